This design comes from an exercise in tuning for small area, a short achievable clock period and few clock cycles on the open sky130 flow, not from production work. At most, simulation tests tie the RTL to the original design; equivalence was not proved. The runs stand in the order in which they began. Some may have run side by side, so a run need not build on the results above it, and the first need not be the original design. Some runs may be left out. An edit can pass the tests and still lose a function that they never use. Only the layout flow was run in run 3; the RTL was not checked for function there.

**flow/run.sh**
```bash
#!/bin/bash
# synth_recipe.tcl (not shown) runs the flow's synth.tcl, then flattens the netlist and writes it again
# the make line also repeats each setting of config.mk as NAME=value (left out here)
make -C /OpenROAD-flow-scripts/flow DESIGN_CONFIG=/design/flow/config.mk WORK_HOME=/design/flow/orfs CLKGATE_MAP_FILE= SYNTH_SCRIPT=/design/flow/synth_recipe.tcl finish
```
**flow/config.mk**
```make
export PLATFORM = sky130hd
export DESIGN_NAME = helix_core
export DESIGN_NICKNAME = helix_core
export VERILOG_FILES = /design/flow/design.v
export SDC_FILE = /design/flow/constraint.sdc
export NUM_CORES = 4
export LEC_CHECK = 0
export CAP_MARGIN = 20
export CORE_MARGIN = 2
export CORE_UTILIZATION = 40
export PLACE_DENSITY = 0.6
export SLEW_MARGIN = 20
```
**flow/constraint.sdc**
```tcl
create_clock -name core_clock -period 20.0 [get_ports {clk}]
set_input_delay 4.0000 -clock core_clock [delete_from_list [all_inputs] [get_ports {clk}]]
set_output_delay 4.0000 -clock core_clock [all_outputs]
set_load 0.01 [all_outputs]
```
**flow/design.v**
```verilog
module helix_block (
    input  wire [159:0] z_in,    
    input  wire [31:0]  x0,
    input  wire [31:0]  w,
    input  wire [31:0]  x1,
    output wire [159:0] z_out
);
    function [31:0] rol;
        input [31:0] v;
        input integer n;
        begin
            rol = (v << n) | (v >> (32 - n));
        end
    endfunction
    function [159:0] half;
        input [159:0] z;
        input [31:0]  a;
        input [31:0]  b;
        reg [31:0] z0, z1, z2, z3, z4;
        begin
            z0 = z[31:0];
            z1 = z[63:32];
            z2 = z[95:64];
            z3 = z[127:96];
            z4 = z[159:128];
            z0 = z0 + (z3 ^ a);  z3 = rol(z3, 15);
            z1 = z1 + z4;        z4 = rol(z4, 25);
            z2 = z2 ^ z0;        z0 = rol(z0, 9);
            z3 = z3 ^ z1;        z1 = rol(z1, 10);
            z4 = z4 + z2;        z2 = rol(z2, 17);
            z0 = z0 ^ (z3 + b);  z3 = rol(z3, 30);
            z1 = z1 ^ z4;        z4 = rol(z4, 13);
            z2 = z2 + z0;        z0 = rol(z0, 20);
            z3 = z3 + z1;        z1 = rol(z1, 11);
            z4 = z4 ^ z2;        z2 = rol(z2, 5);
            half = {z4, z3, z2, z1, z0};
        end
    endfunction
    wire [159:0] mid = half(z_in, 32'd0, x0);
    assign z_out = half(mid, w, x1);
endmodule
module helix_core (
    input  wire         clk,
    input  wire         rst,           
    input  wire         in_valid,
    output wire         in_ready,
    input  wire [1:0]   in_op,         
    input  wire         in_dir,        
    input  wire         in_xmv,        
    input  wire [255:0] in_key,        
    input  wire [5:0]   in_klen,       
    input  wire [127:0] in_nonce,      
    input  wire [127:0] in_mac,        
    input  wire [31:0]  in_data,       
    input  wire [1:0]   in_nbytes,     
    output reg          out_valid,
    output reg  [2:0]   out_status,    
    output reg  [31:0]  out_data,
    output reg  [127:0] out_mac
);
    localparam OP_INIT   = 2'd0;
    localparam OP_WORD   = 2'd1;
    localparam OP_FINISH = 2'd2;
    localparam ST_OK    = 3'd0;
    localparam ST_VALID = 3'd1;
    localparam ST_STATE = 3'd2;
    localparam ST_AUTH  = 3'd3;
    localparam ST_ILL   = 3'd4;
    localparam PH_IDLE      = 2'd0;
    localparam PH_ACTIVE    = 2'd1;
    localparam PH_COMPLETED = 2'd2;
    localparam S_READY  = 3'd0;
    localparam S_KEYMIX = 3'd1;
    localparam S_NONCE  = 3'd2;
    localparam S_PRIME  = 3'd3;
    localparam S_MAC    = 3'd4;
    localparam [31:0] MAC_CONST = 32'h912d94f1;
    reg  [2:0]   state;
    reg  [3:0]   cnt;
    reg  [1:0]   phase;
    reg          dir;
    reg          xmv;
    reg  [127:0] expmac;
    reg  [5:0]   klen;
    reg  [1:0]   lw;           
    reg  [159:0] z;            
    reg  [255:0] k;            
    reg  [255:0] sa;           
    reg  [31:0]  ctr;
    assign in_ready = (state == S_READY);
    wire accept = in_valid && in_ready;
    wire [2:0]  j      = ctr[2:0];
    wire [31:0] kj     = k[32*j +: 32];
    wire [31:0] saj    = sa[32*j +: 32];
    wire [31:0] corr   = {31'd0, (ctr[1:0] == 2'd3) & ctr[31]};
    wire [31:0] x1_blk = saj + ctr + corr;
    wire [31:0] fin_mask = (in_nbytes == 2'd1) ? 32'h000000ff :
                           (in_nbytes == 2'd2) ? 32'h0000ffff :
                           (in_nbytes == 2'd3) ? 32'h00ffffff : 32'hffffffff;
    wire [31:0] word_mask = (in_op == OP_FINISH) ? fin_mask : 32'hffffffff;
    wire [31:0] w_in      = in_data & word_mask;
    wire [31:0] o_word    = (w_in ^ z[31:0]) & word_mask;
    wire [31:0] d_word    = dir ? o_word : w_in;
    reg  [159:0] blk_z;
    reg  [31:0]  blk_x0, blk_w, blk_x1;
    wire [159:0] blk_out;
    always @* begin
        if (state == S_KEYMIX) begin
            blk_z  = {{26'd0, klen} + 32'd64, k[127:96], k[95:64], k[63:32], k[31:0]};
            blk_x0 = 32'd0;
            blk_w  = 32'd0;
            blk_x1 = 32'd0;
        end else begin
            blk_z  = z;
            blk_x0 = kj;
            blk_x1 = x1_blk;
            if (state == S_PRIME)
                blk_w = 32'd0;
            else if (state == S_MAC)
                blk_w = {30'd0, lw};
            else
                blk_w = d_word;
        end
    end
    helix_block u_block (
        .z_in (blk_z),
        .x0   (blk_x0),
        .w    (blk_w),
        .x1   (blk_x1),
        .z_out(blk_out)
    );
    reg [255:0] key_masked;
    integer b;
    always @* begin
        for (b = 0; b < 32; b = b + 1)
            key_masked[8*b +: 8] = (b < in_klen) ? in_key[8*b +: 8] : 8'd0;
    end
    reg [255:0] sa_mix;
    reg [31:0]  n_i;
    integer i;
    always @* begin
        for (i = 0; i < 8; i = i + 1) begin
            if (i < 4)
                n_i = sa[32*i +: 32];
            else
                n_i = i - 4 - sa[32*(i-4) +: 32];
            sa_mix[32*i +: 32] = k[32*((i+4)%8) +: 32] + n_i +
                                 (((i % 4) == 1) ? {24'd0, klen, 2'b00} : 32'd0);
        end
    end
    wire [159:0] z_mix = {k[255:224],
                          k[223:192] ^ sa[127:96],
                          k[191:160] ^ sa[95:64],
                          k[159:128] ^ sa[63:32],
                          k[127:96]  ^ sa[31:0]};
    always @(posedge clk) begin
        if (rst) begin
            state      <= S_READY;
            cnt        <= 4'd0;
            phase      <= PH_IDLE;
            dir        <= 1'b0;
            xmv        <= 1'b0;
            expmac     <= 128'd0;
            klen       <= 6'd0;
            lw         <= 2'd0;
            z          <= 160'd0;
            k          <= 256'd0;
            sa         <= 256'd0;
            ctr        <= 32'd0;
            out_valid  <= 1'b0;
            out_status <= ST_OK;
            out_data   <= 32'd0;
            out_mac    <= 128'd0;
        end else begin
            out_valid <= 1'b0;
            case (state)
            S_READY: begin
                if (accept) begin
                    out_data <= 32'd0;
                    case (in_op)
                    OP_INIT: begin
                        if (in_klen > 6'd32 || (in_xmv && !in_dir)) begin
                            out_valid  <= 1'b1;
                            out_status <= (in_klen > 6'd32) ? ST_VALID : ST_ILL;
                        end else begin
                            k      <= key_masked;
                            sa     <= {128'd0, in_nonce};
                            klen   <= in_klen;
                            dir    <= in_dir;
                            xmv    <= in_xmv;
                            expmac <= in_xmv ? in_mac : 128'd0;
                            phase  <= PH_IDLE;
                            cnt    <= 4'd0;
                            state  <= S_KEYMIX;
                        end
                    end
                    OP_WORD: begin
                        out_valid <= 1'b1;
                        if (phase != PH_ACTIVE) begin
                            out_status <= ST_STATE;
                        end else begin
                            out_status <= ST_OK;
                            out_data   <= o_word;
                            z          <= blk_out;
                            ctr        <= ctr + 32'd1;
                        end
                    end
                    OP_FINISH: begin
                        if (phase != PH_ACTIVE) begin
                            out_valid  <= 1'b1;
                            out_status <= ST_STATE;
                        end else begin
                            out_data <= (in_nbytes != 2'd0) ? o_word : 32'd0;
                            lw       <= in_nbytes;
                            if (in_nbytes != 2'd0) begin
                                z   <= blk_out ^ {128'd0, MAC_CONST};
                                ctr <= ctr + 32'd1;
                            end else begin
                                z   <= z ^ {128'd0, MAC_CONST};
                            end
                            cnt   <= 4'd0;
                            state <= S_MAC;
                        end
                    end
                    default: begin
                        out_valid  <= 1'b1;
                        out_status <= ST_ILL;
                    end
                    endcase
                end
            end
            S_KEYMIX: begin
                k   <= {k[127:0],
                        k[255:128] ^ blk_out[127:0]};
                cnt <= cnt + 4'd1;
                if (cnt == 4'd7)
                    state <= S_NONCE;
            end
            S_NONCE: begin
                sa    <= sa_mix;
                z     <= z_mix;
                ctr   <= 32'd0;
                cnt   <= 4'd0;
                state <= S_PRIME;
            end
            S_PRIME: begin
                z   <= blk_out;
                ctr <= ctr + 32'd1;
                cnt <= cnt + 4'd1;
                if (cnt == 4'd7) begin
                    phase      <= PH_ACTIVE;
                    state      <= S_READY;
                    out_valid  <= 1'b1;
                    out_status <= ST_OK;
                end
            end
            S_MAC: begin
                if (cnt >= 4'd8)
                    out_mac[32*(cnt-8) +: 32] <= z[31:0];
                z   <= blk_out;
                ctr <= ctr + 32'd1;
                cnt <= cnt + 4'd1;
                if (cnt == 4'd11) begin
                    phase      <= PH_COMPLETED;
                    state      <= S_READY;
                    out_valid  <= 1'b1;
                    out_status <= (dir && xmv &&
                                   expmac != {z[31:0], out_mac[95:0]}) ? ST_AUTH : ST_OK;
                end
            end
            default: state <= S_READY;
            endcase
        end
    end
endmodule
```
==> results of run 1 <==
==> cell usage after synthesis (246+ instances only) <==
cell                       number
sky130_fd_sc_hd__nor2_1      1089
sky130_fd_sc_hd__dfxtp_1     1015
sky130_fd_sc_hd__nand2_1      997
sky130_fd_sc_hd__ha_1         767
sky130_fd_sc_hd__xor2_1       764
sky130_fd_sc_hd__a21oi_1      759
sky130_fd_sc_hd__xnor2_1      602
sky130_fd_sc_hd__clkbuf_1     508
sky130_fd_sc_hd__nor3_1       388
sky130_fd_sc_hd__o21ai_0      376
sky130_fd_sc_hd__inv_1        359
sky130_fd_sc_hd__a221oi_1     280
sky130_fd_sc_hd__nand3_1      246
==> sequential cells by signal (all words and copies together), names as in the netlist <==
| signal | flops |
|---|---|
| cnt | 4 |
| ctr | 32 |
| dir | 1 |
| expmac | 128 |
| k | 256 |
| klen | 6 |
| lw | 2 |
| out_data | 32 |
| out_mac | 128 |
| out_status | 3 |
| out_valid | 1 |
| phase | 2 |
| sa | 256 |
| state | 3 |
| xmv | 1 |
| z | 160 |
==> stage by stage <==
step           util (%)  setup WS, ns  cell area, um^2  hold WS, ns
2_1_floorplan         -          4.47            83200        0.420
3_3_place_gp       46.0          1.09            95200        0.432
3_5_place_dp       46.0          1.64            95300        0.443
4_1_cts            48.0          1.56            99400        0.453
5_1_grt            48.0         0.308            99400        0.466
6_report           48.0          1.00            99500        0.452
==> kinds of logic (layout without fill, tap and decap cells) <==
family | Yosys count | after routing | share of synthesized area [%]
DFF | 1015 | 1015 | 24.4
muxes | 217 | 217 | 4.54
adders and majority gates | 810 | 810 | 12.4
AOI/OAI and AO/OA | 2691 | 2691 | 22.0
and+or+nand+nor | 3230 | 3230 | 17.2
other | 0 | 39 | 0
xor gates and xnor gates | 1402 | 1402 | 15.3
buffers and inverters | 915 | 1685 | 4.13
==> cells in the final DEF, fill, tap and decap left out, types with 35 or more instances in the layout <==
master / count
sky130_fd_sc_hd__a31oi_1: 59
sky130_fd_sc_hd__a21oi_1: 759
sky130_fd_sc_hd__diode_2: 39
sky130_fd_sc_hd__clkbuf_16: 119
sky130_fd_sc_hd__or3_1: 51
sky130_fd_sc_hd__mux4_2: 128
sky130_fd_sc_hd__a22oi_1: 243
sky130_fd_sc_hd__a211oi_1: 151
sky130_fd_sc_hd__xnor2_1: 577
sky130_fd_sc_hd__nor3_1: 383
sky130_fd_sc_hd__clkdlybuf4s50_1: 721
sky130_fd_sc_hd__o21bai_1: 89
sky130_fd_sc_hd__buf_4: 373
sky130_fd_sc_hd__o211ai_1: 43
sky130_fd_sc_hd__nand2_1: 994
sky130_fd_sc_hd__a221oi_1: 280
sky130_fd_sc_hd__o21a_1: 85
sky130_fd_sc_hd__xnor2_2: 35
sky130_fd_sc_hd__mux2i_1: 73
sky130_fd_sc_hd__ha_1: 766
sky130_fd_sc_hd__and2_1: 73
sky130_fd_sc_hd__nor2b_1: 70
sky130_fd_sc_hd__and3_1: 64
sky130_fd_sc_hd__inv_1: 358
sky130_fd_sc_hd__a21o_1: 179
sky130_fd_sc_hd__nor2_1: 1085
sky130_fd_sc_hd__xor2_1: 755
sky130_fd_sc_hd__dfxtp_1: 1012
sky130_fd_sc_hd__nand3_1: 246
sky130_fd_sc_hd__o21ai_0: 372
sky130_fd_sc_hd__nor4_1: 45
sky130_fd_sc_hd__nand2b_1: 79
sky130_fd_sc_hd__a222oi_1: 120
sky130_fd_sc_hd__nand4_1: 45
==> layout make-up <==
class                   count  area, um^2
diodes                     39        97.6
clock buffers             178        3490
clock inverters            39         552
fillers                 20200      108000
inverters                 361        1360
multi-input cells        8350       59900
flip-flops and latches   1015       20300
well taps                2788        3490
repair buffers           1107       10300
==> critical path: cells and delay by family (launching register included) <==
kind	cells	cell delay (ns)
and+or+nand+nor	10	1.96
AOI/OAI and AO/OA	32	9.36
DFF	1	0.72
xor gates and xnor gates	9	3.81
adders and majority gates	7	2.74
buffers and inverters	1	0.27
==> layer usage <==
layer  vias up  track usage, %  share of wire, %  routed length [um]
met3      1418            15.2                13               71600
met1     45000            61.9                38              203000
met2      7223            68.3                40              214000
li1      38600               -                 -                   -
met5         -               0             0.016                  87
met4        12            35.3               8.9               48000
==> path summary, 6_finish.rpt <==
| path | from | cells past startpoint | end | slack, ns |
|---|---|---|---|---|
| worst max-delay path | state[0] | 59 | k[127] | 1.00 |
| worst min-delay path | phase[0] | 2 | phase[0] | 0.45 |
| worst max register to register | state[0] | 59 | k[127] | 1.00 |
| worst min register to register | phase[0] | 2 | phase[0] | 0.45 |
==> out/qor.log, run 1 <==
qor: outcome.run_status complete, no violations
qor: die.die_x 460 um
qor: critical_path.cpPeakStageDelay 0.99 ns
qor: sta.min_period_over_period 95.0%
qor: clock_tree.cts_clock_pin_slew_for_the_worst_setup_and_hold_paths 0.07 ns
qor: sta.final_hold_vios 0
qor: critical_path.worst-endpoint-arrival 19.70 ns
qor: drt.vias 92200
qor: die.coreArea 207000 um^2
qor: drt.first_pass_iteration_count_of_the_detailed_router 10
qor: synth.post_synthesis_mean_instance_area 8.10 um^2
qor: synth.synth-warning-count 2
qor: grt.global_route.overflow_total 0
qor: clock_tree.cts_num_sinks 1015
qor: die.start_util 40.2%
qor: synth.synthesis.instances 10300
qor: clock_tree.tritoncts_clock_tree done
qor: critical_path.timing.critical_path.to_type flip-flop
qor: placement.detailedPlacementHpwl 441000 um
qor: drt.drcViolationCount 0
qor: drt.first_iter_violations 15700
qor: die.die_boundary_height 460 um
qor: grt.grt_antenna_before_repair 60
qor: clock_tree.cts_inserted_buffers 119
qor: hold_path.worstHoldPathType reg2reg
qor: synth.yosysUniqueCellTypes 102
qor: grt.grt_first_pass_wirelength 707000 um
qor: critical_path.worstSetupStartpointType flip-flop
qor: synth.yosysTopAreaCell sky130_fd_sc_hd__dfxtp_1
qor: synth.synth.top_cell.area_share 24.4%
qor: die.ios 724
qor: clock_tree.postCtsHoldBufs 0
qor: final_layout.design.final.nets 12300
qor: sta.setup_viol 0
qor: final_layout.fin_cells 13900
qor: drt.drtAntennaViolNets 0
qor: synth.postSynthNetCount 11600
qor: sta.max-slew-margin-rel 9.49%
qor: die.placement_rows 167
qor: grt.grt_pass1_vias 83300
qor: placement.place.port_buffers 723
qor: synth.async_reset_ff_share 0%
qor: drt.wl 537000 um
qor: critical_path.worst-path-max-fanout 45
qor: placement.place.detailed.instances 13600
qor: grt.grt_max_degree 228
qor: drt.viasPerCell 6.65
qor: final_layout.syn_to_final_growth 19.5%
qor: sta.min_period 19.00 ns
qor: sta.max_clock_freq 0.0526 GHz
qor: clock_tree.cts_max_path_buffers 3
qor: synth.synth-seq-area-share 24.4%
qor: synth.synth-seq-cells 1015
qor: clock_tree.cts_resized 0
qor: flow_run.cap_viol_max_count 0
qor: drt.route.detailed.wl_per_inst 38.7 um
qor: clock_tree.h_tree_lvls 3
qor: synth.synth-edff-count 0
qor: sta.rsz0062_at_grt false
qor: synth.post_synth_main_area_contributors sky130_fd_sc_hd__dfxtp_1 (24%), sky130_fd_sc_hd__ha_1 (12%), sky130_fd_sc_hd__xor2_1 (8.0%), sky130_fd_sc_hd__xnor2_1 (6.3%), sky130_fd_sc_hd__nor2_1 (4.9%)
qor: sta.timing.clock.skew 0.0802 ns
qor: sta.number_of_pins_with_negative_max_slew_slack_in_the_final_report 0
qor: final_layout.final_layout_size_suffix_gt1_share 7.84%
qor: synth.synth_flop_cell sky130_fd_sc_hd__dfxtp_1
qor: synth.post_synthesis_cell_area 83200 um^2
qor: die.die_area 212000 um^2
qor: sta.worst_slew_pin_tran 1.35 ns
qor: critical_path.cp.required 20.71 ns
qor: critical_path.critPathSlowestCell sky130_fd_sc_hd__o21ai_0
qor: clock_tree.clk-insertion-delay-late 0.83 ns
qor: sta.setup_total_negative_slack 0 ns
qor: critical_path.critPathKind reg2reg
qor: clock_tree.ctsRootBufferMaster sky130_fd_sc_hd__clkbuf_16
qor: grt.global_route.usage.total 48.5%
qor: placement.gp_routability_congestion 1.16
qor: clock_tree.post_cts.repair.setup_buffers 0
Testbench counts, summed over its fixed seeds: cycles 6,944.
Power of run 1 is left out: the tool's default activity adds up to more than one toggle a clock period on the data nets, which glitch-free logic cannot reach.
==> run 2: changes to the inputs <==
==> flow/design.v (replaced) <==
module helix_half (
    input  wire [159:0] z_in,    
    input  wire [31:0]  a,
    input  wire [31:0]  b,
    output wire [159:0] z_out
);
    wire [31:0] z0 = z_in[31:0];
    wire [31:0] z1 = z_in[63:32];
    wire [31:0] z2 = z_in[95:64];
    wire [31:0] z3 = z_in[127:96];
    wire [31:0] z4 = z_in[159:128];
    wire [31:0] l0 = z0 + (z3 ^ a);
    wire [31:0] r3 = {z3[16:0], z3[31:17]};                  
    wire [31:0] l1 = z1 + z4;
    wire [31:0] r4 = {z4[6:0], z4[31:7]};                    
    wire [31:0] l2 = z2 ^ l0;
    wire [31:0] r0 = {l0[22:0], l0[31:23]};                  
    wire [31:0] l3 = r3 ^ l1;
    wire [31:0] r1 = {l1[21:0], l1[31:22]};                  
    wire [31:0] l4 = r4 + l2;
    wire [31:0] r2 = {l2[14:0], l2[31:15]};                  
    wire [31:0] m0 = r0 ^ (l3 + b);
    wire [31:0] s3 = {l3[1:0], l3[31:2]};                    
    wire [31:0] m1 = r1 ^ l4;
    wire [31:0] s4 = {l4[18:0], l4[31:19]};                  
    wire [31:0] m2 = r2 + m0;
    wire [31:0] s0 = {m0[11:0], m0[31:12]};                  
    wire [31:0] m3 = s3 + m1;
    wire [31:0] s1 = {m1[20:0], m1[31:21]};                  
    wire [31:0] m4 = s4 ^ m2;
    wire [31:0] s2 = {m2[26:0], m2[31:27]};                  
    assign z_out = {m4, m3, s2, s1, s0};
endmodule
module helix_core (
    input  wire         clk,
    input  wire         rst,           
    input  wire         in_valid,
    output wire         in_ready,
    input  wire [1:0]   in_op,         
    input  wire         in_dir,        
    input  wire         in_xmv,        
    input  wire [255:0] in_key,        
    input  wire [5:0]   in_klen,       
    input  wire [127:0] in_nonce,      
    input  wire [127:0] in_mac,        
    input  wire [31:0]  in_data,       
    input  wire [1:0]   in_nbytes,     
    output reg          out_valid,
    output reg  [2:0]   out_status,    
    output reg  [31:0]  out_data,
    output wire [127:0] out_mac
);
    localparam OP_INIT   = 2'd0;
    localparam OP_WORD   = 2'd1;
    localparam OP_FINISH = 2'd2;
    localparam ST_OK    = 3'd0;
    localparam ST_VALID = 3'd1;
    localparam ST_STATE = 3'd2;
    localparam ST_AUTH  = 3'd3;
    localparam ST_ILL   = 3'd4;
    localparam S_IDLE   = 3'd0;    
    localparam S_DATA2  = 3'd1;    
    localparam S_KEYMIX = 3'd2;
    localparam S_NONCE  = 3'd3;
    localparam S_PRIME  = 3'd4;
    localparam S_MAC    = 3'd5;
    localparam S_MACFIN = 3'd6;
    localparam [31:0] MAC_CONST = 32'h912d94f1;
    reg  [2:0]   state;
    reg          rdy;
    reg          h;            
    reg  [3:0]   cnt;          
    reg          active;       
    reg          fin;          
    reg          dir;
    reg          xmv;
    reg          mism;         
    reg  [5:0]   klen;
    reg  [1:0]   lw;
    reg  [159:0] z;            
    reg  [255:0] k;            
    reg  [127:0] n;            
    reg  [31:0]  ctr;
    reg  [127:0] mac;          
    reg  [31:0]  wreg;         
    reg  [31:0]  xreg;         
    assign in_ready = rdy;
    assign out_mac  = mac;
    wire accept = in_valid & rdy;
    wire [31:0]  half_a = h ? wreg : 32'd0;
    wire [31:0]  half_b = h ? xreg : ((state == S_KEYMIX) ? 32'd0 : k[31:0]);
    wire [159:0] hout;
    helix_half u_half (
        .z_in (z),
        .a    (half_a),
        .b    (half_b),
        .z_out(hout)
    );
    wire [2:0]  j = ctr[2:0];
    wire        corr = ctr[31];
    reg  [7:0]  xsmall;
    always @* begin
        case (j)
        3'd0: xsmall = 8'd0;
        3'd1: xsmall = {klen, 2'b00};
        3'd2: xsmall = 8'd0;
        3'd3: xsmall = {7'd0, corr};
        3'd4: xsmall = 8'd1;
        3'd5: xsmall = {klen, 2'b10};
        3'd6: xsmall = 8'd3;
        default: xsmall = {5'd0, 1'b1, 1'b0, corr};
        endcase
    end
    wire [31:0] nj = n[31:0] ^ {32{j[2]}};
    wire [31:0] x1 = k[159:128] + nj + ctr + {24'd0, xsmall};
    wire [31:0] fin_mask = (in_nbytes == 2'd1) ? 32'h000000ff :
                           (in_nbytes == 2'd2) ? 32'h0000ffff :
                           (in_nbytes == 2'd3) ? 32'h00ffffff : 32'hffffffff;
    wire [31:0] word_mask = (in_op == OP_FINISH) ? fin_mask : 32'hffffffff;
    wire [31:0] w_in      = in_data & word_mask;
    wire [31:0] o_word    = (w_in ^ z[31:0]) & word_mask;
    wire [31:0] d_word    = dir ? o_word : w_in;
    reg [255:0] key_masked;
    integer b;
    always @* begin
        for (b = 0; b < 32; b = b + 1)
            key_masked[8*b +: 8] = (b < in_klen) ? in_key[8*b +: 8] : 8'd0;
    end
    wire init_bad  = (in_klen > 6'd32) | (in_xmv & ~in_dir);
    wire acc_init  = accept & (in_op == OP_INIT) & ~init_bad;
    wire acc_data  = accept & active & ((in_op == OP_WORD) |
                                        ((in_op == OP_FINISH) & (in_nbytes != 2'd0)));
    wire acc_fin0  = accept & active & (in_op == OP_FINISH) & (in_nbytes == 2'd0);
    wire acc_fin   = accept & active & (in_op == OP_FINISH);
    wire blk_end   = h & ((state == S_DATA2) | (state == S_PRIME) | (state == S_MAC));
    wire tag_cap   = ((state == S_MAC) & ~h & (cnt >= 4'd8)) | (state == S_MACFIN);
    wire tag_diff  = (mac[31:0] != z[31:0]);
    always @(posedge clk) begin
        xreg <= (state == S_KEYMIX) ? 32'd0 : x1;
        wreg <= (state == S_IDLE) ? d_word :
                (state == S_MAC)  ? {30'd0, lw} : 32'd0;
        if (state == S_IDLE) begin
            if (acc_init)
                z <= {{26'd0, in_klen} + 32'd64, key_masked[127:0]};
            else if (acc_data)
                z <= hout;
            else if (acc_fin0)
                z <= {z[159:32], z[31:0] ^ MAC_CONST};
        end else if (state == S_KEYMIX) begin
            if (h)
                z <= {{26'd0, klen} + 32'd64, hout[127:0] ^ k[255:128]};
            else
                z <= hout;
        end else if (state == S_NONCE) begin
            z <= {k[255:224],
                  k[223:192] ^ n[127:96],
                  k[191:160] ^ n[95:64],
                  k[159:128] ^ n[63:32],
                  k[127:96]  ^ n[31:0]};
        end else if (state == S_DATA2) begin
            z <= fin ? (hout ^ {128'd0, MAC_CONST}) : hout;
        end else if ((state == S_PRIME) | (state == S_MAC)) begin
            z <= hout;
        end
        if (acc_init) begin
            k <= key_masked;
            n <= in_nonce;
        end else if ((state == S_KEYMIX) & h) begin
            k <= {k[127:0], k[255:128] ^ hout[127:0]};
        end else if (blk_end) begin
            k <= {k[31:0], k[255:32]};
            n <= {n[31:0], n[127:32]};
        end
        if (state == S_NONCE)
            ctr <= 32'd0;
        else if (blk_end)
            ctr <= ctr + 32'd1;
        if (acc_init)
            mac <= in_mac;
        else if (tag_cap)
            mac <= {z[31:0], mac[127:32]};
        if (acc_init) begin
            klen <= in_klen;
            dir  <= in_dir;
            xmv  <= in_xmv;
        end
        if (acc_fin) begin
            lw   <= in_nbytes;
            mism <= 1'b0;
        end else if (tag_cap) begin
            mism <= mism | tag_diff;
        end
        if (state == S_IDLE)
            fin <= (in_op == OP_FINISH);
        if (accept)
            out_data <= ((in_op == OP_FINISH) & (in_nbytes == 2'd0)) ? 32'd0 : o_word;
        if (state == S_IDLE) begin
            if (in_op == OP_INIT)
                out_status <= (in_klen > 6'd32) ? ST_VALID : ST_ILL;
            else if (in_op == 2'd3)
                out_status <= ST_ILL;
            else
                out_status <= active ? ST_OK : ST_STATE;
        end else begin
            out_status <= ((state == S_MACFIN) & dir & xmv & (mism | tag_diff)) ? ST_AUTH : ST_OK;
        end
    end
    always @(posedge clk) begin
        if (rst) begin
            state     <= S_IDLE;
            rdy       <= 1'b1;
            h         <= 1'b0;
            cnt       <= 4'd0;
            active    <= 1'b0;
            out_valid <= 1'b0;
        end else begin
            out_valid <= 1'b0;
            case (state)
            S_IDLE: begin
                h   <= 1'b0;
                cnt <= 4'd0;
                if (accept) begin
                    if (acc_init) begin
                        active <= 1'b0;
                        state  <= S_KEYMIX;
                        rdy    <= 1'b0;
                    end else if (acc_data) begin
                        out_valid <= (in_op == OP_WORD);
                        h         <= 1'b1;
                        state     <= S_DATA2;
                        rdy       <= 1'b0;
                    end else if (acc_fin0) begin
                        state <= S_MAC;
                        rdy   <= 1'b0;
                    end else begin
                        out_valid <= 1'b1;    
                    end
                end
            end
            S_DATA2: begin
                h <= 1'b0;
                if (fin) begin
                    state <= S_MAC;
                end else begin
                    state <= S_IDLE;
                    rdy   <= 1'b1;
                end
            end
            S_KEYMIX: begin
                h <= ~h;
                if (h) begin
                    cnt <= cnt + 4'd1;
                    if (cnt == 4'd7)
                        state <= S_NONCE;
                end
            end
            S_NONCE: begin
                h     <= 1'b0;
                cnt   <= 4'd0;
                state <= S_PRIME;
            end
            S_PRIME: begin
                h <= ~h;
                if (h) begin
                    cnt <= cnt + 4'd1;
                    if (cnt == 4'd7) begin
                        active    <= 1'b1;
                        out_valid <= 1'b1;
                        state     <= S_IDLE;
                        rdy       <= 1'b1;
                    end
                end
            end
            S_MAC: begin
                h <= ~h;
                if (h) begin
                    cnt <= cnt + 4'd1;
                    if (cnt == 4'd10)
                        state <= S_MACFIN;
                end
            end
            S_MACFIN: begin
                active    <= 1'b0;
                out_valid <= 1'b1;
                state     <= S_IDLE;
                rdy       <= 1'b1;
            end
            default: begin
                state <= S_IDLE;
                rdy   <= 1'b1;
            end
            endcase
        end
    end
endmodule
==> run 2 against run 1 <==
- cell count down 34%
- sequential share of layout area up 13 points
- clock-buffer cell count decreased by 47
- sequential cell count down 189
- worst setup slack improved by 8.4 ns
- final area decreased by 29%
- die area down 31%
- critical path type unchanged
- critical endpoint is now z[127]
- largest cell class unchanged
- highest routed layer unchanged
==> out/qor.log, run 2 <==
qor: critical_path.critPathSlowestCell sky130_fd_sc_hd__xor2_1
qor: sta.number_of_pins_with_negative_max_slew_slack_in_the_final_report 0 [unchanged]
qor: sta.setup_total_negative_slack 0 ns [unchanged]
qor: clock_tree.cts_inserted_buffers 100 [-16%]
qor: synth.post_synth_main_area_contributors sky130_fd_sc_hd__edfxtp_1 (37%), sky130_fd_sc_hd__nand2_1 (10%), sky130_fd_sc_hd__xnor2_1 (7.2%), sky130_fd_sc_hd__ha_1 (5.5%), sky130_fd_sc_hd__a21oi_1 (5.0%)
qor: critical_path.worst-path-max-fanout 44 [-2.2%]
qor: critical_path.worst-path-buf-inv 2 [+1]
qor: synth.post_synthesis_mean_instance_area 8.77 um^2 [+8.3%]
qor: synth.postSynthNetCount 7422 [-36%]
qor: synth.synth-seq-cells 826 [-19%]
qor: drt.viasPerCell 6.26 [-5.8%]
qor: clock_tree.ctsRootBufferMaster sky130_fd_sc_hd__clkbuf_16
qor: sta.rsz0062_at_grt false
qor: placement.gp_routability_congestion 1.14 [-1.4%]
qor: hold_path.worstHoldPathType reg2reg
qor: clock_tree.post_cts.repair.setup_buffers 0 [unchanged]
qor: placement.place.port_buffers 723 [unchanged]
qor: sta.max-slew-margin-rel 14.4% [+4.9 points]
qor: clock_tree.h_tree_lvls 3 [unchanged]
qor: clock_tree.cts_clock_pin_slew_for_the_worst_setup_and_hold_paths 0.06 ns [about the same]
qor: die.die_boundary_height 383 um [-17%]
qor: outcome.run_status complete, no violations
qor: critical_path.worst-endpoint-arrival 11.10 ns [-8.60 ns]
qor: sta.min_period 10.64 ns [-8.35 ns]
qor: sta.hold_slack 0.491 ns [+0.0388 ns]
qor: sta.worst_slew_pin_tran 1.27 ns [-0.0766 ns]
qor: grt.grt_antenna_before_repair 38 [-37%]
qor: critical_path.critical-path-top-delay-family compound AO/OA/AOI/OAI gates
qor: sta.setup_viol 0 [unchanged]
qor: placement.detailedPlacementHpwl 258000 um [-42%]
qor: drt.route.detailed.wl_per_inst 35.2 um [-9.2%]
qor: final_layout.number_of_flip_flops_under_the_largest_register_name 256
qor: grt.global_route.usage.total 42.5% [-6.0 points]
qor: critical_path.critPathKind reg2reg
qor: final_layout.syn_to_final_growth 23.1%
qor: clock_tree.tritoncts_clock_tree done
qor: grt.global_route.usage.met2 60.4% [-7.9 points]
qor: sta.setup_ws 9.36 ns [+8.35 ns]
qor: die.start_util 40.2% [about the same]
qor: critical_path.timing.critical_path.to_type flip-flop
qor: clock_tree.cts_resized 0 [unchanged]
qor: synth.synth-seq-area-share 41.1% [+17 points]
qor: sta.timing.clock.skew 0.0707 ns [-0.00955 ns]
qor: grt.global_route.overflow_total 0 [unchanged]
qor: drt.vias 57600 [-38%]
qor: synth.synth.top_cell.area_share 37.3% [+13 points]
qor: die.die_x 383 um [-17%]
qor: synth.synth-warning-count 1 [-1]
qor: die.placement_rows 139 [-17%]
qor: drt.drcViolationCount 0 [unchanged]
qor: clock_tree.clk-insertion-delay-late 0.76 ns [-0.07 ns]
qor: drt.first_pass_iteration_count_of_the_detailed_router 13 [+3]
qor: final_layout.fillers 13600 [-32%]
qor: synth.async_reset_ff_share 0% [unchanged]
qor: synth.post_synth_most_frequent_cells sky130_fd_sc_hd__nand2_1 (1553), sky130_fd_sc_hd__edfxtp_1 (715), sky130_fd_sc_hd__a21oi_1 (575)
qor: synth.post_synthesis_cell_area 57600 um^2 [-31%]
qor: synth.synth_flop_cell sky130_fd_sc_hd__edfxtp_1
qor: final_layout.design.final.nets 8055 [-35%]
qor: final_layout.commonest_non_fill_non_tap_cell_in_the_layout sky130_fd_sc_hd__nand2_1
qor: critical_path.crit_top_cell sky130_fd_sc_hd__a21oi_1
qor: drt.first_iter_violations 9778 [-38%]
qor: final_layout.reg.largest.list k (256), z (160)
qor: flow_run.cap_viol_max_count 0 [unchanged]
qor: die.coreArea 143000 um^2 [-31%]
qor: clock_tree.postCtsHoldBufs 0 [unchanged]
qor: grt.grt_max_degree 167 [-27%]
qor: grt.grt_first_pass_wirelength 432000 um [-39%]
qor: sta.final_hold_vios 0 [unchanged]
qor: synth.yosysTopAreaCell sky130_fd_sc_hd__edfxtp_1
qor: sta.min_period_over_period 53.2% [-42 points]
qor: sta.max_clock_freq 0.0940 GHz [+78%]
qor: clock_tree.cts_num_sinks 826 [-19%]
qor: final_layout.top_register k
qor: die.ios 724 [unchanged]
qor: final_layout.layout.cells.most_common_list sky130_fd_sc_hd__nand2_1 (1549), sky130_fd_sc_hd__clkdlybuf4s50_1 (723), sky130_fd_sc_hd__edfxtp_1 (715)
qor: synth.synth-edff-count 715 [+715]
qor: critical_path.cp.required 20.46 ns [-0.25 ns]
qor: drt.wl 324000 um [-40%]
qor: final_layout.final_layout_size_suffix_gt1_share 5.23% [-2.6 points]
qor: synth.yosys.cell_count.top_type sky130_fd_sc_hd__nand2_1
qor: synth.yosysUniqueCellTypes 86 [-16%]
qor: placement.dp_slack 9.70 ns [+8.06 ns]
qor: critical_path.cpPeakStageDelay 0.91 ns [-0.08 ns]
qor: die.die_area 147000 um^2 [-31%]
qor: grt.met3_usage 14.7% [-0.51 points]
qor: grt.globalRoute.busiestLayer met2
qor: grt.grt_pass1_vias 52900 [-37%]
qor: critical_path.worstSetupStartpointType flip-flop
qor: drt.drtAntennaViolNets 0 [unchanged]
qor: grt.groute.layer.met1.usage 55.4% [-6.5 points]
qor: clock_tree.cts_max_path_buffers 3 [unchanged]
qor: synth.synthesis.instances 6567 [-36%]
[run 2: changes by cell type after synthesis, sizes merged, moves of 443 or more]
cell and change:
xor2 -443, nor2 -661, nand2 +556, edfxtp +715, dfxtp -904, ha -516
[run 2: per-stage QoR]
step	instances	util, %	area (um^2)
global route	9191	49.5	70900
finish	9203	49.5	70900
CTS	9186	49.4	70800
detailed placement	8998	47.0	67300
global placement	8995	46.9	67300
floorplan	6567	-	57600
[run 2: layer usage]
| metal | vias to the layer above | share of wire [%] |
|---|---|---|
| met2 | 4521 | 41 |
| met5 | - | 0.058 |
| met3 | 827 | 14 |
| met4 | 24 | 7.2 |
| met1 | 27800 | 38 |
| li1 | 24400 | - |
[run 2: cells by family (layout without fill, tap and decap cells)]
kind of cell | Yosys count | after routing | synth area share [%]
mux | 47 | 47 | 0.823
buf+inv | 548 | 1267 | 3.57
xor+xnor | 810 | 810 | 12.6
flops | 826 | 826 | 41.1
compound gates | 1695 | 1695 | 18.2
other cells | 0 | 14 | 0
fa+ha+maj | 296 | 296 | 7.02
simple gates | 2345 | 2345 | 16.7
[run 2: worst register-to-register path, delay by kind of cell (launching register included)]
| family | cells | cell delay (ns) |
|---|---|---|
| adders and majority gates | 4 | 1.16 |
| muxes | 1 | 0.24 |
| and+or+nand+nor | 8 | 1.76 |
| DFF | 1 | 0.69 |
| AOI/OAI and AO/OA | 16 | 4.28 |
| buffers and inverters | 2 | 0.28 |
| xor gates and xnor gates | 5 | 1.97 |
[run 2: worst paths after layout]
kind	cells after the start	start	slack, ns	endpoint
worst min register to register	2	mism	0.49	mism
worst max register to register	36	h	9.36	z[127]
worst min-delay path	2	mism	0.49	mism
worst max-delay path	36	h	9.36	z[127]
[run 2: cell type report]
| type | count | area [um^2] | share of cell area (%) |
|---|---|---|---|
| Sequential cell | 826 | 23700 | 33.4 |
| Clock buffer | 131 | 2720 | 3.84 |
| Multi-Input combinational cell | 5193 | 32100 | 45.3 |
| Inverter | 221 | 840 | 1.18 |
| Tap cell | 1903 | 2380 | 3.36 |
| Timing Repair Buffer | 858 | 8350 | 11.8 |
| Clock inverter | 57 | 762 | 1.07 |
| Antenna cell | 14 | 35.0 | 0.0494 |
Testbench counts for the RTL of run 2, summed over its fixed seeds: cycles 13,468.
Power of run 2 is left out for the same reason.
==> run 3: changes to the inputs <==
--- a/flow/design.v
+++ b/flow/design.v
@@ -63,3 +63,2 @@
     localparam S_KEYMIX = 3'd2;
-    localparam S_NONCE  = 3'd3;
     localparam S_PRIME  = 3'd4;
@@ -74,2 +73,3 @@
     reg          fin;          
+    reg          xc;           
     reg          dir;
@@ -92,4 +92,13 @@
     wire [159:0] hout;
+    wire [159:0] z_nonce = {k[255:224],
+                            k[223:192] ^ n[127:96],
+                            k[191:160] ^ n[95:64],
+                            k[159:128] ^ n[63:32],
+                            k[127:96]  ^ n[31:0]};
+    wire [159:0] z_kmix  = {{26'd0, klen} + 32'd64, k[127:0]};
+    wire [159:0] z_xc    = {z[159:32], z[31:0] ^ (xc ? MAC_CONST : 32'd0)};
+    wire [159:0] half_z  = (state == S_KEYMIX && !h) ? z_kmix :
+                           (state == S_PRIME && !h && cnt == 4'd0) ? z_nonce : z_xc;
     helix_half u_half (
-        .z_in (z),
+        .z_in (half_z),
         .a    (half_a),
@@ -113,3 +122,3 @@
     end
-    wire [31:0] nj = n[31:0] ^ {32{j[2]}};
+    wire [31:0] nj = n[32*j[1:0] +: 32] ^ {32{j[2]}};
     wire [31:0] x1 = k[159:128] + nj + ctr + {24'd0, xsmall};
@@ -141,25 +150,5 @@
                 (state == S_MAC)  ? {30'd0, lw} : 32'd0;
-        if (state == S_IDLE) begin
-            if (acc_init)
-                z <= {{26'd0, in_klen} + 32'd64, key_masked[127:0]};
-            else if (acc_data)
-                z <= hout;
-            else if (acc_fin0)
-                z <= {z[159:32], z[31:0] ^ MAC_CONST};
-        end else if (state == S_KEYMIX) begin
-            if (h)
-                z <= {{26'd0, klen} + 32'd64, hout[127:0] ^ k[255:128]};
-            else
-                z <= hout;
-        end else if (state == S_NONCE) begin
-            z <= {k[255:224],
-                  k[223:192] ^ n[127:96],
-                  k[191:160] ^ n[95:64],
-                  k[159:128] ^ n[63:32],
-                  k[127:96]  ^ n[31:0]};
-        end else if (state == S_DATA2) begin
-            z <= fin ? (hout ^ {128'd0, MAC_CONST}) : hout;
-        end else if ((state == S_PRIME) | (state == S_MAC)) begin
+        if ((state == S_IDLE) ? acc_data : (state != S_MACFIN))
             z <= hout;
-        end
+        xc <= (state == S_IDLE) ? acc_fin0 : ((state == S_DATA2) & fin);
         if (acc_init) begin
@@ -171,5 +160,4 @@
             k <= {k[31:0], k[255:32]};
-            n <= {n[31:0], n[127:32]};
-        end
-        if (state == S_NONCE)
+        end
+        if (acc_init)
             ctr <= 32'd0;
@@ -252,10 +240,7 @@
                     cnt <= cnt + 4'd1;
-                    if (cnt == 4'd7)
-                        state <= S_NONCE;
-                end
-            end
-            S_NONCE: begin
-                h     <= 1'b0;
-                cnt   <= 4'd0;
-                state <= S_PRIME;
+                    if (cnt == 4'd7) begin
+                        cnt   <= 4'd0;
+                        state <= S_PRIME;
+                    end
+                end
             end
==> flow/flow/run.sh (new file) <==
#!/bin/bash
# Standard ORFS layout (standard synthesis, floorplan, placement, CTS, routing) with a larger
# setup margin for the resizer's timing repair, so that it works on paths well inside the
# 20 ns clock. The SDC and every other setting are the standard flow's.
set -euo pipefail
MARGIN=$(cat flow/margin.txt 2>/dev/null || echo 13)
bash standard.sh SETUP_SLACK_MARGIN=$MARGIN finish > flow_make.log 2>&1
==> flow/flow/margin.txt (new file) <==
13
==> flow/standard.sh (new file) <==
#!/bin/bash
# synth_recipe.tcl (not shown) runs the flow's synth.tcl, then flattens the netlist and writes it again
# the make line also repeats each setting of config.mk as NAME=value (left out here)
make -C /OpenROAD-flow-scripts/flow DESIGN_CONFIG=/design/flow/config.mk WORK_HOME=/design/flow/orfs CLKGATE_MAP_FILE= SYNTH_SCRIPT=/design/flow/synth_recipe.tcl "${@:-finish}"
removed: flow/run.sh
==> run 3 against run 2 <==
- maximum frequency grew 23%
- synthesized cell count shrank 13%
- register-to-register slack gained 2.0 ns
- via count shrank 10%
- non-clock buffer count grew 406
- synthesized area shrank 6.2%
- clock skew shrank 0.032 ns
- cell count shrank 5.6%
==> out/qor.log, run 3 <==
qor: die.die_boundary_height 372 um [-3.1%]
qor: clock_tree.clk-insertion-delay-late 0.75 ns [about the same]
qor: outcome.run_status complete, no violations
qor: clock_tree.cts_clock_pin_slew_for_the_worst_setup_and_hold_paths 0.06 ns [about the same]
qor: synth.synth-seq-cells 827 [+0.12%]
qor: critical_path.reg2regPathDepth 48 [+33%]
qor: critical_path.critPathSlowestCell sky130_fd_sc_hd__a221o_1
qor: hold_path.worst_hold_path.num_cells 2 [unchanged]
qor: synth.synth-edff-count 715 [unchanged]
qor: drt.wl 302000 um [-6.7%]
qor: synth.yosysTopAreaCell sky130_fd_sc_hd__edfxtp_1
qor: grt.grt_antenna_before_repair 18 [-53%]
qor: synth.post_synthesis_cell_area 54000 um^2 [-6.2%]
qor: sta.setup_ws 11.33 ns [+1.97 ns]
qor: sta.min_period 8.67 ns [-1.97 ns]
qor: synth.postSynthNetCount 6584 [-11%]
qor: final_layout.postLayoutCoreUtil 58.3% [+8.8 points]
qor: final_layout.layout.cells.most_common_list sky130_fd_sc_hd__nand2_1 (1056), sky130_fd_sc_hd__clkdlybuf4s50_1 (723), sky130_fd_sc_hd__edfxtp_1 (715)
qor: sta.number_of_pins_with_negative_max_slew_slack_in_the_final_report 0 [unchanged]
qor: sta.min_period_over_period 43.4% [-9.8 points]
qor: drt.vias 51900 [-10%]
qor: synth.synth_flop_cell sky130_fd_sc_hd__edfxtp_1
qor: hold_path.worstHoldPathType reg2reg
qor: placement.dp_slack 8.45 ns [-1.25 ns]
qor: clock_tree.tritoncts_clock_tree done
qor: grt.grt_max_degree 80 [-52%]
qor: grt.global_route.usage.met2 64.3% [+3.9 points]
qor: drt.first_pass_iteration_count_of_the_detailed_router 8 [-5]
qor: drt.viasPerCell 5.97 [-4.6%]
qor: synth.async_reset_ff_share 0% [unchanged]
qor: final_layout.fillers 11700 [-14%]
qor: synth.yosysUniqueCellTypes 89 [+3.5%]
qor: final_layout.number_of_flip_flops_under_the_largest_register_name 256 [unchanged]
qor: synth.synthesis.instances 5731 [-13%]
qor: critical_path.timing.critical_path.to_type flip-flop
qor: synth.synth-seq-area-share 43.9% [+2.8 points]
qor: final_layout.design.final.nets 7677 [-4.7%]
qor: die.die_x 372 um [-3.1%]
qor: synth.post_synthesis_mean_instance_area 9.43 um^2 [+7.5%]
qor: placement.detailedPlacementHpwl 235000 um [-9.0%]
qor: clock_tree.postCtsHoldBufs 0 [unchanged]
qor: sta.worst_slew_pin_tran 1.28 ns [+0.0122 ns]
qor: clock_tree.cts_max_path_buffers 3 [unchanged]
qor: clock_tree.ctsRootBufferMaster sky130_fd_sc_hd__clkbuf_16
qor: clock_tree.cts_inserted_buffers 99 [-1.0%]
qor: grt.groute.layer.met1.usage 53.7% [-1.7 points]
qor: die.ios 724 [unchanged]
qor: grt.global_route.overflow_total 0 [unchanged]
qor: die.placement_rows 134 [-3.6%]
qor: die.die_area 138000 um^2 [-6.1%]
qor: flow_run.cap_viol_max_count 0 [unchanged]
qor: grt.globalRoute.busiestLayer met2
qor: final_layout.syn_to_final_growth 44.4%
qor: final_layout.reg.largest.list k (256), z (160)
qor: placement.place.port_buffers 723 [unchanged]
qor: grt.grt_pass1_vias 49400 [-6.6%]
qor: critical_path.cpPeakStageDelay 0.39 ns [-0.52 ns]
qor: grt.global_route.usage.total 42.4% [-0.11 points]
qor: drt.drtAntennaViolNets 0 [unchanged]
qor: sta.max-slew-margin-rel 13.5% [-0.82 points]
qor: critical_path.worst-path-max-fanout 6 [-86%]
qor: sta.final_hold_vios 0 [unchanged]
qor: drt.first_iter_violations 6506 [-33%]
qor: critical_path.crit_top_cell sky130_fd_sc_hd__buf_4
qor: sta.max_clock_freq 0.115 GHz [+23%]
qor: critical_path.worst-endpoint-arrival 9.14 ns [-1.96 ns]
qor: synth.synth.top_cell.area_share 39.7% [+2.5 points]
qor: critical_path.critPathKind reg2reg
qor: sta.rsz0062_at_grt true
qor: sta.setup_viol 0 [unchanged]
qor: synth.yosys.cell_count.top_type sky130_fd_sc_hd__nand2_1
qor: drt.drcViolationCount 0 [unchanged]
qor: placement.dpl_cell_area 63900 um^2 [-5.1%]
qor: final_layout.finish.instance_area 78000 um^2 [+10%]
qor: placement.gp_routability_congestion 1.10 [-3.8%]
qor: synth.synth-warning-count 1 [unchanged]
qor: synth.post_synth_most_frequent_cells sky130_fd_sc_hd__nand2_1 (1082), sky130_fd_sc_hd__edfxtp_1 (715), sky130_fd_sc_hd__xnor2_1 (573)
qor: critical_path.cp.required 20.47 ns [about the same]
qor: critical_path.worstSetupStartpointType flip-flop
qor: die.start_util 40.4% [+0.19 points]
qor: final_layout.final_layout_size_suffix_gt1_share 21.9% [+17 points]
qor: grt.grt_first_pass_wirelength 402000 um [-7.0%]
qor: sta.timing.clock.skew 0.0382 ns [-0.0325 ns]
qor: die.coreArea 134000 um^2 [-6.6%]
qor: clock_tree.h_tree_lvls 3 [unchanged]
qor: final_layout.top_register k
qor: grt.met3_usage 11.9% [-2.8 points]
qor: clock_tree.cts_num_sinks 827 [+0.12%]
qor: synth.post_synth_main_area_contributors sky130_fd_sc_hd__edfxtp_1 (40%), sky130_fd_sc_hd__xnor2_1 (9.3%), sky130_fd_sc_hd__nand2_1 (7.5%), sky130_fd_sc_hd__ha_1 (5.8%), sky130_fd_sc_hd__a21oi_1 (4.7%)
qor: sta.setup_total_negative_slack 0 ns [unchanged]
qor: final_layout.commonest_non_fill_non_tap_cell_in_the_layout sky130_fd_sc_hd__nand2_1
qor: drt.route.detailed.wl_per_inst 34.8 um [-1.1%]
-- run 3: cell count changes after synthesis, moves of 25 or more --
cell,change
sky130_fd_sc_hd__xor2_1,-88
sky130_fd_sc_hd__mux4_2,+32
sky130_fd_sc_hd__nor3_1,-32
sky130_fd_sc_hd__o21ai_0,+25
sky130_fd_sc_hd__a31oi_1,-44
sky130_fd_sc_hd__clkbuf_1,-43
sky130_fd_sc_hd__a22oi_1,+49
sky130_fd_sc_hd__nand2_1,-471
sky130_fd_sc_hd__o22ai_1,-31
sky130_fd_sc_hd__a221oi_1,-78
sky130_fd_sc_hd__a21oi_1,-63
sky130_fd_sc_hd__o211ai_1,-25
sky130_fd_sc_hd__xnor2_1,+102
-- run 3: worst paths after layout --
path	endpoint	startpoint	slack, ns
worst min-delay path	ctr[30]	ctr[30]	0.50
worst min register to register	ctr[30]	ctr[30]	0.50
worst max register to register	k[127]	cnt[0]	11.33
worst max-delay path	k[127]	cnt[0]	11.33
-- run 3: what timing repair did --
action	4_1_cts	5_1_grt
setup buffers	265	168
gates resized for setup	749	425
setup endpoints to repair	758	383
cloned	12	6
pin swaps	217	224
-- run 3: critical path: cells and delay by family (launching register included) --
family	cells	cell delay, ns
compound gates	15	2.95
simple gates	15	1.98
fa+ha+maj	4	1.21
buf+inv	9	1.15
xor+xnor	5	0.76
flops	1	0.32
-- run 3: kinds of logic after synthesis --
group | count (synthesis) | share of synthesized area [%]
AO/OA/AOI/OAI | 1425 | 15.7
XOR/XNOR | 829 | 13.8
flip-flops | 827 | 43.9
AND/OR/NAND/NOR | 1792 | 13.7
buffers and inverters | 498 | 3.49
multiplexers | 65 | 1.95
adder cells (fa/ha/maj) | 295 | 7.46
-- run 3: final cells by class --
cell class,count,area (um^2),share of cell area [%]
multi-input cells,4411,35100,45.0
repair buffers,1264,12700,16.2
clock buffers,126,2680,3.44
repair inverters,1,5.00,0.00642
inverters,220,868,1.11
diodes,8,20.0,0.0257
clock inverters,60,686,0.879
well taps,1768,2210,2.84
flip-flops and latches,827,23700,30.4
-- run 3: stage by stage --
stage,hold WS (ns),cells
5_1_grt,0.533,8680
2_1_floorplan,0.437,5731
3_3_place_gp,0.460,8036
4_1_cts,0.491,8502
6_report,0.495,8685
3_5_place_dp,0.482,8039
-- run 3: routing by layer --
| layer | share of wire, % | up-vias | wire length [um] |
|---|---|---|---|
| met5 | 0.031 | - | 95 |
| met3 | 12 | 704 | 35100 |
| met1 | 38 | 25600 | 114000 |
| met2 | 43 | 3234 | 130000 |
| li1 | - | 22300 | - |
| met4 | 7.6 | 16 | 23000 |
Power of run 3 is left out for the same reason.
==> run 4: changes to the inputs <==
--- a/flow/design.v
+++ b/flow/design.v
@@ -60,8 +60,7 @@
     localparam ST_ILL   = 3'd4;
-    localparam S_IDLE   = 3'd0;    
-    localparam S_DATA2  = 3'd1;    
+    localparam S_IDLE  = 3'd0;    
+    localparam S_DATA2 = 3'd1;    
     localparam S_KEYMIX = 3'd2;
-    localparam S_PRIME  = 3'd4;
-    localparam S_MAC    = 3'd5;
-    localparam S_MACFIN = 3'd6;
+    localparam S_PRIME = 3'd3;
+    localparam S_MAC   = 3'd4;
     localparam [31:0] MAC_CONST = 32'h912d94f1;
@@ -73,3 +72,2 @@
     reg          fin;          
-    reg          xc;           
     reg          dir;
@@ -89,17 +87,13 @@
     wire accept = in_valid & rdy;
-    wire [31:0]  half_a = h ? wreg : 32'd0;
-    wire [31:0]  half_b = h ? xreg : ((state == S_KEYMIX) ? 32'd0 : k[31:0]);
+    wire st_idle  = (state == S_IDLE);
+    wire st_data2 = (state == S_DATA2);
+    wire st_km    = (state == S_KEYMIX);
+    wire st_prime = (state == S_PRIME);
+    wire st_mac   = (state == S_MAC);
+    wire         second = st_data2 | ((st_prime | st_mac) & h);
+    wire [31:0]  half_b = second ? xreg : (st_km ? 32'd0 : k[31:0]);
     wire [159:0] hout;
-    wire [159:0] z_nonce = {k[255:224],
-                            k[223:192] ^ n[127:96],
-                            k[191:160] ^ n[95:64],
-                            k[159:128] ^ n[63:32],
-                            k[127:96]  ^ n[31:0]};
-    wire [159:0] z_kmix  = {{26'd0, klen} + 32'd64, k[127:0]};
-    wire [159:0] z_xc    = {z[159:32], z[31:0] ^ (xc ? MAC_CONST : 32'd0)};
-    wire [159:0] half_z  = (state == S_KEYMIX && !h) ? z_kmix :
-                           (state == S_PRIME && !h && cnt == 4'd0) ? z_nonce : z_xc;
     helix_half u_half (
-        .z_in (half_z),
-        .a    (half_a),
+        .z_in (z),
+        .a    (wreg),
         .b    (half_b),
@@ -143,12 +137,32 @@
     wire acc_fin   = accept & active & (in_op == OP_FINISH);
-    wire blk_end   = h & ((state == S_DATA2) | (state == S_PRIME) | (state == S_MAC));
-    wire tag_cap   = ((state == S_MAC) & ~h & (cnt >= 4'd8)) | (state == S_MACFIN);
-    wire tag_diff  = (mac[31:0] != z[31:0]);
+    wire blk_end   = st_data2 | ((st_prime | st_mac) & h);
+    wire km_last   = (cnt == 4'd7);
+    wire tag_cap   = st_mac & h & (cnt >= 4'd7);
+    wire mac_last  = st_mac & h & (cnt == 4'd10);
+    wire tag_diff  = (mac[31:0] != hout[31:0]);
+    wire [127:0] t_new  = hout[127:0] ^ k[255:128];
+    wire [159:0] z_kmix = {{26'd0, klen} + 32'd64, t_new};
+    wire [159:0] z_nonce = {k[127:96],
+                            k[95:64] ^ n[127:96],
+                            k[63:32] ^ n[95:64],
+                            k[31:0]  ^ n[63:32],
+                            hout[127:96] ^ (k[255:224] ^ n[31:0])};
     always @(posedge clk) begin
-        xreg <= (state == S_KEYMIX) ? 32'd0 : x1;
-        wreg <= (state == S_IDLE) ? d_word :
-                (state == S_MAC)  ? {30'd0, lw} : 32'd0;
-        if ((state == S_IDLE) ? acc_data : (state != S_MACFIN))
+        xreg <= x1;
+        wreg <= st_idle ? (acc_data ? d_word : 32'd0) :
+                (st_mac & ~h) ? {30'd0, lw} : 32'd0;
+        if (st_idle) begin
+            if (acc_init)
+                z <= {{26'd0, in_klen} + 32'd64, key_masked[127:0]};
+            else if (acc_data)
+                z <= hout;
+            else if (acc_fin0)
+                z <= {z[159:32], z[31:0] ^ MAC_CONST};
+        end else if (st_km & h) begin
+            z <= km_last ? z_nonce : z_kmix;
+        end else if (st_data2 & fin) begin
+            z <= {hout[159:32], hout[31:0] ^ MAC_CONST};
+        end else begin
             z <= hout;
-        xc <= (state == S_IDLE) ? acc_fin0 : ((state == S_DATA2) & fin);
+        end
         if (acc_init) begin
@@ -156,4 +170,4 @@
             n <= in_nonce;
-        end else if ((state == S_KEYMIX) & h) begin
-            k <= {k[127:0], k[255:128] ^ hout[127:0]};
+        end else if (st_km & h) begin
+            k <= {k[127:0], t_new};
         end else if (blk_end) begin
@@ -168,3 +182,3 @@
         else if (tag_cap)
-            mac <= {z[31:0], mac[127:32]};
+            mac <= {hout[31:0], mac[127:32]};
         if (acc_init) begin
@@ -180,3 +194,3 @@
         end
-        if (state == S_IDLE)
+        if (st_idle)
             fin <= (in_op == OP_FINISH);
@@ -184,3 +198,3 @@
             out_data <= ((in_op == OP_FINISH) & (in_nbytes == 2'd0)) ? 32'd0 : o_word;
-        if (state == S_IDLE) begin
+        if (st_idle) begin
             if (in_op == OP_INIT)
@@ -192,3 +206,3 @@
         end else begin
-            out_status <= ((state == S_MACFIN) & dir & xmv & (mism | tag_diff)) ? ST_AUTH : ST_OK;
+            out_status <= (mac_last & dir & xmv & (mism | tag_diff)) ? ST_AUTH : ST_OK;
         end
@@ -216,3 +230,2 @@
                         out_valid <= (in_op == OP_WORD);
-                        h         <= 1'b1;
                         state     <= S_DATA2;
@@ -228,3 +241,2 @@
             S_DATA2: begin
-                h <= 1'b0;
                 if (fin) begin
@@ -239,6 +251,7 @@
                 if (h) begin
-                    cnt <= cnt + 4'd1;
-                    if (cnt == 4'd7) begin
+                    if (km_last) begin
                         cnt   <= 4'd0;
                         state <= S_PRIME;
+                    end else begin
+                        cnt   <= cnt + 4'd1;
                     end
@@ -262,11 +275,9 @@
                     cnt <= cnt + 4'd1;
-                    if (cnt == 4'd10)
-                        state <= S_MACFIN;
-                end
-            end
-            S_MACFIN: begin
-                active    <= 1'b0;
-                out_valid <= 1'b1;
-                state     <= S_IDLE;
-                rdy       <= 1'b1;
+                    if (cnt == 4'd10) begin
+                        active    <= 1'b0;
+                        out_valid <= 1'b1;
+                        state     <= S_IDLE;
+                        rdy       <= 1'b1;
+                    end
+                end
             end
==> flow/flow/run.sh (replaced) <==
#!/bin/bash
# Standard ORFS layout (standard.sh: standard synthesis, floorplan, placement, CTS,
# routing) with two changes: the resizer's timing repair gets a larger setup margin, so
# that it works on the paths well inside the 20 ns clock, and the port buffers that
# every input and output gets are buf_1 cells. The SDC and every other setting are
# the standard flow's and flow/config.mk's. make's full output goes to flow_make.log; ORFS keeps each
# step's log under orfs/logs/.
set -euo pipefail
bash standard.sh SETUP_SLACK_MARGIN=13 "BUFFER_PORTS_ARGS=-buffer_cell sky130_fd_sc_hd__buf_1" finish > flow_make.log 2>&1
--- a/flow/config.mk
+++ b/flow/config.mk
@@ -9,4 +9,5 @@
 export CORE_MARGIN = 2
-export CORE_UTILIZATION = 40
-export PLACE_DENSITY = 0.6
+export CORE_UTILIZATION = 45
+export PLACE_DENSITY = 0.57
 export SLEW_MARGIN = 20
+export TNS_END_PERCENT = 0
removed: flow/flow/margin.txt
==> run 4 against run 3 <==
- sequential cell count shrank 1
- synthesized cell count rose by 7.4%
- sequential share of layout area grew 3.2 points
- cell count up 1.1%
- critical path depth shrank 37
- critical path type is now in2reg
- critical endpoint is now z[6]
- largest cell class unchanged
==> out/qor.log, run 4 <==
qor: outcome.run_status complete, no violations
qor: sta.setup_total_negative_slack 0 ns [unchanged]
qor: synth.synth-edff-count 715 [unchanged]
qor: clock_tree.ctsRootBufferMaster sky130_fd_sc_hd__clkbuf_16
qor: grt.grt_max_degree 145 [+81%]
qor: hold_path.hold_end ctr[27]
qor: synth.synth-seq-cells 826 [-0.12%]
qor: grt.global_route.overflow_total 0 [unchanged]
qor: placement.gp_routability_congestion 1.12 [+2.6%]
qor: clock_tree.cts_clock_pin_slew_for_the_worst_setup_and_hold_paths 0.06 ns [about the same]
qor: final_layout.final_layout_size_suffix_gt1_share 14.4% [-7.4 points]
qor: grt.global_route.usage.total 46.3% [+3.9 points]
qor: critical_path.cp.required 20.38 ns [-0.09 ns]
qor: drt.drcViolationCount 0 [unchanged]
qor: final_layout.number_of_flip_flops_under_the_largest_register_name 256 [unchanged]
qor: drt.viasPerCell 6.45 [+8.0%]
qor: final_layout.fillers 11400 [-1.9%]
qor: grt.grt_antenna_before_repair 34 [+16]
qor: synth.synth-warning-count 1 [unchanged]
qor: critical_path.worst-endpoint-arrival 8.04 ns [-1.10 ns]
qor: sta.setup_viol 0 [unchanged]
qor: drt.drtAntennaViolNets 0 [unchanged]
qor: grt.grt_pass1_vias 51300 [+3.8%]
qor: critical_path.critPathSlowestCell sky130_fd_sc_hd__a31oi_1
qor: critical_path.critPathKind in2reg
qor: hold_path.worstHoldPathType reg2reg
qor: clock_tree.postCtsHoldBufs 0 [unchanged]
qor: hold_path.worst_hold_path.num_cells 2 [unchanged]
qor: sta.max_clock_freq 0.131 GHz [+13%]
qor: critical_path.timing.critical_path.to_type flip-flop
qor: synth.yosys.cell_count.top_type sky130_fd_sc_hd__nand2_1
qor: clock_tree.h_tree_lvls 3 [unchanged]
qor: clock_tree.clk-insertion-delay-late 0.77 ns [+0.02 ns]
qor: sta.min_period 7.65 ns [-1.02 ns]
qor: synth.postSynthNetCount 7008 [+6.4%]
qor: synth.synth.top_cell.area_share 37.9% [-1.8 points]
qor: final_layout.syn_to_final_growth 24.3%
qor: final_layout.top_register k
qor: sta.rsz0062_at_grt true
qor: sta.timing.clock.skew 0.0586 ns [+0.0204 ns]
qor: synth.yosysTopAreaCell sky130_fd_sc_hd__edfxtp_1
qor: final_layout.finish.instance_area 70400 um^2 [-9.8%]
qor: critical_path.reg2regPathDepth 24 [-50%]
qor: drt.first_pass_iteration_count_of_the_detailed_router 8 [unchanged]
qor: clock_tree.cts_max_path_buffers 3 [unchanged]
qor: sta.final_hold_vios 0 [unchanged]
qor: synth.post_synthesis_cell_area 56600 um^2 [+4.8%]
qor: critical_path.worstSetupStartpointType input port
qor: sta.min_period_over_period 38.3% [-5.1 points]
qor: clock_tree.tritoncts_clock_tree done
qor: critical_path.worst-path-max-fanout 115 [+109]
qor: grt.grt_first_pass_wirelength 410000 um [+2.1%]
qor: synth.synth_flop_cell sky130_fd_sc_hd__edfxtp_1
qor: die.ios 724 [unchanged]
qor: synth.post_synth_main_area_contributors sky130_fd_sc_hd__edfxtp_1 (38%), sky130_fd_sc_hd__nand2_1 (7.6%), sky130_fd_sc_hd__xnor2_1 (7.3%), sky130_fd_sc_hd__ha_1 (5.5%), sky130_fd_sc_hd__xor2_1 (4.8%)
qor: final_layout.layout.cells.most_common_list sky130_fd_sc_hd__nand2_1 (1127), sky130_fd_sc_hd__buf_1 (721), sky130_fd_sc_hd__edfxtp_1 (715)
qor: sta.number_of_pins_with_negative_max_slew_slack_in_the_final_report 0 [unchanged]
qor: synth.async_reset_ff_share 0% [unchanged]
qor: final_layout.commonest_non_fill_non_tap_cell_in_the_layout sky130_fd_sc_hd__nand2_1
qor: critical_path.crit-reg2reg-launch z[142]
qor: drt.first_iter_violations 9351 [+44%]
qor: hold_path.worstHoldStart ctr[27]
qor: final_layout.multi_input_area 34600 um^2 [-1.4%]
qor: die.die_area 129000 um^2 [-6.8%]
qor: sta.worst_slew_pin_tran 1.29 ns [+0.00808 ns]
qor: die.coreArea 125000 um^2 [-6.4%]
qor: critical_path.cpPeakStageDelay 0.78 ns [+0.39 ns]
qor: placement.detailedPlacementHpwl 242000 um [+3.2%]
qor: critical_path.timing.critical_path.cells clkdlybuf4s15_2 -> nor2_4 -> nand2_2 -> o21ai_4 -> nand4_1 -> buf_4 -> inv_8 -> buf_12 -> nor3_2 -> a21oi_1 -> a31oi_1
qor: die.placement_rows 130 [-3.0%]
qor: synth.synthesis.instances 6154 [+7.4%]
qor: synth.post_synth_most_frequent_cells sky130_fd_sc_hd__nand2_1 (1139), sky130_fd_sc_hd__edfxtp_1 (715), sky130_fd_sc_hd__a21oi_1 (502)
qor: placement.place.port_buffers 723 [unchanged]
qor: die.die_x 359 um [-3.5%]
qor: sta.max-slew-margin-rel 13.5% [-0.058 points]
qor: drt.route.detailed.wl_per_inst 35.0 um [+0.72%]
qor: final_layout.final-seq-area 23700 um^2 [-0.17%]
qor: drt.wl 308000 um [+1.8%]
qor: drt.vias 56700 [+9.2%]
qor: placement.dpl_cell_area 61800 um^2 [-3.3%]
qor: synth.post_synthesis_mean_instance_area 9.20 um^2 [-2.4%]
qor: flow_run.cap_viol_max_count 0 [unchanged]
qor: synth.synth-seq-area-share 41.9% [-2.0 points]
qor: die.start_util 45.2% [+4.8 points]
qor: final_layout.reg.largest.list k (256), z (160)
qor: die.die_boundary_height 359 um [-3.5%]
qor: critical_path.worst_r2r_endpoint z[159]
qor: clock_tree.cts_inserted_buffers 97 [-2.0%]
qor: critical_path.regToRegSetupSlack 12.49 ns [+1.16 ns]
qor: clock_tree.cts_num_sinks 826 [-0.12%]
qor: synth.yosysUniqueCellTypes 88 [-1.1%]
qor: final_layout.design.final.nets 7892 [+2.8%]
==> run 4: cell count changes after synthesis, sizes merged, moves of 31 or more <==
| cell | delta |
|---|---|
| a221oi | +48 |
| a22oi | -62 |
| a31oi | +39 |
| clkbuf | +42 |
| mux2i | +33 |
| nand2 | +57 |
| nand3 | +52 |
| o211ai | +31 |
| o21ai | +65 |
| o22ai | +42 |
| xnor2 | -103 |
| xor2 | +72 |
==> run 4: worst max-delay path by stage <==
stage                           from     to  slack [ns]  depth (start not counted)
after detailed placement      z[128]  z[64]       10.20                         31
after floorplan           in_klen[2]   k[0]       12.46                          9
final                     in_klen[2]   z[6]       12.35                         11
after CTS                     z[128]  z[68]       12.55                         35
after global routing           z[96]  z[30]       12.42                         30
after global placement        z[128]  z[66]        9.84                         32
==> run 4: kinds of logic after synthesis <==
family                   count (synthesis)  synth area share [%]
AO/OA/AOI/OAI                         1652                  17.8
XOR/XNOR                               808                  13.0
adder cells (fa/ha/maj)                295                  7.12
buffers and inverters                  524                  3.49
flip-flops                             826                  41.9
multiplexers                            99                  2.46
AND/OR/NAND/NOR                       1950                  14.3
==> run 4: worst max-delay path, delay by kind of cell <==
kind            cells  cell delay [ns]
buf+inv             4             1.30
simple gates        4             1.18
compound gates      3             1.03
==> run 4: repair_timing <==
item / in CTS / in global routing
pin swaps: 98 / 123
setup buffers: 123 / 96
endpoints found under the hold margin: 0 / 0
resized for setup: 379 / 211
gates cloned: 3 / 0
endpoints found under the setup margin: 772 / 690
==> run 4: final cells by class <==
| class | count | area share, % |
|---|---|---|
| inverters | 208 | 1.12 |
| flip-flops and latches | 826 | 33.7 |
| clock buffers | 141 | 3.81 |
| well taps | 1650 | 2.93 |
| diodes | 10 | 0.0356 |
| repair buffers | 1099 | 8.45 |
| clock inverters | 41 | 0.758 |
| multi-input cells | 4806 | 49.2 |
==> run 4: metrics by stage <==
stage | utilization, % | hold slack [ns] | cells | setup slack [ns]
global placement | 49.3 | 0.470 | 8366 | 9.84
CTS | 54.6 | 0.506 | 8675 | 12.55
floorplan | - | 0.418 | 6154 | 12.46
global route | 56.2 | 0.538 | 8771 | 12.42
detailed placement | 49.3 | 0.498 | 8367 | 10.20
finish | 56.2 | 0.500 | 8781 | 12.35
==> run 4: metal layers <==
metal	wire, um	GRT usage [%]	part of all wire (%)
met1	117000	62.8	38
met2	121000	63.2	39
met3	48400	18.0	16
met4	20700	24.5	6.7
met5	201	0	0.065
Testbench counts for the RTL of run 4, summed over its fixed seeds: cycles 13,212.
Power of run 4 is left out for the same reason.
==> run 5: changes to the inputs <==
--- a/flow/config.mk
+++ b/flow/config.mk
@@ -9,4 +9,4 @@
 export CORE_MARGIN = 2
-export CORE_UTILIZATION = 45
-export PLACE_DENSITY = 0.57
+export CORE_UTILIZATION = 55
+export PLACE_DENSITY = 0.67
 export SLEW_MARGIN = 20
==> run 5 against run 4 <==
- register-to-register slack got worse by 0.32 ns
- global-route usage rose by 9.1 points
- clock skew is 0.0089 ns lower
- critical path type is now reg2reg
==> out/qor.log, run 5 <==
qor: critical_path.critPathKind reg2reg
qor: drt.viasPerCell 6.93 [+7.4%]
qor: grt.global_route.overflow_total 0 [unchanged]
qor: synth.synthesis.instances 6154 [unchanged]
qor: critical_path.regToRegSetupSlack 12.17 ns [-0.32 ns]
qor: sta.worst_slew_pin_tran 1.37 ns [+0.0755 ns]
qor: synth.synth.top_cell.area_share 37.9% [unchanged]
qor: sta.min_period 7.83 ns [+0.172 ns]
qor: synth.synth-seq-cells 826 [unchanged]
qor: sta.final_hold_vios 0 [unchanged]
qor: synth.yosysTopAreaCell sky130_fd_sc_hd__edfxtp_1
qor: clock_tree.h_tree_lvls 3 [unchanged]
qor: synth.yosys.cell_count.top_type sky130_fd_sc_hd__nand2_1
qor: final_layout.reg.largest.list k (256), z (160)
qor: sta.max_clock_freq 0.128 GHz [-2.2%]
qor: critical_path.cpPeakStageDelay 0.62 ns [-0.16 ns]
qor: die.start_util 55.6% [+10 points]
qor: final_layout.layout.cells.most_common_list sky130_fd_sc_hd__nand2_1 (1133), sky130_fd_sc_hd__buf_1 (722), sky130_fd_sc_hd__edfxtp_1 (715)
qor: grt.grt_max_degree 129 [-11%]
qor: clock_tree.cts_clock_pin_slew_for_the_worst_setup_and_hold_paths 0.06 ns [about the same]
qor: drt.drtAntennaViolNets 0 [unchanged]
qor: critical_path.worst-path-max-fanout 33 [-71%]
qor: final_layout.syn_to_final_growth 21.6%
qor: synth.synth_flop_cell sky130_fd_sc_hd__edfxtp_1
qor: final_layout.number_of_flip_flops_under_the_largest_register_name 256 [unchanged]
qor: drt.first_pass_iteration_count_of_the_detailed_router 9 [+1]
qor: critical_path.worstSetupStartpointType flip-flop
qor: sta.setup_viol 0 [unchanged]
qor: drt.first_iter_violations 12200 [+30%]
qor: clock_tree.clk-insertion-delay-late 0.74 ns [-0.03 ns]
qor: final_layout.design.final.nets 7825 [-0.85%]
qor: final_layout.top_register k
qor: clock_tree.ctsRootBufferMaster sky130_fd_sc_hd__clkbuf_16
qor: die.die_boundary_height 325 um [-9.4%]
qor: die.die_area 106000 um^2 [-18%]
qor: grt.grt_first_pass_wirelength 410000 um [about the same]
qor: die.coreArea 102000 um^2 [-19%]
qor: final_layout.final_layout_size_suffix_gt1_share 12.5% [-1.9 points]
qor: synth.post_synthesis_mean_instance_area 9.20 um^2 [unchanged]
qor: synth.post_synth_most_frequent_cells sky130_fd_sc_hd__nand2_1 (1139), sky130_fd_sc_hd__edfxtp_1 (715), sky130_fd_sc_hd__a21oi_1 (502)
qor: sta.hold_slack 0.497 ns [-0.00294 ns]
qor: clock_tree.cts_num_sinks 826 [unchanged]
qor: placement.place.port_buffers 723 [unchanged]
qor: grt.grt_pass1_vias 53900 [+5.1%]
qor: drt.vias 58500 [+3.3%]
qor: placement.detailedPlacementHpwl 235000 um [-2.9%]
qor: critical_path.cp.required 20.54 ns [+0.16 ns]
qor: sta.rsz0062_at_grt true
qor: placement.gp_routability_congestion 1.12 [-0.60%]
qor: flow_run.cap_viol_max_count 0 [unchanged]
qor: outcome.run_status complete, no violations
qor: grt.global_route.usage.total 55.4% [+9.1 points]
qor: die.die_x 325 um [-9.4%]
qor: drt.route.detailed.wl_per_inst 35.6 um [+1.7%]
qor: drt.drcViolationCount 0 [unchanged]
qor: sta.max-slew-margin-rel 7.90% [-5.6 points]
qor: hold_path.worstHoldPathType reg2reg
qor: critical_path.timing.critical_path.cells nor2_1 -> nand2_1 -> buf_4 -> nand2_1 -> o21ai_1 -> ha_2 -> xor2_1 -> or3_1 -> o2111ai_1 -> nor3_1 -> buf_4 -> xnor2_1 -> o211ai_1 -> or4_1 -> a2111oi_0 -> nand4_1 -> nor4_2 -> a41oi_1 -> a21o_1
qor: grt.grt_antenna_before_repair 39 [+15%]
qor: synth.yosysUniqueCellTypes 88 [unchanged]
qor: sta.setup_total_negative_slack 0 ns [unchanged]
qor: synth.synth-warning-count 1 [unchanged]
qor: sta.min_period_over_period 39.1% [+0.86 points]
qor: clock_tree.cts_max_path_buffers 3 [unchanged]
qor: synth.async_reset_ff_share 0% [unchanged]
qor: synth.synth-edff-count 715 [unchanged]
qor: clock_tree.cts_inserted_buffers 95 [-2.1%]
qor: critical_path.critPathSlowestCell sky130_fd_sc_hd__dfxtp_1
qor: die.placement_rows 117 [-10%]
qor: clock_tree.postCtsHoldBufs 0 [unchanged]
qor: synth.synth-seq-area-share 41.9% [unchanged]
qor: synth.post_synthesis_cell_area 56600 um^2 [unchanged]
qor: sta.timing.clock.skew 0.0497 ns [-0.00888 ns]
qor: final_layout.commonest_non_fill_non_tap_cell_in_the_layout sky130_fd_sc_hd__nand2_1
qor: die.ios 724 [unchanged]
qor: drt.wl 301000 um [-2.3%]
qor: sta.number_of_pins_with_negative_max_slew_slack_in_the_final_report 0 [unchanged]
qor: synth.postSynthNetCount 7008 [unchanged]
qor: synth.post_synth_main_area_contributors sky130_fd_sc_hd__edfxtp_1 (38%), sky130_fd_sc_hd__nand2_1 (7.6%), sky130_fd_sc_hd__xnor2_1 (7.3%), sky130_fd_sc_hd__ha_1 (5.5%), sky130_fd_sc_hd__xor2_1 (4.8%)
qor: critical_path.worst-endpoint-arrival 8.36 ns [+0.32 ns]
qor: critical_path.timing.critical_path.to_type flip-flop
qor: clock_tree.tritoncts_clock_tree done
==> run 5: timing repair <==
| action | CTS | global route |
|---|---|---|
| setup buffers | 150 | 27 |
| endpoints found under the hold margin | 0 | 0 |
| resized for setup | 383 | 84 |
| endpoints found under the setup margin | 771 | 797 |
| gates cloned | 2 | 0 |
| pin swaps | 109 | 63 |
==> run 5: cell families (layout without fill, tap and decap cells) <==
group / after synthesis / after routing / synth area share (%)
AND/OR/NAND/NOR: 1950 / 1951 / 14.3
AO/OA/AOI/OAI: 1652 / 1652 / 17.8
flip-flops: 826 / 826 / 41.9
XOR/XNOR: 808 / 808 / 13.0
buffers and inverters: 524 / 1420 / 3.49
adder cells (fa/ha/maj): 295 / 295 / 7.12
multiplexers: 99 / 99 / 2.46
other: 0 / 23 / 0
==> run 5: worst paths after layout <==
kind                                from  cells past startpoint            end
worst max-delay path            state[2]                     19  out_status[1]
worst min-delay path             ctr[27]                      2        ctr[27]
worst max register to register  state[2]                     19  out_status[1]
worst min register to register   ctr[27]                      2        ctr[27]
==> run 5: worst max-delay path: cells and delay by family (launching register included) <==
kind	cells	cell delay [ns]
adders and majority gates	1	0.47
AOI/OAI and AO/OA	6	2.81
DFF	1	0.62
xor gates and xnor gates	2	0.80
and+or+nand+nor	8	2.13
buffers and inverters	2	0.73
==> run 5: final cells by class <==
class / count / area (um^2)
Clock inverter: 56 / 719
Antenna cell: 23 / 57.6
Fill cell: 7978 / 33100
Multi-Input combinational cell: 4805 / 33900
Timing Repair Buffer: 1035 / 5360
Sequential cell: 826 / 23700
Clock buffer: 121 / 2530
Tap cell: 1368 / 1710
Inverter: 208 / 796
==> run 5: metrics by stage <==
step                std cells  setup WS [ns]  cell area, um^2  util (%)
CTS                      8390          12.56            68000      66.8
finish                   8442          12.17            68800      67.5
global route             8424          12.18            68800      67.5
detailed placement       8061          10.20            61200      60.0
floorplan                6154          12.46            56700         -
global placement         8061          10.15            61100      60.0
==> run 5: routing by layer <==
| layer | vias to the layer above | part of all wire (%) | global-route usage (%) |
|---|---|---|---|
| met5 | - | 0.13 | 0 |
| met4 | 30 | 9.1 | 36.0 |
| met3 | 1451 | 19 | 29.7 |
| met2 | 5875 | 38 | 73.7 |
| met1 | 27600 | 34 | 69.0 |
| li1 | 23600 | - | - |
Power of run 5 is left out for the same reason.
==> run 6: changes to the inputs <==
--- a/flow/design.v
+++ b/flow/design.v
@@ -143,3 +143,3 @@
     wire [127:0] t_new  = hout[127:0] ^ k[255:128];
-    wire [159:0] z_kmix = {{26'd0, klen} + 32'd64, t_new};
+    wire [159:0] z_kmix = {25'd0, 1'b1, klen, t_new};
     wire [159:0] z_nonce = {k[127:96],
@@ -154,8 +154,6 @@
         if (st_idle) begin
-            if (acc_init)
-                z <= {{26'd0, in_klen} + 32'd64, key_masked[127:0]};
-            else if (acc_data)
-                z <= hout;
-            else if (acc_fin0)
-                z <= {z[159:32], z[31:0] ^ MAC_CONST};
+            if (acc_init | acc_data | acc_fin0)
+                z <= (in_op == OP_INIT) ? {25'd0, 1'b1, in_klen, key_masked[127:0]} :
+                     (in_nbytes == 2'd0 && in_op == OP_FINISH) ? {z[159:32], z[31:0] ^ MAC_CONST} :
+                     hout;
         end else if (st_km & h) begin
@@ -167,5 +165,7 @@
         end
-        if (acc_init) begin
-            k <= key_masked;
-            n <= in_nonce;
+        if (st_idle) begin
+            if (acc_init) begin
+                k <= key_masked;
+                n <= in_nonce;
+            end
         end else if (st_km & h) begin
@@ -175,10 +175,14 @@
         end
-        if (acc_init)
-            ctr <= 32'd0;
-        else if (blk_end)
+        if (st_idle) begin
+            if (acc_init)
+                ctr <= 32'd0;
+        end else if (blk_end) begin
             ctr <= ctr + 32'd1;
-        if (acc_init)
-            mac <= in_mac;
-        else if (tag_cap)
+        end
+        if (st_idle) begin
+            if (acc_init)
+                mac <= in_mac;
+        end else if (tag_cap) begin
             mac <= {hout[31:0], mac[127:32]};
+        end
         if (acc_init) begin
--- a/flow/config.mk
+++ b/flow/config.mk
@@ -9,4 +9,5 @@
 export CORE_MARGIN = 2
-export CORE_UTILIZATION = 55
-export PLACE_DENSITY = 0.67
+export CORE_UTILIZATION = 45
+export CTS_BUF_LIST = sky130_fd_sc_hd__clkbuf_4
+export PLACE_DENSITY = 0.57
 export SLEW_MARGIN = 20
==> run 6 against run 5 <==
- the layout now fails its checks (capacitance limit, slew limit)
- worst setup slack better by 0.024 ns
- hold slack got worse by 0.0093 ns
- global-route usage down 5.9 points
- synthesized area is 1.2% lower
- synthesized cell count shrank 6.9%
==> out/qor.log, run 6 <==
qor: outcome.run_status failed layout checks
qor: outcome.failed_checks capacitance limit, slew limit
qor: synth.async_reset_ff_share 0% [unchanged]
qor: synth.synthesis.instances 5732 [-6.9%]
qor: critical_path.timing.critical_path.to_type flip-flop
qor: critical_path.cpPeakStageDelay 0.46 ns [-0.16 ns]
qor: flow_run.cap_viol_max_count 2 [+2]
qor: critical_path.worst_r2r_endpoint z[152]
qor: critical_path.worst-path-max-fanout 6 [-82%]
qor: synth.synth-seq-area-share 42.9% [+1.1 points]
qor: critical_path.crit-reg2reg-launch z[128]
qor: drt.first_pass_iteration_count_of_the_detailed_router 10 [+1]
qor: grt.grt_first_pass_wirelength 426000 um [+4.0%]
qor: sta.worst_slew_pin_tran 1.50 ns [+0.135 ns]
qor: grt.global_route.overflow_total 0 [unchanged]
qor: final_layout.commonest_non_fill_non_tap_cell_in_the_layout sky130_fd_sc_hd__nand2_1
qor: synth.synth_flop_cell sky130_fd_sc_hd__edfxtp_1
qor: synth.post_synthesis_mean_instance_area 9.76 um^2 [+6.1%]
qor: die.die_area 127000 um^2 [+20%]
qor: hold_path.worst_hold_path.num_cells 2 [unchanged]
qor: die.coreArea 123000 um^2 [+21%]
qor: sta.min_period 7.80 ns [-0.0245 ns]
qor: synth.post_synthesis_cell_area 55900 um^2 [-1.2%]
qor: sta.number_of_pins_with_negative_max_slew_slack_in_the_final_report 2 [+2]
qor: clock_tree.tritoncts_clock_tree done
qor: critical_path.crit_top_cell sky130_fd_sc_hd__a21oi_2
qor: drt.vias 56600 [-3.3%]
qor: critical_path.critPathSlowestCell sky130_fd_sc_hd__xor2_1
qor: placement.detailedPlacementHpwl 258000 um [+9.8%]
qor: clock_tree.clk-insertion-delay-late 1.37 ns [+0.63 ns]
qor: sta.timing.clock.skew 0.121 ns [+0.0713 ns]
qor: final_layout.final_layout_size_suffix_gt1_share 16.4% [+3.9 points]
qor: final_layout.reg.largest.list k (256), z (160)
qor: sta.max-slew-margin-rel -0.768% [-8.7 points]
qor: synth.postSynthNetCount 6586 [-6.0%]
qor: synth.yosysTopAreaCell sky130_fd_sc_hd__edfxtp_1
qor: die.start_util 45.3% [-10 points]
qor: grt.grt_pass1_vias 51400 [-4.6%]
qor: synth.post_synth_most_frequent_cells sky130_fd_sc_hd__nand2_1 (755), sky130_fd_sc_hd__edfxtp_1 (747), sky130_fd_sc_hd__nor2_1 (471)
qor: placement.dpl_cell_area 61200 um^2 [about the same]
qor: synth.synth.top_cell.area_share 40.1% [+2.2 points]
qor: hold_path.hold_end wreg[1]
qor: drt.drcViolationCount 0 [unchanged]
qor: clock_tree.cts_inserted_buffers 229 [+140%]
qor: sta.min_period_over_period 39.0% [-0.12 points]
qor: sta.hold_slack 0.487 ns [-0.00927 ns]
qor: final_layout.design.final.nets 7599 [-2.9%]
qor: drt.drtAntennaViolNets 0 [unchanged]
qor: sta.max_clock_freq 0.128 GHz [+0.31%]
qor: critical_path.critPathKind reg2reg
qor: sta.setup_total_negative_slack 0 ns [unchanged]
qor: placement.place.port_buffers 723 [unchanged]
qor: clock_tree.cts_max_path_buffers 3 [unchanged]
qor: grt.global_route.usage.total 49.5% [-5.9 points]
qor: critical_path.cp.required 21.00 ns [+0.46 ns]
qor: drt.viasPerCell 6.56 [-5.3%]
qor: hold_path.worstHoldPathType reg2reg
qor: clock_tree.h_tree_lvls 4 [+1]
qor: drt.first_iter_violations 11000 [-9.7%]
qor: critical_path.reg2regPathDepth 28 [+9]
qor: sta.final_hold_vios 0 [unchanged]
qor: synth.synth-edff-count 747 [+4.5%]
qor: clock_tree.cts_num_sinks 826 [unchanged]
qor: synth.yosys.cell_count.top_type sky130_fd_sc_hd__nand2_1
qor: clock_tree.cts_clock_pin_slew_for_the_worst_setup_and_hold_paths 0.07 ns [about the same]
qor: sta.setup_viol 0 [unchanged]
qor: critical_path.worst-endpoint-arrival 8.80 ns [+0.44 ns]
qor: critical_path.regToRegSetupSlack 12.20 ns [+0.02 ns]
qor: die.die_x 357 um [+9.8%]
qor: placement.gp_routability_congestion 1.09 [-2.3%]
qor: drt.route.detailed.wl_per_inst 37.6 um [+5.7%]
qor: synth.synth-warning-count 1 [unchanged]
qor: synth.yosysUniqueCellTypes 84 [-4.5%]
qor: drt.wl 324000 um [+7.9%]
qor: sta.rsz0062_at_grt true
qor: final_layout.finish.instance_area 68600 um^2 [-0.28%]
qor: grt.grt_antenna_before_repair 54 [+38%]
qor: final_layout.number_of_flip_flops_under_the_largest_register_name 256 [unchanged]
qor: final_layout.top_register k
qor: die.ios 724 [unchanged]
qor: synth.post_synth_main_area_contributors sky130_fd_sc_hd__edfxtp_1 (40%), sky130_fd_sc_hd__xnor2_1 (6.9%), sky130_fd_sc_hd__ha_1 (5.6%), sky130_fd_sc_hd__xor2_1 (5.1%), sky130_fd_sc_hd__nand2_1 (5.1%)
qor: final_layout.syn_to_final_growth 22.7%
qor: die.die_boundary_height 357 um [+9.8%]
qor: final_layout.layout.cells.most_common_list sky130_fd_sc_hd__nand2_1 (748), sky130_fd_sc_hd__edfxtp_1 (747), sky130_fd_sc_hd__buf_1 (723)
qor: critical_path.worstSetupStartpointType flip-flop
qor: grt.grt_max_degree 142 [+10%]
qor: clock_tree.postCtsHoldBufs 0 [unchanged]
qor: synth.synth-seq-cells 826 [unchanged]
qor: die.placement_rows 129 [+10%]
qor: clock_tree.ctsRootBufferMaster sky130_fd_sc_hd__clkbuf_4
qor: hold_path.worstHoldStart lw[1]
==> run 6: worst max-delay path by stage <==
| stage | from | slack (ns) | cells after the start | end |
|---|---|---|---|---|
| 2_1_floorplan | in_klen[1] | 10.99 | 6 | k[0] |
| 3_3_place_gp | z[96] | 9.73 | 32 | z[31] |
| 3_5_place_dp | z[96] | 9.95 | 33 | z[27] |
| 4_1_cts | z[96] | 12.58 | 35 | z[27] |
| 5_1_grt | z[96] | 12.18 | 32 | z[25] |
| 6_report | z[128] | 12.20 | 28 | z[152] |
==> run 6: cells by family after synthesis <==
group	after synthesis	share of synthesized area (%)
simple gates	1595	12.2
fa+ha+maj	295	7.20
xor+xnor	801	13.4
buf+inv	582	3.91
compound gates	1588	18.8
flops	826	42.9
mux	45	1.52
==> run 6: layout make-up <==
class,count,area (um^2)
Antenna cell,34,85.1
Clock buffer,314,2360
Multi-Input combinational cell,4325,33000
Clock inverter,116,663
Sequential cell,826,24000
Tap cell,1637,2050
Timing Repair Buffer,1036,5260
Fill cell,11100,54900
Inverter,327,1240
==> run 6: through the flow <==
step	setup WS, ns	util, %	cells
after floorplan	10.99	-	5732
after global placement	9.73	49.5	7984
after detailed placement	9.95	49.6	7986
after CTS	12.58	54.9	8546
after global routing	12.18	55.5	8593
final	12.20	55.6	8615
==> run 6: routing by layer <==
metal / global-route usage [%] / wire, um / up-vias
li1: - / - / 23100
met5: 0 / 285 / -
met1: 63.2 / 117000 / 27300
met4: 29.9 / 23800 / 40
met2: 67.7 / 129000 / 5102
met3: 23.1 / 54100 / 1002
==> run 6: critical path, delay by kind of cell (launching register included) <==
family          cells  cell delay, ns
simple gates        5            0.92
xor+xnor            4            1.17
fa+ha+maj           4            1.46
buf+inv             3            0.65
compound gates     12            2.88
flops               1            0.39
==> run 6: repair_timing <==
action                                  4_1_cts  5_1_grt
gates resized for setup                     441       71
gates cloned                                  1        0
pin swaps                                   129       71
endpoints found under the setup margin      383      432
setup buffers                               129       34
Testbench counts for the RTL of run 6, summed over its fixed seeds: cycles 13,212.
Power of run 6 is left out for the same reason.
==> run 7: changes to the inputs <==
--- a/flow/design.v
+++ b/flow/design.v
@@ -65,2 +65,3 @@
     localparam S_MAC   = 3'd4;
+    localparam S_NONCE = 3'd5;    
     localparam [31:0] MAC_CONST = 32'h912d94f1;
@@ -92,2 +93,3 @@
     wire st_mac   = (state == S_MAC);
+    wire st_nonce = (state == S_NONCE);
     wire         second = st_data2 | ((st_prime | st_mac) & h);
@@ -142,9 +144,12 @@
     wire tag_diff  = (mac[31:0] != hout[31:0]);
-    wire [127:0] t_new  = hout[127:0] ^ k[255:128];
-    wire [159:0] z_kmix = {25'd0, 1'b1, klen, t_new};
-    wire [159:0] z_nonce = {k[127:96],
-                            k[95:64] ^ n[127:96],
-                            k[63:32] ^ n[95:64],
-                            k[31:0]  ^ n[63:32],
-                            hout[127:96] ^ (k[255:224] ^ n[31:0])};
+    wire         km2    = st_km & h;
+    wire [127:0] xmask  = km2 ? k[255:128] :
+                          (st_data2 & fin) ? {96'd0, MAC_CONST} : 128'd0;
+    wire [127:0] hx     = hout[127:0] ^ xmask;
+    wire [159:0] z_half = {km2 ? {25'd0, 1'b1, klen} : hout[159:128], hx};
+    wire [159:0] z_nonce = {k[255:224],
+                            k[223:192] ^ n[127:96],
+                            k[191:160] ^ n[95:64],
+                            k[159:128] ^ n[63:32],
+                            k[127:96]  ^ n[31:0]};
     always @(posedge clk) begin
@@ -158,8 +163,6 @@
                      hout;
-        end else if (st_km & h) begin
-            z <= km_last ? z_nonce : z_kmix;
-        end else if (st_data2 & fin) begin
-            z <= {hout[159:32], hout[31:0] ^ MAC_CONST};
+        end else if (st_nonce) begin
+            z <= z_nonce;
         end else begin
-            z <= hout;
+            z <= z_half;
         end
@@ -170,4 +173,4 @@
             end
-        end else if (st_km & h) begin
-            k <= {k[127:0], t_new};
+        end else if (km2) begin
+            k <= {k[127:0], hx};
         end else if (blk_end) begin
@@ -257,3 +260,3 @@
                         cnt   <= 4'd0;
-                        state <= S_PRIME;
+                        state <= S_NONCE;
                     end else begin
@@ -262,2 +265,6 @@
                 end
+            end
+            S_NONCE: begin
+                h     <= 1'b0;
+                state <= S_PRIME;
             end
==> run 7 against run 6 <==
- register-to-register slack improved by 0.35 ns
- highest routed layer unchanged
- utilization increased by 0.071 points
- non-clock buffer count increased by 14
- worst setup slack improved by 0.35 ns
- sequential cell count unchanged
- the run now finishes clean
- sequential share of layout area decreased by 0.17 points
- clock skew increased by 0.059 ns
- cell count increased by 1.6%
- hold slack about the same
- first-iteration DRC count decreased by 21%
==> out/qor.log, run 7 <==
qor: final_layout.top_register k
qor: placement.gp_routability_congestion 1.11 [+1.4%]
qor: critical_path.path_depth 30 [+7.1%]
qor: critical_path.timing.critical_path.to_type flip-flop
qor: sta.number_of_pins_with_negative_max_slew_slack_in_the_final_report 0 [-2]
qor: sta.setup_total_negative_slack 0 ns [unchanged]
qor: critical_path.cpPeakStageDelay 0.46 ns [about the same]
qor: sta.timing.clock.skew 0.180 ns [+0.0587 ns]
qor: die.start_util 45.5% [+0.18 points]
qor: drt.detailroute.wirelength.met3 37500 um [-31%]
qor: final_layout.fillers 11400 [+2.5%]
qor: clock_tree.postCtsHoldBufs 0 [unchanged]
qor: clock_tree.tritoncts_clock_tree done
qor: critical_path.critical-path-top-delay-family compound AO/OA/AOI/OAI gates
qor: synth.synth-warning-count 1 [unchanged]
qor: drt.route.top_layer_used met5
qor: final_layout.design.final.nets 7768 [+2.2%]
qor: clock_tree.h_tree_lvls 4 [unchanged]
qor: grt.grt_antenna_before_repair 36 [-33%]
qor: sta.final_hold_vios 0 [unchanged]
qor: die.die_boundary_height 358 um [+0.39%]
qor: placement.detailedPlacementHpwl 227000 um [-12%]
qor: grt.grt_first_pass_wirelength 386000 um [-9.3%]
qor: die.placement_rows 129 [unchanged]
qor: drt.met2_wirelength 120000 um [-6.7%]
qor: synth.async_reset_ff_share 0% [unchanged]
qor: final_layout.layout.cells.most_common_list sky130_fd_sc_hd__nand2_1 (970), sky130_fd_sc_hd__edfxtp_1 (747), sky130_fd_sc_hd__buf_1 (722)
qor: flow_run.cap_viol_max_count 0 [-2]
qor: critical_path.critPathKind reg2reg
qor: hold_path.worstHoldPathType reg2reg
qor: outcome.run_status complete, no violations
qor: critical_path.critical_path.startpoint z[128]
qor: sta.max-slew-margin-rel 16.5% [+17 points]
qor: grt.global_route.overflow_total 0 [unchanged]
qor: drt.vias 53700 [-5.0%]
qor: synth.post_synth_main_area_contributors sky130_fd_sc_hd__edfxtp_1 (40%), sky130_fd_sc_hd__xnor2_1 (8.5%), sky130_fd_sc_hd__nand2_1 (6.5%), sky130_fd_sc_hd__ha_1 (5.5%), sky130_fd_sc_hd__xor2_1 (4.7%)
qor: clock_tree.cts_clock_pin_slew_for_the_worst_setup_and_hold_paths 0.07 ns [about the same]
qor: critical_path.cp.required 20.97 ns [-0.03 ns]
qor: synth.post_synthesis_cell_area 56400 um^2 [+0.79%]
qor: critical_path.regToRegSetupSlack 12.55 ns [+0.35 ns]
qor: clock_tree.clk-insertion-delay-late 1.31 ns [-0.06 ns]
qor: synth.synth-seq-area-share 42.6% [-0.34 points]
qor: die.die_x 358 um [+0.39%]
qor: sta.max_clock_freq 0.134 GHz [+4.6%]
qor: critical_path.critPathSlowestCell sky130_fd_sc_hd__a2111o_1
qor: synth.synth.top_cell.area_share 39.8% [-0.32 points]
qor: drt.wl 287000 um [-11%]
qor: sta.rsz0062_at_grt true
qor: placement.place.port_buffers 723 [unchanged]
qor: grt.grt_pass1_vias 49500 [-3.7%]
qor: critical_path.worst_r2r_endpoint z[124]
qor: synth.yosys.cell_count.top_type sky130_fd_sc_hd__nand2_1
qor: clock_tree.ctsRootBufferMaster sky130_fd_sc_hd__clkbuf_4
qor: synth.post_synth_most_frequent_cells sky130_fd_sc_hd__nand2_1 (975), sky130_fd_sc_hd__edfxtp_1 (747), sky130_fd_sc_hd__xnor2_1 (545)
qor: critical_path.worst-endpoint-arrival 8.42 ns [-0.38 ns]
qor: drt.first_iter_violations 8707 [-21%]
qor: grt.grt_max_degree 171 [+20%]
qor: drt.viasPerCell 6.14 [-6.5%]
qor: critical_path.crit-reg2reg-launch z[128]
qor: critical_path.endpoint z[124]
qor: final_layout.final_layout_size_suffix_gt1_share 16.4% [-0.019 points]
qor: drt.route.detailed.wl_per_inst 32.8 um [-13%]
qor: synth.postSynthNetCount 6751 [+2.5%]
qor: synth.synthesis.instances 5899 [+2.9%]
qor: critical_path.reg2regPathDepth 30 [+7.1%]
qor: synth.synth-seq-cells 826 [unchanged]
qor: clock_tree.cts_inserted_buffers 228 [-0.44%]
qor: sta.min_period 7.45 ns [-0.347 ns]
qor: critical_path.worst-path-buf-inv 1 [-2]
qor: sta.setup_viol 0 [unchanged]
qor: hold_path.worst_hold_path.num_cells 2 [unchanged]
qor: synth.synth-edff-count 747 [unchanged]
qor: clock_tree.cts_num_sinks 826 [unchanged]
qor: synth.synth_flop_cell sky130_fd_sc_hd__edfxtp_1
qor: hold_path.worstHoldStart lw[0]
qor: synth.yosysTopAreaCell sky130_fd_sc_hd__edfxtp_1
qor: drt.drcViolationCount 0 [unchanged]
qor: die.ios 724 [unchanged]
qor: drt.drtAntennaViolNets 0 [unchanged]
qor: die.coreArea 124000 um^2 [+0.39%]
qor: final_layout.reg.largest.list k (256), z (160)
qor: clock_tree.cts_max_path_buffers 3 [unchanged]
qor: synth.yosysUniqueCellTypes 105 [+25%]
qor: final_layout.commonest_non_fill_non_tap_cell_in_the_layout sky130_fd_sc_hd__nand2_1
qor: synth.post_synthesis_mean_instance_area 9.56 um^2 [-2.1%]
qor: critical_path.worst-path-max-fanout 4 [-2]
qor: critical_path.worstSetupStartpointType flip-flop
qor: sta.min_period_over_period 37.3% [-1.7 points]
qor: critical_path.crit_top_cell sky130_fd_sc_hd__a21oi_2
qor: final_layout.number_of_flip_flops_under_the_largest_register_name 256 [unchanged]
qor: final_layout.syn_to_final_growth 22.4%
qor: drt.wl_met1 113000 um [-3.2%]
qor: grt.global_route.usage.total 43.7% [-5.8 points]
qor: drt.first_pass_iteration_count_of_the_detailed_router 7 [-3]
qor: die.die_area 128000 um^2 [+0.79%]
qor: sta.worst_slew_pin_tran 1.24 ns [-0.263 ns]
-- run 7: worst reg2reg max path, delay by kind of cell (launching register included) --
family | cells | cell delay, ns
muxes | 1 | 0.09
adders and majority gates | 5 | 1.55
AOI/OAI and AO/OA | 17 | 4.06
and+or+nand+nor | 3 | 0.45
xor gates and xnor gates | 3 | 0.48
buffers and inverters | 1 | 0.18
DFF | 1 | 0.44
-- run 7: final cells by class --
| cell class | count | area (um^2) | share of cell area [%] |
|---|---|---|---|
| timing repair buffer | 1050 | 5390 | 7.82 |
| multi-input combinational | 4593 | 33600 | 48.7 |
| clock inverter | 66 | 400 | 0.580 |
| inverter | 217 | 837 | 1.21 |
| tap | 1637 | 2050 | 2.97 |
| sequential | 826 | 24000 | 34.8 |
| clock buffer | 347 | 2610 | 3.78 |
| antenna | 19 | 47.5 | 0.0689 |
-- run 7: logic make-up (layout without fill, tap and decap cells) --
| logic type | count (synthesis) | in the layout | synth area share (%) |
|---|---|---|---|
| buffers and inverters | 483 | 1680 | 3.22 |
| xor gates and xnor gates | 868 | 868 | 13.9 |
| and+or+nand+nor | 1773 | 1776 | 13.1 |
| muxes | 186 | 186 | 4.03 |
| other | 0 | 19 | 0 |
| adders and majority gates | 296 | 296 | 7.16 |
| DFF | 826 | 826 | 42.6 |
| AOI/OAI and AO/OA | 1467 | 1467 | 16.0 |
-- run 7: worst min-delay path by stage --
| stage | endpoint | slack [ns] |
|---|---|---|
| after CTS | wreg[0] | 0.49 |
| after global routing | wreg[0] | 0.50 |
| final | wreg[0] | 0.49 |
| after floorplan | wreg[0] | 0.42 |
| after detailed placement | wreg[0] | 0.53 |
| after global placement | wreg[0] | 0.52 |
-- run 7: what timing repair did --
action / CTS / global route
endpoints found under the setup margin: 374 / 342
gates cloned: 3 / 0
pin swaps: 125 / 96
setup buffers: 134 / 49
resized for setup: 348 / 106
-- run 7: per-stage QoR --
stage | cell area (um^2) | util (%) | instances | setup slack [ns] | hold WS, ns
after floorplan | 56400 | - | 5899 | 12.22 | 0.418
after global placement | 61500 | 49.6 | 8136 | 10.49 | 0.518
after detailed placement | 61600 | 49.7 | 8137 | 10.35 | 0.526
after CTS | 67900 | 54.8 | 8687 | 12.80 | 0.491
after global routing | 69000 | 55.6 | 8748 | 12.39 | 0.501
final | 69000 | 55.6 | 8755 | 12.55 | 0.488
-- run 7: layer usage --
layer  GRT usage [%]  vias to the layer above
met1            59.9                    26200
met2            62.5                     3781
li1                -                    23100
met3            12.9                      602
met4            22.0                       20
met5               0                        -
Testbench counts for the RTL of run 7, summed over its fixed seeds: cycles 13,340.
Power of run 7 is left out for the same reason.
==> run 8: changes to the inputs <==
--- a/flow/design.v
+++ b/flow/design.v
@@ -149,7 +149,13 @@
     wire [159:0] z_half = {km2 ? {25'd0, 1'b1, klen} : hout[159:128], hx};
-    wire [159:0] z_nonce = {k[255:224],
-                            k[223:192] ^ n[127:96],
-                            k[191:160] ^ n[95:64],
-                            k[159:128] ^ n[63:32],
-                            k[127:96]  ^ n[31:0]};
+    wire         k_lazy = (st_km & ~h & (cnt != 4'd0)) | st_nonce;
+    wire [159:0] z_nonce = {k[127:96],
+                            k[95:64] ^ n[127:96],
+                            k[63:32] ^ n[95:64],
+                            k[31:0]  ^ n[63:32],
+                            z[127:96] ^ n[31:0]};
+    wire         idle_data  = (in_op == OP_WORD) | ((in_op == OP_FINISH) & (in_nbytes != 2'd0));
+    wire         z_use_half = st_idle ? idle_data : ~st_nonce;
+    wire [159:0] z_other    = ~st_idle ? z_nonce :
+                              (in_op == OP_INIT) ? {25'd0, 1'b1, in_klen, key_masked[127:0]} :
+                              {z[159:32], z[31:0] ^ MAC_CONST};
     always @(posedge clk) begin
@@ -158,12 +164,4 @@
                 (st_mac & ~h) ? {30'd0, lw} : 32'd0;
-        if (st_idle) begin
-            if (acc_init | acc_data | acc_fin0)
-                z <= (in_op == OP_INIT) ? {25'd0, 1'b1, in_klen, key_masked[127:0]} :
-                     (in_nbytes == 2'd0 && in_op == OP_FINISH) ? {z[159:32], z[31:0] ^ MAC_CONST} :
-                     hout;
-        end else if (st_nonce) begin
-            z <= z_nonce;
-        end else begin
-            z <= z_half;
-        end
+        if (st_idle ? (acc_init | acc_data | acc_fin0) : 1'b1)
+            z <= z_use_half ? z_half : z_other;
         if (st_idle) begin
@@ -173,4 +171,4 @@
             end
-        end else if (km2) begin
-            k <= {k[127:0], hx};
+        end else if (k_lazy) begin
+            k <= {k[127:0], z[127:0]};
         end else if (blk_end) begin
==> run 8 against run 7 <==
- still clean on timing, DRC and antenna
- via count is 2.8% lower
- global-route usage grew 1.4 points
- worst setup slack better by 0.12 ns
- utilization fell by 0.19 points
- hold slack improved by 0.034 ns
- die area down 1.8%
- synthesized area is 1.8% lower
- final area decreased by 2.0%
- cell count shrank 3.3%
- largest cell class unchanged
- highest routed layer unchanged
==> out/qor.log, run 8 <==
qor: drt.viasPerCell 6.17 [+0.50%]
qor: synth.synth.top_cell.area_share 40.5% [+0.73 points]
qor: drt.wl 290000 um [+1.1%]
qor: drt.route.detailed.wl_per_inst 34.3 um [+4.5%]
qor: clock_tree.clk-insertion-delay-late 1.26 ns [-0.05 ns]
qor: outcome.run_status complete, no violations
qor: flow_run.cap_viol_max_count 0 [unchanged]
qor: final_layout.fillers 11300 [-0.77%]
qor: sta.number_of_pins_with_negative_max_slew_slack_in_the_final_report 0 [unchanged]
qor: critical_path.cpPeakStageDelay 0.66 ns [+0.20 ns]
qor: sta.rsz0062_at_grt true
qor: grt.global_route.usage.met2 64.9% [+2.4 points]
qor: critical_path.timing.critical_path.to_type flip-flop
qor: synth.post_synth_main_area_contributors sky130_fd_sc_hd__edfxtp_1 (41%), sky130_fd_sc_hd__xnor2_1 (6.9%), sky130_fd_sc_hd__nand2_1 (6.6%), sky130_fd_sc_hd__ha_1 (5.6%), sky130_fd_sc_hd__xor2_1 (5.1%)
qor: grt.grt_pass1_vias 49500 [-0.032%]
qor: placement.place.port_buffers 723 [unchanged]
qor: critical_path.worst_r2r_endpoint z[155]
qor: die.ios 724 [unchanged]
qor: hold_path.hold_end active
qor: synth.synth-seq-area-share 43.4% [+0.78 points]
qor: sta.max-slew-margin-rel 15.6% [-0.89 points]
qor: synth.synthesis.instances 5638 [-4.4%]
qor: placement.gp_routability_congestion 1.11 [+0.61%]
qor: die.die_boundary_height 355 um [-0.89%]
qor: hold_path.worstHoldPathType reg2reg
qor: final_layout.design.final.nets 7474 [-3.8%]
qor: grt.grt_max_degree 151 [-12%]
qor: sta.timing.clock.skew 0.104 ns [-0.0760 ns]
qor: grt.globalRoute.busiestLayer met2
qor: sta.worst_slew_pin_tran 1.27 ns [+0.0264 ns]
qor: synth.async_reset_ff_share 0% [unchanged]
qor: drt.first_pass_iteration_count_of_the_detailed_router 8 [+1]
qor: critical_path.worst-path-max-fanout 141 [+137]
qor: final_layout.number_of_flip_flops_under_the_largest_register_name 256 [unchanged]
qor: clock_tree.cts_num_sinks 826 [unchanged]
qor: clock_tree.cts_clock_pin_slew_for_the_worst_setup_and_hold_paths 0.06 ns [about the same]
qor: clock_tree.ctsRootBufferMaster sky130_fd_sc_hd__clkbuf_4
qor: drt.drtAntennaViolNets 0 [unchanged]
qor: critical_path.timing.critical_path.cells buf_1 -> nor2_4 -> nand2_2 -> o21ai_2 -> o2111a_2 -> nand2_4 -> nand3_4 -> buf_4 -> or2_4 -> buf_12
qor: final_layout.final_layout_size_suffix_gt1_share 15.8% [-0.54 points]
qor: hold_path.worstHoldStart active
qor: clock_tree.tritoncts_clock_tree done
qor: clock_tree.h_tree_lvls 4 [unchanged]
qor: final_layout.reg.largest.list k (256), z (160)
qor: synth.synth-edff-count 747 [unchanged]
qor: grt.groute.layer.met1.usage 58.4% [-1.5 points]
qor: synth.synth-seq-cells 826 [unchanged]
qor: sta.hold_slack 0.522 ns [+0.0340 ns]
qor: clock_tree.postCtsHoldBufs 0 [unchanged]
qor: die.die_x 355 um [-0.89%]
qor: drt.drcViolationCount 0 [unchanged]
qor: critical_path.cp.required 20.80 ns [-0.17 ns]
qor: final_layout.syn_to_final_growth 22.1%
qor: grt.global_route.overflow_total 0 [unchanged]
qor: synth.synth-warning-count 1 [unchanged]
qor: critical_path.reg2regPathDepth 28 [-6.7%]
qor: sta.final_hold_vios 0 [unchanged]
qor: grt.grt_antenna_before_repair 46 [+28%]
qor: sta.min_period 7.34 ns [-0.118 ns]
qor: synth.yosysTopAreaCell sky130_fd_sc_hd__edfxtp_1
qor: synth.post_synthesis_mean_instance_area 9.82 um^2 [+2.7%]
qor: drt.vias 52200 [-2.8%]
qor: critical_path.crit-reg2reg-launch z[40]
qor: final_layout.multi_input_area 32400 um^2 [-3.5%]
qor: hold_path.worst_hold_path.num_cells 2 [unchanged]
qor: clock_tree.cts_max_path_buffers 3 [unchanged]
qor: final_layout.layout.cells.most_common_list sky130_fd_sc_hd__nand2_1 (966), sky130_fd_sc_hd__edfxtp_1 (747), sky130_fd_sc_hd__buf_1 (723)
qor: final_layout.commonest_non_fill_non_tap_cell_in_the_layout sky130_fd_sc_hd__nand2_1
qor: grt.global_route.usage.total 45.0% [+1.4 points]
qor: synth.post_synth_most_frequent_cells sky130_fd_sc_hd__nand2_1 (978), sky130_fd_sc_hd__edfxtp_1 (747), sky130_fd_sc_hd__xnor2_1 (439)
qor: die.coreArea 122000 um^2 [-1.7%]
qor: synth.yosysUniqueCellTypes 84 [-20%]
qor: sta.max_clock_freq 0.136 GHz [+1.6%]
qor: die.die_area 126000 um^2 [-1.8%]
qor: synth.postSynthNetCount 6491 [-3.9%]
qor: grt.met3_usage 16.2% [+3.2 points]
qor: drt.first_iter_violations 7774 [-11%]
qor: final_layout.top_register k
qor: die.placement_rows 128 [-0.78%]
qor: sta.setup_viol 0 [unchanged]
qor: placement.detailedPlacementHpwl 229000 um [+0.92%]
qor: critical_path.regToRegSetupSlack 12.69 ns [+0.14 ns]
qor: sta.min_period_over_period 36.7% [-0.59 points]
qor: synth.synth_flop_cell sky130_fd_sc_hd__edfxtp_1
qor: sta.setup_total_negative_slack 0 ns [unchanged]
qor: synth.yosys.cell_count.top_type sky130_fd_sc_hd__nand2_1
qor: critical_path.worst-endpoint-arrival 8.13 ns [-0.29 ns]
qor: die.start_util 45.4% [-0.056 points]
qor: synth.post_synthesis_cell_area 55400 um^2 [-1.8%]
qor: clock_tree.cts_inserted_buffers 228 [unchanged]
qor: critical_path.critPathKind in2reg
qor: grt.grt_first_pass_wirelength 392000 um [+1.4%]
qor: final_layout.final-seq-area 24000 um^2 [unchanged]
qor: critical_path.critPathSlowestCell sky130_fd_sc_hd__buf_12
qor: critical_path.worstSetupStartpointType input port
## run 8: cell types whose count changed after synthesis, sizes merged, moves of 19 or more
cell and delta:
nand3 +21, a32oi -23, mux2i +90, xnor2 -115
xor2 +19, o21ai -83, a22oi -29, o22ai +166
o221ai -64, a21oi -181, a22o +19, nor2 -124
## run 8: final cells by class
cell class              instances  share of cell area, %
multi-input cells            4337                   48.0
clock inverters                71                  0.657
diodes                         32                  0.118
repair buffers               1009                   7.59
inverters                     219                   1.23
clock buffers                 347                   3.85
flip-flops and latches        826                   35.5
well taps                    1625                   3.01
## run 8: through the flow
| step | utilization, % | instances | worst slack, ns | cell area [um^2] |
|---|---|---|---|---|
| 2_1_floorplan | - | 5638 | 12.39 | 55400 |
| 3_3_place_gp | 49.4 | 7840 | 9.81 | 60200 |
| 3_5_place_dp | 49.5 | 7843 | 10.20 | 60400 |
| 4_1_cts | 54.9 | 8405 | 12.92 | 67000 |
| 5_1_grt | 55.4 | 8461 | 12.54 | 67600 |
| 6_report | 55.5 | 8466 | 12.66 | 67600 |
## run 8: cells by family after synthesis
family                     share of synthesized area (%)
AOI/OAI and AO/OA                                   14.4
xor gates and xnor gates                            13.2
adders and majority gates                           7.27
buffers and inverters                               3.24
DFF                                                 43.4
muxes                                               5.63
and+or+nand+nor                                     12.9
## run 8: repair_timing
item	CTS	global route
endpoints found under the setup margin	323	305
pin swaps	106	44
cloned	2	0
resized for setup	388	68
setup buffers	142	29
## run 8: routing by layer
layer	share of wire (%)	routed length [um]
met5	0.15	423
met4	6.7	19400
met3	13	39100
met2	42	121000
met1	38	110000
## run 8: worst max path at each step
stage | startpoint | endpoint | slack (ns)
3_3_place_gp | z[128] | z[154] | 9.81
6_report | in_klen[2] | k[96] | 12.66
2_1_floorplan | in_klen[3] | k[0] | 12.39
5_1_grt | z[96] | z[124] | 12.54
3_5_place_dp | state[2] | z[154] | 10.20
4_1_cts | z[32] | z[67] | 12.92
## run 8: critical path: cells and delay by family
kind,cells,cell delay [ns]
AOI/OAI and AO/OA,2,1.04
and+or+nand+nor,5,1.29
buffers and inverters,3,1.46
Testbench counts for the RTL of run 8, summed over its fixed seeds: cycles 13,340.
Power of run 8 is left out for the same reason.
==> run 9: changes to the inputs <==
--- a/flow/config.mk
+++ b/flow/config.mk
@@ -7,8 +7,7 @@
 export LEC_CHECK = 0
-export CAP_MARGIN = 20
+export CAP_MARGIN = 30
 export CORE_MARGIN = 2
 export CORE_UTILIZATION = 45
-export CTS_BUF_LIST = sky130_fd_sc_hd__clkbuf_4
 export PLACE_DENSITY = 0.57
-export SLEW_MARGIN = 20
+export SLEW_MARGIN = 30
 export TNS_END_PERCENT = 0
==> run 9 against run 8 <==
- critical path type unchanged
- worst setup slack worse by 0.098 ns
- cell count down 3.7%
- final area fell by 0.95%
- highest routed layer unchanged
==> out/qor.log, run 9 <==
qor: die.die_x 355 um [unchanged]
qor: synth.postSynthNetCount 6491 [unchanged]
qor: synth.yosysTopAreaCell sky130_fd_sc_hd__edfxtp_1
qor: synth.yosys.cell_count.top_type sky130_fd_sc_hd__nand2_1
qor: sta.timing.clock.skew 0.0260 ns [-0.0777 ns]
qor: critical_path.worst-endpoint-arrival 7.79 ns [-0.34 ns]
qor: sta.min_period 7.43 ns [+0.0982 ns]
qor: drt.first_iter_violations 7836 [+0.80%]
qor: sta.hold_slack 0.533 ns [+0.0110 ns]
qor: critical_path.regToRegSetupSlack 12.57 ns [-0.12 ns]
qor: drt.vias 51300 [-1.8%]
qor: die.start_util 45.4% [unchanged]
qor: synth.synth-seq-area-share 43.4% [unchanged]
qor: hold_path.worstHoldPathType reg2reg
qor: sta.max-slew-margin-rel 20.8% [+5.2 points]
qor: sta.rsz0062_at_grt true
qor: final_layout.final_layout_size_suffix_gt1_share 11.5% [-4.4 points]
qor: die.coreArea 122000 um^2 [unchanged]
qor: synth.post_synthesis_mean_instance_area 9.82 um^2 [unchanged]
qor: grt.grt_antenna_before_repair 38 [-17%]
qor: clock_tree.clk-insertion-delay-late 0.73 ns [-0.53 ns]
qor: placement.gp_routability_congestion 1.11 [unchanged]
qor: synth.compound_cell_area_share_of_the_yosys_netlist 14.4% [unchanged]
qor: grt.grt_max_degree 151 [unchanged]
qor: synth.synth.top_cell.area_share 40.5% [unchanged]
qor: synth.synth-warning-count 1 [unchanged]
qor: synth.mux_share_of_post_synthesis_cell_area 5.63% [unchanged]
qor: synth.synthSimpleGateAreaFrac 12.9% [unchanged]
qor: clock_tree.cts_max_path_buffers 3 [unchanged]
qor: final_layout.design.final.nets 7286 [-2.5%]
qor: die.placement_rows 128 [unchanged]
qor: clock_tree.h_tree_lvls 3 [-1]
qor: synth.largest_family_of_logic_cells_by_synthesized_area compound AO/OA/AOI/OAI gates
qor: final_layout.layout.cells.most_common_list sky130_fd_sc_hd__nand2_1 (971), sky130_fd_sc_hd__edfxtp_1 (747), sky130_fd_sc_hd__buf_1 (723)
qor: clock_tree.cts_clock_pin_slew_for_the_worst_setup_and_hold_paths 0.06 ns [about the same]
qor: final_layout.top_register k
qor: grt.global_route.overflow_total 0 [unchanged]
qor: sta.worst_slew_pin_tran 1.18 ns [-0.0826 ns]
qor: critical_path.cp.required 20.35 ns [-0.45 ns]
qor: synth.async_reset_ff_share 0% [unchanged]
qor: synth.yosysUniqueCellTypes 84 [unchanged]
qor: sta.number_of_pins_with_negative_max_slew_slack_in_the_final_report 0 [unchanged]
qor: placement.place.port_buffers 723 [unchanged]
qor: synth.synth_flop_cell sky130_fd_sc_hd__edfxtp_1
qor: clock_tree.ctsRootBufferMaster sky130_fd_sc_hd__clkbuf_16
qor: final_layout.reg.largest.list k (256), z (160)
qor: outcome.run_status complete, no violations
qor: synth.synthesis.instances 5638 [unchanged]
qor: grt.global_route.usage.total 44.9% [-0.16 points]
qor: final_layout.number_of_flip_flops_under_the_largest_register_name 256 [unchanged]
qor: synth.post_synth_most_frequent_cells sky130_fd_sc_hd__nand2_1 (978), sky130_fd_sc_hd__edfxtp_1 (747), sky130_fd_sc_hd__xnor2_1 (439)
qor: drt.wl 289000 um [-0.36%]
qor: drt.drcViolationCount 0 [unchanged]
qor: clock_tree.cts_num_sinks 826 [unchanged]
qor: die.die_area 126000 um^2 [unchanged]
qor: synth.synth-xor-area-share 13.2% [unchanged]
qor: critical_path.timing.critical_path.to_type flip-flop
qor: synth.synthAdderAreaFrac 7.27% [unchanged]
qor: drt.first_pass_iteration_count_of_the_detailed_router 7 [-1]
qor: final_layout.syn_to_final_growth 20.9%
qor: clock_tree.tritoncts_clock_tree done
qor: synth.post_synth_main_area_contributors sky130_fd_sc_hd__edfxtp_1 (41%), sky130_fd_sc_hd__xnor2_1 (6.9%), sky130_fd_sc_hd__nand2_1 (6.6%), sky130_fd_sc_hd__ha_1 (5.6%), sky130_fd_sc_hd__xor2_1 (5.1%)
qor: synth.synth-seq-cells 826 [unchanged]
qor: final_layout.commonest_non_fill_non_tap_cell_in_the_layout sky130_fd_sc_hd__nand2_1
qor: drt.drtAntennaViolNets 0 [unchanged]
qor: final_layout.fillers 11200 [-0.70%]
qor: placement.detailedPlacementHpwl 230000 um [+0.15%]
qor: sta.final_hold_vios 0 [unchanged]
qor: sta.max_clock_freq 0.135 GHz [-1.3%]
qor: grt.grt_first_pass_wirelength 390000 um [-0.48%]
qor: critical_path.critPathKind in2reg
qor: die.ios 724 [unchanged]
qor: grt.grt_pass1_vias 48100 [-2.7%]
qor: sta.setup_total_negative_slack 0 ns [unchanged]
qor: sta.min_period_over_period 37.2% [+0.49 points]
qor: clock_tree.cts_inserted_buffers 97 [-57%]
qor: synth.synth-edff-count 747 [unchanged]
qor: synth.post_synthesis_cell_area 55400 um^2 [unchanged]
qor: drt.route.detailed.wl_per_inst 35.5 um [+3.4%]
qor: die.die_boundary_height 355 um [unchanged]
qor: critical_path.worst-path-max-fanout 67 [-52%]
qor: critical_path.worstSetupStartpointType input port
qor: flow_run.cap_viol_max_count 0 [unchanged]
qor: drt.viasPerCell 6.29 [+1.9%]
qor: sta.setup_viol 0 [unchanged]
[run 9: changes by cell type in the layout (fill, tap and decap cells not counted), sizes merged, moves of 2 or more]
cell      previous run  this run
clkbuf             347       123
buf               1008       949
clkinv              60        38
diode               32        25
inv                223       218
clkinvlp             2         5
bufinv               5         7
[run 9: worst max-delay path: stages]
cell	delay, ns
sky130_fd_sc_hd__buf_1	0.37
sky130_fd_sc_hd__nor2_1	0.33
sky130_fd_sc_hd__nand2_2	0.13
sky130_fd_sc_hd__o21ai_2	0.49
sky130_fd_sc_hd__o2111a_2	0.58
sky130_fd_sc_hd__nand2_4	0.19
sky130_fd_sc_hd__nand3_4	0.10
sky130_fd_sc_hd__buf_4	0.41
sky130_fd_sc_hd__or2_4	0.53
sky130_fd_sc_hd__buf_8	0.49
[run 9: final cells by class]
type | count | area [um^2] | area share, %
clock inverter | 49 | 447 | 0.667
sequential | 826 | 24000 | 35.9
timing repair buffer | 951 | 4760 | 7.11
clock buffer | 123 | 2660 | 3.97
multi-input combinational | 4338 | 32100 | 48.0
tap | 1625 | 2030 | 3.04
antenna | 25 | 62.6 | 0.0934
inverter | 219 | 833 | 1.24
[run 9: per-layer routing]
metal | wire length (um) | global-route usage (%) | vias up
li1 | - | - | 21700
met1 | 110000 | 59.6 | 25200
met2 | 121000 | 65.1 | 3576
met3 | 38000 | 14.1 | 716
met4 | 19000 | 24.2 | 28
met5 | 322 | 0.830 | -
[run 9: worst paths after layout]
path | to | cells past startpoint | startpoint
max | k[28] | 10 | in_klen[1]
min | active | 2 | active
max reg2reg | z[158] | 23 | z[33]
min reg2reg | active | 2 | active
[run 9: repair_timing]
item / 4_1_cts / 5_1_grt
hold buffers: 0 / 0
setup endpoints to repair: 446 / 495
gates resized for setup: 363 / 10
gates cloned: 4 / 0
setup buffers: 111 / 1
pin swaps: 83 / 2
[run 9: per-stage QoR]
step	setup slack, ns	std cells	cell area (um^2)	utilization [%]
after floorplan	12.39	5638	55400	-
after global placement	9.81	7840	60200	49.4
after detailed placement	10.23	7843	60500	49.6
after CTS	12.83	8130	66800	54.8
after global routing	12.37	8146	66900	54.9
final	12.57	8156	66900	54.9
[run 9: cell families (layout without fill, tap and decap cells)]
group | after synthesis | count (layout)
compound gates | 1292 | 1292
xor+xnor | 791 | 791
fa+ha+maj | 295 | 295
buf+inv | 476 | 1342
flops | 826 | 826
mux | 271 | 271
other cells | 0 | 25
simple gates | 1687 | 1689
Power of run 9 is left out for the same reason.
==> run 10: changes to the inputs <==
--- a/flow/design.v
+++ b/flow/design.v
@@ -133,4 +133,4 @@
     end
-    wire init_bad  = (in_klen > 6'd32) | (in_xmv & ~in_dir);
-    wire acc_init  = accept & (in_op == OP_INIT) & ~init_bad;
+    wire klen_bad  = in_klen[5] & (|in_klen[4:0]);
+    wire acc_init  = in_valid & rdy & ~in_op[1] & ~in_op[0] & ~klen_bad & ~(in_xmv & ~in_dir);
     wire acc_data  = accept & active & ((in_op == OP_WORD) |
@@ -166,24 +166,11 @@
             z <= z_use_half ? z_half : z_other;
-        if (st_idle) begin
-            if (acc_init) begin
-                k <= key_masked;
-                n <= in_nonce;
-            end
-        end else if (k_lazy) begin
-            k <= {k[127:0], z[127:0]};
-        end else if (blk_end) begin
-            k <= {k[31:0], k[255:32]};
-        end
-        if (st_idle) begin
-            if (acc_init)
-                ctr <= 32'd0;
-        end else if (blk_end) begin
-            ctr <= ctr + 32'd1;
-        end
-        if (st_idle) begin
-            if (acc_init)
-                mac <= in_mac;
-        end else if (tag_cap) begin
-            mac <= {hout[31:0], mac[127:32]};
-        end
+        if (acc_init | k_lazy | blk_end)
+            k <= st_idle ? key_masked :
+                 k_lazy  ? {k[127:0], z[127:0]} : {k[31:0], k[255:32]};
+        if (acc_init)
+            n <= in_nonce;
+        if (acc_init | blk_end)
+            ctr <= st_idle ? 32'd0 : ctr + 32'd1;
+        if (acc_init | tag_cap)
+            mac <= st_idle ? in_mac : {hout[31:0], mac[127:32]};
         if (acc_init) begin
@@ -205,3 +192,3 @@
             if (in_op == OP_INIT)
-                out_status <= (in_klen > 6'd32) ? ST_VALID : ST_ILL;
+                out_status <= klen_bad ? ST_VALID : ST_ILL;
             else if (in_op == 2'd3)
==> run 10 against run 9 <==
- via count grew 0.54%
- hold slack lost 0.0015 ns
- final area grew 2.0%
- utilization grew 1.2 points
- die area shrank 0.40%
- non-clock buffer count grew 98
==> out/qor.log, run 10 <==
qor: synth.post_synthesis_mean_instance_area 9.85 um^2 [+0.37%]
qor: drt.wl 291000 um [+0.75%]
qor: die.placement_rows 128 [unchanged]
qor: placement.place.port_buffers 723 [unchanged]
qor: grt.global_route.overflow_total 0 [unchanged]
qor: synth.synth_flop_cell sky130_fd_sc_hd__edfxtp_1
qor: sta.final_hold_vios 0 [unchanged]
qor: critical_path.worst-endpoint-arrival 7.71 ns [-0.08 ns]
qor: synth.synth-seq-cells 826 [unchanged]
qor: die.coreArea 122000 um^2 [-0.13%]
qor: sta.timing.clock.skew 0.0421 ns [+0.0162 ns]
qor: sta.setup_viol 0 [unchanged]
qor: synth.synth.top_cell.area_share 40.7% [+0.16 points]
qor: synth.post_synth_main_area_contributors sky130_fd_sc_hd__edfxtp_1 (41%), sky130_fd_sc_hd__xnor2_1 (7.1%), sky130_fd_sc_hd__nand2_1 (6.7%), sky130_fd_sc_hd__ha_1 (5.7%), sky130_fd_sc_hd__xor2_1 (5.3%)
qor: die.die_x 354 um [-0.20%]
qor: drt.vias 51500 [+0.54%]
qor: final_layout.fillers 11000 [-2.0%]
qor: synth.synth-warning-count 1 [unchanged]
qor: die.die_boundary_height 354 um [-0.20%]
qor: die.ios 724 [unchanged]
qor: critical_path.worstSetupStartpointType flip-flop
qor: flow_run.cap_viol_max_count 0 [unchanged]
qor: critical_path.timing.critical_path.to_type flip-flop
qor: critical_path.critical-path-top-delay-family compound AO/OA/AOI/OAI gates
qor: synth.yosys.cell_count.top_type sky130_fd_sc_hd__nand2_1
qor: critical_path.cpPeakStageDelay 0.63 ns [+0.05 ns]
qor: sta.min_period_over_period 36.3% [-0.87 points]
qor: critical_path.critPathKind reg2reg
qor: final_layout.commonest_non_fill_non_tap_cell_in_the_layout sky130_fd_sc_hd__nand2_1
qor: final_layout.design.final.nets 7349 [+0.86%]
qor: synth.async_reset_ff_share 0% [unchanged]
qor: final_layout.top_register k
qor: synth.synth-edff-count 747 [unchanged]
qor: critical_path.worst-path-max-fanout 4 [-94%]
qor: sta.number_of_pins_with_negative_max_slew_slack_in_the_final_report 0 [unchanged]
qor: clock_tree.clk-insertion-delay-late 0.75 ns [+0.02 ns]
qor: synth.yosysTopAreaCell sky130_fd_sc_hd__edfxtp_1
qor: critical_path.critPathSlowestCell sky130_fd_sc_hd__xor2_1
qor: final_layout.fin_cells 8215 [+0.72%]
qor: synth.postSynthNetCount 6449 [-0.65%]
qor: outcome.run_status complete, no violations
qor: critical_path.worst-path-buf-inv 2 [-1]
qor: placement.gp_routability_congestion 1.08 [-3.0%]
qor: critical_path.crit_top_cell sky130_fd_sc_hd__ha_1
qor: grt.grt_max_degree 191 [+26%]
qor: drt.first_pass_iteration_count_of_the_detailed_router 7 [unchanged]
qor: critical_path.cp.required 20.45 ns [+0.10 ns]
qor: sta.max-slew-margin-rel 16.7% [-4.1 points]
qor: clock_tree.h_tree_lvls 3 [unchanged]
qor: grt.grt_pass1_vias 48000 [-0.34%]
qor: die.die_area 125000 um^2 [-0.40%]
qor: clock_tree.tritoncts_clock_tree done
qor: sta.worst_slew_pin_tran 1.24 ns [+0.0529 ns]
qor: synth.post_synthesis_cell_area 55100 um^2 [-0.40%]
qor: hold_path.worstHoldPathType reg2reg
qor: clock_tree.cts_num_sinks 826 [unchanged]
qor: drt.first_iter_violations 7802 [-0.43%]
qor: drt.viasPerCell 6.27 [-0.18%]
qor: drt.drtAntennaViolNets 0 [unchanged]
qor: sta.rsz0062_at_grt true
qor: sta.hold_slack 0.531 ns [-0.00154 ns]
qor: final_layout.layout.cells.most_common_list sky130_fd_sc_hd__nand2_1 (979), sky130_fd_sc_hd__edfxtp_1 (747), sky130_fd_sc_hd__buf_1 (722)
qor: final_layout.reg.largest.list k (256), z (160)
qor: final_layout.number_of_flip_flops_under_the_largest_register_name 256 [unchanged]
qor: synth.synth-seq-area-share 43.6% [+0.17 points]
qor: grt.grt_first_pass_wirelength 389000 um [-0.15%]
qor: final_layout.syn_to_final_growth 23.8%
qor: synth.yosysUniqueCellTypes 81 [-3.6%]
qor: drt.route.detailed.wl_per_inst 35.5 um [about the same]
qor: sta.setup_total_negative_slack 0 ns [unchanged]
qor: synth.synthesis.instances 5595 [-0.76%]
qor: die.start_util 45.3% [-0.12 points]
qor: clock_tree.ctsRootBufferMaster sky130_fd_sc_hd__clkbuf_16
qor: clock_tree.cts_max_path_buffers 3 [unchanged]
qor: clock_tree.cts_inserted_buffers 97 [unchanged]
qor: synth.post_synth_most_frequent_cells sky130_fd_sc_hd__nand2_1 (984), sky130_fd_sc_hd__edfxtp_1 (747), sky130_fd_sc_hd__xnor2_1 (447)
qor: grt.global_route.usage.total 45.2% [+0.29 points]
qor: placement.place.detailed.instances 7806 [-0.47%]
qor: final_layout.final_layout_size_suffix_gt1_share 13.9% [+2.4 points]
qor: drt.drcViolationCount 0 [unchanged]
qor: clock_tree.cts_clock_pin_slew_for_the_worst_setup_and_hold_paths 0.07 ns [about the same]
qor: grt.grt_antenna_before_repair 36 [-5.3%]
qor: sta.min_period 7.26 ns [-0.175 ns]
qor: sta.max_clock_freq 0.138 GHz [+2.4%]
qor: placement.detailedPlacementHpwl 230000 um [about the same]
-- run 10: what timing repair did --
action / 4_1_cts / 5_1_grt
setup buffers: 154 / 55
gates cloned: 4 / 0
gates resized for setup: 362 / 144
pin swaps: 88 / 73
hold buffers: 0 / 0
hold endpoints to repair: 0 / 0
endpoints found under the setup margin: 336 / 172
-- run 10: worst register-to-register path, delay by kind of cell, from the launching register on --
family	cells	cell delay (ns)
flops	1	0.43
simple gates	4	0.72
compound gates	10	2.20
buf+inv	2	0.27
fa+ha+maj	4	1.65
xor+xnor	6	1.71
-- run 10: final timing paths --
check	endpoint	cells after the start	startpoint	slack (ns)
worst max register to register	z[127]	26	z[96]	12.74
worst min-delay path	wreg[0]	2	lw[0]	0.53
worst max-delay path	z[127]	26	z[96]	12.74
worst min register to register	wreg[0]	2	lw[0]	0.53
-- run 10: kinds of logic (layout without fill, tap and decap cells) --
kind of cell | count (synthesis) | count (layout) | synth area share (%)
DFF | 826 | 826 | 43.6
AOI/OAI and AO/OA | 1270 | 1272 | 14.2
other | 0 | 15 | 0
adders and majority gates | 296 | 296 | 7.33
xor gates and xnor gates | 803 | 803 | 13.4
muxes | 270 | 270 | 5.63
and+or+nand+nor | 1674 | 1676 | 12.8
buffers and inverters | 456 | 1432 | 3.11
-- run 10: area by class of cell --
class	count	area, um^2	share of cell area [%]
multi-input cells	4317	32800	48.0
well taps	1625	2030	2.98
clock buffers	123	2600	3.80
diodes	15	37.5	0.0550
flip-flops and latches	826	24000	35.2
clock inverters	56	563	0.825
repair buffers	1049	5470	8.01
inverters	204	777	1.14
-- run 10: routing by layer --
layer	routed length (um)	global-route usage, %	vias up
met3	37800	13.7	654
met2	125000	67.3	3628
met4	16500	21.3	34
li1	-	-	21800
met1	112000	60.1	25500
met5	295	0.642	-
-- run 10: stage by stage --
stage | util, % | setup WS, ns | cell area [um^2]
after detailed placement | 49.4 | 10.44 | 60200
after floorplan | - | 12.45 | 55200
after global placement | 49.3 | 9.59 | 60000
final | 56.1 | 12.74 | 68300
after global routing | 56.1 | 12.65 | 68300
after CTS | 55.0 | 12.82 | 66900
Testbench counts for the RTL of run 10, summed over its fixed seeds: cycles 13,340.
Power of run 10 is left out for the same reason.
==> run 11: changes to the inputs <==
--- a/flow/config.mk
+++ b/flow/config.mk
@@ -12,2 +12,2 @@
 export SLEW_MARGIN = 30
-export TNS_END_PERCENT = 0
+export TNS_END_PERCENT = 5
==> run 11 against run 10 <==
- worst setup slack improved by 0.0087 ns
- first-iteration DRC count decreased by 1.2%
- sequential share of layout area decreased by 0.27 points
- synthesized cell count unchanged
- critical path type unchanged
==> out/qor.log, run 11 <==
qor: outcome.run_status complete, no violations
qor: sta.max-slew-margin-rel 20.6% [+3.9 points]
qor: critical_path.cp.required 20.47 ns [+0.02 ns]
qor: synth.yosysUniqueCellTypes 81 [unchanged]
qor: clock_tree.h_tree_lvls 3 [unchanged]
qor: synth.post_synthesis_cell_area 55100 um^2 [unchanged]
qor: sta.setup_total_negative_slack 0 ns [unchanged]
qor: critical_path.cpPeakStageDelay 0.55 ns [-0.08 ns]
qor: hold_path.worstHoldStart lw[0]
qor: sta.rsz0062_at_grt true
qor: clock_tree.cts_clock_pin_slew_for_the_worst_setup_and_hold_paths 0.07 ns [about the same]
qor: die.ios 724 [unchanged]
qor: drt.wl 292000 um [+0.24%]
qor: synth.synthSimpleGateAreaFrac 12.8% [unchanged]
qor: clock_tree.cts_inserted_buffers 97 [unchanged]
qor: grt.grt_first_pass_wirelength 390000 um [+0.14%]
qor: critical_path.worst_r2r_endpoint z[67]
qor: die.coreArea 122000 um^2 [unchanged]
qor: die.start_util 45.3% [unchanged]
qor: clock_tree.cts_num_sinks 826 [unchanged]
qor: sta.max_clock_freq 0.138 GHz [+0.12%]
qor: grt.met3_usage 14.3% [+0.58 points]
qor: synth.mux_share_of_post_synthesis_cell_area 5.63% [unchanged]
qor: clock_tree.postCtsHoldBufs 0 [unchanged]
qor: die.die_x 354 um [unchanged]
qor: critical_path.critPathSlowestCell sky130_fd_sc_hd__edfxtp_1
qor: critical_path.reg2regPathDepth 26 [unchanged]
qor: grt.grt_pass1_vias 48300 [+0.58%]
qor: grt.global_route.usage.total 45.2% [+0.056 points]
qor: critical_path.critical-path-top-delay-family simple AND/OR/NAND/NOR gates
qor: synth.yosysTopAreaCell sky130_fd_sc_hd__edfxtp_1
qor: final_layout.syn_to_final_growth 24.8%
qor: synth.synthesis.instances 5595 [unchanged]
qor: clock_tree.clk-insertion-delay-late 0.74 ns [about the same]
qor: synth.synth-xor-area-share 13.4% [unchanged]
qor: hold_path.worstHoldPathType reg2reg
qor: synth.synth-edff-count 747 [unchanged]
qor: final_layout.top_register k
qor: synth.synth.top_cell.area_share 40.7% [unchanged]
qor: synth.synth_flop_cell sky130_fd_sc_hd__edfxtp_1
qor: synth.post_synth_most_frequent_cells sky130_fd_sc_hd__nand2_1 (984), sky130_fd_sc_hd__edfxtp_1 (747), sky130_fd_sc_hd__xnor2_1 (447)
qor: final_layout.final_layout_size_suffix_gt1_share 14.6% [+0.78 points]
qor: placement.place.port_buffers 723 [unchanged]
qor: final_layout.reg.largest.list k (256), z (160)
qor: sta.worst_slew_pin_tran 1.18 ns [-0.0576 ns]
qor: grt.global_route.overflow_total 0 [unchanged]
qor: synth.postSynthNetCount 6449 [unchanged]
qor: critical_path.regToRegSetupSlack 12.75 ns [about the same]
qor: critical_path.crit-reg2reg-launch z[44]
qor: critical_path.timing.critical_path.to_type flip-flop
qor: clock_tree.cts_max_path_buffers 3 [unchanged]
qor: drt.viasPerCell 6.29 [+0.27%]
qor: grt.groute.layer.met1.usage 59.8% [-0.29 points]
qor: critical_path.worst-path-buf-inv 2 [unchanged]
qor: hold_path.hold_end wreg[0]
qor: drt.vias 51800 [+0.55%]
qor: critical_path.worst-path-max-fanout 6 [+2]
qor: critical_path.critPathKind reg2reg
qor: synth.synth-seq-cells 826 [unchanged]
qor: final_layout.multi_input_area 33000 um^2 [+0.86%]
qor: drt.first_iter_violations 7706 [-1.2%]
qor: drt.route.detailed.wl_per_inst 35.4 um [about the same]
qor: final_layout.layout.cells.most_common_list sky130_fd_sc_hd__nand2_1 (978), sky130_fd_sc_hd__edfxtp_1 (747), sky130_fd_sc_hd__buf_1 (722)
qor: critical_path.worst-endpoint-arrival 7.72 ns [about the same]
qor: final_layout.commonest_non_fill_non_tap_cell_in_the_layout sky130_fd_sc_hd__nand2_1
qor: synth.largest_family_of_logic_cells_by_synthesized_area compound AO/OA/AOI/OAI gates
qor: synth.synthAdderAreaFrac 7.33% [unchanged]
qor: drt.drtAntennaViolNets 0 [unchanged]
qor: sta.number_of_pins_with_negative_max_slew_slack_in_the_final_report 0 [unchanged]
qor: final_layout.fillers 10900 [-0.56%]
qor: sta.final_hold_vios 0 [unchanged]
qor: grt.global_route.usage.met2 66.7% [-0.55 points]
qor: die.die_area 125000 um^2 [unchanged]
qor: grt.globalRoute.busiestLayer met2
qor: grt.grt_antenna_before_repair 28 [-22%]
qor: synth.synth-warning-count 1 [unchanged]
qor: synth.yosys.cell_count.top_type sky130_fd_sc_hd__nand2_1
qor: hold_path.worst_hold_path.num_cells 2 [unchanged]
qor: synth.post_synthesis_mean_instance_area 9.85 um^2 [unchanged]
qor: synth.compound_cell_area_share_of_the_yosys_netlist 14.2% [unchanged]
qor: synth.synth-seq-area-share 43.6% [unchanged]
qor: grt.grt_max_degree 191 [unchanged]
qor: clock_tree.tritoncts_clock_tree done
qor: flow_run.cap_viol_max_count 0 [unchanged]
qor: final_layout.design.final.nets 7369 [+0.27%]
qor: sta.min_period_over_period 36.3% [-0.044 points]
qor: die.die_boundary_height 354 um [unchanged]
qor: final_layout.final-seq-area 24000 um^2 [about the same]
qor: placement.detailedPlacementHpwl 230000 um [unchanged]
qor: clock_tree.ctsRootBufferMaster sky130_fd_sc_hd__clkbuf_16
qor: critical_path.worstSetupStartpointType flip-flop
qor: sta.min_period 7.25 ns [-0.00870 ns]
qor: synth.post_synth_main_area_contributors sky130_fd_sc_hd__edfxtp_1 (41%), sky130_fd_sc_hd__xnor2_1 (7.1%), sky130_fd_sc_hd__nand2_1 (6.7%), sky130_fd_sc_hd__ha_1 (5.7%), sky130_fd_sc_hd__xor2_1 (5.3%)
qor: sta.setup_viol 0 [unchanged]
qor: drt.first_pass_iteration_count_of_the_detailed_router 6 [-1]
qor: sta.timing.clock.skew 0.0391 ns [-0.00302 ns]
qor: drt.drcViolationCount 0 [unchanged]
qor: synth.async_reset_ff_share 0% [unchanged]
qor: final_layout.number_of_flip_flops_under_the_largest_register_name 256 [unchanged]
qor: die.placement_rows 128 [unchanged]
qor: placement.gp_routability_congestion 1.08 [unchanged]
## run 11: cell counts after synthesis
Identical to the previous run, type by type.
## run 11: how the worst max path moves through the flow
stage                          start     end  slack, ns  cells after the start
final                          z[44]   z[67]      12.75                     26
after global routing          z[105]  z[127]      12.68                     29
after CTS                     z[108]  z[127]      12.82                     29
after detailed placement  in_klen[1]  k[130]      10.44                     11
after global placement         z[32]  z[158]       9.59                     33
after floorplan           in_klen[3]    k[0]      12.45                      7
## run 11: through the flow
stage	hold slack (ns)	area (um^2)	util, %	worst slack, ns	cells
after floorplan	0.418	55200	-	12.45	5595
after global placement	0.488	60000	49.3	9.59	7804
after detailed placement	0.500	60200	49.4	10.44	7806
after CTS	0.525	67400	55.4	12.82	8174
after global routing	0.532	68800	56.5	12.68	8226
final	0.518	68800	56.5	12.75	8238
## run 11: cell type report
class | count | area share [%]
Inverter | 204 | 1.13
Antenna cell | 18 | 0.0655
Tap cell | 1625 | 2.96
Multi-Input combinational cell | 4317 | 48.0
Clock inverter | 56 | 0.818
Sequential cell | 826 | 34.9
Timing Repair Buffer | 1069 | 8.29
Clock buffer | 123 | 3.78
## run 11: layer usage
metal	up-vias	share of wire, %
met5	-	0.046
met4	22	6.0
met3	649	13
met2	3627	43
met1	25700	39
li1	21800	-
## run 11: cell families (layout without fill, tap and decap cells)
| logic type | count (synthesis) | in the layout |
|---|---|---|
| other | 0 | 18 |
| buffers and inverters | 456 | 1452 |
| DFF | 826 | 826 |
| adders and majority gates | 296 | 296 |
| xor gates and xnor gates | 803 | 803 |
| and+or+nand+nor | 1674 | 1676 |
| muxes | 270 | 270 |
| AOI/OAI and AO/OA | 1270 | 1272 |
## run 11: repair_timing
action,CTS,global route
setup endpoints to repair,336,152
gates cloned,4,0
pin swaps,107,84
resized for setup,400,156
endpoints found under the hold margin,0,0
setup buffers,185,43
## run 11: worst reg2reg max path, cell delays in order (launching register included)
cell                       delay, ns
sky130_fd_sc_hd__edfxtp_1       0.55
sky130_fd_sc_hd__ha_1           0.54
sky130_fd_sc_hd__nand4_1        0.23
sky130_fd_sc_hd__nor4_1         0.23
sky130_fd_sc_hd__buf_4          0.19
sky130_fd_sc_hd__o211ai_1       0.17
sky130_fd_sc_hd__nand3_1        0.32
sky130_fd_sc_hd__a21oi_2        0.15
sky130_fd_sc_hd__o21bai_1       0.15
sky130_fd_sc_hd__a21oi_1        0.12
sky130_fd_sc_hd__xnor2_2        0.32
sky130_fd_sc_hd__xor2_1         0.44
sky130_fd_sc_hd__ha_1           0.51
sky130_fd_sc_hd__nand2_1        0.30
sky130_fd_sc_hd__nor2_1         0.08
sky130_fd_sc_hd__nor3_1         0.31
sky130_fd_sc_hd__o31ai_4        0.15
sky130_fd_sc_hd__xnor2_1        0.34
sky130_fd_sc_hd__ha_2           0.40
sky130_fd_sc_hd__a21o_1         0.20
sky130_fd_sc_hd__a21oi_1        0.24
sky130_fd_sc_hd__mux2i_1        0.21
sky130_fd_sc_hd__o211ai_1       0.15
sky130_fd_sc_hd__nor3_4         0.34
sky130_fd_sc_hd__buf_6          0.18
sky130_fd_sc_hd__xnor2_2        0.10
sky130_fd_sc_hd__o21ai_1        0.08
Power of run 11 is left out for the same reason.

## what the ideal ports hide
The flow's constraints put no driver on any port. The routed layouts listed below were extracted and timed again, unchanged, in two steps. Step 1 assumes that a clkbuf_16 drives the clock port and a buf_2 every other input. Step 2 adds t to the input delays and takes it off the output delays; t is the mean of the earliest and latest rising clock arrival at the registers after step 1. Input paths then give back, and output paths get back, about the clock's delay inside the block. a / b / c = no drivers / after step 1 / after step 2; a / b = the first two.
run | t, ns | setup slack, ns | hold WS [ns] | worst setup path after step 2 | worst slew at a driven data input, ns
run 1 | 0.895 | 1.005 / 1.005 / 1.005 | 0.452 / 0.452 / 0.452 | register to register | 0.17
run 2 | 0.809 | 9.358 / 9.358 / 9.358 | 0.491 / 0.491 / 0.491 | register to register | 0.26
run 3 | 0.817 | 11.327 / 11.327 / 11.327 | 0.495 / 0.495 / 0.495 | register to register | 0.29
run 4 | 0.824 | 12.346 / 12.373 / 11.550 | 0.500 / 0.500 / 0.500 | input to register | 0.29
run 5 | 0.804 | 12.174 / 12.174 / 11.589 | 0.497 / 0.497 / 0.497 | input to register | 0.27
run 6 | 1.389 | 12.199 / 12.199 / 10.836 | 0.487 / 0.487 / 0.487 | input to register | 0.27
run 7 | 1.304 | 12.545 / 12.545 / 11.371 | 0.488 / 0.488 / 0.488 | input to register | 0.11
run 8 | 1.287 | 12.663 / 12.657 / 11.370 | 0.522 / 0.522 / 0.522 | input to register | 0.31
run 9 | 0.802 | 12.565 / 12.572 / 11.775 | 0.533 / 0.533 / 0.533 | input to register | 0.27
run 10 | 0.812 | 12.740 / 12.740 / 12.111 | 0.531 / 0.531 / 0.531 | input to register | 0.30
run 11 | 0.807 | 12.749 / 12.749 / 12.106 | 0.518 / 0.518 / 0.518 | input to register | 0.29
For run 6, which loses most, drivers alone change the setup slack by 0.000 ns; drivers and shift together by -1.363 ns.
